Context: an optimization exercise on an open-source flow, tuned for small area, a short achievable clock period and few clock cycles per item. The choices shown serve that exercise and are no tape-out recipe.
Where RTL was checked, it was by simulation tests only, not by an equivalence proof against the original.
Runs are listed by start time; runs that overlapped did not see each other's results, and the first one shown may already differ from the original design.
The series may have gaps, and a smaller design here may also do less where the tests do not look.
Only the layout flow was run in runs 5, 6, 10, 14, 16 and 22; the RTL was not checked for function there.

## run.sh

```bash
#!/bin/bash
# synth_recipe.tcl (not shown) runs the flow's synth.tcl, then flattens the netlist and writes it again
# the make line also repeats each setting of config.mk as NAME=value (left out here)
make -C /OpenROAD-flow-scripts/flow DESIGN_CONFIG=/design/flow/config.mk WORK_HOME=/design/flow/orfs CLKGATE_MAP_FILE= SYNTH_SCRIPT=/design/flow/synth_recipe.tcl finish
```

## constraint.sdc

```tcl
create_clock -name core_clock -period 8.0 [get_ports {clk}]
set_input_delay 1.6000 -clock core_clock [delete_from_list [all_inputs] [get_ports {clk}]]
set_output_delay 1.6000 -clock core_clock [all_outputs]
set_load 0.01 [all_outputs]
```

## config.mk

```make
export PLATFORM = sky130hd
export DESIGN_NAME = ax12_framer
export DESIGN_NICKNAME = ax12_framer
export VERILOG_FILES = /design/flow/design.v
export SDC_FILE = /design/flow/constraint.sdc
export NUM_CORES = 4
export LEC_CHECK = 0
export CAP_MARGIN = 20
export CORE_MARGIN = 2
export CORE_UTILIZATION = 40
export SLEW_MARGIN = 20
```

## design.v

```verilog
module ax12_framer (
    input  wire        clk,
    input  wire        rst,
    input  wire        cmd_valid,
    output wire        cmd_ready,
    input  wire [7:0]  cmd_code,
    input  wire [7:0]  cmd_id,
    input  wire [7:0]  cmd_opc,
    input  wire [15:0] cmd_len,
    input  wire        in_valid,
    output wire        in_ready,
    input  wire [7:0]  in_data,
    output wire        out_valid,
    input  wire        out_ready,
    output wire [7:0]  out_data,
    output wire        res_valid,
    output reg  [7:0]  res_code,
    output reg  [7:0]  csum,
    output reg  [7:0]  rid,
    output reg  [7:0]  rerr,
    output reg  [7:0]  qn
);
    localparam [7:0] CMD_CHK = 8'h01, CMD_ENC = 8'h02, CMD_DEC = 8'h03,
                     CMD_BLD = 8'h04, CMD_PST = 8'h05;
    localparam [7:0] OPC_PING = 8'h01, OPC_READ = 8'h02, OPC_WRITE = 8'h03,
                     OPC_REG_WRITE = 8'h04, OPC_ACTION = 8'h05, OPC_RESET = 8'h06,
                     OPC_SYNC_WRITE = 8'h83;
    localparam [15:0] MAX_PARAMS = 16'd253;
    localparam [7:0] RC_OK = 8'h00,
                     RC_CS_SHORT = 8'h10, RC_CS_ID = 8'h11, RC_CS_LENGTH = 8'h12,
                     RC_BAD_OPCODE = 8'h30, RC_PARAM_COUNT = 8'h31,
                     RC_ID_RANGE = 8'h32, RC_PAYLOAD_LONG = 8'h33,
                     RC_FRAME_SHORT = 8'h40, RC_BAD_HEADER = 8'h41,
                     RC_BAD_LENGTH = 8'h42, RC_BAD_CHECKSUM = 8'h43,
                     RC_BAD_ID = 8'h44, RC_BAD_REPLY_ID = 8'h45,
                     RC_BAD_COMMAND = 8'h50;
    localparam [3:0] S_IDLE   = 4'd0,
                     S_CHECK  = 4'd1,
                     S_HDR    = 4'd2,    
                     S_RD     = 4'd3,    
                     S_WR     = 4'd4,    
                     S_CS     = 4'd5,    
                     S_FINISH = 4'd6,    
                     S_DONE   = 4'd7;    
    reg [3:0]  state;
    reg [7:0]  code_q, id_q, opc_q;
    reg [15:0] len_q;
    reg [15:0] pos;           
    reg [2:0]  hidx;          
    reg [7:0]  acc;           
    reg [7:0]  dbuf;          
    reg [7:0]  b0, b1, b2, b3, b4, blast;
    reg [7:0]  rc_next;       
    reg        opc_known;
    reg [15:0] pmin, pmax;
    always @(*) begin
        opc_known = 1'b1;
        pmin = 16'd0;
        pmax = 16'd0;
        case (opc_q)
            OPC_PING, OPC_ACTION, OPC_RESET: begin pmin = 16'd0; pmax = 16'd0; end
            OPC_READ:                        begin pmin = 16'd2; pmax = 16'd2; end
            OPC_WRITE, OPC_REG_WRITE:        begin pmin = 16'd2; pmax = MAX_PARAMS; end
            OPC_SYNC_WRITE:                  begin pmin = 16'd4; pmax = MAX_PARAMS; end
            default:                         opc_known = 1'b0;
        endcase
    end
    reg [7:0] check_rc;
    always @(*) begin
        check_rc = RC_OK;
        case (code_q)
            CMD_CHK, CMD_DEC, CMD_PST: check_rc = RC_OK;
            CMD_ENC: begin
                if (id_q == 8'hFF)          check_rc = RC_ID_RANGE;
                else if (len_q > 16'd254)   check_rc = RC_PAYLOAD_LONG;
                else if (len_q == 16'd0)    check_rc = RC_CS_SHORT;
            end
            CMD_BLD: begin
                if (!opc_known)                          check_rc = RC_BAD_OPCODE;
                else if (id_q == 8'hFF)                  check_rc = RC_ID_RANGE;
                else if (len_q < pmin || len_q > pmax)   check_rc = RC_PARAM_COUNT;
            end
            default: check_rc = RC_BAD_COMMAND;
        endcase
    end
    wire       is_bld = (code_q == CMD_BLD);
    wire [7:0] frame_len = is_bld ? (len_q[7:0] + 8'd2) : (len_q[7:0] + 8'd1);
    wire [2:0] hdr_count = is_bld ? 3'd5 : 3'd4;
    reg  [7:0] hdr_byte;
    always @(*) begin
        case (hidx)
            3'd0, 3'd1: hdr_byte = 8'hFF;
            3'd2:       hdr_byte = id_q;
            3'd3:       hdr_byte = frame_len;
            default:    hdr_byte = opc_q;
        endcase
    end
    wire is_enc_bld = (code_q == CMD_ENC) || (code_q == CMD_BLD);
    wire last_in    = (pos == len_q - 16'd1);
    reg in_sum, in_fwd;
    always @(*) begin
        case (code_q)
            CMD_CHK: begin in_sum = 1'b1; in_fwd = 1'b0; end
            CMD_ENC, CMD_BLD: begin in_sum = 1'b1; in_fwd = 1'b1; end
            CMD_DEC: begin
                in_sum = (pos >= 16'd2) && (pos + 16'd2 <= len_q);
                in_fwd = (pos >= 16'd4) && (pos + 16'd2 <= len_q);
            end
            CMD_PST: begin
                in_sum = (pos >= 16'd2) && (pos + 16'd2 <= len_q);
                in_fwd = (pos >= 16'd5) && (pos + 16'd2 <= len_q);
            end
            default: begin in_sum = 1'b0; in_fwd = 1'b0; end
        endcase
    end
    reg [7:0] fin_rc;
    reg       fin_csum_we, fin_rid_we, fin_rerr_we, fin_qn_we;
    reg [7:0] fin_qn;
    always @(*) begin
        fin_rc      = RC_OK;
        fin_csum_we = 1'b0;
        fin_rid_we  = 1'b0;
        fin_rerr_we = 1'b0;
        fin_qn_we   = 1'b0;
        fin_qn      = 8'd0;
        case (code_q)
            CMD_CHK: begin
                if (len_q < 16'd3)                        fin_rc = RC_CS_SHORT;
                else if (b0 == 8'hFF)                     fin_rc = RC_CS_ID;
                else if ({8'd0, b1} != len_q - 16'd1)     fin_rc = RC_CS_LENGTH;
                else                                      fin_csum_we = 1'b1;
            end
            CMD_ENC, CMD_BLD: begin
                fin_rc      = rc_next;
                fin_csum_we = (rc_next == RC_OK);
            end
            CMD_DEC, CMD_PST: begin
                if (len_q < 16'd6)                        fin_rc = RC_FRAME_SHORT;
                else if (b0 != 8'hFF || b1 != 8'hFF)      fin_rc = RC_BAD_HEADER;
                else if ({8'd0, b3} != len_q - 16'd4)     fin_rc = RC_BAD_LENGTH;
                else if (b2 == 8'hFF)                     fin_rc = RC_BAD_ID;
                else if (~acc != blast)                   fin_rc = RC_BAD_CHECKSUM;
                else if (code_q == CMD_DEC) begin
                    fin_rid_we = 1'b1;
                    fin_qn_we  = 1'b1;
                    fin_qn     = len_q[7:0] - 8'd5;
                end else if (b2 == 8'hFE) begin
                    fin_rc = RC_BAD_REPLY_ID;
                end else begin
                    fin_rid_we  = 1'b1;
                    fin_rerr_we = 1'b1;
                    fin_qn_we   = 1'b1;
                    fin_qn      = len_q[7:0] - 8'd6;
                    if      (b4[6]) fin_rc = 8'h26;
                    else if (b4[5]) fin_rc = 8'h25;
                    else if (b4[4]) fin_rc = 8'h24;
                    else if (b4[3]) fin_rc = 8'h23;
                    else if (b4[2]) fin_rc = 8'h22;
                    else if (b4[1]) fin_rc = 8'h21;
                    else if (b4[0]) fin_rc = 8'h20;
                end
            end
            default: fin_rc = rc_next;
        endcase
    end
    assign cmd_ready = (state == S_IDLE);
    assign in_ready  = (state == S_RD);
    assign out_valid = (state == S_HDR) || (state == S_WR) || (state == S_CS);
    assign out_data  = (state == S_HDR) ? hdr_byte :
                       (state == S_CS)  ? ~acc : dbuf;
    assign res_valid = (state == S_DONE);
    always @(posedge clk) begin
        if (rst) begin
            state    <= S_IDLE;
            code_q   <= 8'd0;
            id_q     <= 8'd0;
            opc_q    <= 8'd0;
            len_q    <= 16'd0;
            pos      <= 16'd0;
            hidx     <= 3'd0;
            acc      <= 8'd0;
            dbuf     <= 8'd0;
            b0       <= 8'd0;
            b1       <= 8'd0;
            b2       <= 8'd0;
            b3       <= 8'd0;
            b4       <= 8'd0;
            blast    <= 8'd0;
            rc_next  <= 8'd0;
            res_code <= 8'd0;
            csum     <= 8'd0;
            rid      <= 8'd0;
            rerr     <= 8'd0;
            qn       <= 8'd0;
        end else begin
            case (state)
                S_IDLE: begin
                    if (cmd_valid) begin
                        code_q <= cmd_code;
                        id_q   <= cmd_id;
                        opc_q  <= cmd_opc;
                        len_q  <= cmd_len;
                        pos    <= 16'd0;
                        hidx   <= 3'd0;
                        acc    <= 8'd0;
                        state  <= S_CHECK;
                    end
                end
                S_CHECK: begin
                    rc_next <= check_rc;
                    if (check_rc != RC_OK)
                        state <= S_FINISH;
                    else if (is_enc_bld)
                        state <= S_HDR;
                    else if (len_q == 16'd0)
                        state <= S_FINISH;
                    else
                        state <= S_RD;
                end
                S_HDR: begin
                    if (out_ready) begin
                        if (hidx >= 3'd2)
                            acc <= acc + hdr_byte;
                        hidx <= hidx + 3'd1;
                        if (hidx == hdr_count - 3'd1)
                            state <= (len_q == 16'd0) ? S_CS : S_RD;
                    end
                end
                S_RD: begin
                    if (in_valid) begin
                        dbuf <= in_data;
                        if (in_sum)
                            acc <= acc + in_data;
                        case (pos)
                            16'd0: b0 <= in_data;
                            16'd1: b1 <= in_data;
                            16'd2: b2 <= in_data;
                            16'd3: b3 <= in_data;
                            16'd4: b4 <= in_data;
                            default: ;
                        endcase
                        blast <= in_data;
                        pos   <= pos + 16'd1;
                        if (in_fwd)
                            state <= S_WR;
                        else if (last_in)
                            state <= is_enc_bld ? S_CS : S_FINISH;
                    end
                end
                S_WR: begin
                    if (out_ready) begin
                        if (pos == len_q)
                            state <= is_enc_bld ? S_CS : S_FINISH;
                        else
                            state <= S_RD;
                    end
                end
                S_CS: begin
                    if (out_ready)
                        state <= S_FINISH;
                end
                S_FINISH: begin
                    res_code <= fin_rc;
                    if (fin_csum_we) csum <= ~acc;
                    if (fin_rid_we)  rid  <= b2;
                    if (fin_rerr_we) rerr <= b4;
                    if (fin_qn_we)   qn   <= fin_qn;
                    state <= S_DONE;
                end
                S_DONE: begin
                    state <= S_IDLE;
                end
                default: state <= S_IDLE;
            endcase
        end
    end
endmodule
```

==> impl_metrics.csv, run 1 <==
group,metric,value,unit
status,status,"timing/DRC/antenna clean",
final_layout,postLayoutCoreUtil,0.479,
setup_path,required,6.40,ns
setup_path,endpoint_kind,"output pin",
floorplanning,die_w,165,µm
final_layout,final_layout_size_suffix_gt1_frac,0.0545,
flow_run,max_capacitance_violation_count,0,
floorplanning,start_util,0.409,
synth,seq_area_frac_synth,0.311,
timing,setup-violations-final,0,
clock_network,tritoncts.num_buffers,17,
global_route,grt_usage,0.253,
setup_path,timing.critical_path.fanout_max,22,
timing,layout_worst_path_cycle_share,0.655,
timing,number_of_max_slew_violations_in_the_final_report,0,
synth,synth.avg_cell_area,7.74,µm²
setup_path,top_delay_family_on_crit_path,"compound AO/OA/AOI/OAI gates",
synth,yosys.area.top_type_share,0.311,
worst_hold_path,timing.hold.worst.class,"register to register",
global_route,total_overflow_reported_by_the_global_router,0,
routing,detailedRoute.firstIterationViolations,810,
routing,routed_wl,34.0,mm
routing,post_drt_wl_per_cell,19.7,µm
placed_design,place_congestion,0.916,
routing,num_vias,9834,
final_layout,layout.nets,1486,
global_route,grt_max_degree,86,
global_route,number_of_global_route_vias_before_repair,9214,
synth,synth_edf_count,0,
synth,async_reset_ff_frac,0,
final_layout,final_area,12100,µm²
timing,clock-skew-final,0.0150,ns
routing,viasPerCell,5.70,
timing,hold_violations,0,
setup_path,timing.critical_path.slowest_cell_delay,0.89,ns
synth,synth-seq-cells,161,
clock_network,post_cts_hold_buffer_count,0,
clock_network,clock_sink_count,161,
clock_network,cts_buffer_depth,2,
timing,rsz0062_at_grt,"false",
placed_design,io_buffers,102,
placed_design,dp_cells,1692,
timing,min_period,5.24,ns
setup_path,critical_path_arrival,3.64,ns
floorplanning,core_footprint,25300,µm²
placed_design,dpl_cell_area,11500,µm²
timing,worst_slew_margin_rel,0.273,
routing,drtAntennaViolNets,0,
routing,first_pass_iters,6,
synth,syn-instance-count,1340,
timing,setup_tns,0,ns
final_layout,areaGrowthSynthToFinish,17.0,%
setup_path,critical_path_slowest_stage_cell,"sky130_fd_sc_hd__dfxtp_1",
floorplanning,site_rows,58,
synth,synthesis.area,10400,µm²
setup_path,cp_num_buf_inv,2,
synth,synth_warnings,1,
synth,ys_dominant_reg_cell,"sky130_fd_sc_hd__dfxtp_1",
routing,drc,0,
final_layout,largestRegisters,"len_q: 16 flops, pos: 16 flops",
floorplanning,die_height,165,µm
timing,worst_slew_pin_slew,1.09,ns
final_layout,antenna_cells_inserted,0,
floorplanning,die_area,27200,µm²
global_route,grt_pass1_wl,52.6,mm
clock_network,cts_root_buf,"sky130_fd_sc_hd__clkbuf_16",
clock_network,cts_tree,"built",
synth,yosys.cell_types.count,87,
floorplanning,ioPinCount,105,
final_layout,mostFrequentLayoutCell,"sky130_fd_sc_hd__nand2_1",
synth,yosys.area.top_type,"sky130_fd_sc_hd__dfxtp_1",
placed_design,post_dp_hpwl,25.1,mm
global_route,antenna_found_initial,0,
setup_path,timing_worst_setup_path_type,"register to output pin",
clock_network,cts.reportedPaths.clkPinSlew,0.07,ns
setup_path,startpoint_type_of_the_worst_setup_path,"register",
timing,fmaxAchievable,0.191,GHz
final_layout,final_cell_count_no_fill,1724,
clock_network,cts_setup_buffers,0,
setup_path,crit_path_cell_trace,"inv_1 -> a2111oi_0 -> xnor2_1 -> a221o_1 -> mux2i_1 -> a21oi_1 -> clkdlybuf4s50_1",
clock_network,clkLatencyLatePin,0.44,ns
synth,synth.top_cells.by_area,"sky130_fd_sc_hd__dfxtp_1, sky130_fd_sc_hd__nand2_1, sky130_fd_sc_hd__ha_1",
clock_network,h_tree_levels,4,
clock_network,post_cts_resize_count,0,
final_layout,final_cell_mix,"sky130_fd_sc_hd__nand2_1, sky130_fd_sc_hd__dfxtp_1, sky130_fd_sc_hd__nor2_1, sky130_fd_sc_hd__a21oi_1, sky130_fd_sc_hd__clkdlybuf4s50_1",
-- synthesized netlist by cell type (9+ instances only) --
library cell,number
sky130_fd_sc_hd__nand4_1,28
sky130_fd_sc_hd__a21oi_1,109
sky130_fd_sc_hd__nor3b_1,9
sky130_fd_sc_hd__mux2i_1,47
sky130_fd_sc_hd__a31oi_1,14
sky130_fd_sc_hd__dfxtp_1,161
sky130_fd_sc_hd__xnor2_1,53
sky130_fd_sc_hd__ha_1,51
sky130_fd_sc_hd__o311a_1,9
sky130_fd_sc_hd__nand3_1,47
sky130_fd_sc_hd__nor2_1,136
sky130_fd_sc_hd__clkbuf_1,70
sky130_fd_sc_hd__nand2b_1,9
sky130_fd_sc_hd__xor2_1,39
sky130_fd_sc_hd__and2_1,10
sky130_fd_sc_hd__o211ai_1,10
sky130_fd_sc_hd__or3_1,16
sky130_fd_sc_hd__nor2b_1,17
sky130_fd_sc_hd__buf_2,12
sky130_fd_sc_hd__and3_1,9
sky130_fd_sc_hd__o22ai_1,9
sky130_fd_sc_hd__nor4_1,14
sky130_fd_sc_hd__o21ai_1,11
sky130_fd_sc_hd__o21ai_0,41
sky130_fd_sc_hd__or4_1,10
sky130_fd_sc_hd__nor3_1,32
sky130_fd_sc_hd__nand2_1,187
sky130_fd_sc_hd__inv_1,42
-- worst min-delay path: stages, from the launching register on --
cell                      delay, ns
sky130_fd_sc_hd__dfxtp_1       0.31
sky130_fd_sc_hd__nand3_1       0.05
sky130_fd_sc_hd__o21ai_1       0.05
-- worst paths after layout --
kind / cells past startpoint / slack, ns / to / from
worst max register to register: 15 / 3.40 / acc[6] / pos[2]
worst min-delay path: 2 / 0.45 / rid[7] / rid[7]
worst min register to register: 2 / 0.45 / rid[7] / rid[7]
worst max-delay path: 7 / 2.76 / out_data[6] / len_q[4]
-- per-stage QoR --
step | worst slack (ns) | hold WS (ns)
2_1_floorplan | 4.24 | 0.440
3_3_place_gp | 3.29 | 0.447
3_5_place_dp | 3.32 | 0.450
4_1_cts | 2.84 | 0.460
5_1_grt | 2.70 | 0.470
6_report | 2.76 | 0.454
-- layer usage --
| metal | share of wire | global-route usage | wire, µm |
|---|---|---|---|
| met1 | 0.46 | 0.336 | 15600 |
| met3 | 0.055 | 0.0465 | 1860 |
| met2 | 0.46 | 0.409 | 15600 |
| met5 | 0 | 0 | 0 |
| met4 | 0.030 | 0.0893 | 1010 |
-- cells by family (layout without fill, tap and decap cells) --
family,after synthesis,in the layout,share of synthesized area
buf+inv,134,187,0.0514
other cells,1,2,0.000362
compound gates,290,290,0.182
mux,57,57,0.0562
fa+ha+maj,52,52,0.0635
simple gates,553,553,0.258
xor+xnor,92,92,0.0777
flops,161,161,0.311
-- cell type report --
type                    count  area [µm²]
clock buffers              18         439
inverters                  42         158
clock inverters            14         165
fillers                  2525       13200
multi-input cells        1046        6630
repair buffers            113        1100
flip-flops and latches    161        3220
well taps                 330         413
Testbench counts, summed over its fixed seeds: cycles 37,662, commands 2,400.
Power of run 1 is not shown: the default activity estimate is doubtful for this run.
==> inputs of run 2 (changes only) <==
==> design.v (replaced) <==
module ax12_framer (
    input  wire        clk,
    input  wire        rst,
    input  wire        cmd_valid,
    output wire        cmd_ready,
    input  wire [7:0]  cmd_code,
    input  wire [7:0]  cmd_id,
    input  wire [7:0]  cmd_opc,
    input  wire [15:0] cmd_len,
    input  wire        in_valid,
    output wire        in_ready,
    input  wire [7:0]  in_data,
    output wire        out_valid,
    input  wire        out_ready,
    output wire [7:0]  out_data,
    output wire        res_valid,
    output reg  [7:0]  res_code,
    output reg  [7:0]  csum,
    output reg  [7:0]  rid,
    output reg  [7:0]  rerr,
    output reg  [7:0]  qn
);
    localparam [7:0] RC_OK = 8'h00,
                     RC_CS_SHORT = 8'h10, RC_CS_ID = 8'h11, RC_CS_LENGTH = 8'h12,
                     RC_BAD_OPCODE = 8'h30, RC_PARAM_COUNT = 8'h31,
                     RC_ID_RANGE = 8'h32, RC_PAYLOAD_LONG = 8'h33,
                     RC_FRAME_SHORT = 8'h40, RC_BAD_HEADER = 8'h41,
                     RC_BAD_LENGTH = 8'h42, RC_BAD_CHECKSUM = 8'h43,
                     RC_BAD_ID = 8'h44, RC_BAD_REPLY_ID = 8'h45,
                     RC_BAD_COMMAND = 8'h50;
    localparam [2:0] S_IDLE = 3'd0,
                     S_HDR  = 3'd1,    
                     S_DATA = 3'd2,    
                     S_CS   = 3'd3,    
                     S_TAIL = 3'd4,    
                     S_RES  = 3'd5;    
    reg [2:0]  state;
    reg [2:0]  code;          
    reg [15:0] cnt;           
    reg [2:0]  pos;           
    reg [7:0]  acc;           
    reg [7:0]  ta;            
    reg [7:0]  tb;            
    reg [7:0]  tq;            
    reg        f_short;       
    reg        f_a;           
    reg        f_b;           
    reg [7:0]  obuf;
    reg        ovalid;
    wire is_chk = (code == 3'd1);
    wire is_enc = (code == 3'd2);
    wire is_dec = (code == 3'd3);
    wire is_bld = (code == 3'd4);
    wire is_pst = (code == 3'd5);
    reg        opc_known, pc_ok;
    always @(*) begin
        opc_known = 1'b1;
        pc_ok = 1'b0;
        case (cmd_opc)
            8'h01, 8'h05, 8'h06: pc_ok = (cmd_len == 16'd0);
            8'h02:               pc_ok = (cmd_len == 16'd2);
            8'h03, 8'h04:        pc_ok = (cmd_len >= 16'd2) && (cmd_len <= 16'd253);
            8'h83:               pc_ok = (cmd_len >= 16'd4) && (cmd_len <= 16'd253);
            default:             opc_known = 1'b0;
        endcase
    end
    wire len_zero = (cmd_len == 16'd0);
    reg  [7:0] acc_rc;        
    reg        acc_end;       
    always @(*) begin
        acc_rc  = RC_OK;
        acc_end = 1'b0;
        case (cmd_code)
            8'h01: begin acc_end = len_zero; acc_rc = RC_CS_SHORT; end
            8'h03, 8'h05: begin acc_end = len_zero; acc_rc = RC_FRAME_SHORT; end
            8'h02: begin
                acc_end = 1'b1;
                if (cmd_id == 8'hFF)          acc_rc = RC_ID_RANGE;
                else if (cmd_len > 16'd254)   acc_rc = RC_PAYLOAD_LONG;
                else if (len_zero)            acc_rc = RC_CS_SHORT;
                else                          acc_end = 1'b0;
            end
            8'h04: begin
                acc_end = 1'b1;
                if (!opc_known)               acc_rc = RC_BAD_OPCODE;
                else if (cmd_id == 8'hFF)     acc_rc = RC_ID_RANGE;
                else if (!pc_ok)              acc_rc = RC_PARAM_COUNT;
                else                          acc_end = 1'b0;
            end
            default: begin acc_end = 1'b1; acc_rc = RC_BAD_COMMAND; end
        endcase
    end
    wire       oroom   = !ovalid || out_ready;       
    wire       take    = (state == S_DATA) && in_valid && oroom;
    wire       last_in = (cnt == 16'd1);
    wire [15:0] cnt_m1 = cnt - 16'd1;
    wire [7:0] flen = cnt[7:0] + (is_bld ? 8'd2 : 8'd1);
    reg  [7:0] hdr_byte;
    always @(*) begin
        case (pos)
            3'd1:    hdr_byte = 8'hFF;
            3'd2:    hdr_byte = ta;
            3'd3:    hdr_byte = flen;
            default: hdr_byte = tb;
        endcase
    end
    wire hdr_last = is_bld ? (pos == 3'd4) : (pos == 3'd3);
    wire [7:0] nb     = (state == S_DATA) ? in_data : hdr_byte;
    wire       add_en = (state == S_DATA) ? (is_chk || is_enc || is_bld || pos >= 3'd2)
                                          : (pos >= 3'd3);
    wire [7:0] acc_sum = acc + (add_en ? nb : 8'd0);
    wire fwd = (is_enc || is_bld) ||
               ((is_dec ? (pos >= 3'd4) : (is_pst && pos >= 3'd5)) && !last_in);
    wire chk_ok = (in_data == ~acc);
    reg [7:0] fin_rc;
    reg       fin_csum, fin_frame, fin_rerr;
    always @(*) begin
        fin_rc    = RC_OK;
        fin_csum  = 1'b0;
        fin_frame = 1'b0;
        fin_rerr  = 1'b0;
        if (is_chk) begin
            if (f_short)       fin_rc = RC_CS_SHORT;
            else if (f_a)      fin_rc = RC_CS_ID;
            else if (f_b)      fin_rc = RC_CS_LENGTH;
            else               fin_csum = 1'b1;
        end else begin
            if (f_short)             fin_rc = RC_FRAME_SHORT;
            else if (f_a)            fin_rc = RC_BAD_HEADER;
            else if (f_b)            fin_rc = RC_BAD_LENGTH;
            else if (ta == 8'hFF)    fin_rc = RC_BAD_ID;
            else if (!chk_ok)        fin_rc = RC_BAD_CHECKSUM;
            else if (is_dec)         fin_frame = 1'b1;
            else if (ta == 8'hFE)    fin_rc = RC_BAD_REPLY_ID;
            else begin
                fin_frame = 1'b1;
                fin_rerr  = 1'b1;
                if      (tb[6]) fin_rc = 8'h26;
                else if (tb[5]) fin_rc = 8'h25;
                else if (tb[4]) fin_rc = 8'h24;
                else if (tb[3]) fin_rc = 8'h23;
                else if (tb[2]) fin_rc = 8'h22;
                else if (tb[1]) fin_rc = 8'h21;
                else if (tb[0]) fin_rc = 8'h20;
            end
        end
    end
    assign cmd_ready = (state == S_IDLE);
    assign in_ready  = (state == S_DATA) && oroom;
    assign out_valid = ovalid;
    assign out_data  = obuf;
    assign res_valid = ((state == S_TAIL) && out_ready) || ((state == S_RES) && !ovalid);
    always @(posedge clk) begin
        if (rst) begin
            state    <= S_IDLE;
            ovalid   <= 1'b0;
            res_code <= 8'd0;
            csum     <= 8'd0;
            rid      <= 8'd0;
            rerr     <= 8'd0;
            qn       <= 8'd0;
        end else begin
            if (ovalid && out_ready)
                ovalid <= 1'b0;
            case (state)
                S_IDLE: begin
                    if (cmd_valid) begin
                        code    <= cmd_code[2:0];
                        cnt     <= cmd_len;
                        ta      <= cmd_id;
                        tb      <= cmd_opc;
                        acc     <= cmd_id;
                        f_short <= (cmd_code == 8'h01) ? (cmd_len < 16'd3) : (cmd_len < 16'd6);
                        res_code <= acc_rc;
                        if (acc_end) begin
                            state <= S_RES;
                        end else if (cmd_code == 8'h02 || cmd_code == 8'h04) begin
                            obuf   <= 8'hFF;
                            ovalid <= 1'b1;
                            pos    <= 3'd1;
                            state  <= S_HDR;
                        end else begin
                            acc    <= 8'd0;
                            pos    <= 3'd0;
                            state  <= S_DATA;
                        end
                    end
                end
                S_HDR: begin
                    if (oroom) begin
                        obuf   <= hdr_byte;
                        ovalid <= 1'b1;
                        acc    <= acc_sum;
                        pos    <= pos + 3'd1;
                        if (hdr_last)
                            state <= (cnt == 16'd0) ? S_CS : S_DATA;
                    end
                end
                S_DATA: begin
                    if (take) begin
                        acc <= acc_sum;
                        cnt <= cnt_m1;
                        if (pos != 3'd7)
                            pos <= pos + 3'd1;
                        if (fwd) begin
                            obuf   <= in_data;
                            ovalid <= 1'b1;
                        end
                        case (pos)
                            3'd0: f_a <= is_chk ? (in_data == 8'hFF) : (in_data != 8'hFF);
                            3'd1: begin
                                if (is_chk) f_b <= (cnt != {8'd0, in_data});
                                else        f_a <= f_a || (in_data != 8'hFF);
                            end
                            3'd2: ta <= in_data;
                            3'd3: begin
                                if (!is_chk) f_b <= (cnt_m1 != {8'd0, in_data});
                                tq  <= in_data - (is_pst ? 8'd2 : 8'd1);
                            end
                            3'd4: tb <= in_data;
                            default: ;
                        endcase
                        if (last_in) begin
                            if (is_enc || is_bld) begin
                                state <= S_CS;
                            end else begin
                                state    <= S_RES;
                                res_code <= fin_rc;
                                if (fin_csum)  csum <= ~acc_sum;
                                if (fin_frame) begin
                                    rid <= ta;
                                    qn  <= tq;
                                end
                                if (fin_rerr)  rerr <= tb;
                            end
                        end
                    end
                end
                S_CS: begin
                    if (oroom) begin
                        obuf   <= ~acc;
                        ovalid <= 1'b1;
                        csum   <= ~acc;
                        state  <= S_TAIL;
                    end
                end
                S_TAIL: begin
                    if (out_ready)
                        state <= S_IDLE;
                end
                S_RES: begin
                    if (!ovalid)
                        state <= S_IDLE;
                end
                default: state <= S_IDLE;
            endcase
        end
    end
endmodule
==> impl_metrics.csv, run 2 <==
group,metric,value,unit
setup_path,worstRegToRegCells,16,
setup_path,startpoint_type_of_the_worst_setup_path,"input pin",
synth,synth.top_cells.by_count,"sky130_fd_sc_hd__nand2_1, sky130_fd_sc_hd__nor2_1, sky130_fd_sc_hd__edfxtp_1, sky130_fd_sc_hd__a21oi_1, sky130_fd_sc_hd__dfxtp_1",
global_route,grt_max_degree,70,
setup_path,path_common_cell,"sky130_fd_sc_hd__clkdlybuf4s50_1",
setup_path,r2r_slack,3.56,ns
clock_network,cts_setup_buffers,0,
timing,worst_slew_pin_slew,1.05,ns
synth,synth.top_cells.by_area,"sky130_fd_sc_hd__edfxtp_1, sky130_fd_sc_hd__dfxtp_1, sky130_fd_sc_hd__nand2_1",
final_layout,mostFrequentLayoutCell,"sky130_fd_sc_hd__nand2_1",
global_route,total_overflow_reported_by_the_global_router,0,
setup_path,critical_path_arrival,3.07,ns
clock_network,clkLatencyLatePin,0.37,ns
flow_run,max_capacitance_violation_count,0,
floorplanning,ioPinCount,105,
setup_path,endpoint_kind,"output pin",
timing,hold_violations,0,
status,status,"timing/DRC/antenna clean",
setup_path,timing.critical_path.fanout_max,3,
synth,yosys.cell_types.count,76,
worst_hold_path,timing.hold.worst.class,"register to register",
floorplanning,die_area,19000,µm²
setup_path,timing.critical_path.slowest_cell_delay,0.59,ns
synth,synth_edf_count,65,
final_layout,final_layout_size_suffix_gt1_frac,0.0504,
floorplanning,die_w,138,µm
final_layout,antenna_cells_inserted,0,
timing,setup-violations-final,0,
worst_hold_path,hp-start,"res_code[6]",
setup_path,critical_path_slowest_stage_cell,"sky130_fd_sc_hd__clkdlybuf4s50_1",
setup_path,worst_r2r_endpoint,"csum[7]",
final_layout,largest_reg_flops,16,
setup_path,critical_path.reg2reg.startpoint,"code[0]",
clock_network,cts_tree,"built",
clock_network,h_tree_levels,3,
setup_path,cp_num_buf_inv,2,
setup_path,number_of_cells_on_the_critical_path,4,
routing,drc,0,
placed_design,post_dp_hpwl,16.2,mm
clock_network,tritoncts.num_buffers,9,
timing,setup_tns,0,ns
timing,number_of_max_slew_violations_in_the_final_report,0,
final_layout,layout.nets,963,
synth,synth_warnings,1,
global_route,antenna_found_initial,0,
synth,yosys.area.top_type,"sky130_fd_sc_hd__edfxtp_1",
worst_hold_path,timing.hold.worst_path_depth,2,
routing,num_vias,6459,
final_layout,final_cell_mix,"sky130_fd_sc_hd__nand2_1, sky130_fd_sc_hd__clkdlybuf4s50_1, sky130_fd_sc_hd__nor2_1, sky130_fd_sc_hd__edfxtp_1, sky130_fd_sc_hd__a21oi_1",
synth,seq_area_frac_synth,0.390,
final_layout,areaGrowthSynthToFinish,19.9,%
synth,yosys.cell_count.top_type,"sky130_fd_sc_hd__nand2_1",
clock_network,post_cts_hold_buffer_count,0,
timing,layout_worst_path_cycle_share,0.584,
clock_network,cts_buffer_depth,2,
synth,synthesis.area,7170,µm²
floorplanning,core_footprint,17400,µm²
setup_path,crit_path_cell_trace,"clkdlybuf4s50_1 -> a21oi_1 -> nor3b_1 -> clkdlybuf4s50_1",
clock_network,clock_sink_count,107,
synth,syn-instance-count,818,
timing,min_period,4.67,ns
clock_network,post_cts_resize_count,0,
final_layout,postLayoutCoreUtil,0.493,
global_route,number_of_global_route_vias_before_repair,5957,
global_route,grt_usage,0.235,
floorplanning,start_util,0.411,
synth,synth-seq-cells,107,
timing,fmaxAchievable,0.214,GHz
setup_path,top_delay_family_on_crit_path,"buffers and inverters",
timing,worst_slew_margin_rel,0.301,
floorplanning,die_height,138,µm
synth,ys_dominant_reg_cell,"sky130_fd_sc_hd__edfxtp_1",
synth,yosys.area.top_type_share,0.272,
placed_design,place_congestion,0.950,
setup_path,timing_worst_setup_path_type,"input pin to output pin",
routing,first_pass_iters,5,
routing,detailedRoute.firstIterationViolations,691,
global_route,grt_pass1_wl,33.7,mm
synth,async_reset_ff_frac,0,
setup_path,required,6.40,ns
clock_network,cts.reportedPaths.clkPinSlew,0.07,ns
routing,post_drt_wl_per_cell,19.3,µm
floorplanning,site_rows,48,
timing,rsz0062_at_grt,"false",
routing,routed_wl,21.6,mm
placed_design,io_buffers,102,
timing,clock-skew-final,0.0134,ns
final_layout,largest-register,"cnt",
routing,drtAntennaViolNets,0,
synth,synth.avg_cell_area,8.76,µm²
worst_hold_path,hold_path_end,"res_code[6]",
routing,viasPerCell,5.78,
clock_network,cts_root_buf,"sky130_fd_sc_hd__clkbuf_16",
==> run 2: cells by family (layout without fill, tap and decap cells) <==
| group | Yosys count | count (layout) | synth area share |
|---|---|---|---|
| buffers and inverters | 79 | 153 | 0.0447 |
| other | 1 | 2 | 0.000523 |
| AOI/OAI and AO/OA | 176 | 176 | 0.166 |
| muxes | 36 | 36 | 0.0503 |
| xor gates and xnor gates | 52 | 52 | 0.0655 |
| DFF | 107 | 107 | 0.390 |
| and+or+nand+nor | 345 | 345 | 0.242 |
| adders and majority gates | 22 | 22 | 0.0416 |
==> run 2: area by class of cell <==
cell class | count | area [µm²]
multi-input cells | 633 | 4060
clock inverters | 7 | 67.6
fillers | 1712 | 8830
flip-flops and latches | 107 | 2790
well taps | 225 | 282
clock buffers | 9 | 225
repair buffers | 107 | 1050
inverters | 30 | 113
==> run 2: per-stage QoR <==
step / hold WS (ns) / setup WS, ns / std cells / area (µm²)
3_5_place_dp: 0.452 / 3.00 / 1102 / 8300
4_1_cts: 0.466 / 3.34 / 1118 / 8590
6_report: 0.463 / 3.33 / 1118 / 8590
2_1_floorplan: 0.453 / 3.92 / 819 / 7170
3_3_place_gp: 0.456 / 3.05 / 1102 / 8300
5_1_grt: 0.482 / 3.11 / 1118 / 8590
==> run 2: worst reg2reg max path: stages (launching register included) <==
cell and delay [ns]:
sky130_fd_sc_hd__edfxtp_1 0.51, sky130_fd_sc_hd__nor3b_1 0.59, sky130_fd_sc_hd__inv_1 0.17, sky130_fd_sc_hd__ha_1 0.25, sky130_fd_sc_hd__inv_1 0.07, sky130_fd_sc_hd__fa_1 0.40
sky130_fd_sc_hd__o21ai_0 0.18, sky130_fd_sc_hd__a221o_1 0.19, sky130_fd_sc_hd__nand2_1 0.06, sky130_fd_sc_hd__a21oi_1 0.31, sky130_fd_sc_hd__ha_1 0.29, sky130_fd_sc_hd__a21oi_1 0.29
sky130_fd_sc_hd__o2111ai_1 0.17, sky130_fd_sc_hd__o211ai_1 0.20, sky130_fd_sc_hd__nor4_1 0.14, sky130_fd_sc_hd__o211a_1 0.26, sky130_fd_sc_hd__a311o_1 0.26
==> run 2: worst max path at each step <==
| stage | startpoint | to |
|---|---|---|
| 6_report | out_ready | res_valid |
| 2_1_floorplan | cmd_len[4] | obuf[0] |
| 5_1_grt | cmd_len[8] | obuf[6] |
| 3_3_place_gp | cmd_opc[5] | obuf[2] |
| 4_1_cts | out_ready | res_valid |
| 3_5_place_dp | cmd_opc[5] | obuf[0] |
==> run 2: metal layers <==
layer,GRT usage,part of all wire,vias up
li1,-,-,3139
met1,0.343,0.47,3018
met2,0.350,0.43,259
met3,0.0320,0.066,43
met4,0.0969,0.033,0
met5,0,0,-
Testbench counts for the RTL of run 2, summed over its fixed seeds: cycles 24,686, commands 2,400.
Power of run 2 is not shown: the default activity estimate is doubtful for this run.
==> inputs of run 3 (changes only) <==
--- a/config.mk
+++ b/config.mk
@@ -7,2 +7,3 @@
 export LEC_CHECK = 0
+export ABC_CLOCK_PERIOD_IN_PS = 3000
 export CAP_MARGIN = 20
@@ -10,2 +11,3 @@
 export CORE_UTILIZATION = 40
+export SETUP_SLACK_MARGIN = 4.5
 export SLEW_MARGIN = 20
==> impl_metrics.csv, run 3 <==
group,metric,value,unit
setup_path,top_delay_family_on_crit_path,"compound AO/OA/AOI/OAI gates",
synth,synth.top_cells.by_count,"sky130_fd_sc_hd__nand2_1, sky130_fd_sc_hd__nor2_1, sky130_fd_sc_hd__edfxtp_1, sky130_fd_sc_hd__a21oi_1, sky130_fd_sc_hd__dfxtp_1",
placed_design,place_congestion,0.973,
status,status,"timing/DRC/antenna clean",
routing,drtAntennaViolNets,0,
setup_path,crit_path_cell_trace,"buf_4 -> buf_4 -> nor3b_1 -> or4_4 -> o31ai_4 -> buf_4 -> a211oi_2 -> ha_2 -> fa_2 -> a21o_1 -> a21oi_2 -> o21ai_2 -> a21oi_2 -> xor2_1 -> o21ai_1",
routing,num_vias,6765,
timing,clock-skew-final,0.0127,ns
floorplanning,die_height,138,µm
timing,hold_violations,0,
synth,compound_gate_fraction_of_synth_area,0.166,
global_route,grt_max_degree,71,
routing,post_drt_wl_per_cell,19.7,µm
routing,drc,0,
clock_network,cts.reportedPaths.clkPinSlew,0.07,ns
clock_network,h_tree_levels,3,
synth,synth-seq-cells,107,
worst_hold_path,timing.hold.worst_path_depth,2,
final_layout,layout.nets,1010,
timing,layout_worst_path_cycle_share,0.464,
setup_path,required,8.10,ns
global_route,grt.met1_usage,0.351,
final_layout,largest-register,"cnt",
placed_design,dpl_cell_area,8390,µm²
timing,fmaxAchievable,0.270,GHz
setup_path,cp_num_buf_inv,3,
synth,synthAdderAreaFrac,0.0416,
final_layout,final_layout_size_suffix_gt1_frac,0.171,
clock_network,cts_tree,"built",
setup_path,number_of_cells_on_the_critical_path,15,
final_layout,areaGrowthSynthToFinish,30.0,%
setup_path,critical_path_slowest_stage_cell,"sky130_fd_sc_hd__edfxtp_1",
setup_path,timing.critical_path.slowest_cell_delay,0.44,ns
floorplanning,site_rows,48,
setup_path,timing_worst_setup_path_type,"register to register",
flow_run,max_capacitance_violation_count,0,
final_layout,final_cell_mix,"sky130_fd_sc_hd__nand2_1, sky130_fd_sc_hd__nor2_1, sky130_fd_sc_hd__clkdlybuf4s50_1, sky130_fd_sc_hd__edfxtp_1, sky130_fd_sc_hd__buf_4",
synth,yosys.area.top_type_share,0.272,
synth,synth_warnings,1,
synth,async_reset_ff_frac,0,
final_layout,mostFrequentLayoutCell,"sky130_fd_sc_hd__nand2_1",
global_route,groute.layer.met2.usage,0.355,
setup_path,critical_path_arrival,3.81,ns
clock_network,clkLatencyLatePin,0.36,ns
timing,rsz0062_at_grt,"true",
timing,min_period,3.71,ns
placed_design,io_buffers,102,
synth,synth.avg_cell_area,8.76,µm²
final_layout,final.fill_count,1652,
clock_network,post_cts_hold_buffer_count,0,
timing,setup_tns,0,ns
global_route,gr_peak_layer,"met2",
setup_path,worstRegToRegCells,15,
timing,worst_slew_margin_rel,0.302,
clock_network,clock_sink_count,107,
global_route,antenna_found_initial,0,
synth,synth.area.mux_share,0.0503,
floorplanning,start_util,0.411,
synth,yosys.area.top_type,"sky130_fd_sc_hd__edfxtp_1",
setup_path,endpoint_kind,"register",
global_route,number_of_global_route_vias_before_repair,6155,
clock_network,cts_buffer_depth,2,
global_route,met3_usage,0.0394,
synth,synth_xor_area_frac,0.0655,
global_route,grt_usage,0.242,
setup_path,timing.critical_path.fanout_max,7,
synth,synth_edf_count,65,
final_layout,largest_reg_flops,16,
synth,syn-instance-count,818,
synth,yosys.cell_count.top_type,"sky130_fd_sc_hd__nand2_1",
timing,worst_slew_pin_slew,1.05,ns
worst_hold_path,timing.hold.worst.class,"register to register",
synth,synth-simple-area-share,0.242,
global_route,grt_pass1_wl,34.6,mm
synth,ys_dominant_reg_cell,"sky130_fd_sc_hd__edfxtp_1",
setup_path,path_common_cell,"sky130_fd_sc_hd__buf_4",
setup_path,startpoint_type_of_the_worst_setup_path,"register",
routing,first_pass_iters,5,
synth,synth.top_cells.by_area,"sky130_fd_sc_hd__edfxtp_1, sky130_fd_sc_hd__dfxtp_1, sky130_fd_sc_hd__nand2_1",
final_layout,antenna_cells_inserted,0,
timing,finalHoldWorstSlack,0.462,ns
timing,setup-violations-final,0,
synth,synthesis.area,7170,µm²
placed_design,post_dp_hpwl,16.2,mm
routing,routed_wl,22.9,mm
routing,detailedRoute.firstIterationViolations,658,
clock_network,cts_root_buf,"sky130_fd_sc_hd__clkbuf_16",
final_layout,final_area,9320,µm²
floorplanning,die_w,138,µm
synth,yosys.cell_types.count,76,
synth,synth_comb_area_leader,"simple AND/OR/NAND/NOR gates",
global_route,total_overflow_reported_by_the_global_router,0,
timing,number_of_max_slew_violations_in_the_final_report,0,
floorplanning,core_footprint,17400,µm²
synth,seq_area_frac_synth,0.390,
floorplanning,ioPinCount,105,
clock_network,tritoncts.num_buffers,9,
floorplanning,die_area,19000,µm²
routing,viasPerCell,5.81,
## run 3: cell counts after synthesis
Identical to the previous run, type by type.
## run 3: what timing repair did
| item | in CTS | in global routing |
|---|---|---|
| gates resized for setup | 107 | 38 |
| setup endpoints to repair | 72 | 62 |
| pin swaps | 28 | 34 |
| setup buffers | 24 | 22 |
## run 3: layout make-up
| type | instances | area (µm²) | area share |
|---|---|---|---|
| sequential | 107 | 2800 | 0.301 |
| multi-input combinational | 633 | 4370 | 0.469 |
| timing repair buffer | 154 | 1410 | 0.151 |
| clock buffer | 12 | 279 | 0.0299 |
| inverter | 30 | 120 | 0.0129 |
| tap | 225 | 282 | 0.0302 |
| clock inverter | 4 | 56.3 | 0.00604 |
## run 3: through the flow
step	worst slack (ns)	cells	util
global placement	3.36	1103	0.482
finish	4.29	1165	0.535
global route	4.16	1165	0.535
CTS	4.25	1143	0.521
floorplan	4.15	819	-
detailed placement	3.35	1103	0.482
## run 3: path summary, 6_finish.rpt
check	start	end	slack (ns)
max	code[0]	acc[6]	4.29
min	res_code[2]	res_code[2]	0.46
max reg2reg	code[0]	acc[6]	4.29
min reg2reg	res_code[2]	res_code[2]	0.46
## run 3: per-layer routing
layer | up-vias | wire, µm
li1 | 3223 | -
met1 | 3178 | 10500
met2 | 314 | 9980
met3 | 50 | 1650
met4 | 0 | 752
met5 | - | 0
## run 3: worst reg2reg max path: stages (launching register included)
cell,delay [ns]
sky130_fd_sc_hd__edfxtp_1,0.44
sky130_fd_sc_hd__buf_4,0.16
sky130_fd_sc_hd__buf_4,0.15
sky130_fd_sc_hd__nor3b_1,0.15
sky130_fd_sc_hd__or4_4,0.43
sky130_fd_sc_hd__o31ai_4,0.42
sky130_fd_sc_hd__buf_4,0.21
sky130_fd_sc_hd__a211oi_2,0.04
sky130_fd_sc_hd__ha_2,0.23
sky130_fd_sc_hd__fa_2,0.37
sky130_fd_sc_hd__a21o_1,0.18
sky130_fd_sc_hd__a21oi_2,0.19
sky130_fd_sc_hd__o21ai_2,0.10
sky130_fd_sc_hd__a21oi_2,0.16
sky130_fd_sc_hd__xor2_1,0.15
sky130_fd_sc_hd__o21ai_1,0.07
## run 3: cells by family (layout without fill, tap and decap cells)
kind of cell / Yosys count / in the layout
buf+inv: 79 / 200
other cells: 1 / 2
simple gates: 345 / 345
mux: 36 / 36
fa+ha+maj: 22 / 22
xor+xnor: 52 / 52
compound gates: 176 / 176
flops: 107 / 107
Power of run 3 is not shown: the default activity estimate is doubtful for this run.
==> inputs of run 4 (changes only) <==
--- a/config.mk
+++ b/config.mk
@@ -7,3 +7,2 @@
 export LEC_CHECK = 0
-export ABC_CLOCK_PERIOD_IN_PS = 3000
 export CAP_MARGIN = 20
==> impl_metrics.csv, run 4 <==
group,metric,value,unit
timing,min_period,3.71,ns
routing,num_vias,6765,
setup_path,timing.critical_path.slowest_cell_delay,0.44,ns
timing,layout_worst_path_cycle_share,0.464,
routing,first_pass_iters,5,
clock_network,post_cts_hold_buffer_count,0,
synth,synth.top_cells.by_count,"sky130_fd_sc_hd__nand2_1, sky130_fd_sc_hd__nor2_1, sky130_fd_sc_hd__edfxtp_1, sky130_fd_sc_hd__a21oi_1, sky130_fd_sc_hd__dfxtp_1",
final_layout,areaGrowthSynthToFinish,30.0,%
status,status,"timing/DRC/antenna clean",
timing,setup_tns,0,ns
setup_path,critical_path_slowest_stage_cell,"sky130_fd_sc_hd__edfxtp_1",
synth,yosys.area.top_type_share,0.272,
setup_path,startpoint_type_of_the_worst_setup_path,"register",
setup_path,path_common_cell,"sky130_fd_sc_hd__buf_4",
worst_hold_path,hp-start,"res_code[2]",
synth,synth-seq-cells,107,
synth,ys_dominant_reg_cell,"sky130_fd_sc_hd__edfxtp_1",
global_route,grt_usage,0.242,
floorplanning,ioPinCount,105,
final_layout,postLayoutCoreUtil,0.535,
floorplanning,site_rows,48,
global_route,grt_max_degree,71,
setup_path,top_delay_family_on_crit_path,"compound AO/OA/AOI/OAI gates",
routing,viasPerCell,5.81,
final_layout,final_layout_size_suffix_gt1_frac,0.171,
floorplanning,die_area,19000,µm²
synth,synth_warnings,1,
routing,post_drt_wl_per_cell,19.7,µm
placed_design,dpl_cell_area,8390,µm²
floorplanning,core_footprint,17400,µm²
clock_network,cts_root_buf,"sky130_fd_sc_hd__clkbuf_16",
timing,fmaxAchievable,0.270,GHz
timing,setup-violations-final,0,
clock_network,clkLatencyLatePin,0.36,ns
timing,hold_violations,0,
final_layout,largest-register,"cnt",
global_route,total_overflow_reported_by_the_global_router,0,
clock_network,clock_sink_count,107,
synth,seq_area_frac_synth,0.390,
setup_path,critical_path_arrival,3.81,ns
routing,drc,0,
floorplanning,die_w,138,µm
setup_path,crit_path_cell_trace,"buf_4 -> buf_4 -> nor3b_1 -> or4_4 -> o31ai_4 -> buf_4 -> a211oi_2 -> ha_2 -> fa_2 -> a21o_1 -> a21oi_2 -> o21ai_2 -> a21oi_2 -> xor2_1 -> o21ai_1",
floorplanning,start_util,0.411,
timing,worst_slew_pin_slew,1.05,ns
worst_hold_path,timing.hold.worst.class,"register to register",
synth,synth_edf_count,65,
synth,synthesis.area,7170,µm²
synth,synth.avg_cell_area,8.76,µm²
setup_path,endpoint_kind,"register",
final_layout,final_area,9320,µm²
timing,final_critical_path_setup_slack,4.29,ns
setup_path,startpoint,"code[0]",
routing,drtAntennaViolNets,0,
placed_design,dp_slack,3.35,ns
global_route,grt_pass1_wl,34.6,mm
clock_network,cts_tree,"built",
synth,yosys.cell_types.count,76,
clock_network,cts.reportedPaths.clkPinSlew,0.07,ns
setup_path,critical_path.reg2reg.startpoint,"code[0]",
routing,detailedRoute.firstIterationViolations,658,
final_layout,final_cell_mix,"sky130_fd_sc_hd__nand2_1, sky130_fd_sc_hd__nor2_1, sky130_fd_sc_hd__clkdlybuf4s50_1, sky130_fd_sc_hd__edfxtp_1, sky130_fd_sc_hd__buf_4",
setup_path,timing_worst_setup_path_type,"register to register",
synth,synth.top_cells.by_area,"sky130_fd_sc_hd__edfxtp_1, sky130_fd_sc_hd__dfxtp_1, sky130_fd_sc_hd__nand2_1",
setup_path,r2r_slack,4.29,ns
clock_network,h_tree_levels,3,
flow_run,max_capacitance_violation_count,0,
clock_network,tritoncts.num_buffers,9,
placed_design,io_buffers,102,
synth,syn-instance-count,818,
global_route,antenna_found_initial,0,
synth,yosys.cell_count.top_type,"sky130_fd_sc_hd__nand2_1",
timing,worst_slew_margin_rel,0.302,
final_layout,final.fill_count,1652,
synth,async_reset_ff_frac,0,
floorplanning,die_height,138,µm
setup_path,cp_num_buf_inv,3,
setup_path,required,8.10,ns
timing,clock-skew-final,0.0127,ns
global_route,number_of_global_route_vias_before_repair,6155,
final_layout,antenna_cells_inserted,0,
synth,yosys.area.top_type,"sky130_fd_sc_hd__edfxtp_1",
timing,rsz0062_at_grt,"true",
timing,number_of_max_slew_violations_in_the_final_report,0,
setup_path,timing.critical_path.fanout_max,7,
final_layout,largest_reg_flops,16,
placed_design,place_congestion,0.973,
placed_design,post_dp_hpwl,16.2,mm
final_layout,mostFrequentLayoutCell,"sky130_fd_sc_hd__nand2_1",
routing,routed_wl,22.9,mm
final_layout,layout.nets,1010,
clock_network,cts_buffer_depth,2,
-- run 4: cell counts after synthesis --
No cell type changed its count.
-- run 4: cells by family after synthesis --
kind of cell | Yosys count | synth area share
multiplexers | 36 | 0.0503
AND/OR/NAND/NOR | 345 | 0.242
flip-flops | 107 | 0.390
XOR/XNOR | 52 | 0.0655
AO/OA/AOI/OAI | 176 | 0.166
adder cells (fa/ha/maj) | 22 | 0.0416
buffers and inverters | 79 | 0.0447
other | 1 | 0.000523
-- run 4: area by class of cell --
class                           count  area (µm²)  share of cell area
Clock buffer                       12         279              0.0299
Clock inverter                      4        56.3             0.00604
Inverter                           30         120              0.0129
Multi-Input combinational cell    633        4370               0.469
Sequential cell                   107        2800               0.301
Tap cell                          225         282              0.0302
Timing Repair Buffer              154        1410               0.151
-- run 4: per-layer routing --
metal | global-route usage | part of all wire
met3 | 0.0394 | 0.072
met5 | 0 | 0
met2 | 0.355 | 0.44
met1 | 0.351 | 0.46
met4 | 0.0992 | 0.033
-- run 4: worst register-to-register path: cells and delay by family, from the launching register on --
family,cells,cell delay (ns)
AND/OR/NAND/NOR,2,0.58
adder cells (fa/ha/maj),2,0.60
buffers and inverters,3,0.52
AO/OA/AOI/OAI,7,1.16
flip-flops,1,0.44
XOR/XNOR,1,0.15
-- run 4: stage by stage --
stage          hold WS (ns)  instances
2_1_floorplan         0.453        819
3_3_place_gp          0.455       1103
3_5_place_dp          0.449       1103
4_1_cts               0.463       1143
5_1_grt               0.487       1165
6_report              0.462       1165
-- run 4: final timing paths --
path,depth (start not counted),endpoint
max,15,acc[6]
min reg2reg,2,res_code[2]
min,2,res_code[2]
max reg2reg,15,acc[6]
-- run 4: what timing repair did --
| item | in CTS | in global routing |
|---|---|---|
| gates resized for setup | 107 | 38 |
| endpoints found under the setup margin | 72 | 62 |
| setup buffers | 24 | 22 |
| pin swaps | 28 | 34 |
Power of run 4 is not shown: the default activity estimate is doubtful for this run.
==> inputs of run 5 (changes only) <==
==> design.v (replaced) <==
module ax12_framer (
    input  wire        clk,
    input  wire        rst,
    input  wire        cmd_valid,
    output wire        cmd_ready,
    input  wire [7:0]  cmd_code,
    input  wire [7:0]  cmd_id,
    input  wire [7:0]  cmd_opc,
    input  wire [15:0] cmd_len,
    input  wire        in_valid,
    output wire        in_ready,
    input  wire [7:0]  in_data,
    output wire        out_valid,
    input  wire        out_ready,
    output wire [7:0]  out_data,
    output wire        res_valid,
    output reg  [7:0]  res_code,
    output reg  [7:0]  csum,
    output reg  [7:0]  rid,
    output reg  [7:0]  rerr,
    output reg  [7:0]  qn
);
    localparam [7:0] RC_OK = 8'h00,
                     RC_CS_SHORT = 8'h10, RC_CS_ID = 8'h11, RC_CS_LENGTH = 8'h12,
                     RC_BAD_OPCODE = 8'h30, RC_PARAM_COUNT = 8'h31,
                     RC_ID_RANGE = 8'h32, RC_PAYLOAD_LONG = 8'h33,
                     RC_FRAME_SHORT = 8'h40, RC_BAD_HEADER = 8'h41,
                     RC_BAD_LENGTH = 8'h42, RC_BAD_CHECKSUM = 8'h43,
                     RC_BAD_ID = 8'h44, RC_BAD_REPLY_ID = 8'h45,
                     RC_BAD_COMMAND = 8'h50;
    function [7:0] add8(input [7:0] a, input [7:0] b);
        reg [7:0] g, p, g1, p1, g2, p2, g3;
        integer i;
        begin
            g = a & b;
            p = a ^ b;
            for (i = 0; i < 8; i = i + 1) begin
                g1[i] = (i >= 1) ? (g[i] | (p[i] & g[i-1])) : g[i];
                p1[i] = (i >= 1) ? (p[i] & p[i-1]) : p[i];
            end
            for (i = 0; i < 8; i = i + 1) begin
                g2[i] = (i >= 2) ? (g1[i] | (p1[i] & g1[i-2])) : g1[i];
                p2[i] = (i >= 2) ? (p1[i] & p1[i-2]) : p1[i];
            end
            for (i = 0; i < 8; i = i + 1)
                g3[i] = (i >= 4) ? (g2[i] | (p2[i] & g2[i-4])) : g2[i];
            add8 = p ^ {g3[6:0], 1'b0};
        end
    endfunction
    reg        st_idle, st_hdr, st_data, st_cs, st_res;
    reg        c_chk, c_fb, c_bld, c_dec, c_pst;    
    reg [15:0] cnt;           
    reg        f_q;           
    reg [2:0]  pos;           
    reg [7:0]  acc;           
    reg [7:0]  ta;            
    reg [7:0]  tb;            
    reg        f_short;       
    reg        f_a;           
    reg        f_b;           
    reg [7:0]  obuf;
    reg        ovalid;
    reg [7:0]  sbuf;          
    reg        svalid;
    wire       hi0      = (cmd_len[15:8] == 8'd0);
    wire [7:0] lo       = cmd_len[7:0];
    wire       lo_hi0   = (lo[7:3] == 5'd0);                
    wire       len_zero = hi0 && lo_hi0 && (lo[2:0] == 3'd0);
    wire       len_two  = hi0 && lo_hi0 && (lo[2:0] == 3'd2);
    wire       lo_ge2   = !(lo_hi0 && lo[2:1] == 2'd0);
    wire       lo_ge4   = !(lo_hi0 && !lo[2]);
    wire       lo_le253 = (lo[7:1] != 7'h7F);
    wire       id_ff    = (cmd_id == 8'hFF);
    reg        opc_known, pc_ok;
    always @(*) begin
        opc_known = 1'b1;
        pc_ok = 1'b0;
        case (cmd_opc)
            8'h01, 8'h05, 8'h06: pc_ok = len_zero;
            8'h02:               pc_ok = len_two;
            8'h03, 8'h04:        pc_ok = hi0 && lo_ge2 && lo_le253;
            8'h83:               pc_ok = hi0 && lo_ge4 && lo_le253;
            default:             opc_known = 1'b0;
        endcase
    end
    wire is_chk_c = (cmd_code == 8'h01);
    wire is_enc_c = (cmd_code == 8'h02);
    wire is_dec_c = (cmd_code == 8'h03);
    wire is_bld_c = (cmd_code == 8'h04);
    wire is_pst_c = (cmd_code == 8'h05);
    reg  [7:0] acc_rc;        
    reg        acc_end;       
    always @(*) begin
        acc_rc  = RC_OK;
        acc_end = 1'b0;
        if (is_chk_c) begin
            acc_end = len_zero; acc_rc = RC_CS_SHORT;
        end else if (is_dec_c || is_pst_c) begin
            acc_end = len_zero; acc_rc = RC_FRAME_SHORT;
        end else if (is_enc_c) begin
            acc_end = 1'b1;
            if (id_ff)                         acc_rc = RC_ID_RANGE;
            else if (!hi0 || lo == 8'hFF)      acc_rc = RC_PAYLOAD_LONG;
            else if (len_zero)                 acc_rc = RC_CS_SHORT;
            else                               acc_end = 1'b0;
        end else if (is_bld_c) begin
            acc_end = 1'b1;
            if (!opc_known)                    acc_rc = RC_BAD_OPCODE;
            else if (id_ff)                    acc_rc = RC_ID_RANGE;
            else if (!pc_ok)                   acc_rc = RC_PARAM_COUNT;
            else                               acc_end = 1'b0;
        end else begin
            acc_end = 1'b1; acc_rc = RC_BAD_COMMAND;
        end
    end
    wire acc_short = hi0 && lo_hi0 && (is_chk_c ? (lo[2:0] < 3'd3) : (lo[2:0] < 3'd6));
    wire start     = st_idle && cmd_valid;
    wire start_fb  = start && !acc_end && (is_enc_c || is_bld_c);
    wire        ofree   = !ovalid || out_ready;      
    wire        take    = st_data && !svalid && in_valid;
    wire        last_in = (cnt[7:0] == 8'd1) && (f_q || cnt[15:8] == 8'd0);
    wire [15:0] cnt_m1  = cnt - 16'd1;
    wire [7:0] flen = cnt[7:0] + (c_bld ? 8'd2 : 8'd1);
    reg  [7:0] hdr_byte;
    always @(*) begin
        case (pos)
            3'd1:    hdr_byte = 8'hFF;
            3'd2:    hdr_byte = ta;
            3'd3:    hdr_byte = flen;
            default: hdr_byte = tb;
        endcase
    end
    wire hdr_last = c_bld ? (pos == 3'd4) : (pos == 3'd3);
    wire [7:0] nb      = st_data ? in_data : hdr_byte;
    wire [7:0] acc_sum = add8(acc, nb);
    wire fwd = c_fb || (((c_dec && pos >= 3'd4) || (c_pst && pos >= 3'd5)) && !last_in);
    wire len_ok = (cnt == {8'd0, sbuf});
    wire chk_ok = (in_data == ~acc);
    reg [7:0] pre_rc, good_rc;
    reg       pre_bad;
    always @(*) begin
        pre_bad = 1'b1;
        if (f_short)             pre_rc = c_chk ? RC_CS_SHORT : RC_FRAME_SHORT;
        else if (f_a)            pre_rc = c_chk ? RC_CS_ID : RC_BAD_HEADER;
        else if (f_b)            pre_rc = c_chk ? RC_CS_LENGTH : RC_BAD_LENGTH;
        else if (!c_chk && ta == 8'hFF) pre_rc = RC_BAD_ID;
        else begin
            pre_rc  = RC_OK;
            pre_bad = 1'b0;
        end
        if (c_dec)               good_rc = RC_OK;
        else if (ta == 8'hFE)    good_rc = RC_BAD_REPLY_ID;
        else if (tb[6])          good_rc = 8'h26;
        else if (tb[5])          good_rc = 8'h25;
        else if (tb[4])          good_rc = 8'h24;
        else if (tb[3])          good_rc = 8'h23;
        else if (tb[2])          good_rc = 8'h22;
        else if (tb[1])          good_rc = 8'h21;
        else if (tb[0])          good_rc = 8'h20;
        else                     good_rc = RC_OK;
    end
    wire       frame_pre = !pre_bad && !c_chk && (c_dec || ta != 8'hFE);
    wire [7:0] fin_rc    = (pre_bad || c_chk) ? pre_rc : (chk_ok ? good_rc : RC_BAD_CHECKSUM);
    wire       fin_frame = frame_pre && chk_ok;
    assign cmd_ready = st_idle;
    assign in_ready  = st_data && !svalid;
    assign out_valid = ovalid;
    assign out_data  = obuf;
    assign res_valid = st_res && !ovalid && !svalid;
    always @(posedge clk) begin
        if (rst) begin
            st_idle  <= 1'b1;
            st_hdr   <= 1'b0;
            st_data  <= 1'b0;
            st_cs    <= 1'b0;
            st_res   <= 1'b0;
            ovalid   <= 1'b0;
            svalid   <= 1'b0;
            res_code <= 8'd0;
            csum     <= 8'd0;
            rid      <= 8'd0;
            rerr     <= 8'd0;
            qn       <= 8'd0;
        end else begin
            if (ofree) begin
                if (svalid) begin
                    obuf   <= sbuf;
                    ovalid <= 1'b1;
                    svalid <= 1'b0;
                end else if (take && fwd) begin
                    obuf   <= in_data;
                    ovalid <= 1'b1;
                end else if (st_hdr) begin
                    obuf   <= hdr_byte;
                    ovalid <= 1'b1;
                end else if (st_cs) begin
                    obuf   <= ~acc;
                    ovalid <= 1'b1;
                end else if (start_fb) begin
                    obuf   <= 8'hFF;
                    ovalid <= 1'b1;
                end else begin
                    ovalid <= 1'b0;
                end
            end else if (take && fwd) begin
                sbuf   <= in_data;
                svalid <= 1'b1;
            end
            if (take && c_fb == 1'b0 && pos == 3'd3)
                sbuf <= in_data;
            if (start) begin
                c_chk   <= is_chk_c;
                c_fb    <= is_enc_c || is_bld_c;
                c_bld   <= is_bld_c;
                c_dec   <= is_dec_c;
                c_pst   <= is_pst_c;
                cnt     <= cmd_len;
                f_q     <= 1'b0;
                ta      <= cmd_id;
                tb      <= cmd_opc;
                acc     <= (is_enc_c || is_bld_c) ? 8'h01 : is_chk_c ? 8'h00 : 8'h02;
                f_short <= acc_short;
                res_code <= acc_rc;
                st_idle <= 1'b0;
                if (acc_end) begin
                    st_res <= 1'b1;
                end else if (is_enc_c || is_bld_c) begin
                    pos    <= 3'd1;
                    st_hdr <= 1'b1;
                end else begin
                    pos     <= 3'd0;
                    st_data <= 1'b1;
                end
            end
            if (st_hdr && ofree) begin
                acc <= acc_sum;
                pos <= pos + 3'd1;
                if (hdr_last) begin
                    st_hdr <= 1'b0;
                    if (cnt == 16'd0) st_cs   <= 1'b1;
                    else              st_data <= 1'b1;
                end
            end
            if (take) begin
                acc <= acc_sum;
                cnt <= cnt_m1;
                if (pos != 3'd7)
                    pos <= pos + 3'd1;
                case (pos)
                    3'd0: f_a <= c_chk ? (in_data == 8'hFF) : (in_data != 8'hFF);
                    3'd1: begin
                        if (c_chk) f_b <= (cnt != {8'd0, in_data});
                        else       f_a <= f_a || (in_data != 8'hFF);
                    end
                    3'd2: ta <= in_data;
                    3'd4: begin
                        if (c_dec || c_pst) begin
                            tb  <= in_data;
                            f_b <= !len_ok;
                            if (len_ok) begin
                                f_q       <= 1'b1;
                                cnt[15:8] <= sbuf - (c_pst ? 8'd2 : 8'd1);
                            end
                        end
                    end
                    default: ;
                endcase
                if (last_in) begin
                    st_data <= 1'b0;
                    if (c_fb) begin
                        st_cs <= 1'b1;
                    end else begin
                        st_res   <= 1'b1;
                        res_code <= fin_rc;
                        if (c_chk && !pre_bad) csum <= ~acc_sum;
                        if (fin_frame) begin
                            rid <= ta;
                            qn  <= cnt[15:8];
                        end
                        if (fin_frame && c_pst) rerr <= tb;
                    end
                end
            end
            if (st_cs && ofree && !svalid) begin
                csum   <= ~acc;
                st_cs  <= 1'b0;
                st_res <= 1'b1;
            end
            if (st_res && !ovalid && !svalid) begin
                st_res  <= 1'b0;
                st_idle <= 1'b1;
            end
        end
    end
endmodule
--- a/config.mk
+++ b/config.mk
@@ -10,3 +10,3 @@
 export CORE_UTILIZATION = 40
-export SETUP_SLACK_MARGIN = 4.5
+export SETUP_SLACK_MARGIN = 5.0
 export SLEW_MARGIN = 20
==> impl_metrics.csv, run 5 <==
group,metric,value,unit
timing,layout_worst_path_cycle_share,0.454,
synth,synth_warnings,1,
floorplanning,site_rows,49,
final_layout,final.fill_count,1516,
global_route,antenna_found_initial,0,
routing,first_pass_iters,6,
timing,hold_violations,0,
floorplanning,die_height,139,µm
synth,seq_area_frac_synth,0.407,
clock_network,cts_buffer_depth,2,
floorplanning,die_area,19400,µm²
synth,synthesis.area,7330,µm²
final_layout,areaGrowthSynthToFinish,43.9,%
setup_path,path_common_cell,"sky130_fd_sc_hd__buf_6",
global_route,grt_usage,0.273,
final_layout,area.sequential,2990,µm²
clock_network,clkLatencyLatePin,0.42,ns
timing,number_of_max_slew_violations_in_the_final_report,0,
final_layout,antenna_cells_inserted,0,
placed_design,place_congestion,0.912,
timing,finalHoldWorstSlack,0.479,ns
clock_network,cts.reportedPaths.clkPinSlew,0.06,ns
final_layout,largest_reg_flops,16,
global_route,total_overflow_reported_by_the_global_router,0,
timing,worst_slew_margin_rel,0.380,
placed_design,io_buffers,104,
clock_network,tritoncts.num_buffers,17,
routing,viasPerCell,5.98,
timing,fmaxAchievable,0.275,GHz
global_route,grt_pass1_wl,41.0,mm
clock_network,cts_root_buf,"sky130_fd_sc_hd__clkbuf_16",
floorplanning,core_footprint,18000,µm²
final_layout,multiInputGateArea,4790,µm²
clock_network,h_tree_levels,4,
synth,yosys.cell_count.top_type,"sky130_fd_sc_hd__nor2_1",
worst_hold_path,hp-start,"res_code[3]",
timing,rsz0062_at_grt,"true",
routing,num_vias,7159,
routing,drc,0,
global_route,grt_max_degree,52,
floorplanning,start_util,0.408,
setup_path,timing.critical_path.slowest_cell_delay,0.57,ns
timing,min_period,3.63,ns
synth,async_reset_ff_frac,0,
floorplanning,ioPinCount,105,
setup_path,critical_path.reg2reg.startpoint,"cnt[0]",
final_layout,layout.nets,1030,
setup_path,required,8.13,ns
routing,detailedRoute.firstIterationViolations,790,
routing,drtAntennaViolNets,0,
clock_network,clock_sink_count,115,
clock_network,cts_tree,"built",
placed_design,post_dp_hpwl,18.2,mm
synth,yosys.area.top_type_share,0.279,
setup_path,endpoint_kind,"register",
synth,synth_edf_count,68,
synth,synth.top_cells.by_area,"sky130_fd_sc_hd__edfxtp_1, sky130_fd_sc_hd__dfxtp_1, sky130_fd_sc_hd__mux2i_1",
setup_path,critical_path_arrival,3.77,ns
timing,setup_tns,0,ns
worst_hold_path,timing.hold.worst.class,"register to register",
synth,yosys.cell_types.count,74,
setup_path,r2r_slack,4.55,ns
synth,synth-seq-cells,115,
setup_path,startpoint_type_of_the_worst_setup_path,"input pin",
worst_hold_path,hold_path_end,"res_code[3]",
flow_run,max_capacitance_violation_count,0,
synth,syn-instance-count,803,
worst_hold_path,timing.hold.worst_path_depth,1,
synth,yosys.area.top_type,"sky130_fd_sc_hd__edfxtp_1",
setup_path,worst_r2r_endpoint,"csum[7]",
synth,synth.avg_cell_area,9.12,µm²
synth,ys_dominant_reg_cell,"sky130_fd_sc_hd__edfxtp_1",
final_layout,mostFrequentLayoutCell,"sky130_fd_sc_hd__nor2_1",
setup_path,worstRegToRegCells,15,
status,status,"timing/DRC/antenna clean",
final_layout,final_cell_mix,"sky130_fd_sc_hd__nor2_1, sky130_fd_sc_hd__edfxtp_1, sky130_fd_sc_hd__buf_4, sky130_fd_sc_hd__clkdlybuf4s50_1, sky130_fd_sc_hd__nand2_1",
final_layout,final_layout_size_suffix_gt1_frac,0.258,
setup_path,crit_path_cell_trace,"buf_6 -> or4_4 -> or2_4 -> buf_6 -> a2111o_1 -> a21oi_4 -> nor3_4 -> a311oi_4 -> buf_12",
setup_path,critical_path_slowest_stage_cell,"sky130_fd_sc_hd__or4_4",
timing,clock-skew-final,0.00993,ns
synth,synth.top_cells.by_count,"sky130_fd_sc_hd__nor2_1, sky130_fd_sc_hd__edfxtp_1, sky130_fd_sc_hd__nand2_1, sky130_fd_sc_hd__a21oi_1, sky130_fd_sc_hd__mux2i_1",
final_layout,largest-register,"cnt",
timing,setup-violations-final,0,
setup_path,timing_worst_setup_path_type,"input pin to register",
setup_path,timing.critical_path.fanout_max,8,
floorplanning,die_w,139,µm
routing,routed_wl,27.3,mm
timing,worst_slew_pin_slew,0.906,ns
routing,post_drt_wl_per_cell,22.8,µm
global_route,number_of_global_route_vias_before_repair,7010,
[run 5: changes by cell type after synthesis, sizes merged, moves of 6 or more]
cell / before / now
a211oi: 11 / 4
a21oi: 44 / 50
mux2: 0 / 6
mux2i: 36 / 48
nand2: 107 / 63
nand3b: 2 / 8
nor3: 28 / 37
[run 5: area by class of cell]
class	count	share of cell area
well taps	229	0.0272
multi-input cells	608	0.454
inverters	29	0.0103
clock buffers	25	0.0491
repair buffers	184	0.169
flip-flops and latches	115	0.284
clock inverters	7	0.00665
[run 5: through the flow]
stage	setup WS (ns)	std cells	util	instance area, µm²
floorplan	4.16	803	-	7530
detailed placement	3.30	1092	0.480	8630
finish	4.37	1197	0.587	10500
CTS	4.23	1165	0.553	9940
global placement	3.36	1092	0.480	8630
global route	4.33	1197	0.587	10500
[run 5: routing by layer]
metal	vias up	track usage	share of wire
li1	3270	-	-
met1	3487	0.378	0.44
met2	329	0.422	0.45
met3	73	0.0447	0.063
met4	0	0.119	0.040
met5	-	0	0
[run 5: timing repair]
action | 4_1_cts | 5_1_grt
endpoints found under the hold margin | 0 | 0
setup buffers | 38 | 32
cloned | 3 | 0
endpoints found under the setup margin | 112 | 91
pin swaps | 43 | 49
hold buffers | 0 | 0
resized for setup | 194 | 97
[run 5: cell families (layout without fill, tap and decap cells)]
group,count (synthesis),in the layout,synth area share
AOI/OAI and AO/OA,179,179,0.167
xor gates and xnor gates,51,51,0.0610
adders and majority gates,22,22,0.0406
buffers and inverters,80,245,0.0437
DFF,115,115,0.407
muxes,54,54,0.0748
and+or+nand+nor,302,302,0.205
[run 5: how the worst max path moves through the flow]
stage                           start      end  slack (ns)  depth (start not counted)
after floorplan            cmd_len[8]  obuf[0]        4.16                          7
after global placement     cmd_opc[4]  obuf[1]        3.36                          7
after detailed placement   cmd_opc[4]  obuf[2]        3.30                          7
after CTS                 cmd_len[14]  obuf[3]        4.23                          8
after global routing      cmd_len[13]  obuf[3]        4.33                          9
final                     cmd_len[14]  obuf[3]        4.37                          9
[run 5: worst max-delay path: cells and delay by family]
family | cells | cell delay, ns
buffers and inverters | 3 | 0.38
AOI/OAI and AO/OA | 3 | 0.83
and+or+nand+nor | 3 | 0.94
Power of run 5 is not shown: the default activity estimate is doubtful for this run.
==> inputs of run 6 (changes only) <==
--- a/config.mk
+++ b/config.mk
@@ -10,3 +10,3 @@
 export CORE_UTILIZATION = 40
-export SETUP_SLACK_MARGIN = 5.0
+export SETUP_SLACK_MARGIN = 4.0
 export SLEW_MARGIN = 20
==> impl_metrics.csv, run 6 <==
group,metric,value,unit
final_layout,multiInputGateArea,4120,µm²
floorplanning,die_height,139,µm
routing,drtAntennaViolNets,0,
placed_design,dp_slack,3.11,ns
setup_path,required,8.14,ns
timing,min_period,3.90,ns
timing,number_of_max_slew_violations_in_the_final_report,0,
placed_design,place_congestion,0.953,
timing,hold_violations,0,
routing,first_pass_iters,6,
global_route,total_overflow_reported_by_the_global_router,0,
routing,detailedRoute.firstIterationViolations,512,
clock_network,post_cts_hold_buffer_count,0,
setup_path,endpoint_kind,"register",
timing,worst_slew_pin_slew,1.02,ns
synth,seq_area_frac_synth,0.407,
timing,setup-violations-final,0,
routing,num_vias,6601,
global_route,antenna_found_initial,0,
setup_path,critical_path_slowest_stage_cell,"sky130_fd_sc_hd__or4_4",
final_layout,final_layout_size_suffix_gt1_frac,0.0903,
synth,synth_warnings,1,
synth,synth_edf_count,68,
final_layout,final_cell_mix,"sky130_fd_sc_hd__clkdlybuf4s50_1, sky130_fd_sc_hd__nor2_1, sky130_fd_sc_hd__edfxtp_1, sky130_fd_sc_hd__nand2_1, sky130_fd_sc_hd__a21oi_1",
final_layout,largest_reg_flops,16,
synth,syn-instance-count,803,
synth,synth.top_cells.by_area,"sky130_fd_sc_hd__edfxtp_1, sky130_fd_sc_hd__dfxtp_1, sky130_fd_sc_hd__mux2i_1",
setup_path,timing.critical_path.slowest_cell_delay,0.62,ns
timing,fmaxAchievable,0.257,GHz
setup_path,startpoint_type_of_the_worst_setup_path,"input pin",
final_layout,layout.nets,970,
clock_network,h_tree_levels,4,
setup_path,crit_path_cell_trace,"clkdlybuf4s50_1 -> or4_4 -> a2111oi_4 -> nand4_1 -> a21oi_2 -> nor3_2 -> a311oi_4 -> buf_12",
timing,setup_tns,0,ns
routing,post_drt_wl_per_cell,20.2,µm
synth,yosys.cell_count.top_type,"sky130_fd_sc_hd__nor2_1",
setup_path,critical_path_arrival,4.03,ns
setup_path,timing_worst_setup_path_type,"input pin to register",
global_route,grt_usage,0.236,
synth,synthesis.area,7330,µm²
clock_network,tritoncts.num_buffers,17,
synth,yosys.cell_types.count,74,
setup_path,worst_r2r_endpoint,"acc[7]",
final_layout,areaGrowthSynthToFinish,28.0,%
synth,synth-seq-cells,115,
worst_hold_path,timing.hold.worst.class,"register to register",
clock_network,clkLatencyLatePin,0.43,ns
setup_path,r2r_slack,4.23,ns
clock_network,cts_buffer_depth,2,
clock_network,cts.reportedPaths.clkPinSlew,0.05,ns
setup_path,worstRegToRegCells,15,
setup_path,critical_path.reg2reg.startpoint,"c_bld",
final_layout,mostFrequentLayoutCell,"sky130_fd_sc_hd__clkdlybuf4s50_1",
timing,layout_worst_path_cycle_share,0.487,
setup_path,startpoint,"cmd_opc[4]",
status,status,"timing/DRC/antenna clean",
floorplanning,site_rows,49,
floorplanning,core_footprint,18000,µm²
setup_path,worst_setup_path_endpoint,"obuf[5]",
placed_design,io_buffers,104,
synth,async_reset_ff_frac,0,
clock_network,clock_sink_count,115,
floorplanning,die_w,139,µm
timing,worst_slew_margin_rel,0.313,
timing,final_critical_path_setup_slack,4.10,ns
global_route,grt_max_degree,52,
timing,clock-skew-final,0.0131,ns
final_layout,antenna_cells_inserted,0,
final_layout,largest-register,"cnt",
final_layout,final.fill_count,1689,
floorplanning,ioPinCount,105,
placed_design,post_dp_hpwl,17.0,mm
clock_network,cts_tree,"built",
clock_network,cts_root_buf,"sky130_fd_sc_hd__clkbuf_16",
final_layout,area.sequential,2980,µm²
synth,ys_dominant_reg_cell,"sky130_fd_sc_hd__edfxtp_1",
synth,yosys.area.top_type,"sky130_fd_sc_hd__edfxtp_1",
flow_run,max_capacitance_violation_count,0,
final_layout,final_cell_count_no_fill,1137,
synth,yosys.area.top_type_share,0.279,
global_route,grt_pass1_wl,35.8,mm
timing,rsz0062_at_grt,"true",
floorplanning,start_util,0.408,
global_route,number_of_global_route_vias_before_repair,6362,
synth,synth.avg_cell_area,9.12,µm²
routing,drc,0,
synth,synth.top_cells.by_count,"sky130_fd_sc_hd__nor2_1, sky130_fd_sc_hd__edfxtp_1, sky130_fd_sc_hd__nand2_1, sky130_fd_sc_hd__a21oi_1, sky130_fd_sc_hd__mux2i_1",
routing,viasPerCell,5.81,
routing,routed_wl,23.0,mm
placed_design,dp_cells,1092,
floorplanning,die_area,19400,µm²
setup_path,timing.critical_path.fanout_max,8,
-- run 6: cell count changes in the layout (fill, tap and decap cells not counted), moves of 7 or more --
cell and delta:
sky130_fd_sc_hd__clkdlybuf4s50_1 +34, sky130_fd_sc_hd__nor3_1 +7, sky130_fd_sc_hd__buf_6 -17, sky130_fd_sc_hd__o21ai_2 -9
sky130_fd_sc_hd__dlygate4sd2_1 -10, sky130_fd_sc_hd__buf_4 -44, sky130_fd_sc_hd__a21oi_1 +9, sky130_fd_sc_hd__o21ai_0 +13
sky130_fd_sc_hd__ha_1 +9
-- run 6: stage by stage --
step	util	hold slack, ns	cell area, µm²
5_1_grt	0.522	0.495	9370
3_3_place_gp	0.474	0.469	8520
2_1_floorplan	-	0.455	7350
6_report	0.522	0.481	9370
3_5_place_dp	0.474	0.469	8520
4_1_cts	0.517	0.487	9280
-- run 6: critical path, delay by kind of cell --
| family | cells | cell delay, ns |
|---|---|---|
| buf+inv | 2 | 0.60 |
| compound gates | 3 | 0.87 |
| simple gates | 3 | 0.94 |
-- run 6: cell type report --
class / instances / area share
Multi-Input combinational cell: 608 / 0.439
Sequential cell: 115 / 0.318
Timing Repair Buffer: 124 / 0.129
Clock buffer: 21 / 0.0491
Tap cell: 229 / 0.0306
Clock inverter: 11 / 0.0219
Inverter: 29 / 0.0116
-- run 6: worst min-delay path by stage --
stage / from / to / cells after the start
finish: res_code[7] / res_code[7] / 1
global route: res_code[7] / res_code[7] / 1
CTS: res_code[3] / res_code[3] / 1
detailed placement: csum[1] / csum[1] / 2
global placement: st_idle / st_idle / 2
floorplan: st_res / st_res / 1
-- run 6: kinds of logic after synthesis --
kind of cell             synth area share
AO/OA/AOI/OAI                       0.167
AND/OR/NAND/NOR                     0.205
adder cells (fa/ha/maj)            0.0406
buffers and inverters              0.0437
XOR/XNOR                           0.0610
flip-flops                          0.407
multiplexers                       0.0748
-- run 6: layer usage --
metal,track usage,wire (µm),up-vias
met5,0,0,-
met3,0.0568,1720,30
met4,0.0686,412,0
met2,0.378,10500,253
li1,-,-,3145
met1,0.318,10300,3173
-- run 6: timing repair --
action,CTS,global route
pin swaps,7,10
resized for setup,12,10
setup buffers,5,8
endpoints found under the setup margin,11,28
Power of run 6 is not shown: the default activity estimate is doubtful for this run.
==> inputs of run 7 (changes only) <==
--- a/design.v
+++ b/design.v
@@ -49,3 +49,3 @@
     endfunction
-    reg        st_idle, st_hdr, st_data, st_cs, st_res;
+    reg        st_idle, st_chk, st_hdr, st_data, st_cs, st_res;    
     reg        c_chk, c_fb, c_bld, c_dec, c_pst;    
@@ -90,30 +90,29 @@
     wire is_pst_c = (cmd_code == 8'h05);
-    reg  [7:0] acc_rc;        
-    reg        acc_end;       
-    always @(*) begin
-        acc_rc  = RC_OK;
-        acc_end = 1'b0;
-        if (is_chk_c) begin
-            acc_end = len_zero; acc_rc = RC_CS_SHORT;
-        end else if (is_dec_c || is_pst_c) begin
-            acc_end = len_zero; acc_rc = RC_FRAME_SHORT;
-        end else if (is_enc_c) begin
-            acc_end = 1'b1;
-            if (id_ff)                         acc_rc = RC_ID_RANGE;
-            else if (!hi0 || lo == 8'hFF)      acc_rc = RC_PAYLOAD_LONG;
-            else if (len_zero)                 acc_rc = RC_CS_SHORT;
-            else                               acc_end = 1'b0;
-        end else if (is_bld_c) begin
-            acc_end = 1'b1;
-            if (!opc_known)                    acc_rc = RC_BAD_OPCODE;
-            else if (id_ff)                    acc_rc = RC_ID_RANGE;
-            else if (!pc_ok)                   acc_rc = RC_PARAM_COUNT;
-            else                               acc_end = 1'b0;
-        end else begin
-            acc_end = 1'b1; acc_rc = RC_BAD_COMMAND;
-        end
-    end
+    wire fb_ok   = !id_ff && ((is_enc_c && hi0 && lo != 8'hFF && !len_zero) ||
+                              (is_bld_c && opc_known && pc_ok));
+    wire sdp_go  = (is_chk_c || is_dec_c || is_pst_c) && !len_zero;
     wire acc_short = hi0 && lo_hi0 && (is_chk_c ? (lo[2:0] < 3'd3) : (lo[2:0] < 3'd6));
     wire start     = st_idle && cmd_valid;
-    wire start_fb  = start && !acc_end && (is_enc_c || is_bld_c);
+    wire r_hi0 = (cnt[15:8] == 8'd0);
+    reg  r_opc_known;
+    always @(*) begin
+        case (tb)
+            8'h01, 8'h02, 8'h03, 8'h04, 8'h05, 8'h06, 8'h83: r_opc_known = 1'b1;
+            default: r_opc_known = 1'b0;
+        endcase
+    end
+    reg [7:0] chk_rc;
+    always @(*) begin
+        if (c_chk)                        chk_rc = RC_CS_SHORT;
+        else if (c_dec || c_pst)          chk_rc = RC_FRAME_SHORT;
+        else if (c_bld) begin
+            if (!r_opc_known)             chk_rc = RC_BAD_OPCODE;
+            else if (ta == 8'hFF)         chk_rc = RC_ID_RANGE;
+            else                          chk_rc = RC_PARAM_COUNT;
+        end else if (c_fb) begin
+            if (ta == 8'hFF)              chk_rc = RC_ID_RANGE;
+            else if (!r_hi0 || cnt[7:0] == 8'hFF) chk_rc = RC_PAYLOAD_LONG;
+            else                          chk_rc = RC_CS_SHORT;
+        end else                          chk_rc = RC_BAD_COMMAND;
+    end
     wire        ofree   = !ovalid || out_ready;      
@@ -128,3 +127,3 @@
             3'd2:    hdr_byte = ta;
-            3'd3:    hdr_byte = flen;
+            3'd3:    hdr_byte = sbuf;      
             default: hdr_byte = tb;
@@ -172,2 +171,3 @@
             st_idle  <= 1'b1;
+            st_chk   <= 1'b0;
             st_hdr   <= 1'b0;
@@ -198,5 +198,5 @@
                     ovalid <= 1'b1;
-                end else if (start_fb) begin
+                end else if (start) begin
                     obuf   <= 8'hFF;
-                    ovalid <= 1'b1;
+                    ovalid <= fb_ok;
                 end else begin
@@ -210,2 +210,4 @@
                 sbuf <= in_data;
+            if (st_hdr && pos == 3'd1)
+                sbuf <= flen;
             if (start) begin
@@ -222,13 +224,13 @@
                 f_short <= acc_short;
-                res_code <= acc_rc;
+                res_code <= RC_OK;
                 st_idle <= 1'b0;
-                if (acc_end) begin
-                    st_res <= 1'b1;
-                end else if (is_enc_c || is_bld_c) begin
-                    pos    <= 3'd1;
-                    st_hdr <= 1'b1;
-                end else begin
-                    pos     <= 3'd0;
-                    st_data <= 1'b1;
-                end
+                st_hdr  <= fb_ok;
+                st_data <= sdp_go;
+                st_chk  <= !fb_ok && !sdp_go;
+                pos     <= (is_enc_c || is_bld_c) ? 3'd1 : 3'd0;
+            end
+            if (st_chk) begin
+                res_code <= chk_rc;
+                st_chk   <= 1'b0;
+                st_res   <= 1'b1;
             end
==> impl_metrics.csv, run 7 <==
group,metric,value,unit
status,status,"timing/DRC/antenna clean",
timing,layout_worst_path_cycle_share,0.480,
synth,seq_area_frac_synth,0.406,
timing,worst_slew_margin_rel,0.304,
synth,yosys.cell_types.count,78,
timing,setup-violations-final,0,
routing,detailedRoute.firstIterationViolations,555,
routing,first_pass_iters,22,
setup_path,startpoint_type_of_the_worst_setup_path,"input pin",
placed_design,post_dp_hpwl,18.0,mm
synth,yosys.area.top_type_share,0.276,
placed_design,io_buffers,104,
synth,synth_xor_area_frac,0.0651,
setup_path,worstRegToRegCells,13,
routing,num_vias,6685,
synth,synth_comb_area_leader,"simple AND/OR/NAND/NOR gates",
timing,clock-skew-final,0.0102,ns
clock_network,cts_root_buf,"sky130_fd_sc_hd__clkbuf_16",
setup_path,worst_r2r_endpoint,"acc[7]",
final_layout,areaGrowthSynthToFinish,22.4,%
setup_path,r2r_slack,4.26,ns
clock_network,cts_buffer_depth,2,
synth,async_reset_ff_frac,0,
floorplanning,die_height,140,µm
placed_design,place_congestion,0.979,
routing,wirelength_met1,10.6,mm
routing,routed_wl,24.1,mm
floorplanning,core_footprint,18100,µm²
routing,met2_length,10.9,mm
flow_run,max_capacitance_violation_count,0,
floorplanning,start_util,0.409,
synth,synth-simple-area-share,0.225,
synth,synth-seq-cells,116,
timing,number_of_max_slew_violations_in_the_final_report,0,
clock_network,clkLatencyLatePin,0.42,ns
timing,hold_violations,0,
final_layout,layout.nets,981,
clock_network,clock_sink_count,116,
synth,synth_edf_count,68,
setup_path,required,8.13,ns
synth,synth.area.mux_share,0.0492,
final_layout,largest_reg_flops,16,
global_route,antenna_found_initial,0,
routing,viasPerCell,5.84,
global_route,number_of_global_route_vias_before_repair,6314,
global_route,grt_pass1_wl,37.3,mm
synth,yosys.area.top_type,"sky130_fd_sc_hd__edfxtp_1",
timing,worst_slew_pin_slew,1.04,ns
setup_path,endpoint_kind,"register",
final_layout,final_layout_size_suffix_gt1_frac,0.0590,
final_layout,final_cell_count_no_fill,1145,
global_route,total_overflow_reported_by_the_global_router,0,
clock_network,cts_tree,"built",
setup_path,timing.critical_path.fanout_max,8,
placed_design,dp_cells,1113,
final_layout,final_cell_mix,"sky130_fd_sc_hd__nand2_1, sky130_fd_sc_hd__clkdlybuf4s50_1, sky130_fd_sc_hd__nor2_1, sky130_fd_sc_hd__edfxtp_1, sky130_fd_sc_hd__a21oi_1",
clock_network,h_tree_levels,4,
final_layout,largest-register,"cnt",
synth,synthAdderAreaFrac,0.0436,
synth,synth.top_cells.by_area,"sky130_fd_sc_hd__edfxtp_1, sky130_fd_sc_hd__dfxtp_1, sky130_fd_sc_hd__nand2_1",
synth,synth.top_cells.by_count,"sky130_fd_sc_hd__nand2_1, sky130_fd_sc_hd__nor2_1, sky130_fd_sc_hd__edfxtp_1, sky130_fd_sc_hd__a21oi_1, sky130_fd_sc_hd__dfxtp_1",
synth,synth.avg_cell_area,8.93,µm²
synth,synthesis.area,7400,µm²
timing,fmaxAchievable,0.260,GHz
global_route,grt_max_degree,52,
routing,met3_length,1.74,mm
global_route,grt_usage,0.250,
clock_network,cts.reportedPaths.clkPinSlew,0.05,ns
routing,drc,0,
worst_hold_path,timing.hold.worst.class,"register to register",
setup_path,timing_worst_setup_path_type,"input pin to register",
final_layout,final.fill_count,1727,
synth,syn-instance-count,829,
final_layout,postLayoutCoreUtil,0.501,
setup_path,critical_path_arrival,3.97,ns
floorplanning,die_w,140,µm
synth,yosys.cell_count.top_type,"sky130_fd_sc_hd__nand2_1",
floorplanning,die_area,19600,µm²
clock_network,tritoncts.num_buffers,17,
floorplanning,ioPinCount,105,
timing,rsz0062_at_grt,"false",
timing,min_period,3.84,ns
setup_path,critical_path.reg2reg.startpoint,"pos[1]",
setup_path,worst_setup_path_endpoint,"acc[7]",
routing,post_drt_wl_per_cell,21.1,µm
setup_path,startpoint,"in_data[1]",
synth,compound_gate_fraction_of_synth_area,0.164,
floorplanning,site_rows,49,
final_layout,antenna_cells_inserted,0,
synth,ys_dominant_reg_cell,"sky130_fd_sc_hd__edfxtp_1",
routing,drtAntennaViolNets,0,
final_layout,mostFrequentLayoutCell,"sky130_fd_sc_hd__nand2_1",
timing,setup_tns,0,ns
synth,synth_warnings,1,
routing,top_layer_used,"met4",
worst_hold_path,timing.hold.worst_path_depth,2,
run 7: cell type report:
cell class	count	area, µm²	share of cell area
clock buffers	25	477	0.0526
clock inverters	6	30.0	0.00332
inverters	24	90.1	0.00995
multi-input cells	635	4080	0.450
flip-flops and latches	116	3000	0.332
well taps	229	287	0.0316
repair buffers	110	1090	0.121
run 7: per-stage QoR:
step	hold slack (ns)	cell area, µm²	setup WS, ns
2_1_floorplan	0.452	7400	4.30
3_3_place_gp	0.438	8500	3.28
3_5_place_dp	0.442	8510	3.19
4_1_cts	0.450	9050	4.04
5_1_grt	0.459	9060	4.00
6_report	0.449	9060	4.16
run 7: metal layers:
layer / vias up / global-route usage
met3: 49 / 0.0557
met1: 3183 / 0.341
met5: - / 0
met4: 0 / 0.102
li1: 3178 / -
met2: 275 / 0.387
run 7: kinds of logic (layout without fill, tap and decap cells):
group,count (synthesis),in the layout
xor gates and xnor gates,55,55
AOI/OAI and AO/OA,191,191
adders and majority gates,24,24
DFF,116,116
buffers and inverters,78,165
and+or+nand+nor,329,329
muxes,36,36
run 7: worst max-delay path, stage by stage:
cell and delay, ns:
sky130_fd_sc_hd__clkdlybuf4s50_1 0.72, sky130_fd_sc_hd__nand2_1 0.08, sky130_fd_sc_hd__o21ai_0 0.17, sky130_fd_sc_hd__ha_1 0.31, sky130_fd_sc_hd__a211oi_1 0.23, sky130_fd_sc_hd__o21bai_1 0.12, sky130_fd_sc_hd__or3_1 0.31, sky130_fd_sc_hd__a31oi_1 0.20
sky130_fd_sc_hd__xnor2_1 0.16, sky130_fd_sc_hd__nor2_1 0.06
run 7: worst min-delay path by stage:
stage,slack (ns),end,start
detailed placement,0.44,qn[7],qn[7]
global route,0.46,rid[7],rid[7]
floorplan,0.45,st_res,st_res
finish,0.45,qn[7],qn[7]
CTS,0.45,qn[7],qn[7]
global placement,0.44,qn[3],qn[3]
run 7: what timing repair did:
| action | 4_1_cts | 5_1_grt |
|---|---|---|
| pin swaps | 1 | 1 |
| setup endpoints to repair | 24 | 33 |
| hold buffers | 0 | 0 |
| setup buffers | 1 | 0 |
| gates resized for setup | 3 | 3 |
Testbench counts for the RTL of run 7, summed over its fixed seeds: cycles 25,748, commands 2,400.
Power of run 7 is not shown: the default activity estimate is doubtful for this run.
==> inputs of run 8 (changes only) <==
--- a/config.mk
+++ b/config.mk
@@ -10,3 +10,3 @@
 export CORE_UTILIZATION = 40
-export SETUP_SLACK_MARGIN = 4.0
+export SETUP_SLACK_MARGIN = 5.0
 export SLEW_MARGIN = 20
==> impl_metrics.csv, run 8 <==
group,metric,value,unit
status,status,"timing/DRC/antenna clean",
synth,synth_warnings,1,
timing,number_of_max_slew_violations_in_the_final_report,0,
synth,seq_area_frac_synth,0.406,
global_route,number_of_global_route_vias_before_repair,6448,
placed_design,post_dp_hpwl,17.3,mm
global_route,grt_pass1_wl,37.8,mm
setup_path,timing.critical_path.fanout_max,5,
global_route,total_overflow_reported_by_the_global_router,0,
final_layout,layout.nets,1022,
placed_design,dpl_cell_area,8630,µm²
synth,async_reset_ff_frac,0,
setup_path,crit_path_cell_trace,"ha_4 -> or3b_4 -> buf_4 -> a221o_1 -> o21ai_1 -> o21ai_0 -> ha_1 -> or3_1 -> a31oi_1 -> xnor2_1 -> nor2_1",
routing,drtAntennaViolNets,0,
synth,synth-seq-cells,116,
clock_network,cts_tree,"built",
timing,min_period,3.13,ns
timing,layout_worst_path_cycle_share,0.391,
synth,yosys.area.top_type_share,0.276,
setup_path,critical_path_slowest_stage_cell,"sky130_fd_sc_hd__edfxtp_1",
floorplanning,die_height,140,µm
global_route,grt_usage,0.254,
synth,synth_edf_count,68,
flow_run,max_capacitance_violation_count,0,
placed_design,place_congestion,0.912,
final_layout,final_area,9910,µm²
synth,synth.top_cells.by_area,"sky130_fd_sc_hd__edfxtp_1, sky130_fd_sc_hd__dfxtp_1, sky130_fd_sc_hd__nand2_1",
routing,drc,0,
final_layout,antenna_cells_inserted,0,
floorplanning,start_util,0.409,
timing,fmaxAchievable,0.320,GHz
final_layout,final_cell_mix,"sky130_fd_sc_hd__nand2_1, sky130_fd_sc_hd__clkdlybuf4s50_1, sky130_fd_sc_hd__edfxtp_1, sky130_fd_sc_hd__nor2_1, sky130_fd_sc_hd__a21oi_1",
worst_hold_path,timing.hold.worst.class,"register to register",
setup_path,required,8.18,ns
timing,setup_tns,0,ns
timing,worst_slew_pin_slew,1.11,ns
final_layout,postLayoutCoreUtil,0.548,
timing,setup-violations-final,0,
synth,yosys.cell_types.count,78,
placed_design,io_buffers,104,
setup_path,timing.critical_path.slowest_cell_delay,0.46,ns
synth,ys_dominant_reg_cell,"sky130_fd_sc_hd__edfxtp_1",
routing,detailedRoute.firstIterationViolations,818,
setup_path,critical_path_arrival,3.30,ns
clock_network,cts.reportedPaths.clkPinSlew,0.06,ns
global_route,grt_max_degree,52,
floorplanning,core_footprint,18100,µm²
synth,syn-instance-count,829,
synth,yosys.area.top_type,"sky130_fd_sc_hd__edfxtp_1",
clock_network,cts_buffer_depth,2,
routing,first_pass_iters,19,
timing,rsz0062_at_grt,"true",
synth,synthesis.area,7400,µm²
clock_network,clock_sink_count,116,
clock_network,clkLatencyLatePin,0.43,ns
final_layout,areaGrowthSynthToFinish,33.9,%
floorplanning,die_w,140,µm
routing,routed_wl,25.1,mm
synth,synth.avg_cell_area,8.93,µm²
setup_path,startpoint_type_of_the_worst_setup_path,"register",
clock_network,tritoncts.num_buffers,17,
final_layout,final_layout_size_suffix_gt1_frac,0.175,
setup_path,timing_worst_setup_path_type,"register to register",
timing,worst_slew_margin_rel,0.251,
global_route,antenna_found_initial,0,
routing,num_vias,6979,
synth,yosys.cell_count.top_type,"sky130_fd_sc_hd__nand2_1",
timing,hold_violations,0,
routing,post_drt_wl_per_cell,21.2,µm
floorplanning,die_area,19600,µm²
synth,synth.top_cells.by_count,"sky130_fd_sc_hd__nand2_1, sky130_fd_sc_hd__nor2_1, sky130_fd_sc_hd__edfxtp_1, sky130_fd_sc_hd__a21oi_1, sky130_fd_sc_hd__dfxtp_1",
timing,clock-skew-final,0.0134,ns
floorplanning,ioPinCount,105,
floorplanning,site_rows,49,
final_layout,mostFrequentLayoutCell,"sky130_fd_sc_hd__nand2_1",
routing,viasPerCell,5.88,
setup_path,endpoint_kind,"register",
clock_network,h_tree_levels,4,
clock_network,cts_root_buf,"sky130_fd_sc_hd__clkbuf_16",
final_layout,largest-register,"cnt",
final_layout,largest_reg_flops,16,
-- run 8: cell count changes in the layout (fill, tap and decap cells not counted), moves of 6 or more --
cell                              delta
sky130_fd_sc_hd__buf_6               +7
sky130_fd_sc_hd__clkdlybuf4s50_1    -25
sky130_fd_sc_hd__buf_4              +33
sky130_fd_sc_hd__o21ai_0            -10
sky130_fd_sc_hd__ha_1                -6
sky130_fd_sc_hd__dlymetal6s2s_1      +7
-- run 8: through the flow --
step	hold slack [ns]	cells	setup slack [ns]
6_report	0.452	1187	4.87
5_1_grt	0.471	1187	4.79
4_1_cts	0.457	1171	4.92
3_5_place_dp	0.444	1114	3.25
3_3_place_gp	0.442	1114	3.31
2_1_floorplan	0.452	829	4.64
-- run 8: path summary, 6_finish.rpt --
| path | endpoint | cells after the start | from | slack (ns) |
|---|---|---|---|---|
| max | acc[7] | 11 | pos[0] | 4.87 |
| min | qn[4] | 2 | qn[4] | 0.45 |
| max reg2reg | acc[7] | 11 | pos[0] | 4.87 |
| min reg2reg | qn[4] | 2 | qn[4] | 0.45 |
-- run 8: cell type report --
| type | count | area [µm²] |
|---|---|---|
| inverters | 24 | 90.1 |
| well taps | 229 | 287 |
| multi-input cells | 636 | 4470 |
| repair buffers | 150 | 1490 |
| clock buffers | 22 | 464 |
| clock inverters | 10 | 108 |
| fillers | 1659 | 8170 |
| flip-flops and latches | 116 | 3010 |
-- run 8: metal layers --
layer,routed length (µm),track usage,part of all wire,vias up
met5,0,0,0,-
met4,1020,0.131,0.041,0
met3,1880,0.0465,0.075,63
met2,11100,0.380,0.44,338
met1,11100,0.354,0.44,3324
li1,-,-,-,3254
-- run 8: logic make-up after synthesis --
logic type / Yosys count / share of synthesized area
and+or+nand+nor: 329 / 0.225
AOI/OAI and AO/OA: 191 / 0.164
DFF: 116 / 0.406
buffers and inverters: 78 / 0.0473
xor gates and xnor gates: 55 / 0.0651
muxes: 36 / 0.0492
adders and majority gates: 24 / 0.0436
-- run 8: critical path, delay by kind of cell, from the launching register on --
family                   cells  cell delay (ns)
XOR/XNOR                     1             0.17
AO/OA/AOI/OAI                4             0.80
adder cells (fa/ha/maj)      2             0.44
flip-flops                   1             0.46
buffers and inverters        1             0.16
AND/OR/NAND/NOR              3             0.86
-- run 8: timing repair --
| action | in CTS | in global routing |
|---|---|---|
| pin swaps | 27 | 23 |
| gates cloned | 2 | 0 |
| setup buffers | 23 | 16 |
| resized for setup | 117 | 42 |
| hold buffers | 0 | 0 |
| setup endpoints to repair | 124 | 83 |
Power of run 8 is not shown: the default activity estimate is doubtful for this run.
==> inputs of run 9 (changes only) <==
==> flow/run.sh (new file) <==
#!/bin/bash
# Standard layout, with plain buffers (rather than delay buffers) on the ports.
set -euo pipefail
export BUFFER_PORTS_ARGS="-buffer_cell sky130_fd_sc_hd__buf_2"
bash standard.sh > standard.log 2>&1
==> standard.sh (new file) <==
#!/bin/bash
# synth_recipe.tcl (not shown) runs the flow's synth.tcl, then flattens the netlist and writes it again
# the make line also repeats each setting of config.mk as NAME=value (left out here)
make -C /OpenROAD-flow-scripts/flow DESIGN_CONFIG=/design/flow/config.mk WORK_HOME=/design/flow/orfs CLKGATE_MAP_FILE= SYNTH_SCRIPT=/design/flow/synth_recipe.tcl "${@:-finish}"
removed: run.sh
==> impl_metrics.csv, run 9 <==
group,metric,value,unit
final_layout,area.sequential,3010,µm²
synth,async_reset_ff_frac,0,
routing,routed_wl,24.8,mm
synth,synth-seq-cells,116,
routing,detailedRoute.firstIterationViolations,770,
worst_hold_path,timing.hold.worst_path_depth,2,
synth,yosys.cell_count.top_type,"sky130_fd_sc_hd__nand2_1",
clock_network,cts_root_buf,"sky130_fd_sc_hd__clkbuf_16",
floorplanning,core_footprint,18100,µm²
synth,seq_area_frac_synth,0.406,
setup_path,crit_path_cell_trace,"ha_4 -> or3b_4 -> buf_4 -> a221o_1 -> o21ai_0 -> o21ai_0 -> ha_1 -> or3_1 -> a31oi_1 -> xnor2_1 -> nor2_1",
timing,worst_slew_margin_rel,0.192,
clock_network,clkLatencyLatePin,0.43,ns
clock_network,post_cts_hold_buffer_count,0,
synth,yosys.cell_types.count,78,
synth,yosys.area.top_type_share,0.276,
global_route,grt_pass1_wl,37.3,mm
clock_network,h_tree_levels,4,
placed_design,place_congestion,0.949,
synth,synth.top_cells.by_count,"sky130_fd_sc_hd__nand2_1, sky130_fd_sc_hd__nor2_1, sky130_fd_sc_hd__edfxtp_1, sky130_fd_sc_hd__a21oi_1, sky130_fd_sc_hd__dfxtp_1",
global_route,number_of_global_route_vias_before_repair,6455,
placed_design,post_dp_hpwl,17.4,mm
timing,min_period,3.16,ns
setup_path,cp_num_buf_inv,1,
timing,setup_tns,0,ns
final_layout,final.fill_count,1714,
setup_path,timing_worst_setup_path_type,"register to register",
global_route,total_overflow_reported_by_the_global_router,0,
timing,worst_slew_pin_slew,1.20,ns
routing,drc,0,
synth,synth_warnings,1,
setup_path,r2r_slack,4.84,ns
setup_path,required,8.18,ns
flow_run,max_capacitance_violation_count,0,
floorplanning,die_w,140,µm
setup_path,timing.critical_path.slowest_cell_delay,0.47,ns
global_route,antenna_found_initial,0,
final_layout,multiInputGateArea,4310,µm²
worst_hold_path,hp-start,"rid[6]",
synth,synth.top_cells.by_area,"sky130_fd_sc_hd__edfxtp_1, sky130_fd_sc_hd__dfxtp_1, sky130_fd_sc_hd__nand2_1",
worst_hold_path,timing.hold.worst.class,"register to register",
setup_path,startpoint_type_of_the_worst_setup_path,"register",
final_layout,largest_reg_flops,16,
final_layout,largest-register,"cnt",
setup_path,critical_path_arrival,3.34,ns
floorplanning,ioPinCount,105,
clock_network,cts.reportedPaths.clkPinSlew,0.06,ns
synth,ys_dominant_reg_cell,"sky130_fd_sc_hd__edfxtp_1",
final_layout,layout.nets,1016,
setup_path,endpoint_kind,"register",
final_layout,final_layout_size_suffix_gt1_frac,0.244,
final_layout,mostFrequentLayoutCell,"sky130_fd_sc_hd__nand2_1",
routing,post_drt_wl_per_cell,21.0,µm
final_layout,antenna_cells_inserted,0,
status,status,"timing/DRC/antenna clean",
setup_path,path_common_cell,"sky130_fd_sc_hd__o21ai_0",
synth,synthesis.area,7400,µm²
timing,layout_worst_path_cycle_share,0.395,
synth,yosys.area.top_type,"sky130_fd_sc_hd__edfxtp_1",
timing,setup-violations-final,0,
floorplanning,die_height,140,µm
synth,syn-instance-count,829,
setup_path,top_delay_family_on_crit_path,"simple AND/OR/NAND/NOR gates",
placed_design,io_buffers,104,
setup_path,worstRegToRegCells,11,
routing,first_pass_iters,21,
routing,num_vias,6872,
timing,fmaxAchievable,0.317,GHz
placed_design,dp_cells,1113,
timing,rsz0062_at_grt,"true",
synth,synth_edf_count,68,
setup_path,critical_path_slowest_stage_cell,"sky130_fd_sc_hd__edfxtp_1",
floorplanning,site_rows,49,
routing,drtAntennaViolNets,0,
global_route,grt_max_degree,51,
setup_path,startpoint,"pos[0]",
final_layout,final_cell_count_no_fill,1181,
clock_network,clock_sink_count,116,
synth,synth.avg_cell_area,8.93,µm²
clock_network,cts_tree,"built",
timing,number_of_max_slew_violations_in_the_final_report,0,
floorplanning,die_area,19600,µm²
setup_path,worst_r2r_endpoint,"acc[7]",
timing,clock-skew-final,0.00876,ns
final_layout,areaGrowthSynthToFinish,25.0,%
final_layout,final_cell_mix,"sky130_fd_sc_hd__nand2_1, sky130_fd_sc_hd__buf_2, sky130_fd_sc_hd__nor2_1, sky130_fd_sc_hd__edfxtp_1, sky130_fd_sc_hd__a21oi_1",
worst_hold_path,hold_path_end,"rid[6]",
floorplanning,start_util,0.409,
setup_path,timing.critical_path.fanout_max,6,
routing,viasPerCell,5.82,
timing,hold_violations,0,
setup_path,critical_path.reg2reg.startpoint,"pos[0]",
clock_network,cts_buffer_depth,2,
global_route,grt_usage,0.251,
clock_network,tritoncts.num_buffers,17,
run 9: kinds of logic (layout without fill, tap and decap cells):
kind of cell / Yosys count / after routing / synth area share
AND/OR/NAND/NOR: 329 / 329 / 0.225
buffers and inverters: 78 / 201 / 0.0473
AO/OA/AOI/OAI: 191 / 191 / 0.164
adder cells (fa/ha/maj): 24 / 24 / 0.0436
XOR/XNOR: 55 / 55 / 0.0651
multiplexers: 36 / 36 / 0.0492
flip-flops: 116 / 116 / 0.406
run 9: layer usage:
layer	global-route usage	routed length, µm	part of all wire
met5	0	0	0
met1	0.341	10700	0.43
met2	0.384	11000	0.44
met4	0.122	1050	0.042
met3	0.0489	1990	0.080
run 9: worst reg2reg max path: stages, from the launching register on:
cell and delay, ns:
sky130_fd_sc_hd__edfxtp_1 0.47, sky130_fd_sc_hd__ha_4 0.21, sky130_fd_sc_hd__or3b_4 0.40, sky130_fd_sc_hd__buf_4 0.16, sky130_fd_sc_hd__a221o_1 0.26, sky130_fd_sc_hd__o21ai_0 0.20, sky130_fd_sc_hd__o21ai_0 0.17, sky130_fd_sc_hd__ha_1 0.25
sky130_fd_sc_hd__or3_1 0.37, sky130_fd_sc_hd__a31oi_1 0.20, sky130_fd_sc_hd__xnor2_1 0.16, sky130_fd_sc_hd__nor2_1 0.06
run 9: stage by stage:
stage / util / instance area, µm² / hold slack [ns] / setup WS, ns
4_1_cts: 0.498 / 9010 / 0.452 / 4.87
5_1_grt: 0.512 / 9250 / 0.464 / 4.71
3_3_place_gp: 0.448 / 8110 / 0.437 / 3.69
2_1_floorplan: - / 7660 / 0.452 / 4.64
3_5_place_dp: 0.448 / 8110 / 0.442 / 3.65
6_report: 0.512 / 9250 / 0.448 / 4.84
run 9: how the worst max path moves through the flow:
stage | endpoint | slack (ns) | cells after the start
final | acc[7] | 4.84 | 11
after global routing | acc[7] | 4.71 | 13
after CTS | acc[7] | 4.87 | 13
after detailed placement | csum[1] | 3.65 | 7
after global placement | csum[1] | 3.69 | 7
after floorplan | acc[7] | 4.64 | 10
run 9: what timing repair did:
action	4_1_cts	5_1_grt
pin swaps	14	11
setup buffers	18	17
gates resized for setup	31	26
setup endpoints to repair	79	69
cloned	0	1
run 9: cell type report:
class | instances | share of cell area
multi-input combinational | 635 | 0.466
sequential | 116 | 0.325
timing repair buffer | 145 | 0.101
clock buffer | 19 | 0.0479
tap | 229 | 0.0310
clock inverter | 13 | 0.0197
inverter | 24 | 0.00974
Power of run 9 is not shown: the default activity estimate is doubtful for this run.
==> inputs of run 10 (changes only) <==
--- a/design.v
+++ b/design.v
@@ -49,3 +49,4 @@
     endfunction
-    reg        st_idle, st_chk, st_hdr, st_data, st_cs, st_res;    
+    reg        st_idle, st_hdr, st_data, st_cs, st_res;
+    wire       st_chk = !(st_idle || st_hdr || st_data || st_cs || st_res);
     reg        c_chk, c_fb, c_bld, c_dec, c_pst;    
@@ -64,2 +65,3 @@
     reg        svalid;
+    reg [7:0]  rc;            
     wire       hi0      = (cmd_len[15:8] == 8'd0);
@@ -132,3 +134,4 @@
     wire hdr_last = c_bld ? (pos == 3'd4) : (pos == 3'd3);
-    wire [7:0] nb      = st_data ? in_data : hdr_byte;
+    wire [7:0] hdr_add = (pos[2] ? tb : sbuf) & {8{pos[2] || (pos[1] && pos[0])}};
+    wire [7:0] nb      = st_data ? in_data : hdr_add;
     wire [7:0] acc_sum = add8(acc, nb);
@@ -163,2 +166,3 @@
     wire       fin_frame = frame_pre && chk_ok;
+    always @(*) res_code = {1'b0, rc[6:4], 1'b0, rc[2:0]};
     assign cmd_ready = st_idle;
@@ -171,3 +175,2 @@
             st_idle  <= 1'b1;
-            st_chk   <= 1'b0;
             st_hdr   <= 1'b0;
@@ -178,3 +181,3 @@
             svalid   <= 1'b0;
-            res_code <= 8'd0;
+            rc <= 8'd0;
             csum     <= 8'd0;
@@ -222,5 +225,5 @@
                 tb      <= cmd_opc;
-                acc     <= (is_enc_c || is_bld_c) ? 8'h01 : is_chk_c ? 8'h00 : 8'h02;
+                acc     <= (is_enc_c || is_bld_c) ? cmd_id : {6'd0, !is_chk_c, 1'b0};
                 f_short <= acc_short;
-                res_code <= RC_OK;
+                rc <= RC_OK;
                 st_idle <= 1'b0;
@@ -228,3 +231,2 @@
                 st_data <= sdp_go;
-                st_chk  <= !fb_ok && !sdp_go;
                 pos     <= (is_enc_c || is_bld_c) ? 3'd1 : 3'd0;
@@ -232,5 +234,4 @@
             if (st_chk) begin
-                res_code <= chk_rc;
-                st_chk   <= 1'b0;
-                st_res   <= 1'b1;
+                rc <= chk_rc;
+                    st_res   <= 1'b1;
             end
@@ -275,3 +276,3 @@
                         st_res   <= 1'b1;
-                        res_code <= fin_rc;
+                        rc <= fin_rc;
                         if (c_chk && !pre_bad) csum <= ~acc_sum;
==> impl_metrics.csv, run 10 <==
group,metric,value,unit
synth,synth-simple-area-share,0.222,
worst_hold_path,hold_path_end,"rerr[4]",
clock_network,cts_tree,"built",
timing,layout_worst_path_cycle_share,0.396,
setup_path,timing_worst_setup_path_type,"input pin to register",
synth,synth.avg_cell_area,8.68,µm²
routing,drtAntennaViolNets,0,
global_route,total_overflow_reported_by_the_global_router,0,
setup_path,endpoint_kind,"register",
timing,setup_tns,0,ns
setup_path,cp_num_buf_inv,1,
synth,synth-seq-cells,113,
clock_network,clkLatencyLatePin,0.43,ns
timing,setup-violations-final,0,
setup_path,timing.critical_path.fanout_max,2,
final_layout,final_cell_mix,"sky130_fd_sc_hd__buf_2, sky130_fd_sc_hd__nand2_1, sky130_fd_sc_hd__edfxtp_1, sky130_fd_sc_hd__a21oi_1",
synth,synth_xor_area_frac,0.0631,
setup_path,timing.critical_path.slowest_cell_delay,0.59,ns
timing,min_period,3.17,ns
timing,worst_slew_pin_slew,1.05,ns
clock_network,h_tree_levels,4,
final_layout,final.fill_count,1793,
synth,async_reset_ff_frac,0,
final_layout,largest_reg_flops,16,
routing,viasPerCell,6.16,
timing,fmaxAchievable,0.316,GHz
placed_design,post_dp_hpwl,18.6,mm
setup_path,worstRegToRegCells,6,
routing,post_drt_wl_per_cell,22.0,µm
worst_hold_path,timing.hold.worst.class,"register to register",
synth,yosys.cell_types.count,70,
setup_path,r2r_slack,5.09,ns
setup_path,critical_path.reg2reg.startpoint,"cnt[8]",
setup_path,critical_path_slowest_stage_cell,"sky130_fd_sc_hd__or4_4",
placed_design,place_congestion,0.969,
floorplanning,die_height,142,µm
global_route,grt_max_degree,61,
timing,clock-skew-final,0.00826,ns
floorplanning,die_area,20200,µm²
synth,synth_warnings,1,
routing,num_vias,7451,
final_layout,layout.nets,1040,
synth,compound_gate_fraction_of_synth_area,0.197,
final_layout,largest-register,"cnt",
floorplanning,start_util,0.408,
synth,synth.top_cells.by_count,"sky130_fd_sc_hd__nand2_1, sky130_fd_sc_hd__a21oi_1, sky130_fd_sc_hd__edfxtp_1, sky130_fd_sc_hd__clkbuf_1, sky130_fd_sc_hd__o21ai_0",
global_route,grt_usage,0.264,
synth,syn-instance-count,879,
timing,hold_violations,0,
timing,worst_slew_margin_rel,0.298,
status,status,"timing/DRC/antenna clean",
clock_network,cts_buffer_depth,2,
routing,detailedRoute.firstIterationViolations,747,
setup_path,top_delay_family_on_crit_path,"compound AO/OA/AOI/OAI gates",
synth,yosys.area.top_type,"sky130_fd_sc_hd__edfxtp_1",
synth,yosys.cell_count.top_type,"sky130_fd_sc_hd__nand2_1",
clock_network,tritoncts.num_buffers,17,
final_layout,areaGrowthSynthToFinish,21.8,%
synth,synth.area.mux_share,0.0343,
placed_design,io_buffers,102,
floorplanning,ioPinCount,105,
final_layout,final_layout_size_suffix_gt1_frac,0.218,
setup_path,worst_r2r_endpoint,"sbuf[3]",
routing,first_pass_iters,5,
setup_path,critical_path_arrival,3.44,ns
timing,number_of_max_slew_violations_in_the_final_report,0,
routing,routed_wl,26.6,mm
setup_path,required,8.28,ns
setup_path,startpoint_type_of_the_worst_setup_path,"input pin",
synth,synth_edf_count,68,
routing,drc,0,
floorplanning,die_w,142,µm
global_route,grt_pass1_wl,40.1,mm
timing,rsz0062_at_grt,"true",
synth,synthAdderAreaFrac,0.0439,
clock_network,clock_sink_count,113,
worst_hold_path,hp-start,"rerr[4]",
synth,synth_comb_area_leader,"simple AND/OR/NAND/NOR gates",
final_layout,antenna_cells_inserted,0,
floorplanning,site_rows,50,
synth,synthesis.area,7630,µm²
flow_run,max_capacitance_violation_count,0,
worst_hold_path,timing.hold.worst_path_depth,2,
global_route,number_of_global_route_vias_before_repair,6776,
global_route,antenna_found_initial,0,
setup_path,crit_path_cell_trace,"buf_6 -> or4_4 -> o41a_1 -> o311a_1 -> o31ai_4 -> a31oi_1",
synth,ys_dominant_reg_cell,"sky130_fd_sc_hd__edfxtp_1",
synth,seq_area_frac_synth,0.386,
clock_network,cts.reportedPaths.clkPinSlew,0.05,ns
clock_network,cts_root_buf,"sky130_fd_sc_hd__clkbuf_16",
final_layout,mostFrequentLayoutCell,"sky130_fd_sc_hd__buf_2",
floorplanning,core_footprint,18700,µm²
synth,yosys.area.top_type_share,0.268,
synth,synth.top_cells.by_area,"sky130_fd_sc_hd__edfxtp_1, sky130_fd_sc_hd__dfxtp_1, sky130_fd_sc_hd__xor2_1",
[run 10: changes by cell type after synthesis, sizes merged, moves of 12 or more]
cell and delta:
nand3 +30, nand2 -29, nor2 -21, clkbuf +20, xnor2 -17, xor2 +17, nor4 +13, o31ai +12
[run 10: worst max path at each step]
stage,cells past startpoint,endpoint,start
after floorplan,11,acc[6],in_data[0]
after global placement,5,obuf[0],in_valid
after detailed placement,5,obuf[0],in_valid
after CTS,6,ovalid,cmd_opc[3]
after global routing,6,st_hdr,cmd_opc[3]
final,6,ovalid,cmd_opc[3]
[run 10: metal layers]
layer	share of wire	wire [µm]	up-vias	global-route usage
li1	-	-	3455	-
met1	0.44	11800	3547	0.375
met2	0.44	11800	387	0.401
met3	0.079	2110	62	0.0481
met4	0.033	864	0	0.0968
met5	0	0	-	0
[run 10: through the flow]
stage / hold WS, ns / area [µm²] / utilization / worst slack (ns) / std cells
floorplan: 0.488 / 7750 / - / 4.69 / 880
global placement: 0.449 / 8260 / 0.442 / 4.06 / 1151
detailed placement: 0.458 / 8260 / 0.442 / 4.00 / 1151
CTS: 0.466 / 9090 / 0.486 / 4.86 / 1196
global route: 0.482 / 9300 / 0.497 / 4.80 / 1209
finish: 0.462 / 9300 / 0.497 / 4.83 / 1209
[run 10: what timing repair did]
item,4_1_cts,5_1_grt
hold endpoints to repair,0,0
cloned,1,1
resized for setup,27,27
setup buffers,12,12
pin swaps,19,21
endpoints found under the setup margin,84,73
hold buffers,0,0
[run 10: area by class of cell]
| cell class | instances | area [µm²] | share of cell area |
|---|---|---|---|
| Clock inverter | 11 | 188 | 0.0202 |
| Timing Repair Buffer | 135 | 835 | 0.0898 |
| Sequential cell | 113 | 2950 | 0.317 |
| Tap cell | 234 | 293 | 0.0315 |
| Clock buffer | 21 | 440 | 0.0474 |
| Multi-Input combinational cell | 666 | 4480 | 0.482 |
| Inverter | 28 | 109 | 0.0117 |
| Timing Repair inverter | 1 | 7.51 | 0.000808 |
[run 10: worst reg2reg max path, cell delays in order (launching register included)]
cell and delay [ns]:
sky130_fd_sc_hd__edfxtp_1 0.50, sky130_fd_sc_hd__or4_1 0.71, sky130_fd_sc_hd__o21ba_4 0.33, sky130_fd_sc_hd__o311a_2 0.52
sky130_fd_sc_hd__a222oi_1 0.35, sky130_fd_sc_hd__nor2_2 0.05, sky130_fd_sc_hd__buf_4 0.20
[run 10: logic make-up (layout without fill, tap and decap cells)]
logic type / count (synthesis) / in the layout
AOI/OAI and AO/OA: 231 / 231
xor gates and xnor gates: 55 / 55
adders and majority gates: 25 / 25
buffers and inverters: 102 / 196
DFF: 113 / 113
muxes: 26 / 26
other: 1 / 2
and+or+nand+nor: 326 / 327
Power of run 10 is not shown: the default activity estimate is doubtful for this run.
==> inputs of run 11 (changes only) <==
--- a/design.v
+++ b/design.v
@@ -134,4 +134,3 @@
     wire hdr_last = c_bld ? (pos == 3'd4) : (pos == 3'd3);
-    wire [7:0] hdr_add = (pos[2] ? tb : sbuf) & {8{pos[2] || (pos[1] && pos[0])}};
-    wire [7:0] nb      = st_data ? in_data : hdr_add;
+    wire [7:0] nb      = st_data ? in_data : hdr_byte;
     wire [7:0] acc_sum = add8(acc, nb);
@@ -225,3 +224,3 @@
                 tb      <= cmd_opc;
-                acc     <= (is_enc_c || is_bld_c) ? cmd_id : {6'd0, !is_chk_c, 1'b0};
+                acc     <= (is_enc_c || is_bld_c) ? 8'h01 : is_chk_c ? 8'h00 : 8'h02;
                 f_short <= acc_short;
==> impl_metrics.csv, run 11 <==
group,metric,value,unit
setup_path,worstRegToRegCells,14,
status,status,"timing/DRC/antenna clean",
placed_design,dpl_cell_area,7990,µm²
worst_hold_path,timing.hold.worst.class,"register to register",
floorplanning,site_rows,49,
clock_network,h_tree_levels,4,
floorplanning,ioPinCount,105,
timing,number_of_max_slew_violations_in_the_final_report,0,
clock_network,clock_sink_count,113,
routing,drtAntennaViolNets,0,
clock_network,tritoncts.num_buffers,17,
synth,yosys.area.top_type,"sky130_fd_sc_hd__edfxtp_1",
timing,setup_tns,0,ns
final_layout,largest_reg_flops,16,
routing,routed_wl,24.1,mm
floorplanning,die_w,139,µm
clock_network,cts_root_buf,"sky130_fd_sc_hd__clkbuf_16",
worst_hold_path,hp-start,"rc[2]",
worst_hold_path,timing.hold.worst_path_depth,2,
routing,num_vias,6731,
setup_path,timing.critical_path.fanout_max,8,
flow_run,max_capacitance_violation_count,0,
synth,synth.avg_cell_area,9.03,µm²
timing,hold_violations,0,
synth,synth-seq-cells,113,
floorplanning,start_util,0.407,
synth,yosys.area.top_type_share,0.279,
placed_design,dp_slack,4.05,ns
synth,yosys.cell_types.count,72,
clock_network,cts_buffer_depth,2,
final_layout,antenna_cells_inserted,0,
synth,synth_edf_count,68,
final_layout,final_area,9120,µm²
synth,async_reset_ff_frac,0,
final_layout,largest-register,"cnt",
timing,finalHoldWorstSlack,0.474,ns
timing,setup-violations-final,0,
setup_path,required,8.33,ns
timing,worst_slew_pin_slew,0.809,ns
synth,synth.top_cells.by_count,"sky130_fd_sc_hd__nor2_1, sky130_fd_sc_hd__nand2_1, sky130_fd_sc_hd__edfxtp_1, sky130_fd_sc_hd__o21ai_0, sky130_fd_sc_hd__a21oi_1",
global_route,total_overflow_reported_by_the_global_router,0,
clock_network,clkLatencyLatePin,0.43,ns
routing,detailedRoute.firstIterationViolations,751,
setup_path,worst_r2r_endpoint,"csum[7]",
floorplanning,core_footprint,18000,µm²
global_route,grt_pass1_wl,36.0,mm
setup_path,r2r_slack,4.84,ns
timing,worst_slew_margin_rel,0.453,
setup_path,timing_worst_setup_path_type,"register to register",
setup_path,critical_path_arrival,3.48,ns
routing,post_drt_wl_per_cell,20.8,µm
synth,syn-instance-count,809,
global_route,grt_usage,0.244,
synth,yosys.cell_count.top_type,"sky130_fd_sc_hd__nor2_1",
floorplanning,die_height,139,µm
setup_path,critical_path.reg2reg.startpoint,"pos[0]",
global_route,antenna_found_initial,0,
routing,first_pass_iters,6,
synth,seq_area_frac_synth,0.403,
final_layout,final_cell_mix,"sky130_fd_sc_hd__buf_2, sky130_fd_sc_hd__nor2_1, sky130_fd_sc_hd__nand2_1, sky130_fd_sc_hd__edfxtp_1, sky130_fd_sc_hd__mux2i_1",
global_route,number_of_global_route_vias_before_repair,6242,
final_layout,final.fill_count,1702,
timing,layout_worst_path_cycle_share,0.395,
clock_network,cts.reportedPaths.clkPinSlew,0.06,ns
timing,fmaxAchievable,0.317,GHz
timing,rsz0062_at_grt,"true",
synth,synth_warnings,1,
routing,drc,0,
placed_design,place_congestion,0.898,
final_layout,layout.nets,995,
synth,ys_dominant_reg_cell,"sky130_fd_sc_hd__edfxtp_1",
worst_hold_path,hold_path_end,"rc[2]",
synth,synthesis.area,7310,µm²
setup_path,endpoint_kind,"register",
routing,viasPerCell,5.80,
global_route,grt_max_degree,52,
clock_network,post_cts_hold_buffer_count,0,
placed_design,post_dp_hpwl,17.2,mm
floorplanning,die_area,19400,µm²
final_layout,areaGrowthSynthToFinish,24.8,%
timing,min_period,3.16,ns
timing,clock-skew-final,0.0122,ns
timing,final_critical_path_setup_slack,4.84,ns
final_layout,final_layout_size_suffix_gt1_frac,0.259,
placed_design,io_buffers,102,
clock_network,cts_tree,"built",
final_layout,mostFrequentLayoutCell,"sky130_fd_sc_hd__buf_2",
setup_path,startpoint_type_of_the_worst_setup_path,"register",
synth,synth.top_cells.by_area,"sky130_fd_sc_hd__edfxtp_1, sky130_fd_sc_hd__dfxtp_1, sky130_fd_sc_hd__mux2i_1",
## run 11: cell count changes after synthesis, moves of 6 or more
cell and delta:
sky130_fd_sc_hd__nor3_1 -9, sky130_fd_sc_hd__a221oi_1 -6, sky130_fd_sc_hd__a21oi_1 -15, sky130_fd_sc_hd__nand3_1 -35, sky130_fd_sc_hd__o211ai_1 -14, sky130_fd_sc_hd__mux2i_1 +27
sky130_fd_sc_hd__o31ai_1 -12, sky130_fd_sc_hd__o21ai_0 +7, sky130_fd_sc_hd__nor2_1 +30, sky130_fd_sc_hd__nand4_1 -8, sky130_fd_sc_hd__o311ai_0 -7, sky130_fd_sc_hd__clkbuf_1 -21
## run 11: logic make-up after synthesis
logic type / after synthesis / synth area share
muxes: 57 / 0.0789
AOI/OAI and AO/OA: 183 / 0.153
xor gates and xnor gates: 56 / 0.0671
DFF: 113 / 0.403
other: 1 / 0.000513
adders and majority gates: 24 / 0.0442
buffers and inverters: 79 / 0.0464
and+or+nand+nor: 296 / 0.208
## run 11: worst max-delay path, stage by stage (launching register included)
cell                       delay (ns)
sky130_fd_sc_hd__edfxtp_1        0.49
sky130_fd_sc_hd__ha_4            0.21
sky130_fd_sc_hd__or3b_4          0.44
sky130_fd_sc_hd__buf_6           0.14
sky130_fd_sc_hd__a221oi_4        0.20
sky130_fd_sc_hd__o31ai_2         0.11
sky130_fd_sc_hd__ha_2            0.21
sky130_fd_sc_hd__buf_4           0.13
sky130_fd_sc_hd__a21o_1          0.18
sky130_fd_sc_hd__nand4_1         0.10
sky130_fd_sc_hd__nand4b_1        0.14
sky130_fd_sc_hd__o31ai_2         0.24
sky130_fd_sc_hd__xor2_1          0.12
sky130_fd_sc_hd__buf_4           0.16
sky130_fd_sc_hd__a31o_2          0.19
## run 11: worst max-delay path by stage
| stage | end | slack [ns] | from | cells past startpoint |
|---|---|---|---|---|
| after floorplan | acc[7] | 4.74 | in_data[1] | 10 |
| after global placement | qn[0] | 4.07 | in_valid | 7 |
| after detailed placement | qn[0] | 4.05 | in_valid | 7 |
| after CTS | acc[6] | 4.91 | pos[0] | 13 |
| after global routing | csum[7] | 4.77 | pos[0] | 14 |
| final | csum[7] | 4.84 | pos[0] | 14 |
## run 11: area by class of cell
class,instances,area (µm²),area share
Sequential cell,113,2950,0.323
Inverter,26,104,0.0114
Timing Repair Buffer,141,858,0.0941
Clock buffer,20,447,0.0490
Multi-Input combinational cell,618,4330,0.475
Tap cell,229,287,0.0314
Timing Repair inverter,1,7.51,0.000823
Clock inverter,12,139,0.0152
## run 11: per-layer routing
| layer | part of all wire | GRT usage | wire, µm |
|---|---|---|---|
| met1 | 0.42 | 0.317 | 10100 |
| met2 | 0.47 | 0.391 | 11200 |
| met3 | 0.071 | 0.0480 | 1710 |
| met4 | 0.045 | 0.117 | 1090 |
| met5 | 0 | 0 | 0 |
## run 11: repair_timing
item | CTS | global route
setup buffers | 24 | 13
gates resized for setup | 45 | 15
endpoints found under the setup margin | 80 | 58
cloned | 1 | 0
hold endpoints to repair | 0 | 0
pin swaps | 17 | 14
## run 11: stage by stage
stage           util  cells
6_report       0.508   1160
5_1_grt        0.508   1160
4_1_cts        0.499   1147
3_5_place_dp   0.445   1090
3_3_place_gp   0.445   1090
2_1_floorplan      -    810
Testbench counts for the RTL of run 11, summed over its fixed seeds: cycles 25,748, commands 2,400.
Power of run 11 is not shown: the default activity estimate is doubtful for this run.
==> inputs of run 12 (changes only) <==
==> flow/run.sh (replaced) <==
#!/bin/bash
# Standard layout, with plain buffers (rather than delay buffers) on the ports.
set -euo pipefail
export BUFFER_PORTS_ARGS="-buffer_cell sky130_fd_sc_hd__buf_1"
bash standard.sh > standard.log 2>&1
--- a/config.mk
+++ b/config.mk
@@ -9,3 +9,3 @@
 export CORE_MARGIN = 2
-export CORE_UTILIZATION = 40
+export CORE_UTILIZATION = 60
 export SETUP_SLACK_MARGIN = 5.0
==> impl_metrics.csv, run 12 <==
group,metric,value,unit
floorplanning,ioPinCount,105,
setup_path,timing.critical_path.fanout_max,8,
synth,ys_dominant_reg_cell,"sky130_fd_sc_hd__edfxtp_1",
clock_network,h_tree_levels,4,
final_layout,area.sequential,2950,µm²
final_layout,multiInputGateArea,4300,µm²
floorplanning,site_rows,40,
synth,synth_warnings,1,
setup_path,top_delay_family_on_crit_path,"compound AO/OA/AOI/OAI gates",
floorplanning,start_util,0.611,
floorplanning,die_area,13100,µm²
final_layout,final_layout_size_suffix_gt1_frac,0.167,
synth,synth.top_cells.by_area,"sky130_fd_sc_hd__edfxtp_1, sky130_fd_sc_hd__dfxtp_1, sky130_fd_sc_hd__mux2i_1",
placed_design,place_congestion,0.938,
timing,number_of_max_slew_violations_in_the_final_report,0,
setup_path,worst_r2r_endpoint,"csum[7]",
synth,synth_comb_area_leader,"simple AND/OR/NAND/NOR gates",
flow_run,max_capacitance_violation_count,0,
placed_design,io_buffers,102,
final_layout,final.fill_count,875,
routing,num_vias,7067,
final_layout,mostFrequentLayoutCell,"sky130_fd_sc_hd__buf_1",
synth,syn-instance-count,809,
global_route,number_of_global_route_vias_before_repair,6555,
global_route,grt_max_degree,52,
setup_path,startpoint_type_of_the_worst_setup_path,"register",
worst_hold_path,timing.hold.worst.class,"register to register",
synth,seq_area_frac_synth,0.403,
clock_network,cts_tree,"built",
routing,wirelength_met1,9.33,mm
placed_design,post_dp_hpwl,17.1,mm
timing,rsz0062_at_grt,"true",
status,status,"timing/DRC/antenna clean",
synth,synthesis.area,7310,µm²
setup_path,endpoint_kind,"register",
final_layout,areaGrowthSynthToFinish,22.5,%
floorplanning,core_footprint,12000,µm²
setup_path,crit_path_cell_trace,"buf_4 -> ha_1 -> ha_4 -> a221o_1 -> o21ai_2 -> o21ai_2 -> ha_1 -> a21o_1 -> nand4_1 -> nand4b_1 -> o31ai_2 -> xor2_1 -> buf_4 -> a31o_2",
routing,met3_length,2.43,mm
setup_path,timing_worst_setup_path_type,"register to register",
synth,yosys.cell_types.count,72,
clock_network,post_cts_hold_buffer_count,0,
routing,routed_wl,24.8,mm
synth,synth-seq-cells,113,
synth,synth.top_cells.by_count,"sky130_fd_sc_hd__nor2_1, sky130_fd_sc_hd__nand2_1, sky130_fd_sc_hd__edfxtp_1, sky130_fd_sc_hd__o21ai_0, sky130_fd_sc_hd__a21oi_1",
timing,min_period,3.15,ns
global_route,grt_usage,0.378,
timing,layout_worst_path_cycle_share,0.394,
timing,setup-violations-final,0,
synth,compound_gate_fraction_of_synth_area,0.153,
synth,synth_edf_count,68,
routing,viasPerCell,6.53,
timing,worst_slew_pin_slew,0.779,ns
synth,yosys.area.top_type_share,0.279,
worst_hold_path,hp-start,"rc[2]",
worst_hold_path,hold_path_end,"rc[2]",
synth,synthAdderAreaFrac,0.0442,
routing,detailedRoute.firstIterationViolations,802,
clock_network,clock_sink_count,113,
timing,worst_slew_margin_rel,0.480,
floorplanning,die_height,114,µm
final_layout,largest-register,"cnt",
timing,setup_tns,0,ns
routing,first_pass_iters,8,
setup_path,timing.critical_path.slowest_cell_delay,0.42,ns
clock_network,cts_root_buf,"sky130_fd_sc_hd__clkbuf_16",
timing,fmaxAchievable,0.317,GHz
clock_network,cts_buffer_depth,2,
final_layout,postLayoutCoreUtil,0.748,
synth,yosys.area.top_type,"sky130_fd_sc_hd__edfxtp_1",
routing,drc,0,
synth,async_reset_ff_frac,0,
timing,clock-skew-final,0.00766,ns
clock_network,clkLatencyLatePin,0.43,ns
synth,synth.avg_cell_area,9.03,µm²
global_route,antenna_found_initial,0,
setup_path,worstRegToRegCells,14,
final_layout,final_cell_mix,"sky130_fd_sc_hd__buf_1, sky130_fd_sc_hd__nor2_1, sky130_fd_sc_hd__nand2_1, sky130_fd_sc_hd__edfxtp_1, sky130_fd_sc_hd__mux2i_1",
synth,synth_xor_area_frac,0.0671,
setup_path,cp_num_buf_inv,2,
final_layout,largest_reg_flops,16,
routing,drtAntennaViolNets,0,
synth,synth-simple-area-share,0.208,
setup_path,critical_path_slowest_stage_cell,"sky130_fd_sc_hd__edfxtp_1",
floorplanning,die_w,114,µm
global_route,total_overflow_reported_by_the_global_router,0,
synth,synth.area.mux_share,0.0789,
synth,yosys.cell_count.top_type,"sky130_fd_sc_hd__nor2_1",
final_layout,antenna_cells_inserted,0,
setup_path,critical_path_arrival,3.47,ns
clock_network,tritoncts.num_buffers,17,
routing,top_layer_used,"met4",
routing,met2_length,11.9,mm
setup_path,required,8.31,ns
setup_path,critical_path.reg2reg.startpoint,"pos[1]",
worst_hold_path,timing.hold.worst_path_depth,2,
clock_network,cts.reportedPaths.clkPinSlew,0.06,ns
global_route,grt_pass1_wl,36.9,mm
timing,hold_violations,0,
final_layout,layout.nets,999,
routing,post_drt_wl_per_cell,22.9,µm
setup_path,r2r_slack,4.85,ns
run 12: kinds of logic (layout without fill, tap and decap cells):
logic type | count (synthesis) | in the layout
and+or+nand+nor | 296 | 296
AOI/OAI and AO/OA | 183 | 183
DFF | 113 | 113
buffers and inverters | 79 | 204
muxes | 57 | 57
xor gates and xnor gates | 56 | 56
adders and majority gates | 24 | 24
other | 1 | 2
run 12: area by class of cell:
cell class              instances  share of cell area
repair buffers                145              0.0935
flip-flops and latches        113               0.329
clock buffers                  19              0.0495
repair inverters                1            0.000839
well taps                     147              0.0206
inverters                      26              0.0113
clock inverters                13              0.0140
multi-input cells             618               0.481
run 12: how the worst max path moves through the flow:
stage / to / cells after the start / startpoint / slack [ns]
2_1_floorplan: acc[7] / 10 / in_data[1] / 4.74
3_3_place_gp: qn[2] / 7 / in_data[2] / 4.09
3_5_place_dp: rid[6] / 7 / in_data[1] / 3.90
4_1_cts: csum[7] / 13 / pos[0] / 5.00
5_1_grt: csum[7] / 14 / pos[1] / 4.76
6_report: csum[7] / 14 / pos[1] / 4.85
run 12: worst register-to-register path, cell delays in order (launching register included):
cell and delay [ns]:
sky130_fd_sc_hd__edfxtp_1 0.42, sky130_fd_sc_hd__buf_4 0.18, sky130_fd_sc_hd__ha_1 0.23, sky130_fd_sc_hd__ha_4 0.21, sky130_fd_sc_hd__a221o_1 0.36, sky130_fd_sc_hd__o21ai_2 0.10, sky130_fd_sc_hd__o21ai_2 0.08, sky130_fd_sc_hd__ha_1 0.27
sky130_fd_sc_hd__a21o_1 0.18, sky130_fd_sc_hd__nand4_1 0.10, sky130_fd_sc_hd__nand4b_1 0.17, sky130_fd_sc_hd__o31ai_2 0.26, sky130_fd_sc_hd__xor2_1 0.13, sky130_fd_sc_hd__buf_4 0.15, sky130_fd_sc_hd__a31o_2 0.19
run 12: metal layers:
metal	GRT usage	vias up
li1	-	3183
met1	0.489	3354
met2	0.615	444
met3	0.0651	86
met4	0.183	0
met5	0	-
run 12: per-stage QoR:
stage	setup WS (ns)	std cells	cell area (µm²)	hold slack, ns
4_1_cts	5.00	1064	8690	0.477
5_1_grt	4.76	1082	8950	0.490
6_report	4.85	1082	8950	0.470
3_5_place_dp	3.90	1008	7760	0.470
3_3_place_gp	4.09	1008	7760	0.456
2_1_floorplan	4.74	810	7520	0.488
run 12: what timing repair did:
| action | 4_1_cts | 5_1_grt |
|---|---|---|
| endpoints found under the setup margin | 76 | 63 |
| pin swaps | 12 | 12 |
| gates cloned | 1 | 2 |
| setup buffers | 23 | 16 |
| resized for setup | 48 | 23 |
Power of run 12 is not shown: the default activity estimate is doubtful for this run.
==> inputs of run 13 (changes only) <==
==> flow/run.sh (replaced) <==
#!/bin/bash
# Standard layout, with plain buffers (rather than delay buffers) on the ports.
set -euo pipefail
export BUFFER_PORTS_ARGS="-buffer_cell sky130_fd_sc_hd__buf_2"
bash standard.sh > standard.log 2>&1
--- a/config.mk
+++ b/config.mk
@@ -7,5 +7,6 @@
 export LEC_CHECK = 0
+export ABC_AREA = 1
 export CAP_MARGIN = 20
 export CORE_MARGIN = 2
-export CORE_UTILIZATION = 60
+export CORE_UTILIZATION = 40
 export SETUP_SLACK_MARGIN = 5.0
==> impl_metrics.csv, run 13 <==
group,metric,value,unit
clock_network,cts_root_buf,"sky130_fd_sc_hd__clkbuf_16",
flow_run,max_capacitance_violation_count,0,
global_route,antenna_found_initial,0,
final_layout,largest-register,"cnt",
timing,number_of_max_slew_violations_in_the_final_report,0,
routing,num_vias,7773,
clock_network,cts.reportedPaths.clkPinSlew,0.06,ns
floorplanning,site_rows,51,
timing,layout_worst_path_cycle_share,0.370,
synth,synth-seq-cells,113,
floorplanning,core_footprint,19300,µm²
synth,synth.top_cells.by_area,"sky130_fd_sc_hd__edfxtp_1, sky130_fd_sc_hd__nand2_1, sky130_fd_sc_hd__dfxtp_1",
routing,drc,0,
synth,synth.top_cells.by_count,"sky130_fd_sc_hd__nand2_1, sky130_fd_sc_hd__nor2_1, sky130_fd_sc_hd__inv_1, sky130_fd_sc_hd__o21ai_0, sky130_fd_sc_hd__nand3_1",
routing,drtAntennaViolNets,0,
timing,clock-skew-final,0.00876,ns
timing,setup-violations-final,0,
timing,fmaxAchievable,0.338,GHz
setup_path,timing_worst_setup_path_type,"register to register",
placed_design,place_congestion,1.08,
clock_network,cts_tree,"built",
synth,ys_dominant_reg_cell,"sky130_fd_sc_hd__edfxtp_1",
timing,hold_violations,0,
routing,wirelength_met1,11.1,mm
timing,min_period,2.96,ns
routing,viasPerCell,5.27,
placed_design,io_buffers,102,
floorplanning,die_w,144,µm
clock_network,post_cts_hold_buffer_count,0,
routing,routed_wl,25.3,mm
placed_design,post_dp_hpwl,19.3,mm
setup_path,timing.critical_path.fanout_max,7,
final_layout,antenna_cells_inserted,0,
floorplanning,die_area,20800,µm²
setup_path,startpoint_type_of_the_worst_setup_path,"register",
synth,synth.avg_cell_area,7.12,µm²
synth,async_reset_ff_frac,0,
synth,seq_area_frac_synth,0.375,
floorplanning,ioPinCount,105,
global_route,grt_max_degree,51,
floorplanning,die_height,144,µm
clock_network,cts_buffer_depth,2,
timing,rsz0062_at_grt,"true",
clock_network,tritoncts.num_buffers,17,
worst_hold_path,timing.hold.worst.class,"register to register",
timing,final_critical_path_setup_slack,5.04,ns
routing,top_layer_used,"met4",
setup_path,critical_path_arrival,3.24,ns
synth,synth_edf_count,68,
timing,finalHoldWorstSlack,0.459,ns
routing,post_drt_wl_per_cell,17.2,µm
synth,yosys.area.top_type,"sky130_fd_sc_hd__edfxtp_1",
timing,worst_slew_pin_slew,0.979,ns
global_route,number_of_global_route_vias_before_repair,6943,
synth,yosys.cell_types.count,51,
final_layout,final_cell_mix,"sky130_fd_sc_hd__nand2_1, sky130_fd_sc_hd__nor2_1, sky130_fd_sc_hd__inv_1, sky130_fd_sc_hd__buf_2, sky130_fd_sc_hd__nand3_1",
setup_path,required,8.28,ns
routing,met2_length,11.5,mm
final_layout,largest_reg_flops,16,
synth,yosys.cell_count.top_type,"sky130_fd_sc_hd__nand2_1",
final_layout,final_layout_size_suffix_gt1_frac,0.181,
status,status,"timing/DRC/antenna clean",
setup_path,endpoint_kind,"register",
timing,worst_slew_margin_rel,0.347,
synth,synth_warnings,1,
global_route,grt_pass1_wl,38.3,mm
clock_network,clkLatencyLatePin,0.42,ns
synth,synthesis.area,7850,µm²
final_layout,areaGrowthSynthToFinish,18.7,%
global_route,grt_usage,0.246,
synth,yosys.area.top_type_share,0.260,
synth,syn-instance-count,1102,
final_layout,layout.nets,1275,
clock_network,clock_sink_count,113,
routing,detailedRoute.firstIterationViolations,826,
routing,first_pass_iters,5,
final_layout,mostFrequentLayoutCell,"sky130_fd_sc_hd__nand2_1",
timing,setup_tns,0,ns
floorplanning,start_util,0.406,
clock_network,h_tree_levels,4,
routing,met3_length,2.09,mm
final_layout,postLayoutCoreUtil,0.482,
global_route,total_overflow_reported_by_the_global_router,0,
placed_design,dp_slack,4.19,ns
==> run 13: logic make-up after synthesis <==
group           share of synthesized area
other cells                      0.000478
simple gates                        0.317
xor+xnor                           0.0391
compound gates                      0.135
fa+ha+maj                          0.0411
flops                               0.375
buf+inv                            0.0922
==> run 13: timing repair <==
action	in CTS	in global routing
setup buffers	4	5
pin swaps	1	2
gates resized for setup	12	32
cloned	0	1
endpoints found under the setup margin	64	43
==> run 13: critical path, cell delays in order, from the launching register on <==
cell                       delay [ns]
sky130_fd_sc_hd__edfxtp_1        0.45
sky130_fd_sc_hd__ha_2            0.25
sky130_fd_sc_hd__ha_4            0.17
sky130_fd_sc_hd__inv_1           0.12
sky130_fd_sc_hd__o22ai_2         0.21
sky130_fd_sc_hd__o22ai_2         0.14
sky130_fd_sc_hd__o21ai_2         0.19
sky130_fd_sc_hd__ha_2            0.21
sky130_fd_sc_hd__inv_1           0.06
sky130_fd_sc_hd__fa_2            0.36
sky130_fd_sc_hd__inv_2           0.07
sky130_fd_sc_hd__a21oi_1         0.06
sky130_fd_sc_hd__o21ai_1         0.16
sky130_fd_sc_hd__xor2_1          0.17
sky130_fd_sc_hd__inv_1           0.07
sky130_fd_sc_hd__nand2_1         0.06
sky130_fd_sc_hd__a31oi_1         0.07
==> run 13: final timing paths <==
kind	depth (start not counted)	endpoint	start	slack [ns]
min	2	csum[6]	csum[6]	0.46
min reg2reg	2	csum[6]	csum[6]	0.46
max reg2reg	16	csum[4]	pos[1]	5.04
max	16	csum[4]	pos[1]	5.04
==> run 13: routing by layer <==
layer | vias to the layer above | GRT usage
met2 | 315 | 0.386
met4 | 0 | 0.0893
met3 | 41 | 0.0447
met1 | 3562 | 0.341
li1 | 3855 | -
met5 | - | 0
==> run 13: area by class of cell <==
cell class,count,area [µm²]
inverters,131,512
clock buffers,23,478
flip-flops and latches,113,2950
clock inverters,9,106
repair inverters,1,5.00
well taps,265,332
fillers,1993,10000
multi-input cells,821,4340
repair buffers,113,597
==> run 13: metrics by stage <==
stage	area, µm²	cells
5_1_grt	9310	1476
3_3_place_gp	8490	1434
3_5_place_dp	8490	1434
6_report	9310	1476
2_1_floorplan	7860	1103
4_1_cts	9150	1470
Power of run 13 is not shown: the default activity estimate is doubtful for this run.
==> inputs of run 14 (changes only) <==
--- a/design.v
+++ b/design.v
@@ -134,3 +134,4 @@
     wire hdr_last = c_bld ? (pos == 3'd4) : (pos == 3'd3);
-    wire [7:0] nb      = st_data ? in_data : hdr_byte;
+    wire [7:0] hdr_add = (pos[2] ? tb : sbuf) & {8{pos[2] || (pos[1] && pos[0])}};
+    wire [7:0] nb      = st_data ? in_data : hdr_add;
     wire [7:0] acc_sum = add8(acc, nb);
@@ -224,3 +225,3 @@
                 tb      <= cmd_opc;
-                acc     <= (is_enc_c || is_bld_c) ? 8'h01 : is_chk_c ? 8'h00 : 8'h02;
+                acc     <= (is_enc_c || is_bld_c) ? cmd_id : {6'd0, !is_chk_c, 1'b0};
                 f_short <= acc_short;
==> impl_metrics.csv, run 14 <==
group,metric,value,unit
floorplanning,die_w,145,µm
final_layout,largest-register,"cnt",
clock_network,clkLatencyLatePin,0.43,ns
final_layout,final_layout_size_suffix_gt1_frac,0.182,
synth,synth-seq-cells,113,
synth,async_reset_ff_frac,0,
final_layout,areaGrowthSynthToFinish,20.1,%
placed_design,io_buffers,102,
global_route,groute.layer.met2.usage,0.398,
setup_path,required,8.36,ns
setup_path,top_delay_family_on_crit_path,"compound AO/OA/AOI/OAI gates",
synth,synth_edf_count,68,
clock_network,cts_buffer_depth,2,
routing,viasPerCell,5.36,
timing,number_of_max_slew_violations_in_the_final_report,0,
floorplanning,start_util,0.408,
global_route,grt_pass1_wl,40.9,mm
final_layout,final_cell_count_no_fill,1506,
final_layout,mostFrequentLayoutCell,"sky130_fd_sc_hd__nand2_1",
global_route,grt_usage,0.263,
clock_network,cts.reportedPaths.clkPinSlew,0.06,ns
floorplanning,site_rows,51,
routing,drtAntennaViolNets,0,
setup_path,timing.critical_path.slowest_cell_delay,0.31,ns
global_route,antenna_found_initial,0,
synth,yosys.cell_count.top_type,"sky130_fd_sc_hd__nand2_1",
global_route,number_of_global_route_vias_before_repair,7286,
setup_path,critical_path_slowest_stage_cell,"sky130_fd_sc_hd__ha_1",
global_route,grt_max_degree,52,
setup_path,worstRegToRegCells,17,
floorplanning,ioPinCount,105,
timing,min_period,2.97,ns
final_layout,final_cell_mix,"sky130_fd_sc_hd__nand2_1, sky130_fd_sc_hd__inv_1, sky130_fd_sc_hd__nor2_1, sky130_fd_sc_hd__buf_2, sky130_fd_sc_hd__o21ai_0",
setup_path,critical_path.reg2reg.startpoint,"pos[0]",
final_layout,final.fill_count,1993,
placed_design,dp_cells,1460,
placed_design,post_dp_hpwl,20.5,mm
flow_run,max_capacitance_violation_count,0,
setup_path,path_common_cell,"sky130_fd_sc_hd__nand2_1",
status,status,"timing/DRC/antenna clean",
floorplanning,core_footprint,19500,µm²
timing,worst_slew_margin_rel,0.391,
synth,synth.top_cells.by_count,"sky130_fd_sc_hd__nand2_1, sky130_fd_sc_hd__inv_1, sky130_fd_sc_hd__nor2_1, sky130_fd_sc_hd__o21ai_0, sky130_fd_sc_hd__nand3_1",
clock_network,cts_root_buf,"sky130_fd_sc_hd__clkbuf_16",
timing,layout_worst_path_cycle_share,0.371,
setup_path,r2r_slack,5.21,ns
timing,setup-violations-final,0,
setup_path,startpoint,"in_data[3]",
routing,routed_wl,27.4,mm
timing,setup_tns,0,ns
synth,synth_warnings,1,
setup_path,crit_path_cell_trace,"buf_2 -> inv_4 -> o22ai_1 -> ha_1 -> a21oi_1 -> nand2_1 -> xnor2_1 -> nand2_1 -> o21ai_1 -> nand2_1 -> a21oi_2",
global_route,total_overflow_reported_by_the_global_router,0,
routing,first_pass_iters,5,
clock_network,clock_sink_count,113,
final_layout,antenna_cells_inserted,0,
setup_path,endpoint_kind,"register",
final_layout,largest_reg_flops,16,
floorplanning,die_height,145,µm
global_route,grt.met1_usage,0.367,
worst_hold_path,timing.hold.worst.class,"register to register",
floorplanning,die_area,21000,µm²
synth,yosys.area.top_type,"sky130_fd_sc_hd__edfxtp_1",
synth,synthesis.area,7940,µm²
synth,seq_area_frac_synth,0.371,
timing,fmaxAchievable,0.337,GHz
global_route,gr_peak_layer,"met2",
setup_path,timing_worst_setup_path_type,"input pin to register",
timing,worst_slew_pin_slew,0.913,ns
synth,ys_dominant_reg_cell,"sky130_fd_sc_hd__edfxtp_1",
setup_path,number_of_cells_on_the_critical_path,11,
routing,drc,0,
setup_path,cp_num_buf_inv,2,
synth,synth.avg_cell_area,7.05,µm²
final_layout,layout.nets,1307,
clock_network,tritoncts.num_buffers,17,
setup_path,critical_path_arrival,3.33,ns
synth,yosys.cell_types.count,50,
setup_path,worst_r2r_endpoint,"csum[4]",
placed_design,place_congestion,0.965,
routing,num_vias,8074,
routing,post_drt_wl_per_cell,18.2,µm
setup_path,timing.critical_path.fanout_max,7,
clock_network,h_tree_levels,4,
setup_path,worst_setup_path_endpoint,"csum[4]",
setup_path,startpoint_type_of_the_worst_setup_path,"input pin",
timing,rsz0062_at_grt,"true",
synth,syn-instance-count,1126,
worst_hold_path,timing.hold.worst_path_depth,2,
timing,clock-skew-final,0.0116,ns
timing,hold_violations,0,
clock_network,cts_tree,"built",
global_route,met3_usage,0.0490,
synth,synth.top_cells.by_area,"sky130_fd_sc_hd__edfxtp_1, sky130_fd_sc_hd__nand2_1, sky130_fd_sc_hd__dfxtp_1",
routing,detailedRoute.firstIterationViolations,666,
synth,yosys.area.top_type_share,0.257,
run 14: changes by cell type after synthesis, moves of 7 or more:
cell	previous run	this run
sky130_fd_sc_hd__o21ai_1	23	30
sky130_fd_sc_hd__nand4_1	29	18
sky130_fd_sc_hd__a21oi_1	44	63
sky130_fd_sc_hd__o21ai_0	79	93
sky130_fd_sc_hd__buf_2	6	14
sky130_fd_sc_hd__nor3_1	11	18
sky130_fd_sc_hd__nand2_1	278	252
sky130_fd_sc_hd__inv_1	120	141
sky130_fd_sc_hd__xnor2_1	15	8
run 14: what timing repair did:
action	in CTS	in global routing
endpoints found under the setup margin	97	62
setup buffers	5	9
cloned	0	1
pin swaps	2	6
gates resized for setup	15	21
hold buffers	0	0
run 14: cell families (layout without fill, tap and decap cells):
kind of cell	after synthesis	after routing	share of synthesized area
AO/OA/AOI/OAI	227	227	0.155
AND/OR/NAND/NOR	535	536	0.297
adder cells (fa/ha/maj)	25	25	0.0423
other	1	2	0.000473
buffers and inverters	193	306	0.0998
XOR/XNOR	32	32	0.0353
flip-flops	113	113	0.371
run 14: metrics by stage:
stage          utilization  setup slack, ns  cell area [µm²]  hold WS (ns)
6_report             0.490             5.03             9530         0.460
3_5_place_dp         0.444             4.02             8640         0.457
5_1_grt              0.490             4.94             9530         0.488
3_3_place_gp         0.444             4.04             8640         0.447
2_1_floorplan            -             4.95             7990         0.480
4_1_cts              0.480             4.87             9350         0.466
run 14: worst min path at each step:
stage	from	endpoint	slack [ns]
detailed placement	csum[4]	csum[4]	0.46
floorplan	ta[7]	rid[7]	0.48
global placement	csum[1]	csum[1]	0.45
global route	csum[3]	csum[3]	0.49
CTS	csum[4]	csum[4]	0.47
finish	csum[1]	csum[1]	0.46
run 14: metal layers:
layer | routed length, µm | vias to the layer above
met3 | 2510 | 67
met2 | 12000 | 393
li1 | - | 3935
met5 | 0 | -
met1 | 12000 | 3679
met4 | 937 | 0
run 14: final cells by class:
type	count	area, µm²	share of cell area
multi-input cells	822	4380	0.460
flip-flops and latches	113	2940	0.309
repair buffers	118	644	0.0676
inverters	157	628	0.0659
clock buffers	24	534	0.0560
well taps	265	332	0.0348
clock inverters	7	68.8	0.00722
run 14: tightest hold or removal path, delay by kind of cell (launching register included):
kind | cells | cell delay (ns)
flip-flops | 1 | 0.31
AND/OR/NAND/NOR | 1 | 0.06
AO/OA/AOI/OAI | 1 | 0.05
Power of run 14 is not shown: the default activity estimate is doubtful for this run.
==> inputs of run 15 (changes only) <==
--- a/design.v
+++ b/design.v
@@ -134,4 +134,3 @@
     wire hdr_last = c_bld ? (pos == 3'd4) : (pos == 3'd3);
-    wire [7:0] hdr_add = (pos[2] ? tb : sbuf) & {8{pos[2] || (pos[1] && pos[0])}};
-    wire [7:0] nb      = st_data ? in_data : hdr_add;
+    wire [7:0] nb      = st_data ? in_data : hdr_byte;
     wire [7:0] acc_sum = add8(acc, nb);
@@ -225,3 +224,3 @@
                 tb      <= cmd_opc;
-                acc     <= (is_enc_c || is_bld_c) ? cmd_id : {6'd0, !is_chk_c, 1'b0};
+                acc     <= (is_enc_c || is_bld_c) ? 8'h01 : is_chk_c ? 8'h00 : 8'h02;
                 f_short <= acc_short;
==> flow/run.sh (replaced) <==
#!/bin/bash
# Standard layout, with plain buffers (rather than delay buffers) on the ports and a
# setup repair margin of 5.5 ns against the 8 ns clock (the repair aims at a 2.5 ns period).
set -euo pipefail
export BUFFER_PORTS_ARGS="-buffer_cell sky130_fd_sc_hd__buf_2"
bash standard.sh SETUP_SLACK_MARGIN=5.5 finish > standard.log 2>&1
--- a/config.mk
+++ b/config.mk
@@ -11,3 +11,2 @@
 export CORE_UTILIZATION = 40
-export SETUP_SLACK_MARGIN = 5.0
 export SLEW_MARGIN = 20
==> impl_metrics.csv, run 15 <==
group,metric,value,unit
final_layout,final.fill_count,1895,
routing,routed_wl,28.5,mm
clock_network,h_tree_levels,4,
clock_network,clock_sink_count,113,
final_layout,area.sequential,3000,µm²
synth,syn-instance-count,1102,
routing,post_drt_wl_per_cell,18.6,µm
synth,synthesis.area,7850,µm²
synth,synth.top_cells.by_area,"sky130_fd_sc_hd__edfxtp_1, sky130_fd_sc_hd__nand2_1, sky130_fd_sc_hd__dfxtp_1",
timing,rsz0062_at_grt,"true",
final_layout,final_layout_size_suffix_gt1_frac,0.311,
final_layout,antenna_cells_inserted,0,
setup_path,timing.critical_path.fanout_max,2,
placed_design,place_congestion,0.984,
clock_network,cts_tree,"built",
floorplanning,die_area,20800,µm²
global_route,total_overflow_reported_by_the_global_router,0,
synth,ys_dominant_reg_cell,"sky130_fd_sc_hd__edfxtp_1",
global_route,grt_usage,0.273,
setup_path,endpoint_kind,"output pin",
routing,num_vias,8368,
final_layout,areaGrowthSynthToFinish,34.5,%
global_route,grt_pass1_wl,42.2,mm
floorplanning,core_footprint,19300,µm²
timing,fmaxAchievable,0.361,GHz
timing,worst_slew_pin_slew,0.580,ns
timing,layout_worst_path_cycle_share,0.346,
synth,synth.top_cells.by_count,"sky130_fd_sc_hd__nand2_1, sky130_fd_sc_hd__nor2_1, sky130_fd_sc_hd__inv_1, sky130_fd_sc_hd__o21ai_0, sky130_fd_sc_hd__nand3_1",
clock_network,cts_root_buf,"sky130_fd_sc_hd__clkbuf_16",
routing,drtAntennaViolNets,0,
synth,yosys.area.top_type,"sky130_fd_sc_hd__edfxtp_1",
setup_path,startpoint_type_of_the_worst_setup_path,"register",
final_layout,layout.nets,1326,
synth,synth.avg_cell_area,7.12,µm²
synth,synth_edf_count,68,
timing,setup-violations-final,0,
synth,yosys.area.top_type_share,0.260,
floorplanning,start_util,0.406,
final_layout,largest_reg_flops,16,
clock_network,post_cts_hold_buffer_count,0,
clock_network,cts_buffer_depth,2,
routing,drc,0,
placed_design,io_buffers,102,
global_route,number_of_global_route_vias_before_repair,7655,
synth,synth_warnings,1,
setup_path,crit_path_cell_trace,"inv_2 -> nor3_4 -> buf_2",
floorplanning,die_w,144,µm
clock_network,cts.reportedPaths.clkPinSlew,0.05,ns
clock_network,clkLatencyLatePin,0.43,ns
flow_run,max_capacitance_violation_count,0,
timing,number_of_max_slew_violations_in_the_final_report,0,
final_layout,multiInputGateArea,4850,µm²
final_layout,largest-register,"cnt",
synth,yosys.cell_types.count,51,
floorplanning,ioPinCount,105,
timing,clock-skew-final,0.0101,ns
setup_path,timing_worst_setup_path_type,"register to output pin",
setup_path,timing.critical_path.slowest_cell_delay,0.33,ns
floorplanning,site_rows,51,
routing,detailedRoute.firstIterationViolations,803,
global_route,antenna_found_initial,0,
final_layout,mostFrequentLayoutCell,"sky130_fd_sc_hd__nand2_1",
worst_hold_path,timing.hold.worst.class,"register to register",
timing,worst_slew_margin_rel,0.613,
synth,yosys.cell_count.top_type,"sky130_fd_sc_hd__nand2_1",
synth,synth-seq-cells,113,
setup_path,required,6.40,ns
clock_network,tritoncts.num_buffers,17,
routing,first_pass_iters,5,
final_layout,final_cell_mix,"sky130_fd_sc_hd__nand2_1, sky130_fd_sc_hd__nor2_1, sky130_fd_sc_hd__inv_1, sky130_fd_sc_hd__buf_2",
timing,setup_tns,0,ns
setup_path,critical_path_arrival,1.17,ns
synth,async_reset_ff_frac,0,
setup_path,critical_path_slowest_stage_cell,"sky130_fd_sc_hd__dfxtp_2",
timing,min_period,2.77,ns
timing,hold_violations,0,
placed_design,post_dp_hpwl,20.1,mm
floorplanning,die_height,144,µm
global_route,grt_max_degree,32,
synth,seq_area_frac_synth,0.375,
routing,viasPerCell,5.48,
status,status,"timing/DRC/antenna clean",
[run 15: final timing paths]
check / slack [ns] / from / cells past startpoint / to
worst max-delay path: 5.23 / st_res / 3 / res_valid
worst min-delay path: 0.46 / qn[3] / 2 / qn[3]
worst max register to register: 5.24 / pos[0] / 17 / csum[6]
worst min register to register: 0.46 / qn[3] / 2 / qn[3]
[run 15: worst max-delay path: cells and delay by family, from the launching register on]
kind	cells	cell delay (ns)
buffers and inverters	2	0.22
and+or+nand+nor	1	0.20
DFF	1	0.33
[run 15: area by class of cell]
cell class / count / share of cell area
clock buffers: 24 / 0.0486
multi-input cells: 826 / 0.459
repair buffers: 158 / 0.113
repair inverters: 2 / 0.00225
clock inverters: 8 / 0.00925
inverters: 131 / 0.0523
flip-flops and latches: 113 / 0.284
well taps: 265 / 0.0314
[run 15: routing by layer]
metal	GRT usage	share of wire	vias to the layer above
met1	0.362	0.42	3933
met4	0.109	0.033	0
li1	-	-	3967
met5	0	0	-
met2	0.440	0.47	405
met3	0.0513	0.080	63
[run 15: what timing repair did]
action	4_1_cts	5_1_grt
resized for setup	116	104
pin swaps	50	44
setup buffers	38	16
setup endpoints to repair	135	145
gates cloned	6	2
[run 15: logic make-up after synthesis]
| group | count (synthesis) | share of synthesized area |
|---|---|---|
| other | 1 | 0.000478 |
| and+or+nand+nor | 568 | 0.317 |
| buffers and inverters | 169 | 0.0922 |
| DFF | 113 | 0.375 |
| AOI/OAI and AO/OA | 192 | 0.135 |
| adders and majority gates | 24 | 0.0411 |
| xor gates and xnor gates | 35 | 0.0391 |
[run 15: through the flow]
stage / worst slack [ns] / cell area (µm²) / utilization / hold WS (ns) / instances
final: 5.23 / 10600 / 0.546 / 0.460 / 1527
after global routing: 5.10 / 10600 / 0.546 / 0.483 / 1527
after CTS: 5.28 / 10100 / 0.521 / 0.475 / 1509
after detailed placement: 4.68 / 8620 / 0.446 / 0.467 / 1433
after global placement: 4.61 / 8620 / 0.446 / 0.455 / 1433
after floorplan: 5.04 / 8060 / - / 0.482 / 1103
Testbench counts for the RTL of run 15, summed over its fixed seeds: cycles 25,748, commands 2,400.
Power of run 15 is not shown: the default activity estimate is doubtful for this run.
==> inputs of run 16 (changes only) <==
--- a/design.v
+++ b/design.v
@@ -122,3 +122,7 @@
     wire        last_in = (cnt[7:0] == 8'd1) && (f_q || cnt[15:8] == 8'd0);
-    wire [15:0] cnt_m1  = cnt - 16'd1;
+    reg  [15:0] cnt_m1;
+    integer     k;
+    always @(*)
+        for (k = 0; k < 16; k = k + 1)
+            cnt_m1[k] = cnt[k] ^ ((cnt & ((16'd1 << k) - 16'd1)) == 16'd0);
     wire [7:0] flen = cnt[7:0] + (c_bld ? 8'd2 : 8'd1);
@@ -134,4 +138,4 @@
     wire hdr_last = c_bld ? (pos == 3'd4) : (pos == 3'd3);
-    wire [7:0] nb      = st_data ? in_data : hdr_byte;
-    wire [7:0] acc_sum = add8(acc, nb);
+    wire [7:0] acc_sum = add8(acc, in_data);     
+    wire [7:0] acc_hdr = add8(acc, hdr_byte);    
     wire fwd = c_fb || (((c_dec && pos >= 3'd4) || (c_pst && pos >= 3'd5)) && !last_in);
@@ -237,3 +241,3 @@
             if (st_hdr && ofree) begin
-                acc <= acc_sum;
+                acc <= acc_hdr;
                 pos <= pos + 3'd1;
==> flow/run.sh (replaced) <==
#!/bin/bash
# Standard layout, with plain buffers (rather than delay buffers) on the ports.
set -euo pipefail
export BUFFER_PORTS_ARGS="-buffer_cell sky130_fd_sc_hd__buf_2"
bash standard.sh > standard.log 2>&1
--- a/config.mk
+++ b/config.mk
@@ -11,2 +11,3 @@
 export CORE_UTILIZATION = 40
+export SETUP_SLACK_MARGIN = 5.0
 export SLEW_MARGIN = 20
==> impl_metrics.csv, run 16 <==
group,metric,value,unit
status,status,"timing/DRC/antenna clean",
flow_run,max_capacitance_violation_count,0,
final_layout,layout.nets,1302,
routing,num_vias,7883,
setup_path,crit_path_cell_trace,"buf_2 -> ha_4 -> inv_1 -> nor3_2 -> nand3_2 -> inv_4 -> nand3_4 -> nor2_8 -> buf_12 -> nand3_1 -> nand2_1 -> nor2_1",
final_layout,largest_reg_flops,16,
timing,worst_slew_pin_slew,0.985,ns
setup_path,cp_num_buf_inv,4,
final_layout,antenna_cells_inserted,0,
setup_path,timing.critical_path.fanout_max,8,
timing,rsz0062_at_grt,"true",
clock_network,cts_root_buf,"sky130_fd_sc_hd__clkbuf_16",
final_layout,final.fill_count,1920,
timing,worst_slew_margin_rel,0.340,
timing,hold_violations,0,
routing,drc,0,
synth,syn-instance-count,1112,
clock_network,post_cts_hold_buffer_count,0,
global_route,groute.layer.met2.usage,0.383,
global_route,grt_usage,0.251,
final_layout,multiInputGateArea,4550,µm²
timing,setup_tns,0,ns
synth,synthesis.area,7920,µm²
clock_network,clock_sink_count,113,
global_route,total_overflow_reported_by_the_global_router,0,
synth,async_reset_ff_frac,0,
final_layout,postLayoutCoreUtil,0.493,
floorplanning,core_footprint,19500,µm²
synth,synth_warnings,1,
synth,synth.top_cells.by_count,"sky130_fd_sc_hd__nand2_1, sky130_fd_sc_hd__nor2_1, sky130_fd_sc_hd__inv_1, sky130_fd_sc_hd__nand3_1, sky130_fd_sc_hd__o21ai_0",
synth,synth.avg_cell_area,7.12,µm²
global_route,grt.met1_usage,0.359,
clock_network,clkLatencyLatePin,0.43,ns
placed_design,place_congestion,0.973,
setup_path,critical_path_arrival,3.23,ns
synth,synth_edf_count,68,
synth,yosys.cell_count.top_type,"sky130_fd_sc_hd__nand2_1",
timing,fmaxAchievable,0.344,GHz
floorplanning,start_util,0.407,
global_route,grt_pass1_wl,39.0,mm
setup_path,required,8.32,ns
clock_network,h_tree_levels,4,
global_route,gr_peak_layer,"met2",
timing,min_period,2.91,ns
routing,drtAntennaViolNets,0,
setup_path,r2r_slack,5.14,ns
final_layout,mostFrequentLayoutCell,"sky130_fd_sc_hd__nand2_1",
floorplanning,die_height,145,µm
setup_path,top_delay_family_on_crit_path,"simple AND/OR/NAND/NOR gates",
routing,detailedRoute.firstIterationViolations,817,
synth,seq_area_frac_synth,0.372,
timing,setup-violations-final,0,
floorplanning,ioPinCount,105,
worst_hold_path,timing.hold.worst.class,"register to register",
final_layout,area.sequential,2940,µm²
routing,first_pass_iters,5,
routing,routed_wl,25.8,mm
routing,post_drt_wl_per_cell,17.3,µm
final_layout,final_cell_mix,"sky130_fd_sc_hd__nand2_1, sky130_fd_sc_hd__nor2_1, sky130_fd_sc_hd__inv_1, sky130_fd_sc_hd__buf_2, sky130_fd_sc_hd__nand3_1",
global_route,antenna_found_initial,0,
placed_design,io_buffers,102,
final_layout,final_layout_size_suffix_gt1_frac,0.182,
synth,ys_dominant_reg_cell,"sky130_fd_sc_hd__edfxtp_1",
timing,clock-skew-final,0.00525,ns
setup_path,endpoint_kind,"register",
clock_network,cts.reportedPaths.clkPinSlew,0.06,ns
synth,synth.top_cells.by_area,"sky130_fd_sc_hd__edfxtp_1, sky130_fd_sc_hd__nand2_1, sky130_fd_sc_hd__dfxtp_1",
synth,yosys.cell_types.count,49,
setup_path,critical_path_slowest_stage_cell,"sky130_fd_sc_hd__ha_4",
setup_path,startpoint_type_of_the_worst_setup_path,"input pin",
synth,yosys.area.top_type,"sky130_fd_sc_hd__edfxtp_1",
routing,viasPerCell,5.28,
setup_path,timing.critical_path.slowest_cell_delay,0.29,ns
timing,layout_worst_path_cycle_share,0.364,
floorplanning,die_area,20900,µm²
final_layout,areaGrowthSynthToFinish,21.1,%
clock_network,tritoncts.num_buffers,17,
placed_design,post_dp_hpwl,19.7,mm
final_layout,largest-register,"cnt",
floorplanning,die_w,145,µm
synth,synth-seq-cells,113,
clock_network,cts_buffer_depth,2,
synth,yosys.area.top_type_share,0.258,
setup_path,timing_worst_setup_path_type,"input pin to register",
global_route,number_of_global_route_vias_before_repair,7065,
clock_network,cts_tree,"built",
floorplanning,site_rows,51,
global_route,met3_usage,0.0385,
global_route,grt_max_degree,52,
timing,number_of_max_slew_violations_in_the_final_report,0,
[run 16: cell count changes after synthesis, moves of 7 or more]
cell	change
sky130_fd_sc_hd__inv_1	-8
sky130_fd_sc_hd__nor2_2	-10
sky130_fd_sc_hd__nor2_1	+13
sky130_fd_sc_hd__a31oi_1	-7
sky130_fd_sc_hd__nand2_1	+12
sky130_fd_sc_hd__o21ai_1	-17
sky130_fd_sc_hd__nand4_1	-11
sky130_fd_sc_hd__a21oi_1	+14
sky130_fd_sc_hd__ha_1	+9
sky130_fd_sc_hd__nand3_1	+11
[run 16: metal layers]
layer  part of all wire  up-vias
met5                  0        -
met4              0.028        0
met3              0.078       40
met2               0.44      369
met1               0.46     3583
li1                   -     3891
[run 16: cell families after synthesis]
group | after synthesis | synth area share
adders and majority gates | 34 | 0.0575
buffers and inverters | 161 | 0.0845
xor gates and xnor gates | 28 | 0.0310
and+or+nand+nor | 591 | 0.327
other | 1 | 0.000473
DFF | 113 | 0.372
AOI/OAI and AO/OA | 184 | 0.128
[run 16: worst min-delay path, cell delays in order, from the launching register on]
cell	delay (ns)
sky130_fd_sc_hd__dfxtp_1	0.30
sky130_fd_sc_hd__nand2_1	0.06
sky130_fd_sc_hd__a21oi_1	0.05
[run 16: path summary, 6_finish.rpt]
| path | startpoint | to | depth (start not counted) |
|---|---|---|---|
| max | in_data[5] | rerr[3] | 12 |
| max reg2reg | pos[0] | acc[6] | 15 |
| min | csum[3] | csum[3] | 2 |
| min reg2reg | csum[3] | csum[3] | 2 |
[run 16: cell type report]
class / instances / area share
clock buffers: 21 / 0.0524
well taps: 265 / 0.0346
multi-input cells: 840 / 0.474
repair buffers: 116 / 0.0690
clock inverters: 11 / 0.0125
inverters: 127 / 0.0503
flip-flops and latches: 113 / 0.307
[run 16: through the flow]
step / cell area, µm² / cells / hold WS, ns / worst slack [ns]
floorplan: 8000 / 1113 / 0.454 / 5.01
global placement: 8660 / 1448 / 0.452 / 4.03
detailed placement: 8660 / 1448 / 0.456 / 4.00
global route: 9590 / 1493 / 0.485 / 4.93
finish: 9590 / 1493 / 0.463 / 5.09
CTS: 9390 / 1484 / 0.465 / 4.98
[run 16: timing repair]
item	in CTS	in global routing
hold endpoints to repair	0	0
gates resized for setup	11	26
setup endpoints to repair	81	56
setup buffers	3	8
gates cloned	1	1
pin swaps	2	8
Power of run 16 is not shown: the default activity estimate is doubtful for this run.
==> inputs of run 17 (changes only) <==
--- a/design.v
+++ b/design.v
@@ -122,7 +122,3 @@
     wire        last_in = (cnt[7:0] == 8'd1) && (f_q || cnt[15:8] == 8'd0);
-    reg  [15:0] cnt_m1;
-    integer     k;
-    always @(*)
-        for (k = 0; k < 16; k = k + 1)
-            cnt_m1[k] = cnt[k] ^ ((cnt & ((16'd1 << k) - 16'd1)) == 16'd0);
+    wire [15:0] cnt_m1  = cnt - 16'd1;
     wire [7:0] flen = cnt[7:0] + (c_bld ? 8'd2 : 8'd1);
@@ -138,4 +134,4 @@
     wire hdr_last = c_bld ? (pos == 3'd4) : (pos == 3'd3);
-    wire [7:0] acc_sum = add8(acc, in_data);     
-    wire [7:0] acc_hdr = add8(acc, hdr_byte);    
+    wire [7:0] nb      = st_data ? in_data : hdr_byte;
+    wire [7:0] acc_sum = add8(acc, nb);
     wire fwd = c_fb || (((c_dec && pos >= 3'd4) || (c_pst && pos >= 3'd5)) && !last_in);
@@ -241,3 +237,3 @@
             if (st_hdr && ofree) begin
-                acc <= acc_hdr;
+                acc <= acc_sum;
                 pos <= pos + 3'd1;
==> flow/run.sh (replaced) <==
#!/bin/bash
# Standard layout, with plain buffers (rather than delay buffers) on the ports.
set -euo pipefail
export BUFFER_PORTS_ARGS="-buffer_cell sky130_fd_sc_hd__buf_1"
bash standard.sh > standard.log 2>&1
--- a/config.mk
+++ b/config.mk
@@ -10,3 +10,3 @@
 export CORE_MARGIN = 2
-export CORE_UTILIZATION = 40
+export CORE_UTILIZATION = 60
 export SETUP_SLACK_MARGIN = 5.0
==> impl_metrics.csv, run 17 <==
group,metric,value,unit
status,status,"timing/DRC/antenna clean",
routing,viasPerCell,5.77,
setup_path,worst_r2r_endpoint,"acc[7]",
floorplanning,die_area,14000,µm²
floorplanning,die_w,118,µm
setup_path,critical_path.reg2reg.startpoint,"pos[1]",
synth,syn-instance-count,1102,
floorplanning,core_footprint,12700,µm²
worst_hold_path,timing.hold.worst_path_depth,2,
floorplanning,ioPinCount,105,
clock_network,clkLatencyLatePin,0.42,ns
timing,clock-skew-final,0.0102,ns
global_route,total_overflow_reported_by_the_global_router,0,
synth,yosys.area.top_type,"sky130_fd_sc_hd__edfxtp_1",
timing,number_of_max_slew_violations_in_the_final_report,0,
final_layout,largest_reg_flops,16,
timing,final_critical_path_setup_slack,5.05,ns
clock_network,h_tree_levels,4,
setup_path,required,8.15,ns
synth,yosys.cell_types.count,51,
clock_network,post_cts_hold_buffer_count,0,
setup_path,timing_worst_setup_path_type,"input pin to register",
final_layout,postLayoutCoreUtil,0.714,
synth,synth.area.mux_share,0,
synth,synth_edf_count,68,
synth,compound_gate_fraction_of_synth_area,0.135,
timing,fmaxAchievable,0.339,GHz
final_layout,final_layout_size_suffix_gt1_frac,0.102,
global_route,grt.met1_usage,0.455,
setup_path,critical_path_arrival,3.11,ns
routing,first_pass_iters,8,
final_layout,areaGrowthSynthToFinish,15.3,%
synth,yosys.area.top_type_share,0.260,
synth,synth-simple-area-share,0.317,
synth,synth_comb_area_leader,"simple AND/OR/NAND/NOR gates",
global_route,antenna_found_initial,0,
setup_path,worstRegToRegCells,13,
synth,seq_area_frac_synth,0.375,
global_route,grt_max_degree,50,
final_layout,antenna_cells_inserted,0,
timing,hold_violations,0,
clock_network,cts.reportedPaths.clkPinSlew,0.06,ns
setup_path,endpoint_kind,"register",
synth,synthAdderAreaFrac,0.0411,
timing,setup_tns,0,ns
clock_network,cts_buffer_depth,2,
clock_network,cts_tree,"built",
flow_run,max_capacitance_violation_count,0,
global_route,grt_usage,0.349,
worst_hold_path,timing.hold.worst.class,"register to register",
timing,rsz0062_at_grt,"true",
routing,routed_wl,24.2,mm
floorplanning,start_util,0.619,
timing,worst_slew_margin_rel,0.361,
final_layout,mostFrequentLayoutCell,"sky130_fd_sc_hd__nand2_1",
routing,num_vias,7968,
routing,drc,0,
synth,async_reset_ff_frac,0,
global_route,gr_peak_layer,"met2",
placed_design,post_dp_hpwl,18.3,mm
synth,synth.avg_cell_area,7.12,µm²
synth,synth.top_cells.by_count,"sky130_fd_sc_hd__nand2_1, sky130_fd_sc_hd__nor2_1, sky130_fd_sc_hd__inv_1, sky130_fd_sc_hd__o21ai_0, sky130_fd_sc_hd__nand3_1",
placed_design,place_congestion,1.06,
global_route,grt_pass1_wl,37.9,mm
setup_path,timing.critical_path.fanout_max,6,
timing,layout_worst_path_cycle_share,0.369,
worst_hold_path,hold_path_end,"csum[0]",
placed_design,io_buffers,102,
synth,synth_xor_area_frac,0.0391,
worst_hold_path,hp-start,"csum[0]",
routing,detailedRoute.firstIterationViolations,1069,
clock_network,cts_root_buf,"sky130_fd_sc_hd__clkbuf_16",
floorplanning,die_height,118,µm
global_route,met3_usage,0.108,
routing,drtAntennaViolNets,0,
synth,synth-seq-cells,113,
synth,synth.top_cells.by_area,"sky130_fd_sc_hd__edfxtp_1, sky130_fd_sc_hd__nand2_1, sky130_fd_sc_hd__dfxtp_1",
final_layout,largest-register,"cnt",
routing,post_drt_wl_per_cell,17.5,µm
global_route,number_of_global_route_vias_before_repair,7394,
synth,yosys.cell_count.top_type,"sky130_fd_sc_hd__nand2_1",
timing,worst_slew_pin_slew,0.959,ns
global_route,groute.layer.met2.usage,0.536,
clock_network,clock_sink_count,113,
floorplanning,site_rows,41,
synth,ys_dominant_reg_cell,"sky130_fd_sc_hd__edfxtp_1",
final_layout,final_cell_mix,"sky130_fd_sc_hd__nand2_1, sky130_fd_sc_hd__nor2_1, sky130_fd_sc_hd__inv_1, sky130_fd_sc_hd__buf_1, sky130_fd_sc_hd__nand3_1",
clock_network,tritoncts.num_buffers,17,
setup_path,startpoint_type_of_the_worst_setup_path,"input pin",
timing,min_period,2.95,ns
timing,setup-violations-final,0,
final_layout,layout.nets,1273,
setup_path,r2r_slack,5.09,ns
synth,synth_warnings,1,
synth,synthesis.area,7850,µm²
placed_design,dp_slack,4.17,ns
-- run 17: cells by family after synthesis --
group / count (synthesis)
simple gates: 568
compound gates: 192
buf+inv: 169
flops: 113
xor+xnor: 35
fa+ha+maj: 24
other cells: 1
-- run 17: how the worst max path moves through the flow --
stage | end | from | depth (start not counted) | slack [ns]
floorplan | csum[4] | in_data[0] | 12 | 5.00
global placement | sbuf[6] | in_valid | 7 | 4.29
detailed placement | sbuf[7] | in_valid | 7 | 4.17
CTS | csum[4] | pos[1] | 16 | 5.01
global route | csum[6] | pos[1] | 17 | 4.96
finish | acc[7] | in_data[6] | 10 | 5.05
-- run 17: repair_timing --
| item | 4_1_cts | 5_1_grt |
|---|---|---|
| cloned | 0 | 2 |
| pin swaps | 1 | 5 |
| setup endpoints to repair | 72 | 76 |
| resized for setup | 8 | 35 |
| setup buffers | 4 | 1 |
-- run 17: layout make-up --
class / instances / area, µm²
multi-input cells: 822 / 4320
fillers: 1106 / 3620
flip-flops and latches: 113 / 2950
clock buffers: 23 / 531
inverters: 131 / 505
repair buffers: 110 / 462
well taps: 172 / 215
clock inverters: 9 / 63.8
repair inverters: 1 / 5.00
-- run 17: worst max-delay path, stage by stage --
cell	delay (ns)
sky130_fd_sc_hd__buf_1	0.36
sky130_fd_sc_hd__nand2_1	0.09
sky130_fd_sc_hd__o21ai_1	0.13
sky130_fd_sc_hd__ha_1	0.31
sky130_fd_sc_hd__a21oi_1	0.13
sky130_fd_sc_hd__o21ai_0	0.08
sky130_fd_sc_hd__a21oi_1	0.19
sky130_fd_sc_hd__inv_1	0.06
sky130_fd_sc_hd__nand2_1	0.08
sky130_fd_sc_hd__a21oi_1	0.06
-- run 17: per-layer routing --
layer  routed length, µm  vias to the layer above
met1                9900                     3587
li1                    -                     3856
met2               10700                      450
met5                   0                        -
met4                 944                        0
met3                2640                       75
-- run 17: stage by stage --
stage          instance area [µm²]  cells  hold WS (ns)
6_report                      9050   1381         0.469
3_3_place_gp                  8260   1342         0.457
3_5_place_dp                  8260   1342         0.458
2_1_floorplan                 7860   1103         0.482
4_1_cts                       8910   1378         0.467
5_1_grt                       9050   1381         0.515
Testbench counts for the RTL of run 17, summed over its fixed seeds: cycles 25,748, commands 2,400.
Power of run 17 is not shown: the default activity estimate is doubtful for this run.
==> inputs of run 18 (changes only) <==
--- a/config.mk
+++ b/config.mk
@@ -10,3 +10,3 @@
 export CORE_MARGIN = 2
-export CORE_UTILIZATION = 60
+export CORE_UTILIZATION = 75
 export SETUP_SLACK_MARGIN = 5.0
==> impl_metrics.csv, run 18 <==
group,metric,value,unit
synth,synth.top_cells.by_count,"sky130_fd_sc_hd__nand2_1, sky130_fd_sc_hd__nor2_1, sky130_fd_sc_hd__inv_1, sky130_fd_sc_hd__o21ai_0, sky130_fd_sc_hd__nand3_1",
routing,drc,0,
floorplanning,site_rows,37,
setup_path,startpoint_type_of_the_worst_setup_path,"register",
final_layout,largest_reg_flops,16,
global_route,grt_usage,0.446,
timing,clock-skew-final,0.00660,ns
final_layout,final_layout_size_suffix_gt1_frac,0.101,
placed_design,place_congestion,1.05,
timing,fmaxAchievable,0.331,GHz
setup_path,endpoint_kind,"register",
synth,yosys.area.top_type_share,0.260,
synth,yosys.cell_count.top_type,"sky130_fd_sc_hd__nand2_1",
timing,final_critical_path_setup_slack,4.98,ns
clock_network,cts_tree,"built",
clock_network,h_tree_levels,4,
setup_path,required,8.27,ns
timing,layout_worst_path_cycle_share,0.378,
timing,setup-violations-final,0,
synth,yosys.cell_types.count,51,
synth,synth.avg_cell_area,7.12,µm²
clock_network,cts_buffer_depth,2,
routing,post_drt_wl_per_cell,19.1,µm
worst_hold_path,timing.hold.worst.class,"register to register",
global_route,antenna_found_initial,0,
final_layout,final.fill_count,591,
final_layout,areaGrowthSynthToFinish,14.4,%
final_layout,area.sequential,2950,µm²
timing,worst_slew_pin_slew,1.00,ns
placed_design,dpl_cell_area,8210,µm²
routing,num_vias,8730,
synth,async_reset_ff_frac,0,
setup_path,critical_path_arrival,3.29,ns
placed_design,dp_slack,4.25,ns
final_layout,antenna_cells_inserted,0,
synth,ys_dominant_reg_cell,"sky130_fd_sc_hd__edfxtp_1",
final_layout,multiInputGateArea,4310,µm²
global_route,number_of_global_route_vias_before_repair,7829,
floorplanning,ioPinCount,105,
routing,drtAntennaViolNets,0,
synth,yosys.area.top_type,"sky130_fd_sc_hd__edfxtp_1",
final_layout,final_area,8980,µm²
routing,viasPerCell,6.47,
synth,synthesis.area,7850,µm²
floorplanning,die_w,106,µm
final_layout,largest-register,"cnt",
placed_design,io_buffers,102,
timing,number_of_max_slew_violations_in_the_final_report,0,
clock_network,cts.reportedPaths.clkPinSlew,0.06,ns
clock_network,cts_root_buf,"sky130_fd_sc_hd__clkbuf_8",
routing,first_pass_iters,9,
synth,synth_warnings,1,
flow_run,max_capacitance_violation_count,0,
synth,syn-instance-count,1102,
setup_path,timing.critical_path.fanout_max,7,
setup_path,r2r_slack,4.98,ns
synth,synth-seq-cells,113,
placed_design,post_dp_hpwl,17.9,mm
global_route,grt_pass1_wl,38.7,mm
floorplanning,start_util,0.767,
timing,finalHoldWorstSlack,0.471,ns
final_layout,mostFrequentLayoutCell,"sky130_fd_sc_hd__nand2_1",
timing,rsz0062_at_grt,"true",
routing,routed_wl,25.7,mm
synth,synth_edf_count,68,
synth,seq_area_frac_synth,0.375,
floorplanning,core_footprint,10200,µm²
final_layout,layout.nets,1278,
timing,min_period,3.02,ns
final_layout,final_cell_mix,"sky130_fd_sc_hd__nand2_1, sky130_fd_sc_hd__nor2_1, sky130_fd_sc_hd__inv_1, sky130_fd_sc_hd__buf_1, sky130_fd_sc_hd__o21ai_0",
global_route,total_overflow_reported_by_the_global_router,0,
synth,synth.top_cells.by_area,"sky130_fd_sc_hd__edfxtp_1, sky130_fd_sc_hd__nand2_1, sky130_fd_sc_hd__dfxtp_1",
global_route,grt_max_degree,51,
clock_network,clock_sink_count,113,
timing,setup_tns,0,ns
clock_network,tritoncts.num_buffers,17,
status,status,"timing/DRC/antenna clean",
timing,worst_slew_margin_rel,0.334,
timing,hold_violations,0,
floorplanning,die_height,106,µm
setup_path,timing_worst_setup_path_type,"register to register",
routing,detailedRoute.firstIterationViolations,1260,
clock_network,clkLatencyLatePin,0.53,ns
floorplanning,die_area,11300,µm²
## run 18: changes by cell type in the layout (fill, tap and decap cells not counted), sizes merged
cell,delta
nor2,-1
clkbuf,-7
clkinv,+5
buf,+9
clkinvlp,+1
inv,-2
## run 18: layout make-up
class                      instances  area share
clock buffer                      18      0.0489
clock inverter                    14      0.0118
inverter                         131      0.0570
multi-input combinational        821       0.480
sequential                       113       0.328
tap                              136      0.0189
timing repair buffer             117      0.0555
## run 18: kinds of logic after synthesis
kind of cell    share of synthesized area
flops                               0.375
compound gates                      0.135
other cells                      0.000478
buf+inv                            0.0922
xor+xnor                           0.0391
fa+ha+maj                          0.0411
simple gates                        0.317
## run 18: worst paths after layout
check,startpoint,end,cells after the start
max,pos[0],acc[7],13
min,csum[6],csum[6],2
max reg2reg,pos[0],acc[7],13
min reg2reg,csum[6],csum[6],2
## run 18: metal layers
metal / vias to the layer above / wire length [µm] / GRT usage
li1: 3871 / - / -
met1: 3827 / 8790 / 0.564
met2: 814 / 11300 / 0.702
met3: 218 / 3780 / 0.110
met4: 0 / 1870 / 0.244
met5: - / 0 / 0
## run 18: what timing repair did
action                     4_1_cts  5_1_grt
gates resized for setup          5       31
setup endpoints to repair       23       89
pin swaps                        1        4
setup buffers                    4        8
hold endpoints to repair         0        0
hold buffers                     0        0
## run 18: per-stage QoR
stage	utilization	std cells
after floorplan	-	1103
after global placement	0.803	1306
after detailed placement	0.803	1306
after CTS	0.860	1342
after global routing	0.878	1350
final	0.878	1350
## run 18: worst max-delay path, cell delays in order, from the launching register on
cell and delay (ns):
sky130_fd_sc_hd__edfxtp_1 0.44, sky130_fd_sc_hd__ha_2 0.28, sky130_fd_sc_hd__ha_4 0.17, sky130_fd_sc_hd__inv_1 0.11, sky130_fd_sc_hd__o21ai_0 0.28, sky130_fd_sc_hd__o22ai_2 0.14
sky130_fd_sc_hd__o21ai_0 0.24, sky130_fd_sc_hd__ha_1 0.36, sky130_fd_sc_hd__nand3_1 0.16, sky130_fd_sc_hd__nand3_1 0.12, sky130_fd_sc_hd__a21oi_1 0.24, sky130_fd_sc_hd__inv_1 0.06
sky130_fd_sc_hd__nand2_1 0.08, sky130_fd_sc_hd__a21oi_1 0.07
Power of run 18 is not shown: the default activity estimate is doubtful for this run.
==> inputs of run 19 (changes only) <==
--- a/config.mk
+++ b/config.mk
@@ -10,3 +10,4 @@
 export CORE_MARGIN = 2
-export CORE_UTILIZATION = 75
+export CORE_UTILIZATION = 60
+export CTS_BUF_LIST = sky130_fd_sc_hd__clkbuf_8
 export SETUP_SLACK_MARGIN = 5.0
==> impl_metrics.csv, run 19 <==
group,metric,value,unit
final_layout,postLayoutCoreUtil,0.703,
final_layout,largest-register,"cnt",
placed_design,dp_slack,4.17,ns
clock_network,tritoncts.num_buffers,17,
setup_path,startpoint_type_of_the_worst_setup_path,"register",
timing,worst_slew_margin_rel,0.370,
synth,synth.avg_cell_area,7.12,µm²
global_route,number_of_global_route_vias_before_repair,7269,
synth,synth_warnings,1,
synth,yosys.cell_count.top_type,"sky130_fd_sc_hd__nand2_1",
global_route,grt_usage,0.343,
placed_design,post_dp_hpwl,18.3,mm
timing,min_period,2.94,ns
global_route,grt_max_degree,50,
floorplanning,die_w,118,µm
synth,synth.top_cells.by_count,"sky130_fd_sc_hd__nand2_1, sky130_fd_sc_hd__nor2_1, sky130_fd_sc_hd__inv_1, sky130_fd_sc_hd__o21ai_0, sky130_fd_sc_hd__nand3_1",
floorplanning,die_area,14000,µm²
floorplanning,start_util,0.619,
final_layout,final_cell_count_no_fill,1384,
timing,hold_violations,0,
placed_design,io_buffers,102,
setup_path,timing_worst_setup_path_type,"register to output pin",
synth,async_reset_ff_frac,0,
final_layout,final_layout_size_suffix_gt1_frac,0.104,
clock_network,cts.reportedPaths.clkPinSlew,0.07,ns
timing,clock-skew-final,0.0141,ns
routing,viasPerCell,5.72,
placed_design,place_congestion,1.06,
synth,ys_dominant_reg_cell,"sky130_fd_sc_hd__edfxtp_1",
setup_path,crit_path_cell_trace,"inv_2 -> nor2_2 -> buf_1",
clock_network,cts_tree,"built",
clock_network,h_tree_levels,4,
final_layout,antenna_cells_inserted,0,
routing,first_pass_iters,5,
timing,layout_worst_path_cycle_share,0.367,
global_route,grt_pass1_wl,37.3,mm
synth,yosys.cell_types.count,51,
setup_path,critical_path_slowest_stage_cell,"sky130_fd_sc_hd__dfxtp_4",
final_layout,layout.nets,1276,
timing,fmaxAchievable,0.340,GHz
final_layout,mostFrequentLayoutCell,"sky130_fd_sc_hd__nand2_1",
timing,setup_tns,0,ns
setup_path,timing.critical_path.fanout_max,18,
routing,num_vias,7913,
synth,synth.top_cells.by_area,"sky130_fd_sc_hd__edfxtp_1, sky130_fd_sc_hd__nand2_1, sky130_fd_sc_hd__dfxtp_1",
synth,yosys.area.top_type_share,0.260,
synth,yosys.area.top_type,"sky130_fd_sc_hd__edfxtp_1",
setup_path,required,6.40,ns
routing,detailedRoute.firstIterationViolations,1059,
final_layout,areaGrowthSynthToFinish,13.5,%
clock_network,clock_sink_count,113,
synth,synth-seq-cells,113,
floorplanning,site_rows,41,
routing,post_drt_wl_per_cell,17.3,µm
floorplanning,ioPinCount,105,
timing,rsz0062_at_grt,"true",
floorplanning,die_height,118,µm
clock_network,cts_root_buf,"sky130_fd_sc_hd__clkbuf_8",
clock_network,post_cts_hold_buffer_count,0,
flow_run,max_capacitance_violation_count,0,
timing,final_critical_path_setup_slack,5.06,ns
clock_network,cts_buffer_depth,2,
global_route,antenna_found_initial,0,
synth,syn-instance-count,1102,
setup_path,endpoint_kind,"output pin",
final_layout,largest_reg_flops,16,
global_route,total_overflow_reported_by_the_global_router,0,
synth,seq_area_frac_synth,0.375,
worst_hold_path,timing.hold.worst.class,"register to register",
status,status,"timing/DRC/antenna clean",
timing,number_of_max_slew_violations_in_the_final_report,0,
clock_network,clkLatencyLatePin,0.45,ns
setup_path,timing.critical_path.slowest_cell_delay,0.46,ns
timing,worst_slew_pin_slew,0.945,ns
floorplanning,core_footprint,12700,µm²
routing,routed_wl,23.9,mm
placed_design,dp_cells,1342,
final_layout,final_cell_mix,"sky130_fd_sc_hd__nand2_1, sky130_fd_sc_hd__nor2_1, sky130_fd_sc_hd__inv_1, sky130_fd_sc_hd__buf_1, sky130_fd_sc_hd__nand3_1",
synth,synthesis.area,7850,µm²
routing,drc,0,
timing,setup-violations-final,0,
setup_path,critical_path_arrival,1.34,ns
synth,synth_edf_count,68,
routing,drtAntennaViolNets,0,
run 19: metrics by stage:
step / hold slack [ns] / instance area (µm²)
after floorplan: 0.482 / 7860
after global placement: 0.457 / 8260
after detailed placement: 0.458 / 8260
after CTS: 0.470 / 8700
after global routing: 0.517 / 8900
final: 0.470 / 8900
run 19: per-layer routing:
metal	global-route usage	vias to the layer above	part of all wire
li1	-	3846	-
met1	0.456	3563	0.41
met2	0.522	440	0.44
met3	0.0985	64	0.11
met4	0.150	0	0.035
met5	0	-	0
run 19: cell type report:
cell class              instances  area [µm²]
repair buffers                115         507
well taps                     172         215
clock buffers                  21         289
clock inverters                11         124
inverters                     131         508
fillers                      1137        3770
flip-flops and latches        113        2950
multi-input cells             821        4310
run 19: critical path: cells and delay by family, from the launching register on:
| family | cells | cell delay, ns |
|---|---|---|
| flip-flops | 1 | 0.46 |
| buffers and inverters | 2 | 0.25 |
| AND/OR/NAND/NOR | 1 | 0.17 |
run 19: worst paths after layout:
path                               from  endpoint  slack [ns]  cells past startpoint
worst max-delay path            st_data  in_ready        5.06                      3
worst min-delay path            csum[0]   csum[0]        0.47                      2
worst max register to register   pos[1]   csum[4]        5.09                     16
worst min register to register  csum[0]   csum[0]        0.47                      2
run 19: kinds of logic after synthesis:
kind of cell / share of synthesized area
adders and majority gates: 0.0411
xor gates and xnor gates: 0.0391
AOI/OAI and AO/OA: 0.135
DFF: 0.375
and+or+nand+nor: 0.317
buffers and inverters: 0.0922
other: 0.000478
run 19: repair_timing:
action,CTS,global route
pin swaps,0,3
resized for setup,8,36
setup buffers,1,9
endpoints found under the setup margin,51,65
Power of run 19 is not shown: the default activity estimate is doubtful for this run.
==> inputs of run 20 (changes only) <==
--- a/config.mk
+++ b/config.mk
@@ -11,3 +11,4 @@
 export CORE_UTILIZATION = 60
-export CTS_BUF_LIST = sky130_fd_sc_hd__clkbuf_8
+export CTS_BUF_LIST = sky130_fd_sc_hd__clkbuf_4 sky130_fd_sc_hd__clkbuf_8
+export CTS_CLUSTER_SIZE = 12
 export SETUP_SLACK_MARGIN = 5.0
==> impl_metrics.csv, run 20 <==
group,metric,value,unit
clock_network,cts.reportedPaths.clkPinSlew,0.07,ns
final_layout,final_layout_size_suffix_gt1_frac,0.104,
synth,yosys.cell_count.top_type,"sky130_fd_sc_hd__nand2_1",
final_layout,final_cell_mix,"sky130_fd_sc_hd__nand2_1, sky130_fd_sc_hd__nor2_1, sky130_fd_sc_hd__inv_1, sky130_fd_sc_hd__buf_1, sky130_fd_sc_hd__nand3_1",
routing,first_pass_iters,5,
final_layout,layout.nets,1276,
setup_path,worst_r2r_endpoint,"csum[4]",
floorplanning,core_footprint,12700,µm²
placed_design,dpl_cell_area,8260,µm²
synth,async_reset_ff_frac,0,
synth,synth.top_cells.by_count,"sky130_fd_sc_hd__nand2_1, sky130_fd_sc_hd__nor2_1, sky130_fd_sc_hd__inv_1, sky130_fd_sc_hd__o21ai_0, sky130_fd_sc_hd__nand3_1",
setup_path,timing.critical_path.fanout_max,18,
placed_design,dp_cells,1342,
setup_path,required,6.40,ns
timing,worst_slew_margin_rel,0.370,
timing,fmaxAchievable,0.340,GHz
status,status,"timing/DRC/antenna clean",
final_layout,final_area,8900,µm²
setup_path,r2r_slack,5.09,ns
routing,drc,0,
clock_network,h_tree_levels,4,
global_route,grt_max_degree,50,
timing,min_period,2.94,ns
global_route,total_overflow_reported_by_the_global_router,0,
clock_network,clock_sink_count,113,
setup_path,worstRegToRegCells,16,
global_route,grt_usage,0.343,
setup_path,crit_path_cell_trace,"inv_2 -> nor2_2 -> buf_1",
final_layout,largest_reg_flops,16,
final_layout,largest-register,"cnt",
global_route,antenna_found_initial,0,
timing,setup-violations-final,0,
final_layout,mostFrequentLayoutCell,"sky130_fd_sc_hd__nand2_1",
floorplanning,die_w,118,µm
timing,worst_slew_pin_slew,0.945,ns
timing,number_of_max_slew_violations_in_the_final_report,0,
clock_network,post_cts_hold_buffer_count,0,
global_route,grt_pass1_wl,37.3,mm
floorplanning,die_area,14000,µm²
flow_run,max_capacitance_violation_count,0,
timing,hold_violations,0,
placed_design,place_congestion,1.06,
setup_path,top_delay_family_on_crit_path,"flip-flops",
final_layout,areaGrowthSynthToFinish,13.5,%
clock_network,cts_root_buf,"sky130_fd_sc_hd__clkbuf_8",
synth,seq_area_frac_synth,0.375,
clock_network,tritoncts.num_buffers,17,
final_layout,antenna_cells_inserted,0,
worst_hold_path,hp-start,"csum[0]",
timing,rsz0062_at_grt,"true",
floorplanning,start_util,0.619,
placed_design,io_buffers,102,
synth,synth.avg_cell_area,7.12,µm²
setup_path,critical_path.reg2reg.startpoint,"pos[1]",
floorplanning,die_height,118,µm
synth,yosys.area.top_type_share,0.260,
setup_path,timing_worst_setup_path_type,"register to output pin",
global_route,number_of_global_route_vias_before_repair,7269,
clock_network,cts_tree,"built",
placed_design,post_dp_hpwl,18.3,mm
timing,setup_tns,0,ns
routing,post_drt_wl_per_cell,17.3,µm
worst_hold_path,hold_path_end,"csum[0]",
synth,synth_edf_count,68,
synth,synth_warnings,1,
timing,layout_worst_path_cycle_share,0.367,
synth,synthesis.area,7850,µm²
setup_path,number_of_cells_on_the_critical_path,3,
floorplanning,ioPinCount,105,
routing,drtAntennaViolNets,0,
setup_path,timing.critical_path.slowest_cell_delay,0.46,ns
synth,yosys.area.top_type,"sky130_fd_sc_hd__edfxtp_1",
final_layout,final_cell_count_no_fill,1384,
setup_path,cp_num_buf_inv,2,
floorplanning,site_rows,41,
worst_hold_path,timing.hold.worst.class,"register to register",
routing,routed_wl,23.9,mm
synth,yosys.cell_types.count,51,
clock_network,clkLatencyLatePin,0.45,ns
clock_network,cts_buffer_depth,2,
routing,num_vias,7913,
routing,viasPerCell,5.72,
synth,synth.top_cells.by_area,"sky130_fd_sc_hd__edfxtp_1, sky130_fd_sc_hd__nand2_1, sky130_fd_sc_hd__dfxtp_1",
synth,ys_dominant_reg_cell,"sky130_fd_sc_hd__edfxtp_1",
timing,clock-skew-final,0.0141,ns
worst_hold_path,timing.hold.worst_path_depth,2,
setup_path,critical_path_arrival,1.34,ns
setup_path,critical_path_slowest_stage_cell,"sky130_fd_sc_hd__dfxtp_4",
synth,synth-seq-cells,113,
setup_path,startpoint_type_of_the_worst_setup_path,"register",
routing,detailedRoute.firstIterationViolations,1059,
synth,syn-instance-count,1102,
setup_path,endpoint_kind,"output pin",
-- run 20: worst max path at each step --
stage,start,endpoint,slack (ns)
global placement,in_valid,sbuf[6],4.29
CTS,st_data,in_ready,5.00
floorplan,in_data[0],csum[4],5.00
detailed placement,in_valid,sbuf[7],4.17
global route,pos[1],csum[6],4.94
finish,st_data,in_ready,5.06
-- run 20: what timing repair did --
action                     4_1_cts  5_1_grt
setup endpoints to repair       51       65
pin swaps                        0        3
setup buffers                    1        9
resized for setup                8       36
-- run 20: cell type report --
| cell class | count | area, µm² |
|---|---|---|
| multi-input combinational | 821 | 4310 |
| fill | 1137 | 3770 |
| sequential | 113 | 2950 |
| inverter | 131 | 508 |
| timing repair buffer | 115 | 507 |
| clock buffer | 21 | 289 |
| tap | 172 | 215 |
| clock inverter | 11 | 124 |
-- run 20: metrics by stage --
step | setup WS (ns) | hold WS [ns] | util
global placement | 4.29 | 0.457 | 0.652
detailed placement | 4.17 | 0.458 | 0.652
finish | 5.06 | 0.470 | 0.703
global route | 4.94 | 0.517 | 0.703
CTS | 5.00 | 0.470 | 0.687
floorplan | 5.00 | 0.482 | -
-- run 20: layer usage --
layer | vias to the layer above | part of all wire | wire (µm) | global-route usage
li1 | 3846 | - | - | -
met1 | 3563 | 0.41 | 9850 | 0.456
met2 | 440 | 0.44 | 10600 | 0.522
met3 | 64 | 0.11 | 2670 | 0.0985
met4 | 0 | 0.035 | 828 | 0.150
met5 | - | 0 | 0 | 0
-- run 20: logic make-up (layout without fill, tap and decap cells) --
| family | Yosys count | count (layout) | share of synthesized area |
|---|---|---|---|
| other | 1 | 2 | 0.000478 |
| xor gates and xnor gates | 35 | 35 | 0.0391 |
| and+or+nand+nor | 568 | 568 | 0.317 |
| DFF | 113 | 113 | 0.375 |
| AOI/OAI and AO/OA | 192 | 192 | 0.135 |
| buffers and inverters | 169 | 278 | 0.0922 |
| adders and majority gates | 24 | 24 | 0.0411 |
-- run 20: worst min-delay path, cell delays in order, from the launching register on --
cell and delay (ns):
sky130_fd_sc_hd__dfxtp_1 0.31, sky130_fd_sc_hd__nand2_1 0.06, sky130_fd_sc_hd__a21oi_1 0.05
Power of run 20 is not shown: the default activity estimate is doubtful for this run.
==> inputs of run 21 (changes only) <==
--- a/config.mk
+++ b/config.mk
@@ -11,4 +11,5 @@
 export CORE_UTILIZATION = 60
-export CTS_BUF_LIST = sky130_fd_sc_hd__clkbuf_4 sky130_fd_sc_hd__clkbuf_8
-export CTS_CLUSTER_SIZE = 12
+export CTS_BUF_LIST = sky130_fd_sc_hd__clkbuf_8
+export CTS_CLUSTER_DIAMETER = 100
+export CTS_CLUSTER_SIZE = 40
 export SETUP_SLACK_MARGIN = 5.0
==> impl_metrics.csv, run 21 <==
group,metric,value,unit
synth,synth.top_cells.by_count,"sky130_fd_sc_hd__nand2_1, sky130_fd_sc_hd__nor2_1, sky130_fd_sc_hd__inv_1, sky130_fd_sc_hd__o21ai_0, sky130_fd_sc_hd__nand3_1",
final_layout,areaGrowthSynthToFinish,13.5,%
global_route,grt_pass1_wl,37.3,mm
synth,seq_area_frac_synth,0.375,
worst_hold_path,timing.hold.worst.class,"register to register",
final_layout,final_cell_mix,"sky130_fd_sc_hd__nand2_1, sky130_fd_sc_hd__nor2_1, sky130_fd_sc_hd__inv_1, sky130_fd_sc_hd__buf_1, sky130_fd_sc_hd__nand3_1",
final_layout,area.sequential,2950,µm²
synth,yosys.area.top_type,"sky130_fd_sc_hd__edfxtp_1",
setup_path,timing_worst_setup_path_type,"register to output pin",
final_layout,layout.nets,1276,
synth,synth-seq-cells,113,
clock_network,cts_tree,"built",
setup_path,critical_path_slowest_stage_cell,"sky130_fd_sc_hd__dfxtp_4",
synth,syn-instance-count,1102,
routing,post_drt_wl_per_cell,17.3,µm
clock_network,cts_buffer_depth,2,
final_layout,final_cell_count_no_fill,1384,
placed_design,post_dp_hpwl,18.3,mm
floorplanning,ioPinCount,105,
global_route,antenna_found_initial,0,
timing,clock-skew-final,0.0141,ns
setup_path,required,6.40,ns
clock_network,h_tree_levels,4,
setup_path,timing.critical_path.fanout_max,18,
setup_path,startpoint,"st_data",
floorplanning,die_w,118,µm
setup_path,startpoint_type_of_the_worst_setup_path,"register",
synth,yosys.cell_types.count,51,
setup_path,worst_setup_path_endpoint,"in_ready",
clock_network,clkLatencyLatePin,0.45,ns
synth,synth_edf_count,68,
clock_network,tritoncts.num_buffers,17,
synth,synth.avg_cell_area,7.12,µm²
timing,setup-violations-final,0,
floorplanning,site_rows,41,
timing,layout_worst_path_cycle_share,0.367,
final_layout,largest-register,"cnt",
setup_path,number_of_cells_on_the_critical_path,3,
floorplanning,die_area,14000,µm²
setup_path,worst_r2r_endpoint,"csum[4]",
floorplanning,core_footprint,12700,µm²
clock_network,cts.reportedPaths.clkPinSlew,0.07,ns
setup_path,critical_path_arrival,1.34,ns
timing,fmaxAchievable,0.340,GHz
flow_run,max_capacitance_violation_count,0,
timing,hold_violations,0,
clock_network,post_cts_hold_buffer_count,0,
placed_design,dp_cells,1342,
synth,synthesis.area,7850,µm²
timing,rsz0062_at_grt,"true",
routing,routed_wl,23.9,mm
timing,setup_tns,0,ns
final_layout,final.fill_count,1137,
global_route,total_overflow_reported_by_the_global_router,0,
placed_design,dp_slack,4.17,ns
routing,drc,0,
timing,worst_slew_margin_rel,0.370,
setup_path,top_delay_family_on_crit_path,"flip-flops",
placed_design,place_congestion,1.06,
status,status,"timing/DRC/antenna clean",
final_layout,largest_reg_flops,16,
timing,final_critical_path_setup_slack,5.06,ns
final_layout,multiInputGateArea,4310,µm²
setup_path,endpoint_kind,"output pin",
timing,number_of_max_slew_violations_in_the_final_report,0,
routing,num_vias,7913,
synth,ys_dominant_reg_cell,"sky130_fd_sc_hd__edfxtp_1",
floorplanning,start_util,0.619,
final_layout,final_layout_size_suffix_gt1_frac,0.104,
timing,min_period,2.94,ns
floorplanning,die_height,118,µm
synth,yosys.area.top_type_share,0.260,
routing,first_pass_iters,5,
setup_path,timing.critical_path.slowest_cell_delay,0.46,ns
setup_path,crit_path_cell_trace,"inv_2 -> nor2_2 -> buf_1",
setup_path,critical_path.reg2reg.startpoint,"pos[1]",
global_route,number_of_global_route_vias_before_repair,7269,
global_route,grt_usage,0.343,
setup_path,cp_num_buf_inv,2,
clock_network,clock_sink_count,113,
setup_path,r2r_slack,5.09,ns
placed_design,io_buffers,102,
final_layout,antenna_cells_inserted,0,
routing,drtAntennaViolNets,0,
synth,async_reset_ff_frac,0,
routing,viasPerCell,5.72,
final_layout,mostFrequentLayoutCell,"sky130_fd_sc_hd__nand2_1",
routing,detailedRoute.firstIterationViolations,1059,
synth,synth.top_cells.by_area,"sky130_fd_sc_hd__edfxtp_1, sky130_fd_sc_hd__nand2_1, sky130_fd_sc_hd__dfxtp_1",
synth,yosys.cell_count.top_type,"sky130_fd_sc_hd__nand2_1",
synth,synth_warnings,1,
setup_path,worstRegToRegCells,16,
clock_network,cts_root_buf,"sky130_fd_sc_hd__clkbuf_8",
global_route,grt_max_degree,50,
timing,worst_slew_pin_slew,0.945,ns
==> run 21: cell counts in the layout (fill, tap and decap cells not counted) <==
No cell type changed its count.
==> run 21: final cells by class <==
| class | instances | share of cell area |
|---|---|---|
| clock inverter | 11 | 0.0139 |
| multi-input combinational | 821 | 0.484 |
| tap | 172 | 0.0242 |
| inverter | 131 | 0.0571 |
| clock buffer | 21 | 0.0325 |
| sequential | 113 | 0.331 |
| timing repair buffer | 115 | 0.0569 |
==> run 21: worst min-delay path by stage <==
stage | startpoint | end | cells after the start
after floorplan | st_res | st_res | 2
after global placement | csum[6] | csum[6] | 2
after detailed placement | csum[0] | csum[0] | 2
after CTS | csum[0] | csum[0] | 2
after global routing | csum[4] | csum[4] | 2
final | csum[0] | csum[0] | 2
==> run 21: timing repair <==
| action | 4_1_cts | 5_1_grt |
|---|---|---|
| cloned | 0 | 0 |
| setup buffers | 1 | 9 |
| setup endpoints to repair | 51 | 65 |
| gates resized for setup | 8 | 36 |
| pin swaps | 0 | 3 |
==> run 21: worst min-delay path: cells and delay by family (launching register included) <==
kind,cells,cell delay (ns)
simple gates,1,0.06
flops,1,0.31
compound gates,1,0.05
==> run 21: stage by stage <==
stage / cell area (µm²) / util / hold slack (ns)
global route: 8900 / 0.703 / 0.517
detailed placement: 8260 / 0.652 / 0.458
CTS: 8700 / 0.687 / 0.470
finish: 8900 / 0.703 / 0.470
floorplan: 7860 / - / 0.482
global placement: 8260 / 0.652 / 0.457
==> run 21: kinds of logic (layout without fill, tap and decap cells) <==
kind of cell | Yosys count | count (layout) | share of synthesized area
fa+ha+maj | 24 | 24 | 0.0411
flops | 113 | 113 | 0.375
simple gates | 568 | 568 | 0.317
compound gates | 192 | 192 | 0.135
buf+inv | 169 | 278 | 0.0922
other cells | 1 | 2 | 0.000478
xor+xnor | 35 | 35 | 0.0391
==> run 21: layer usage <==
metal | vias to the layer above | wire (µm) | global-route usage | share of wire
met4 | 0 | 828 | 0.150 | 0.035
met2 | 440 | 10600 | 0.522 | 0.44
met3 | 64 | 2670 | 0.0985 | 0.11
met1 | 3563 | 9850 | 0.456 | 0.41
li1 | 3846 | - | - | -
met5 | - | 0 | 0 | 0
Power of run 21 is not shown: the default activity estimate is doubtful for this run.
==> inputs of run 22 (changes only) <==
--- a/design.v
+++ b/design.v
@@ -122,3 +122,7 @@
     wire        last_in = (cnt[7:0] == 8'd1) && (f_q || cnt[15:8] == 8'd0);
-    wire [15:0] cnt_m1  = cnt - 16'd1;
+    reg  [15:0] cnt_m1;
+    integer     k;
+    always @(*)
+        for (k = 0; k < 16; k = k + 1)
+            cnt_m1[k] = cnt[k] ^ ((cnt & ((16'd1 << k) - 16'd1)) == 16'd0);
     wire [7:0] flen = cnt[7:0] + (c_bld ? 8'd2 : 8'd1);
@@ -134,4 +138,4 @@
     wire hdr_last = c_bld ? (pos == 3'd4) : (pos == 3'd3);
-    wire [7:0] nb      = st_data ? in_data : hdr_byte;
-    wire [7:0] acc_sum = add8(acc, nb);
+    wire [7:0] acc_sum = add8(acc, in_data);     
+    wire [7:0] acc_hdr = add8(acc, hdr_byte);    
     wire fwd = c_fb || (((c_dec && pos >= 3'd4) || (c_pst && pos >= 3'd5)) && !last_in);
@@ -237,3 +241,3 @@
             if (st_hdr && ofree) begin
-                acc <= acc_sum;
+                acc <= acc_hdr;
                 pos <= pos + 3'd1;
--- a/config.mk
+++ b/config.mk
@@ -12,4 +12,2 @@
 export CTS_BUF_LIST = sky130_fd_sc_hd__clkbuf_8
-export CTS_CLUSTER_DIAMETER = 100
-export CTS_CLUSTER_SIZE = 40
 export SETUP_SLACK_MARGIN = 5.0
==> impl_metrics.csv, run 22 <==
group,metric,value,unit
clock_network,clkLatencyLatePin,0.46,ns
synth,yosys.area.top_type_share,0.258,
routing,num_vias,8030,
timing,number_of_max_slew_violations_in_the_final_report,0,
clock_network,cts.reportedPaths.clkPinSlew,0.07,ns
synth,async_reset_ff_frac,0,
timing,min_period,2.94,ns
global_route,antenna_found_initial,0,
setup_path,crit_path_cell_trace,"nor3_1 -> buf_1",
synth,yosys.area.top_type,"sky130_fd_sc_hd__edfxtp_1",
synth,ys_dominant_reg_cell,"sky130_fd_sc_hd__edfxtp_1",
timing,worst_slew_pin_slew,0.970,ns
setup_path,cp_num_buf_inv,1,
setup_path,timing.critical_path.slowest_cell_delay,0.40,ns
clock_network,h_tree_levels,4,
clock_network,clock_sink_count,113,
routing,drc,0,
floorplanning,ioPinCount,105,
routing,first_pass_iters,9,
routing,viasPerCell,5.71,
synth,synth.avg_cell_area,7.12,µm²
timing,hold_violations,0,
final_layout,final_layout_size_suffix_gt1_frac,0.0981,
floorplanning,core_footprint,12800,µm²
final_layout,largest-register,"cnt",
global_route,total_overflow_reported_by_the_global_router,0,
setup_path,endpoint_kind,"output pin",
setup_path,required,6.40,ns
routing,drtAntennaViolNets,0,
global_route,grt_usage,0.346,
timing,setup_tns,0,ns
placed_design,io_buffers,102,
setup_path,top_delay_family_on_crit_path,"flip-flops",
final_layout,largest_reg_flops,16,
synth,synth_edf_count,68,
global_route,number_of_global_route_vias_before_repair,7183,
timing,clock-skew-final,0.0115,ns
synth,seq_area_frac_synth,0.372,
global_route,grt_max_degree,49,
synth,synth_warnings,1,
clock_network,tritoncts.num_buffers,17,
worst_hold_path,timing.hold.worst.class,"register to register",
final_layout,postLayoutCoreUtil,0.719,
routing,post_drt_wl_per_cell,17.2,µm
global_route,grt_pass1_wl,37.5,mm
timing,layout_worst_path_cycle_share,0.368,
clock_network,cts_tree,"built",
floorplanning,die_height,119,µm
clock_network,cts_root_buf,"sky130_fd_sc_hd__clkbuf_8",
setup_path,critical_path_arrival,1.34,ns
final_layout,layout.nets,1308,
final_layout,antenna_cells_inserted,0,
synth,synth-seq-cells,113,
timing,rsz0062_at_grt,"true",
timing,fmaxAchievable,0.340,GHz
synth,synthesis.area,7920,µm²
synth,synth.top_cells.by_count,"sky130_fd_sc_hd__nand2_1, sky130_fd_sc_hd__nor2_1, sky130_fd_sc_hd__inv_1, sky130_fd_sc_hd__nand3_1, sky130_fd_sc_hd__o21ai_0",
timing,setup-violations-final,0,
floorplanning,die_w,119,µm
flow_run,max_capacitance_violation_count,0,
floorplanning,start_util,0.620,
setup_path,startpoint_type_of_the_worst_setup_path,"register",
synth,yosys.cell_count.top_type,"sky130_fd_sc_hd__nand2_1",
final_layout,mostFrequentLayoutCell,"sky130_fd_sc_hd__nand2_1",
routing,detailedRoute.firstIterationViolations,891,
setup_path,timing_worst_setup_path_type,"register to output pin",
timing,worst_slew_margin_rel,0.351,
placed_design,place_congestion,1.06,
clock_network,cts_buffer_depth,2,
timing,finalHoldWorstSlack,0.465,ns
final_layout,areaGrowthSynthToFinish,16.0,%
routing,routed_wl,24.2,mm
synth,synth.top_cells.by_area,"sky130_fd_sc_hd__edfxtp_1, sky130_fd_sc_hd__nand2_1, sky130_fd_sc_hd__dfxtp_1",
floorplanning,site_rows,41,
synth,yosys.cell_types.count,49,
placed_design,post_dp_hpwl,18.0,mm
status,status,"timing/DRC/antenna clean",
final_layout,final_cell_mix,"sky130_fd_sc_hd__nand2_1, sky130_fd_sc_hd__nor2_1, sky130_fd_sc_hd__inv_1, sky130_fd_sc_hd__buf_1, sky130_fd_sc_hd__nand3_1",
setup_path,timing.critical_path.fanout_max,5,
setup_path,critical_path_slowest_stage_cell,"sky130_fd_sc_hd__dfxtp_1",
synth,syn-instance-count,1112,
floorplanning,die_area,14100,µm²
-- run 22: changes by cell type after synthesis, sizes merged, moves of 4 or more --
| cell | previous run | this run |
|---|---|---|
| inv | 130 | 125 |
| nand4 | 29 | 19 |
| nand3b | 4 | 8 |
| a21oi | 44 | 58 |
| nor2 | 152 | 158 |
| xnor2 | 15 | 11 |
| nand3 | 77 | 88 |
| o21ai | 102 | 94 |
| ha | 21 | 30 |
| nand2 | 286 | 294 |
| a31oi | 10 | 3 |
-- run 22: through the flow --
stage,instance area (µm²),cells,setup WS (ns)
CTS,8970,1392,5.03
floorplan,8000,1113,5.01
detailed placement,8430,1356,4.04
global route,9190,1406,4.86
global placement,8430,1356,4.08
finish,9190,1406,5.06
-- run 22: tightest hold or removal path, stage by stage, from the launching register on --
cell and delay (ns):
sky130_fd_sc_hd__dfxtp_1 0.31, sky130_fd_sc_hd__nand2_1 0.06, sky130_fd_sc_hd__a21oi_1 0.05
-- run 22: repair_timing --
action,4_1_cts,5_1_grt
hold buffers,0,0
endpoints found under the hold margin,0,0
gates cloned,1,0
gates resized for setup,9,22
endpoints found under the setup margin,66,51
setup buffers,3,14
pin swaps,1,9
-- run 22: metal layers --
layer | GRT usage | vias to the layer above | routed length, µm
li1 | - | 3890 | -
met1 | 0.478 | 3597 | 10100
met2 | 0.519 | 472 | 10600
met3 | 0.0886 | 71 | 2670
met4 | 0.141 | 0 | 880
met5 | 0 | - | 0
-- run 22: final cells by class --
| cell class | instances | area [µm²] |
|---|---|---|
| inverter | 127 | 489 |
| sequential | 113 | 2940 |
| fill | 1070 | 3580 |
| multi-input combinational | 840 | 4510 |
| clock inverter | 12 | 175 |
| timing repair buffer | 122 | 586 |
| clock buffer | 20 | 275 |
| tap | 172 | 215 |
-- run 22: cell families after synthesis --
| kind of cell | count (synthesis) | share of synthesized area |
|---|---|---|
| AO/OA/AOI/OAI | 184 | 0.128 |
| buffers and inverters | 161 | 0.0845 |
| flip-flops | 113 | 0.372 |
| other | 1 | 0.000473 |
| XOR/XNOR | 28 | 0.0310 |
| AND/OR/NAND/NOR | 591 | 0.327 |
| adder cells (fa/ha/maj) | 34 | 0.0575 |
-- run 22: final timing paths --
path / start / to / slack (ns) / cells after the start
hold reg to reg: csum[5] / csum[5] / 0.47 / 2
hold / removal: csum[5] / csum[5] / 0.47 / 2
setup / recovery: svalid / res_valid / 5.06 / 2
setup reg to reg: pos[0] / acc[6] / 5.06 / 16
Power of run 22 is not shown: the default activity estimate is doubtful for this run.
==> inputs of run 23 (changes only) <==
--- a/design.v
+++ b/design.v
@@ -122,7 +122,3 @@
     wire        last_in = (cnt[7:0] == 8'd1) && (f_q || cnt[15:8] == 8'd0);
-    reg  [15:0] cnt_m1;
-    integer     k;
-    always @(*)
-        for (k = 0; k < 16; k = k + 1)
-            cnt_m1[k] = cnt[k] ^ ((cnt & ((16'd1 << k) - 16'd1)) == 16'd0);
+    wire [15:0] cnt_m1  = cnt - 16'd1;
     wire [7:0] flen = cnt[7:0] + (c_bld ? 8'd2 : 8'd1);
@@ -138,4 +134,4 @@
     wire hdr_last = c_bld ? (pos == 3'd4) : (pos == 3'd3);
-    wire [7:0] acc_sum = add8(acc, in_data);     
-    wire [7:0] acc_hdr = add8(acc, hdr_byte);    
+    wire [7:0] nb      = st_data ? in_data : hdr_byte;
+    wire [7:0] acc_sum = add8(acc, nb);
     wire fwd = c_fb || (((c_dec && pos >= 3'd4) || (c_pst && pos >= 3'd5)) && !last_in);
@@ -241,3 +237,3 @@
             if (st_hdr && ofree) begin
-                acc <= acc_hdr;
+                acc <= acc_sum;
                 pos <= pos + 3'd1;
==> flow/run.sh (replaced) <==
#!/bin/bash
# Standard layout, with plain buffers (rather than delay buffers) on the ports and a
# setup repair margin of 5.2 ns against the 8 ns clock.
set -euo pipefail
export BUFFER_PORTS_ARGS="-buffer_cell sky130_fd_sc_hd__buf_1"
bash standard.sh SETUP_SLACK_MARGIN=5.2 finish > standard.log 2>&1
--- a/config.mk
+++ b/config.mk
@@ -12,3 +12,2 @@
 export CTS_BUF_LIST = sky130_fd_sc_hd__clkbuf_8
-export SETUP_SLACK_MARGIN = 5.0
 export SLEW_MARGIN = 20
==> impl_metrics.csv, run 23 <==
group,metric,value,unit
final_layout,postLayoutCoreUtil,0.725,
routing,first_pass_iters,19,
synth,syn-instance-count,1102,
timing,hold_violations,0,
final_layout,final_layout_size_suffix_gt1_frac,0.135,
synth,synthAdderAreaFrac,0.0411,
timing,setup_tns,0,ns
flow_run,max_capacitance_violation_count,0,
worst_hold_path,hold_path_end,"csum[6]",
synth,synth.top_cells.by_area,"sky130_fd_sc_hd__edfxtp_1, sky130_fd_sc_hd__nand2_1, sky130_fd_sc_hd__dfxtp_1",
synth,synth_xor_area_frac,0.0391,
synth,ys_dominant_reg_cell,"sky130_fd_sc_hd__edfxtp_1",
synth,synthesis.area,7850,µm²
synth,synth-seq-cells,113,
floorplanning,site_rows,41,
timing,setup-violations-final,0,
global_route,antenna_found_initial,0,
setup_path,worstRegToRegCells,16,
final_layout,largest-register,"cnt",
final_layout,largest_reg_flops,16,
placed_design,io_buffers,102,
floorplanning,die_area,14000,µm²
setup_path,critical_path_arrival,1.19,ns
clock_network,clkLatencyLatePin,0.46,ns
synth,synth-simple-area-share,0.317,
routing,post_drt_wl_per_cell,17.7,µm
floorplanning,die_w,118,µm
floorplanning,ioPinCount,105,
clock_network,clock_sink_count,113,
synth,synth.area.mux_share,0,
global_route,total_overflow_reported_by_the_global_router,0,
synth,async_reset_ff_frac,0,
synth,yosys.area.top_type,"sky130_fd_sc_hd__edfxtp_1",
global_route,grt_max_degree,50,
routing,routed_wl,24.8,mm
timing,fmaxAchievable,0.359,GHz
timing,min_period,2.79,ns
final_layout,areaGrowthSynthToFinish,17.1,%
synth,synth.top_cells.by_count,"sky130_fd_sc_hd__nand2_1, sky130_fd_sc_hd__nor2_1, sky130_fd_sc_hd__inv_1, sky130_fd_sc_hd__o21ai_0, sky130_fd_sc_hd__nand3_1",
worst_hold_path,hp-start,"csum[6]",
routing,num_vias,8194,
placed_design,place_congestion,0.993,
worst_hold_path,timing.hold.worst.class,"register to register",
worst_hold_path,timing.hold.worst_path_depth,2,
routing,drtAntennaViolNets,0,
placed_design,post_dp_hpwl,18.1,mm
synth,synth_warnings,1,
clock_network,tritoncts.num_buffers,17,
final_layout,layout.nets,1292,
final_layout,antenna_cells_inserted,0,
timing,rsz0062_at_grt,"true",
setup_path,startpoint_type_of_the_worst_setup_path,"register",
floorplanning,start_util,0.619,
clock_network,post_cts_hold_buffer_count,0,
floorplanning,core_footprint,12700,µm²
status,status,"timing/DRC/antenna clean",
final_layout,final_cell_mix,"sky130_fd_sc_hd__nand2_1, sky130_fd_sc_hd__nor2_1, sky130_fd_sc_hd__inv_1, sky130_fd_sc_hd__buf_1, sky130_fd_sc_hd__nand3_1",
global_route,number_of_global_route_vias_before_repair,7530,
synth,yosys.cell_types.count,51,
timing,worst_slew_pin_slew,0.596,ns
timing,worst_slew_margin_rel,0.603,
placed_design,dp_slack,4.39,ns
setup_path,timing.critical_path.fanout_max,2,
setup_path,timing_worst_setup_path_type,"register to output pin",
setup_path,endpoint_kind,"output pin",
clock_network,cts.reportedPaths.clkPinSlew,0.08,ns
timing,layout_worst_path_cycle_share,0.348,
synth,yosys.cell_count.top_type,"sky130_fd_sc_hd__nand2_1",
clock_network,cts_root_buf,"sky130_fd_sc_hd__clkbuf_8",
timing,finalHoldWorstSlack,0.469,ns
routing,drc,0,
setup_path,worst_r2r_endpoint,"csum[4]",
setup_path,critical_path.reg2reg.startpoint,"pos[1]",
clock_network,cts_buffer_depth,2,
routing,detailedRoute.firstIterationViolations,993,
synth,synth_edf_count,68,
clock_network,cts_tree,"built",
global_route,grt_pass1_wl,38.6,mm
synth,synth_comb_area_leader,"simple AND/OR/NAND/NOR gates",
global_route,grt_usage,0.354,
setup_path,r2r_slack,5.24,ns
setup_path,required,6.40,ns
synth,synth.avg_cell_area,7.12,µm²
synth,yosys.area.top_type_share,0.260,
routing,viasPerCell,5.85,
clock_network,h_tree_levels,4,
timing,number_of_max_slew_violations_in_the_final_report,0,
timing,final_critical_path_setup_slack,5.21,ns
synth,compound_gate_fraction_of_synth_area,0.135,
floorplanning,die_height,118,µm
timing,clock-skew-final,0.0139,ns
final_layout,mostFrequentLayoutCell,"sky130_fd_sc_hd__nand2_1",
synth,seq_area_frac_synth,0.375,
[run 23: repair_timing]
| action | CTS | global route |
|---|---|---|
| setup endpoints to repair | 76 | 87 |
| setup buffers | 10 | 15 |
| gates resized for setup | 34 | 51 |
| endpoints found under the hold margin | 0 | 0 |
| pin swaps | 4 | 9 |
| cloned | 1 | 0 |
[run 23: how the worst max path moves through the flow]
stage	slack, ns	cells past startpoint	startpoint	end
after detailed placement	4.39	7	in_valid	sbuf[5]
after CTS	5.18	16	pos[1]	csum[4]
final	5.21	3	st_res	res_valid
after global routing	5.09	16	pos[0]	csum[6]
after global placement	4.45	7	in_valid	sbuf[5]
after floorplan	5.04	12	in_data[0]	csum[4]
[run 23: final cells by class]
class	instances	area (µm²)
multi-input cells	821	4470
fillers	1087	3490
flip-flops and latches	113	2950
repair buffers	130	624
inverters	131	512
clock buffers	18	248
well taps	172	215
clock inverters	14	160
repair inverters	1	7.51
[run 23: kinds of logic after synthesis]
family          count (synthesis)
xor+xnor                       35
buf+inv                       169
flops                         113
fa+ha+maj                      24
simple gates                  568
compound gates                192
other cells                     1
[run 23: metrics by stage]
stage / cell area (µm²) / std cells
final: 9190 / 1400
after global routing: 9190 / 1400
after CTS: 8890 / 1385
after detailed placement: 8290 / 1342
after global placement: 8290 / 1342
after floorplan: 7900 / 1103
[run 23: routing by layer]
layer | GRT usage | part of all wire
met5 | 0 | 0
met4 | 0.142 | 0.041
met3 | 0.102 | 0.12
met2 | 0.557 | 0.44
met1 | 0.460 | 0.40
[run 23: worst max-delay path: stages, from the launching register on]
cell and delay (ns):
sky130_fd_sc_hd__dfxtp_2 0.34, sky130_fd_sc_hd__inv_2 0.05, sky130_fd_sc_hd__nor3_4 0.19, sky130_fd_sc_hd__buf_2 0.15
Testbench counts for the RTL of run 23, summed over its fixed seeds: cycles 25,748, commands 2,400.
Power of run 23 is not shown: the default activity estimate is doubtful for this run.

-- static timing again, ports no longer ideal --
The results above use ideal ports. As a check the final layouts listed here were re-extracted and re-timed, cells and wires unchanged. Step 1 sets driving cells, clkbuf_16 on the clock port and buf_2 on the other inputs (assumed; they add their load-dependent delay and slew). Step 2 also shifts input and output timing later by t, the mid clock arrival at the registers, as if the neighbouring blocks saw the same clock. Three values: no drivers, after step 1, after step 2; two values: the first two.
run	t (ns)	slack for setup (ns)	clock arrival spread, ns	worst slew at a driven data input, ns
run 1	0.480	2.758 / 2.710 / 3.190	0.016 / 0.015	0.05
run 2	0.400	3.326 / 3.303 / 2.954	0.013 / 0.013	0.04
run 3	0.405	4.291 / 4.283 / 3.907	0.014 / 0.014	0.05
run 4	0.405	4.291 / 4.283 / 3.907	0.014 / 0.014	0.05
run 5	0.459	4.366 / 4.378 / 3.919	0.010 / 0.010	0.06
run 6	0.465	4.102 / 4.122 / 3.657	0.013 / 0.013	0.04
run 7	0.466	4.157 / 4.183 / 3.717	0.010 / 0.010	0.05
run 8	0.471	4.874 / 4.874 / 4.522	0.014 / 0.014	0.05
run 9	0.470	4.841 / 4.841 / 4.434	0.009 / 0.009	0.05
run 10	0.472	4.833 / 4.849 / 4.377	0.009 / 0.008	0.06
run 11	0.468	4.843 / 4.843 / 4.496	0.012 / 0.012	0.05
run 12	0.470	4.846 / 4.846 / 4.461	0.008 / 0.008	0.06
run 13	0.463	5.042 / 5.042 / 4.621	0.009 / 0.009	0.04
run 14	0.466	5.034 / 5.003 / 4.592	0.011 / 0.012	0.05
run 15	0.470	5.232 / 5.186 / 4.787	0.011 / 0.011	0.07
run 16	0.470	5.089 / 5.110 / 4.643	0.005 / 0.005	0.04
run 17	0.460	5.047 / 5.059 / 4.607	0.010 / 0.010	0.05
run 18	0.568	4.979 / 4.977 / 4.508	0.007 / 0.006	0.04
run 19	0.480	5.063 / 5.027 / 4.606	0.014 / 0.014	0.05
run 20	0.480	5.063 / 5.027 / 4.606	0.014 / 0.014	0.05
run 21	0.480	5.063 / 5.027 / 4.606	0.014 / 0.014	0.05
run 22	0.488	5.059 / 5.021 / 4.607	0.012 / 0.012	0.03
run 23	0.495	5.214 / 5.172 / 4.746	0.014 / 0.014	0.03
After both steps every run listed still meets setup and hold. The setup slack of run 18, which loses most, moves by -0.002 ns with the drivers and by -0.471 ns with both steps.
